This design comes from an exercise in tuning for small area and a short achievable clock period on the open sky130 flow, not from production work.
RTL that was checked went through simulation tests only; none was proved equivalent to the original.
The runs stand in the order in which they began. Some may have run side by side, so a run need not build on the results above it, and the first need not be the original design.
Some runs may be left out. An edit can pass the tests and still lose a function that they never use.
Only the layout flow was run in runs 1 to 7, 16, 17, 19, 21 and 22; the RTL was not checked for function there.
Power is estimated from default activity; no workload was simulated.

$ cat flow/run.sh
#!/bin/bash
# synth_recipe.tcl (not shown) runs the flow's synth.tcl, then flattens the netlist and writes it again
# the make line also repeats each setting of config.mk as NAME=value (left out here)
make -C /OpenROAD-flow-scripts/flow DESIGN_CONFIG=/design/flow/config.mk WORK_HOME=/design/flow/orfs CLKGATE_MAP_FILE= SYNTH_SCRIPT=/design/flow/synth_recipe.tcl finish
$ cat flow/config.mk
export PLATFORM = sky130hd
export DESIGN_NAME = sfs
export DESIGN_NICKNAME = sfs
export VERILOG_FILES = /design/flow/design.v
export SDC_FILE = /design/flow/constraint.sdc
export NUM_CORES = 4
export LEC_CHECK = 0
export CAP_MARGIN = 20
export CORE_MARGIN = 2
export CORE_UTILIZATION = 40
export SLEW_MARGIN = 20
$ cat flow/constraint.sdc
create_clock -name core_clock -period 12.0 [get_ports {clk}]
set_input_delay 2.4000 -clock core_clock [delete_from_list [all_inputs] [get_ports {clk}]]
set_output_delay 2.4000 -clock core_clock [all_outputs]
set_load 0.01 [all_outputs]
$ cat flow/design.v
module sfs (
    input  wire        clk,
    input  wire        rst,         
    input  wire        clr,         
    input  wire        in_valid,
    input  wire [7:0]  in_data,
    output wire        in_ready,
    output wire        res_valid,
    output wire [1:0]  res_kind,    
    output wire [31:0] res_idx,
    output wire [15:0] res_x,
    output wire [15:0] res_y,
    output wire [15:0] res_z,
    output wire [31:0] res_ax,
    output wire [31:0] res_ay,
    output wire [31:0] res_az,
    output wire [31:0] res_loss,
    input  wire        cfg_we,
    input  wire [2:0]  cfg_addr,
    input  wire [31:0] cfg_wdata,
    output reg  [31:0] cfg_rdata
);
    localparam [7:0]  SYNC_VALUE  = 8'h53;
    localparam [15:0] SCALE_RESET = 16'd16;
    localparam [1:0] KIND_PENDING = 2'd0;
    localparam [1:0] KIND_LOST    = 2'd1;
    localparam [1:0] KIND_DECODED = 2'd2;
    localparam [2:0] REG_SCALE      = 3'd0;
    localparam [2:0] REG_STATUS     = 3'd1;
    localparam [2:0] REG_SAMPLE_IDX = 3'd2;
    localparam [2:0] REG_LOSS_RUN   = 3'd3;
    localparam [2:0] REG_LOSS_TOTAL = 3'd4;
    reg [2:0]  pos;           
    reg [7:0]  buf0, buf1, buf2, buf3, buf4;    
    reg [31:0] idx;           
    reg        idx_wrap;      
    reg [31:0] loss_run;      
    reg [31:0] loss_total;    
    reg [15:0] scale_num;     
    assign in_ready = ~(rst | clr);
    wire accept  = in_valid & in_ready;
    wire at_sync = (pos == 3'd0);
    wire is_sync = (in_data == SYNC_VALUE);
    wire op_sync = accept & at_sync &  is_sync;
    wire op_lost = accept & at_sync & ~is_sync;
    wire op_data = accept & (pos >= 3'd1) & (pos <= 3'd5);
    wire op_emit = accept & (pos == 3'd6);
    wire signed [15:0] x = {buf1, buf0};
    wire signed [15:0] y = {buf3, buf2};
    wire signed [15:0] z = {in_data, buf4};
    wire signed [16:0] scale_s = {1'b0, scale_num};
    wire signed [31:0] ax = x * scale_s;
    wire signed [31:0] ay = y * scale_s;
    wire signed [31:0] az = z * scale_s;
    wire [31:0] loss_run_inc   = (loss_run   == 32'hFFFF_FFFF) ? loss_run   : loss_run   + 32'd1;
    wire [31:0] loss_total_inc = (loss_total == 32'hFFFF_FFFF) ? loss_total : loss_total + 32'd1;
    assign res_valid = accept;
    assign res_kind  = op_emit ? KIND_DECODED : (op_lost ? KIND_LOST : KIND_PENDING);
    assign res_idx   = op_emit ? idx : 32'd0;
    assign res_x     = op_emit ? x   : 16'd0;
    assign res_y     = op_emit ? y   : 16'd0;
    assign res_z     = op_emit ? z   : 16'd0;
    assign res_ax    = op_emit ? ax  : 32'd0;
    assign res_ay    = op_emit ? ay  : 32'd0;
    assign res_az    = op_emit ? az  : 32'd0;
    assign res_loss  = op_lost ? loss_run_inc : 32'd0;
    always @(*) begin
        if (rst) begin
            cfg_rdata = 32'd0;
        end else begin
            case (cfg_addr)
                REG_SCALE:      cfg_rdata = {16'd0, scale_num};
                REG_STATUS:     cfg_rdata = {28'd0, idx_wrap, pos};
                REG_SAMPLE_IDX: cfg_rdata = idx;
                REG_LOSS_RUN:   cfg_rdata = loss_run;
                REG_LOSS_TOTAL: cfg_rdata = loss_total;
                default:        cfg_rdata = 32'd0;
            endcase
        end
    end
    always @(posedge clk) begin
        if (rst) begin
            pos        <= 3'd0;
            idx        <= 32'd0;
            idx_wrap   <= 1'b0;
            loss_run   <= 32'd0;
            loss_total <= 32'd0;
            scale_num  <= SCALE_RESET;
        end else begin
            if (clr) begin
                pos        <= 3'd0;
                idx        <= 32'd0;
                idx_wrap   <= 1'b0;
                loss_run   <= 32'd0;
                loss_total <= 32'd0;
            end else begin
                if (op_sync)
                    pos <= 3'd1;
                if (op_data)
                    pos <= pos + 3'd1;
                if (op_lost) begin
                    loss_run   <= loss_run_inc;
                    loss_total <= loss_total_inc;
                end
                if (op_emit) begin
                    pos      <= 3'd0;
                    idx      <= idx + 32'd1;
                    loss_run <= 32'd0;
                    if (idx == 32'hFFFF_FFFF)
                        idx_wrap <= 1'b1;
                end
            end
            if (cfg_we && cfg_addr == REG_SCALE)
                scale_num <= cfg_wdata[15:0];
        end
    end
    always @(posedge clk) begin
        if (op_data) begin
            case (pos)
                3'd1: buf0 <= in_data;
                3'd2: buf1 <= in_data;
                3'd3: buf2 <= in_data;
                3'd4: buf3 <= in_data;
                3'd5: buf4 <= in_data;
                default: ;
            endcase
        end
    end
endmodule
==> impl_results.rst, run 1 <==
.. list-table::
   :header-rows: 1

   * - Metric
     - Value
   * - Starting DRC count in detailed routing
     - approximately 1,700
   * - Number of standard-cell rows in the floorplan
     - ~110
   * - Cell accounting for the most synthesized area
     - fa_1
   * - Count of yosys warnings during synthesis
     - 1
   * - Worst setup skew after layout
     - between 0.015 and 0.02 ns
   * - Final net count
     - 5,369
   * - First-pass GRT wire length
     - between 150,000 and 200,000 um
   * - Insertion delay to the later sink of the worst-skew pair
     - approximately 0.44 ns
   * - Routability congestion estimate from global placement
     - 0.8945
   * - Clock-pin transition on the worst setup and hold timing paths
     - 0.06 ns
   * - 1st-pass router iterations
     - 6
   * - Number of buffers inserted by post-CTS setup repair
     - 0
   * - Upper clock frequency limit
     - between 80 and 90 MHz
   * - Peak ir drop on the vdd network
     - 0.0001012 V
   * - Total routing resource utilization after global routing
     - 23.42%
   * - Number of enable-type register cells in the synthesized netlist
     - 40
   * - Fraction of synthesized cell area taken by the top area cell type
     - 32.89%
   * - Dominant register cell in the synthesized netlist
     - dfxtp_1
   * - IO Pins
     - just under 300
   * - Height of the die
     - 301.6 um
   * - Core region area
     - 0.08810 mm2
   * - Mean instance size in the synthesized netlist
     - 8.313 um2
   * - Max-capacitance violation count
     - 0
   * - Post-detailed-placement half-perimeter wirelength
     - 80,950 um
   * - Overall overflow remaining after global route
     - 0
   * - Result of the run
     - complete, no violations
   * - Count of endpoints failing hold in the final timing report
     - 0
   * - Clock period minus worst slack
     - between 10 and 15 ns
   * - Clock tree from TritonCTS
     - built
   * - Total number of clock tree sinks
     - about 160
   * - Post-synth cell types
     - slightly above 70
   * - Maximum number of buffers from clock root to sink
     - 2
   * - Post-route non-filler standard cell count
     - ~5,600
   * - Gate count of the mapped netlist
     - 4,261
   * - Overall die width
     - 301.6 um
   * - Total Negative Setup Slacks
     - 0 ns
   * - Buffers added on ports
     - 275
   * - Slew headroom
     - between 20% and 30%
   * - Antenna violations before repair
     - 5
   * - Final routed wirelength across all metal layers
     - roughly 100,000 um
   * - Number of buffers inserted during clock tree synthesis
     - 17
   * - Area growth, synth to finish
     - 12.34%
   * - WL/cell
     - 18.73 um
   * - CTS root buf
     - clkbuf_16
   * - Arrival time at the worst endpoint
     - ~9.2 ns
   * - Worst-margin pin slew
     - roughly 1.1 ns
   * - Fraction of layout cells with a size suffix above 1
     - under 10%
   * - Area enclosed by the die boundary
     - a little over 0.09 mm2
   * - DR vias
     - ~29,000
   * - Syn Std Cell Area
     - about 0.035 mm2
   * - Most area-consuming cells after synthesis
     - fa_1 (33%), ha_1 (13%), inv_1 (7.9%), and2_1 (7.8%), dfxtp_1 (6.6%)
   * - Kind of start point of the critical path
     - input pin
   * - Asr flop ratio synth
     - 0%
   * - Post-placement cell count
     - 5,526
   * - Starting density of the core
     - about two fifths
   * - Cell area power density
     - ~48 mW/mm2
   * - Detailed-route vias per instance
     - around 5.2
   * - Kind of critical path
     - in -> out
   * - Worst setup EP type
     - output port
   * - Largest net degree at the start of global routing
     - 64
   * - Finish-stage setup viols
     - 0
   * - Post-CTS sizing
     - 0
   * - Unrepaired setup endpoints after global routing
     - false
   * - Final antenna-violating net count
     - 0
   * - Register area share after synthesis
     - around 10%
   * - Static Leakage
     - 18.02 nW
   * - Number of buffers inserted by hold repair at cts
     - 0
   * - Worst Hold Slack
     - 0.4911 ns
   * - Worst Path Max Fanout
     - 12
   * - Count of state elements after synthesis
     - roughly 160
   * - Detailed-route DRC error count
     - 0
   * - Worst min-delay path category
     - reg -> reg
   * - Final-report max-slew violation count
     - 0
   * - Vias in the first global route
     - between 30,000 and 40,000
   * - Share of the clock period used by the worst path
     - 96.43%
   * - H-tree depth
     - 4
   * - Critical path data required time
     - between 9 and 10 ns
## state kept, by name, summed over array words and instances, names as in the netlist
| register | count |
|---|---|
| buf0 | 8 |
| buf1 | 8 |
| buf2 | 8 |
| buf3 | 8 |
| buf4 | 8 |
| idx | 32 |
| idx_wrap | 1 |
| loss_run | 32 |
| loss_total | 32 |
| pos | 3 |
| scale_num | 16 |
## worst max-delay path, stage by stage
cell and delay (ns):
clkdlybuf4s50_1 0.94, buf_4 0.28, nand2_1 0.09, fa_1 0.55
inv_1 0.06, fa_1 0.55, fa_1 0.43, fa_1 0.45
fa_1 0.49, inv_1 0.05, fa_1 0.53, inv_1 0.06
ha_1 0.38, and3_1 0.25, and3_1 0.21, and2_1 0.19
and3_1 0.18, a211oi_1 0.28, xor2_1 0.12, nor2_1 0.11
clkdlybuf4s50_1 0.56
## area by class of cell
type	count	area, um2
flip-flops and latches	156	3543
clock inverters	13	166.4
diodes	2	5.005
inverters	747	2805
multi-input cells	3134	28260
repair buffers	324	3120
well taps	1165	1458
fillers	8780	48310
clock buffers	19	432.9
## cell families after synthesis
| logic type | share of synthesized area (%) |
|---|---|
| buffers and inverters | 10.36 |
| adders and majority gates | 45.57 |
| AOI/OAI and AO/OA | 7.223 |
| xor gates and xnor gates | 4.426 |
| and+or+nand+nor | 21.82 |
| muxes | 0.6535 |
| DFF | 9.947 |
## cell usage after synthesis, drive strengths merged, types with 3 or more instances
cell type	count
nand2b	36
inv	747
o21a	15
or4	4
a311oi	5
nor3b	4
xor2	87
a31o	5
nor2b	3
ha	359
or2	5
o31ai	3
a21boi	7
xnor2	92
mux2i	22
or3	26
o211ai	13
o21ai	83
fa	582
buf	22
nor4	9
o221ai	3
and3	29
nand3	59
a21o	27
nor2	311
o21bai	7
a21oi	158
and4	9
o22ai	4
and2	442
edfxtp	40
a31oi	24
o31a	5
nand4	48
nor3	45
nand2	533
a22oi	30
a211oi	17
clkbuf	202
dfxtp	116
## through the flow
stage	utilization (%)	area [um2]	total power [W]	setup WS, ns
2_1_floorplan	-	35420	0.001115	1.919
3_3_place_gp	44.48	39180	0.001333	0.4673
3_5_place_dp	44.48	39190	0.001336	0.4309
4_1_cts	45.16	39790	0.001905	0.4233
5_1_grt	45.16	39790	0.002032	0.1933
6_report	45.17	39790	0.001893	0.4280
## path summary, 6_finish.rpt
path	startpoint	endpoint	slack [ns]	depth (start not counted)
setup / recovery	in_data[2]	res_az[28]	0.43	21
hold / removal	idx_wrap	idx_wrap	0.49	2
hold reg to reg	idx_wrap	idx_wrap	0.49	2
setup reg to reg	pos[0]	pos[2]	8.89	8
## cell usage in the layout, fill, tap and decap left out, types with 22 or more instances in the layout
| master | Yosys | routed |
|---|---|---|
| fa_1 | 582 | 582 |
| nand2_1 | 533 | 533 |
| ha_1 | 359 | 359 |
| dfxtp_1 | 116 | 100 |
| xnor2_1 | 92 | 92 |
| nor2_1 | 311 | 311 |
| a21o_1 | 27 | 27 |
| and2_1 | 441 | 441 |
| edfxtp_1 | 40 | 40 |
| xor2_1 | 87 | 87 |
| mux2i_1 | 22 | 22 |
| nand4_1 | 48 | 48 |
| o21ai_0 | 82 | 82 |
| clkdlybuf4s50_1 | 0 | 275 |
| nand3_1 | 57 | 57 |
| or3_1 | 26 | 26 |
| and3_1 | 29 | 29 |
| nor3_1 | 44 | 42 |
| a22oi_1 | 30 | 30 |
| a21oi_1 | 158 | 158 |
| buf_4 | 1 | 49 |
| inv_1 | 745 | 745 |
| nand2b_1 | 36 | 36 |
| a31oi_1 | 24 | 24 |
## routing by layer
metal / share of wire [%] / GRT usage, % / vias to the layer above
met2: 47 / 39.32 / 802
met5: 0.036 / 0 / -
met1: 44 / 31.32 / 14420
li1: - / - / 13440
met4: 2.3 / 5.245 / 6
met3: 6.7 / 4.344 / 127
## report_power, final
part / leakage (nW) / switching (W) / internal (W)
Clock: 0.281 / 0.000238 / 0.000329
Combinational: 16.4 / 0.000471 / 0.000298
Sequential: 1.30 / 0.0000151 / 0.000540
Total: 18.0 / 0.000725 / 0.00117
==> inputs of run 2 (changes only) <==
--- a/flow/design.v
+++ b/flow/design.v
@@ -22,9 +22,6 @@
 );
     localparam [7:0]  SYNC_VALUE  = 8'h53;
     localparam [15:0] SCALE_RESET = 16'd16;
-    localparam [1:0] KIND_PENDING = 2'd0;
-    localparam [1:0] KIND_LOST    = 2'd1;
-    localparam [1:0] KIND_DECODED = 2'd2;
     localparam [2:0] REG_SCALE      = 3'd0;
     localparam [2:0] REG_STATUS     = 3'd1;
     localparam [2:0] REG_SAMPLE_IDX = 3'd2;
@@ -38,32 +35,15 @@
     reg [31:0] loss_total;    
     reg [15:0] scale_num;     
     assign in_ready = ~(rst | clr);
-    wire accept  = in_valid & in_ready;
+    wire accept  = in_valid & ~rst & ~clr;
     wire at_sync = (pos == 3'd0);
     wire is_sync = (in_data == SYNC_VALUE);
     wire op_sync = accept & at_sync &  is_sync;
     wire op_lost = accept & at_sync & ~is_sync;
     wire op_data = accept & (pos >= 3'd1) & (pos <= 3'd5);
     wire op_emit = accept & (pos == 3'd6);
-    wire signed [15:0] x = {buf1, buf0};
-    wire signed [15:0] y = {buf3, buf2};
-    wire signed [15:0] z = {in_data, buf4};
-    wire signed [16:0] scale_s = {1'b0, scale_num};
-    wire signed [31:0] ax = x * scale_s;
-    wire signed [31:0] ay = y * scale_s;
-    wire signed [31:0] az = z * scale_s;
-    wire [31:0] loss_run_inc   = (loss_run   == 32'hFFFF_FFFF) ? loss_run   : loss_run   + 32'd1;
-    wire [31:0] loss_total_inc = (loss_total == 32'hFFFF_FFFF) ? loss_total : loss_total + 32'd1;
-    assign res_valid = accept;
-    assign res_kind  = op_emit ? KIND_DECODED : (op_lost ? KIND_LOST : KIND_PENDING);
-    assign res_idx   = op_emit ? idx : 32'd0;
-    assign res_x     = op_emit ? x   : 16'd0;
-    assign res_y     = op_emit ? y   : 16'd0;
-    assign res_z     = op_emit ? z   : 16'd0;
-    assign res_ax    = op_emit ? ax  : 32'd0;
-    assign res_ay    = op_emit ? ay  : 32'd0;
-    assign res_az    = op_emit ? az  : 32'd0;
-    assign res_loss  = op_lost ? loss_run_inc : 32'd0;
+    wire [31:0] loss_run_inc   = (loss_run   + 32'd1) | {32{&loss_run}};
+    wire [31:0] loss_total_inc = (loss_total + 32'd1) | {32{&loss_total}};
     always @(*) begin
         if (rst) begin
             cfg_rdata = 32'd0;
@@ -106,7 +86,7 @@
                     pos      <= 3'd0;
                     idx      <= idx + 32'd1;
                     loss_run <= 32'd0;
-                    if (idx == 32'hFFFF_FFFF)
+                    if (&idx)
                         idx_wrap <= 1'b1;
                 end
             end
@@ -114,16 +94,62 @@
                 scale_num <= cfg_wdata[15:0];
         end
     end
+    reg [7:0] d5;             
     always @(posedge clk) begin
-        if (op_data) begin
-            case (pos)
-                3'd1: buf0 <= in_data;
-                3'd2: buf1 <= in_data;
-                3'd3: buf2 <= in_data;
-                3'd4: buf3 <= in_data;
-                3'd5: buf4 <= in_data;
-                default: ;
-            endcase
+        if (pos == 3'd1) buf0 <= in_data;
+        if (pos == 3'd2) buf1 <= in_data;
+        if (pos == 3'd3) buf2 <= in_data;
+        if (pos == 3'd4) buf3 <= in_data;
+        if (pos == 3'd5) buf4 <= in_data;
+        if (pos == 3'd6) d5   <= in_data;
+    end
+    reg [2:0] k1, k2, k3;
+    wire [2:0] k0 = op_emit ? 3'b110 :
+                    op_lost ? 3'b101 :
+                    accept  ? 3'b100 :
+                    (clr & ~rst) ? 3'b010 : 3'b000;
+    always @(posedge clk) begin
+        if (rst) begin
+            k1 <= 3'd0; k2 <= 3'd0; k3 <= 3'd0;
+        end else begin
+            k1 <= k0; k2 <= k1; k3 <= k2;
         end
     end
+    wire emit1 = k1[2] & k1[1];    
+    wire emit2 = k2[2] & k2[1];    
+    reg [15:0] s_hold;            
+    always @(posedge clk)
+        if (!emit1) s_hold <= scale_num;
+    reg [7:0] d0_hold;            
+    always @(posedge clk)
+        d0_hold <= buf0;
+    wire [15:0] m_a = emit1 ? {buf3, buf2} : emit2 ? {d5, buf4} : {buf1, buf0};
+    wire [15:0] m_s = (emit1 | emit2) ? s_hold : scale_num;
+    wire signed [31:0] m_p = $signed(m_a) * $signed({1'b0, m_s});
+    reg [31:0] p0, p1, p2;        
+    always @(posedge clk) begin
+        p0 <= m_p; p1 <= p0; p2 <= p1;
+    end
+    reg [31:0] r;
+    wire [31:0] r_inc = (r + 32'd1) | {32{&r}};
+    always @(posedge clk) begin
+        if (rst)
+            r <= 32'd0;
+        else if (op_emit)
+            r <= idx;
+        else if (k3[1])
+            r <= 32'd0;
+        else if (k3[0])
+            r <= r_inc;
+    end
+    assign res_valid = k3[2] & ~rst;
+    assign res_kind  = k3[1:0];
+    assign res_idx   = r;
+    assign res_loss  = r_inc;
+    assign res_x     = {buf1, d0_hold};
+    assign res_y     = {buf3, buf2};
+    assign res_z     = {d5, buf4};
+    assign res_ax    = p2;
+    assign res_ay    = p1;
+    assign res_az    = p0;
 endmodule
==> impl_results.rst, run 2 <==
.. list-table::
   :header-rows: 1

   * - Metric
     - Value
   * - Result of the run
     - complete, no violations
   * - Post-detailed-placement half-perimeter wirelength
     - about 48,000 um
   * - Kind of critical path
     - reg -> reg
   * - Worst setup skew after layout
     - around 0.044 ns
   * - Upper clock frequency limit
     - around 120 MHz
   * - Most common library cell in the layout ignoring fill and taps
     - nand2_1
   * - Share of the clock period used by the worst path
     - approximately 71%
   * - Leading post-synthesis cells by instance count
     - nand2_1 (276), inv_1 (270), dfxtp_1 (261), nor2_1 (259), fa_1 (194)
   * - Mean instance size in the synthesized netlist
     - roughly 9.2 um2
   * - Post-placement worst setup slack
     - 3.549 ns
   * - Detailed-route vias per instance
     - 5.313
   * - Fraction of synthesized cell area taken by the top area cell type
     - 24.10%
   * - Register area share after synthesis
     - 32.97%
   * - Core region area
     - 0.05371 mm2
   * - Height of the die
     - ~240 um
   * - Static Leakage
     - ~11 nW
   * - CTS root buf
     - clkbuf_16
   * - Count of state elements after synthesis
     - 325
   * - Antenna cells
     - 0
   * - Fraction of layout cells with a size suffix above 1
     - under 10%
   * - H-tree depth
     - 2
   * - Clock-pin transition on the worst setup and hold timing paths
     - about 0.060 ns
   * - Crit path max-delay family
     - adder cells
   * - Critical path, cell by cell
     - and2_1 > buf_4 > a21oi_4 > buf_4 > mux2i_1 > nor2_1 > fa_1 > inv_1 > fa_1 > fa_1 > fa_1 > inv_1 > fa_1 > inv_1 > fa_1 > inv_1 > ha_1 > o21ai_0 > nor2_1 > o41ai_1 > a211o_1 > a211oi_1 > or3_1 > o311ai_0
   * - Number of buffers inserted by post-CTS setup repair
     - 0
   * - 1st-pass router iterations
     - 7
   * - Highest-count cells in the layout ignoring fill and taps
     - nand2_1 (275), clkdlybuf4s50_1 (274), inv_1 (270)
   * - Antenna violations before repair
     - 1
   * - Final antenna-violating net count
     - 0
   * - Worst path bufs/invs
     - 6
   * - Routability congestion estimate from global placement
     - 0.9062
   * - Count of endpoints failing hold in the final timing report
     - 0
   * - Largest net degree at the start of global routing
     - 56
   * - Dominant register cell in the synthesized netlist
     - dfxtp_1
   * - Worst reg2reg path depth
     - 24
   * - Detailed-route DRC error count
     - 0
   * - Leading cell type by number of instances after synthesis
     - nand2_1
   * - First-pass GRT wire length
     - slightly below 100,000 um
   * - CP max stage cell
     - mux2i_1
   * - Starting density of the core
     - between 40% and 50%
   * - Overall die width
     - 236.8 um
   * - Clock tree from TritonCTS
     - built
   * - Most area-consuming cells after synthesis
     - dfxtp_1 (24%), fa_1 (18%), edfxtp_1 (8.9%), ha_1 (7.3%), nand2_1 (4.8%)
   * - Buffers added on ports
     - about 280
   * - WL/cell
     - 18.70 um
   * - Worst flop-to-flop path startpoint
     - k1[2]
   * - Clock period minus worst slack
     - around 8.5 ns
   * - Post-synth cell types
     - 71
   * - Fin worst setup slack
     - about 3.5 ns
   * - Gate count of the mapped netlist
     - between 2,000 and 2,500
   * - Number of standard-cell rows in the floorplan
     - 85
   * - Slew headroom
     - between 10% and 20%
   * - Cell accounting for the most synthesized area
     - dfxtp_1
   * - Worst Hold Launch
     - p1[17]
   * - Starting DRC count in detailed routing
     - ~1,100
   * - Critical path data required time
     - around 12 ns
   * - Worst setup slack for register-to-register paths
     - approximately 3.5 ns
   * - Post-CTS sizing
     - 0
   * - Worst-case hold path end point
     - p2[17]
   * - Total Negative Setup Slacks
     - 0 ns
   * - Cell area power density
     - between 100 and 150 mW/mm2
   * - Final-report max-slew violation count
     - 0
   * - Total number of clock tree sinks
     - 325
   * - Final Util
     - between 40% and 50%
   * - Worst Path Max Fanout
     - 43
   * - Peak ir drop on the vdd network
     - between 0.00008 and 0.00009 V
   * - Cell with the most instances on the worst path
     - fa_1
   * - Number of buffers inserted during clock tree synthesis
     - 38
   * - Final net count
     - roughly 3,000
   * - Worst Hold Slack
     - about 0.35 ns
   * - Syn Std Cell Area
     - 0.02168 mm2
   * - Worst min-delay path category
     - reg -> reg
   * - Final routed wirelength across all metal layers
     - between 60,000 and 70,000 um
   * - Area growth, synth to finish
     - 21.85%
   * - Arrival time at the worst endpoint
     - roughly 9.0 ns
   * - Multi-input gate area in the final layout
     - ~0.013 mm2
   * - Worst hold path depth
     - 0
   * - Count of yosys warnings during synthesis
     - 1
   * - Unrepaired setup endpoints after global routing
     - false
   * - Asr flop ratio synth
     - 0%
   * - Overall overflow remaining after global route
     - 0
   * - Number of enable-type register cells in the synthesized netlist
     - 64
   * - Register cell area after layout
     - 0.007147 mm2
   * - Maximum number of buffers from clock root to sink
     - 3
   * - Worst-margin pin slew
     - 1.175 ns
   * - Area enclosed by the die boundary
     - between 0.05 and 0.06 mm2
   * - CP max stage delay
     - between 1 and 1.5 ns
   * - Vias in the first global route
     - around 18,000
   * - IO Pins
     - slightly below 300
   * - Worst setup EP type
     - register
   * - Finish-stage setup viols
     - 0
   * - Total routing resource utilization after global routing
     - roughly 22%
   * - Insertion delay to the later sink of the worst-skew pair
     - about 0.6 ns
   * - Kind of start point of the critical path
     - register
   * - Endpoint of the worst-slack reg-to-reg timing path
     - p0[29]
   * - DR vias
     - 17,680
   * - Number of buffers inserted by hold repair at cts
     - 0
   * - Fill cell total of the finished layout
     - approximately 5,000
   * - Max-capacitance violation count
     - 0
==> run 2: changes by cell type after synthesis, moves of 52 or more <==
cell | previous run | this run
ha_1 | 359 | 126
nand2_1 | 533 | 276
inv_1 | 745 | 270
nor2_1 | 311 | 259
dfxtp_1 | 116 | 261
and2_1 | 441 | 25
fa_1 | 582 | 194
clkbuf_1 | 200 | 72
==> run 2: through the flow <==
stage | area (um2) | std cells | total power, W
2_1_floorplan | 21680 | 2349 | 0.001528
6_report | 26410 | 3328 | 0.002904
4_1_cts | 26400 | 3327 | 0.002944
3_3_place_gp | 25170 | 3259 | 0.001780
3_5_place_dp | 25170 | 3259 | 0.001787
5_1_grt | 26410 | 3328 | 0.003038
==> run 2: worst max path at each step <==
| stage | depth (start not counted) | end | slack (ns) | from |
|---|---|---|---|---|
| 2_1_floorplan | 25 | p0[29] | 4.84 | k1[2] |
| 3_3_place_gp | 21 | p0[29] | 3.62 | k2[2] |
| 3_5_place_dp | 21 | p0[29] | 3.55 | k2[2] |
| 4_1_cts | 21 | p0[29] | 3.51 | k2[2] |
| 5_1_grt | 24 | p0[29] | 3.13 | k1[2] |
| 6_report | 24 | p0[29] | 3.50 | k1[2] |
==> run 2: layout make-up <==
cell class | count | area share (%)
clock buffers | 47 | 3.804
clock inverters | 21 | 0.8337
inverters | 271 | 3.851
multi-input cells | 1662 | 49.85
flip-flops and latches | 325 | 27.06
well taps | 696 | 3.297
repair buffers | 306 | 11.31
==> run 2: routing by layer <==
metal  global-route usage [%]  routed length [um]
met5                        0                  13
met1                    28.44               26170
met2                    38.35               30420
met4                    8.477                2037
met3                    3.381                3593
==> run 2: kinds of logic (layout without fill, tap and decap cells) <==
| logic type | Yosys count | in the layout | share of synthesized area (%) |
|---|---|---|---|
| AO/OA/AOI/OAI | 354 | 354 | 10.09 |
| AND/OR/NAND/NOR | 799 | 799 | 17.18 |
| adder cells (fa/ha/maj) | 320 | 320 | 25.19 |
| multiplexers | 69 | 69 | 3.313 |
| buffers and inverters | 362 | 645 | 6.407 |
| XOR/XNOR | 120 | 120 | 4.848 |
| flip-flops | 325 | 325 | 32.97 |
==> run 2: report_power, final <==
part           internal (W)  switching (W)
Combinational      0.000261       0.000257
Clock              0.000650       0.000497
Sequential          0.00120      0.0000378
==> inputs of run 3 (changes only) <==
--- a/flow/config.mk
+++ b/flow/config.mk
@@ -5,7 +5,9 @@
 export SDC_FILE = /design/flow/constraint.sdc
 export NUM_CORES = 4
 export LEC_CHECK = 0
+export ABC_CLOCK_PERIOD_IN_PS = 4000
 export CAP_MARGIN = 20
 export CORE_MARGIN = 2
 export CORE_UTILIZATION = 40
+export SETUP_SLACK_MARGIN = 5
 export SLEW_MARGIN = 20
==> impl_results.rst, run 3 <==
.. list-table::
   :header-rows: 1

   * - Metric
     - Value
   * - Result of the run
     - complete, no violations
   * - Overall overflow remaining after global route
     - 0
   * - Kind of start point of the critical path
     - input pin
   * - Number of buffers inserted by hold repair at cts
     - 0
   * - Worst Hold Launch
     - p1[3]
   * - Final routed wirelength across all metal layers
     - roughly 66,000 um
   * - Mean instance size in the synthesized netlist
     - between 9 and 10 um2
   * - Number of standard-cell rows in the floorplan
     - 85
   * - Maximum number of buffers from clock root to sink
     - 3
   * - Final net count
     - 3,006
   * - Post-synth cell types
     - 71
   * - 1st-pass router iterations
     - 5
   * - Clock-pin transition on the worst setup and hold timing paths
     - about 0.06 ns
   * - Dominant register cell in the synthesized netlist
     - dfxtp_1
   * - Worst setup slack for register-to-register paths
     - between 5 and 6 ns
   * - Worst setup skew after layout
     - roughly 0.038 ns
   * - Max-capacitance violation count
     - 0
   * - Worst hold path depth
     - 0
   * - Most area-consuming cells after synthesis
     - dfxtp_1 (24%), fa_1 (18%), edfxtp_1 (8.9%), ha_1 (7.3%), nand2_1 (4.8%)
   * - Arrival time at the worst endpoint
     - roughly 4.6 ns
   * - Kind of critical path
     - in -> out
   * - Vias in the first global route
     - 18,330
   * - Syn Std Cell Area
     - ~0.022 mm2
   * - IO Pins
     - a little under 300
   * - Upper clock frequency limit
     - 143.4 MHz
   * - Insertion delay to the later sink of the worst-skew pair
     - between 0.5 and 0.6 ns
   * - Static Leakage
     - 11.48 nW
   * - Core region area
     - between 0.05 and 0.06 mm2
   * - Detailed-route DRC error count
     - 0
   * - Clock network fraction of total power
     - roughly two fifths
   * - First-pass GRT wire length
     - ~100,000 um
   * - Starting density of the core
     - 40.36%
   * - Clock tree from TritonCTS
     - built
   * - Share of the clock period used by the worst path
     - approximately three fifths
   * - Antenna violations before repair
     - 1
   * - Area enclosed by the die boundary
     - 0.05607 mm2
   * - Peak ir drop on the vdd network
     - 0.00008505 V
   * - Register area share after synthesis
     - between 30% and 40%
   * - Combinational fraction of design power
     - between 10% and 20%
   * - Area growth, synth to finish
     - 26.31%
   * - Total Negative Setup Slacks
     - 0 ns
   * - Total routing resource utilization after global routing
     - ~23%
   * - Cell area power density
     - 109.4 mW/mm2
   * - Leading cell type by number of instances after synthesis
     - nand2_1
   * - Largest net degree at the start of global routing
     - between 50 and 60
   * - NetSw
     - 0.0007964 W
   * - Height of the die
     - about 240 um
   * - Post-detailed-placement half-perimeter wirelength
     - approximately 48,000 um
   * - Fraction of layout cells with a size suffix above 1
     - a little under a tenth
   * - Asr flop ratio synth
     - 0%
   * - Sequential group share of total power
     - between 40% and 50%
   * - Fin worst setup slack
     - 5.027 ns
   * - Final antenna-violating net count
     - 0
   * - Overall die width
     - 236.8 um
   * - Worst min-delay path category
     - reg -> reg
   * - Count of state elements after synthesis
     - roughly 330
   * - Clock period minus worst slack
     - 6.973 ns
   * - Finish-stage setup viols
     - 0
   * - Final Util
     - 50.98%
   * - Fraction of synthesized cell area taken by the top area cell type
     - 24.10%
   * - Starting DRC count in detailed routing
     - around 1,100
   * - Final Instance Area
     - approximately 0.027 mm2
   * - H-tree depth
     - 2
   * - Worst-margin pin slew
     - approximately 1.1 ns
   * - Cell accounting for the most synthesized area
     - dfxtp_1
   * - Instance area after placement
     - ~0.025 mm2
   * - CTS root buf
     - clkbuf_16
   * - Detailed-route vias per instance
     - between 5 and 6
   * - Switching portion of total power
     - 26.60%
   * - Internal power
     - ~0.0022 W
   * - Worst reg2reg path depth
     - 26
   * - WL/cell
     - 19.48 um
   * - Total number of clock tree sinks
     - 325
   * - Leading post-synthesis cells by instance count
     - nand2_1 (276), inv_1 (270), dfxtp_1 (261), nor2_1 (259), fa_1 (194)
   * - Gate count of the mapped netlist
     - roughly 2,300
   * - Antenna cells
     - 0
   * - Unrepaired setup endpoints after global routing
     - true
   * - Count of endpoints failing hold in the final timing report
     - 0
   * - Worst flop-to-flop path startpoint
     - k1[2]
   * - Worst-case hold path end point
     - p2[3]
   * - Post-placement worst setup slack
     - between 3 and 4 ns
   * - Fill cell total of the finished layout
     - just under 5,000
   * - Critical path data required time
     - between 9 and 10 ns
   * - Number of buffers inserted during clock tree synthesis
     - 38
   * - Highest-count cells in the layout ignoring fill and taps
     - nand2_1 (271), inv_1 (269), clkdlybuf4s50_1 (267)
   * - DR vias
     - between 15,000 and 20,000
   * - Endpoint of the worst-slack reg-to-reg timing path
     - p0[29]
   * - Count of yosys warnings during synthesis
     - 1
   * - Routability congestion estimate from global placement
     - ~0.90
   * - Worst setup EP type
     - output port
   * - Buffers added on ports
     - 275
   * - Worst Path Max Fanout
     - 13
   * - Most common library cell in the layout ignoring fill and taps
     - nand2_1
   * - Final-report max-slew violation count
     - 0
   * - Number of enable-type register cells in the synthesized netlist
     - between 60 and 70
   * - Slew headroom
     - 28.91%
==> run 3: changes by cell type in the layout (fill, tap and decap cells not counted), moves of 5 or more <==
| cell | before | now |
|---|---|---|
| buf_4 | 30 | 46 |
| a21oi_1 | 150 | 138 |
| a21oi_2 | 0 | 12 |
| mux2i_1 | 46 | 34 |
| mux2i_4 | 0 | 11 |
| clkdlybuf4s50_1 | 274 | 267 |
| a211oi_1 | 21 | 16 |
| buf_6 | 0 | 5 |
| dlymetal6s2s_1 | 0 | 5 |
| o21ai_0 | 46 | 41 |
==> run 3: what timing repair did <==
item                       CTS  global route
pin swaps                    5            14
setup endpoints to repair   52            26
setup buffers               12            16
gates resized for setup     72            59
cloned                       4             5
==> run 3: critical path, cell delays in order <==
cell,delay (ns)
clkdlybuf4s50_1,0.50
buf_12,0.20
nor2_4,0.23
and2_2,0.28
a22oi_1,0.12
a21oi_2,0.25
clkdlybuf4s50_1,0.59
==> run 3: final cells by class <==
| cell class | count | area, um2 | area share (%) |
|---|---|---|---|
| Inverter | 271 | 1021 | 3.729 |
| Clock buffer | 51 | 1071 | 3.911 |
| Sequential cell | 325 | 7154 | 26.13 |
| Tap cell | 696 | 870.8 | 3.180 |
| Clock inverter | 19 | 237.7 | 0.8682 |
| Timing Repair Buffer | 335 | 3358 | 12.26 |
| Multi-Input combinational cell | 1667 | 13670 | 49.92 |
==> run 3: cell families (layout without fill, tap and decap cells) <==
group / after synthesis / count (layout) / synth area share (%)
AOI/OAI and AO/OA: 354 / 355 / 10.09
adders and majority gates: 320 / 320 / 25.19
muxes: 69 / 71 / 3.313
xor gates and xnor gates: 120 / 120 / 4.848
DFF: 325 / 325 / 32.97
and+or+nand+nor: 799 / 801 / 17.18
buffers and inverters: 362 / 676 / 6.407
==> run 3: through the flow <==
step,instances,hold slack (ns),total power [W]
4_1_cts,3343,0.3475,0.003013
6_report,3364,0.3445,0.002995
3_3_place_gp,3257,0.3330,0.001779
3_5_place_dp,3257,0.3356,0.001788
2_1_floorplan,2349,0.3478,0.001528
5_1_grt,3364,0.3517,0.003133
==> run 3: power groups by stage <==
stage	clock network, W	registers, W	logic (W)
detailed placement	0	0.00127	0.000522
finish	0.00120	0.00124	0.000550
CTS	0.00123	0.00124	0.000535
global route	0.00128	0.00125	0.000602
floorplan	0	0.00130	0.000226
global placement	0	0.00126	0.000515
==> run 3: how the worst max path moves through the flow <==
stage | startpoint | endpoint | slack (ns) | depth (start not counted)
global route | k1[2] | p0[29] | 4.89 | 26
floorplan | k2[2] | p0[29] | 5.00 | 24
finish | cfg_addr[0] | cfg_rdata[8] | 5.03 | 7
CTS | k1[2] | p0[29] | 4.90 | 25
global placement | k1[2] | p0[29] | 3.37 | 23
detailed placement | k1[2] | p0[29] | 3.25 | 23
==> run 3: routing by layer <==
metal  track usage [%]  vias to the layer above  share of wire, %
li1                  -                     8353                 -
met1             28.93                     8931                41
met2             39.45                      660                49
met3             3.602                      136               5.9
met4             8.516                        2               3.6
met5                 0                        -             0.020
==> inputs of run 4 (changes only) <==
--- a/flow/config.mk
+++ b/flow/config.mk
@@ -5,7 +5,6 @@
 export SDC_FILE = /design/flow/constraint.sdc
 export NUM_CORES = 4
 export LEC_CHECK = 0
-export ABC_CLOCK_PERIOD_IN_PS = 4000
 export CAP_MARGIN = 20
 export CORE_MARGIN = 2
 export CORE_UTILIZATION = 40
==> impl_results.rst, run 4 <==
.. list-table::
   :header-rows: 1

   * - Metric
     - Value
   * - Peak ir drop on the vdd network
     - ~0.000085 V
   * - Largest family of logic cells by synthesized area
     - adder cells
   * - Starting density of the core
     - approximately two fifths
   * - Insertion delay to the later sink of the worst-skew pair
     - about 0.58 ns
   * - Overall overflow remaining after global route
     - 0
   * - Finish-stage setup viols
     - 0
   * - Largest net degree at the start of global routing
     - 56
   * - Post-detailed-placement half-perimeter wirelength
     - 48,350 um
   * - Worst reg2reg path depth
     - 26
   * - Worst setup EP type
     - output port
   * - Result of the run
     - complete, no violations
   * - Static Leakage
     - around 11 nW
   * - Core region area
     - 0.05371 mm2
   * - Number of enable-type register cells in the synthesized netlist
     - 64
   * - Gate count of the mapped netlist
     - ~2,300
   * - Final routed wirelength across all metal layers
     - 65,520 um
   * - Fraction of synthesized cell area taken by the top area cell type
     - between 20 and 25%
   * - Clock-pin transition on the worst setup and hold timing paths
     - approximately 0.060 ns
   * - Vias in the first global route
     - about 18,000
   * - Overall die width
     - about 240 um
   * - Share of synthesized area spent on multiplexers
     - under 10%
   * - CTS root buf
     - clkbuf_16
   * - Register area share after synthesis
     - around a third
   * - Total Negative Setup Slacks
     - 0 ns
   * - Internal power
     - roughly 0.0022 W
   * - Clock tree from TritonCTS
     - built
   * - NetSw
     - between 0.0007 and 0.0008 W
   * - Final-report max-slew violation count
     - 0
   * - Count of yosys warnings during synthesis
     - 1
   * - Final antenna-violating net count
     - 0
   * - Final net count
     - around 3,000
   * - Height of the die
     - 236.8 um
   * - Mean instance size in the synthesized netlist
     - around 9.2 um2
   * - Number of standard-cell rows in the floorplan
     - 85
   * - Cell accounting for the most synthesized area
     - dfxtp_1
   * - Slew headroom
     - slightly below 30%
   * - Maximum number of buffers from clock root to sink
     - 3
   * - Area growth, synth to finish
     - 26.31%
   * - 1st-pass router iterations
     - 5
   * - Clock period minus worst slack
     - approximately 7 ns
   * - Detailed-route vias per instance
     - between 5 and 6
   * - Area fraction in and, or, nand and nor cells after synthesis
     - between 15 and 20%
   * - Total power
     - approximately 0.003 W
   * - Kind of critical path
     - in -> out
   * - Most common library cell in the layout ignoring fill and taps
     - nand2_1
   * - Leading post-synthesis cells by instance count
     - nand2_1 (276), inv_1 (270), dfxtp_1 (261), nor2_1 (259), fa_1 (194)
   * - Upper clock frequency limit
     - roughly 140 MHz
   * - Count of endpoints failing hold in the final timing report
     - 0
   * - Sequential group share of total power
     - 41.5%
   * - Max-capacitance violation count
     - 0
   * - Post-placement cell count
     - approximately 3,300
   * - Arrival time at the worst endpoint
     - around 4.6 ns
   * - Area enclosed by the die boundary
     - ~0.056 mm2
   * - Syn Std Cell Area
     - roughly 0.022 mm2
   * - Unrepaired setup endpoints after global routing
     - true
   * - Clock network fraction of total power
     - around two fifths
   * - Critical path data required time
     - about 9.6 ns
   * - Count of state elements after synthesis
     - ~330
   * - Total routing resource utilization after global routing
     - 22.88%
   * - First-pass GRT wire length
     - ~100,000 um
   * - Worst-margin pin slew
     - 1.052 ns
   * - Area fraction in compound gates after synthesis
     - about a tenth
   * - Most area-consuming cells after synthesis
     - dfxtp_1 (24%), fa_1 (18%), edfxtp_1 (8.9%), ha_1 (7.3%), nand2_1 (4.8%)
   * - IO Pins
     - slightly below 300
   * - Combinational fraction of design power
     - a little under a fifth
   * - Starting DRC count in detailed routing
     - approximately 1,100
   * - Fraction of layout cells with a size suffix above 1
     - 9.295%
   * - Post-synth cell types
     - around 70
   * - H-tree depth
     - 2
   * - Worst hold path depth
     - 0
   * - Worst setup skew after layout
     - approximately 0.038 ns
   * - Number of buffers inserted during clock tree synthesis
     - 38
   * - Total number of clock tree sinks
     - 325
   * - Highest-count cells in the layout ignoring fill and taps
     - nand2_1 (271), inv_1 (269), clkdlybuf4s50_1 (267)
   * - Xor/xnor cell area share of the yosys netlist
     - a little under 5%
   * - WL/cell
     - around 20 um
   * - Worst min-delay path category
     - reg -> reg
   * - Kind of start point of the critical path
     - input pin
   * - Routability congestion estimate from global placement
     - 0.9042
   * - Cell area power density
     - about 110 mW/mm2
   * - Buffers added on ports
     - around 280
   * - Switching portion of total power
     - between 20% and 30%
   * - Post-synthesis share of cell area spent on full adders, half adders and majority gates
     - about 25%
   * - Worst Path Max Fanout
     - 13
   * - Detailed-route DRC error count
     - 0
   * - Antenna cells
     - 0
   * - Post-route non-filler standard cell count
     - approximately 3,400
   * - DR vias
     - about 18,000
   * - Fill cell total of the finished layout
     - between 4,000 and 5,000
   * - Share of the clock period used by the worst path
     - about three fifths
   * - Antenna violations before repair
     - 1
   * - Leading cell type by number of instances after synthesis
     - nand2_1
   * - Dominant register cell in the synthesized netlist
     - dfxtp_1
   * - Asr flop ratio synth
     - 0%
[run 4: cell counts in the layout (fill, tap and decap cells not counted)]
Identical to the previous run, type by type.
[run 4: cell families (layout without fill, tap and decap cells)]
kind of cell | count (synthesis) | after routing
xor+xnor | 120 | 120
simple gates | 799 | 801
flops | 325 | 325
fa+ha+maj | 320 | 320
compound gates | 354 | 355
mux | 69 | 71
buf+inv | 362 | 676
[run 4: per-stage QoR]
step           setup slack (ns)  cell area, um2  hold slack (ns)  util [%]
2_1_floorplan             5.001           21680           0.3478         -
3_3_place_gp              3.366           25150           0.3330     46.83
3_5_place_dp              3.254           25160           0.3356     46.84
4_1_cts                   4.900           26930           0.3475     50.14
5_1_grt                   4.893           27380           0.3517     50.98
6_report                  5.027           27380           0.3445     50.98
[run 4: power groups by stage]
| stage | combinational [W] | sequential, W | clock, W |
|---|---|---|---|
| after floorplan | 0.000226 | 0.00130 | 0 |
| after global placement | 0.000515 | 0.00126 | 0 |
| after detailed placement | 0.000522 | 0.00127 | 0 |
| after CTS | 0.000535 | 0.00124 | 0.00123 |
| after global routing | 0.000602 | 0.00125 | 0.00128 |
| final | 0.000550 | 0.00124 | 0.00120 |
[run 4: path summary, 6_finish.rpt]
check | startpoint | to | slack (ns)
hold / removal | p1[3] | p2[3] | 0.34
setup / recovery | cfg_addr[0] | cfg_rdata[8] | 5.03
setup reg to reg | k1[2] | p0[29] | 5.08
hold reg to reg | p1[3] | p2[3] | 0.34
[run 4: metal layers]
metal	part of all wire, %	global-route usage [%]	wire [um]	vias to the layer above
met4	3.6	8.516	2384	2
li1	-	-	-	8353
met3	5.9	3.602	3871	136
met5	0.020	0	13	-
met1	41	28.93	27190	8931
met2	49	39.45	32060	660
[run 4: what timing repair did]
action,CTS,global route
endpoints found under the hold margin,0,0
setup buffers,12,16
pin swaps,5,14
gates resized for setup,72,59
gates cloned,4,5
endpoints found under the setup margin,52,26
hold buffers,0,0
[run 4: final cells by class]
type / instances / area, um2 / area share, %
timing repair buffer: 335 / 3358 / 12.26
tap: 696 / 870.8 / 3.180
clock inverter: 19 / 237.7 / 0.8682
multi-input combinational: 1667 / 13670 / 49.92
sequential: 325 / 7154 / 26.13
inverter: 271 / 1021 / 3.729
clock buffer: 51 / 1071 / 3.911
[run 4: critical path: stages]
cell and delay, ns:
clkdlybuf4s50_1 0.50, buf_12 0.20, nor2_4 0.23, and2_2 0.28, a22oi_1 0.12, a21oi_2 0.25, clkdlybuf4s50_1 0.59
==> inputs of run 5 (changes only) <==
--- a/flow/design.v
+++ b/flow/design.v
@@ -38,10 +38,11 @@
     wire accept  = in_valid & ~rst & ~clr;
     wire at_sync = (pos == 3'd0);
     wire is_sync = (in_data == SYNC_VALUE);
+    wire at_emit = (pos == 3'd6);
     wire op_sync = accept & at_sync &  is_sync;
     wire op_lost = accept & at_sync & ~is_sync;
     wire op_data = accept & (pos >= 3'd1) & (pos <= 3'd5);
-    wire op_emit = accept & (pos == 3'd6);
+    wire op_emit = accept & at_emit;
     wire [31:0] loss_run_inc   = (loss_run   + 32'd1) | {32{&loss_run}};
     wire [31:0] loss_total_inc = (loss_total + 32'd1) | {32{&loss_total}};
     always @(*) begin
@@ -94,16 +95,20 @@
                 scale_num <= cfg_wdata[15:0];
         end
     end
-    reg [7:0] d5;             
+    reg [7:0]  d5;            
+    reg [15:0] s_hold;        
     always @(posedge clk) begin
         if (pos == 3'd1) buf0 <= in_data;
         if (pos == 3'd2) buf1 <= in_data;
         if (pos == 3'd3) buf2 <= in_data;
         if (pos == 3'd4) buf3 <= in_data;
         if (pos == 3'd5) buf4 <= in_data;
-        if (pos == 3'd6) d5   <= in_data;
+        if (at_emit) begin
+            d5     <= in_data;
+            s_hold <= scale_num;
+        end
     end
-    reg [2:0] k1, k2, k3;
+    reg [2:0] k1, k2, k3, k4, k5, k6;
     wire [2:0] k0 = op_emit ? 3'b110 :
                     op_lost ? 3'b101 :
                     accept  ? 3'b100 :
@@ -111,24 +116,42 @@
     always @(posedge clk) begin
         if (rst) begin
             k1 <= 3'd0; k2 <= 3'd0; k3 <= 3'd0;
+            k4 <= 3'd0; k5 <= 3'd0; k6 <= 3'd0;
         end else begin
             k1 <= k0; k2 <= k1; k3 <= k2;
+            k4 <= k3; k5 <= k4; k6 <= k5;
         end
     end
-    wire emit1 = k1[2] & k1[1];    
-    wire emit2 = k2[2] & k2[1];    
-    reg [15:0] s_hold;            
-    always @(posedge clk)
-        if (!emit1) s_hold <= scale_num;
-    reg [7:0] d0_hold;            
-    always @(posedge clk)
-        d0_hold <= buf0;
-    wire [15:0] m_a = emit1 ? {buf3, buf2} : emit2 ? {d5, buf4} : {buf1, buf0};
-    wire [15:0] m_s = (emit1 | emit2) ? s_hold : scale_num;
-    wire signed [31:0] m_p = $signed(m_a) * $signed({1'b0, m_s});
-    reg [31:0] p0, p1, p2;        
+    wire st1 = k1[2] & k1[1];
+    wire st2 = k2[2] & k2[1];
+    wire st3 = k3[2] & k3[1];
+    wire st4 = k4[2] & k4[1];
+    wire st5 = k5[2] & k5[1];
+    wire        hi     = st1 | st3 | st5;
+    wire [7:0]  m_b    = st1 ? buf1 : st2 ? buf2 : st3 ? buf3 :
+                         st4 ? buf4 : st5 ? d5 : buf0;
+    wire        m_prev = (st1 & buf0[7]) | (st3 & buf2[7]) | (st5 & buf4[7]);
+    wire [15:0] m_s    = (st1 | st2 | st3 | st4 | st5) ? s_hold : scale_num;
+    reg  [23:0] q;                     
+    wire [15:0] m_a    = q[23:8] & {16{hi}};
+    wire [23:0] m_o;
+    sfs_mac u_mac (.b(m_b), .prev(m_prev), .s(m_s), .a(m_a), .o(m_o));
+    reg [7:0]  ax_lo, ay_lo, az_lo;
+    reg [23:0] ax_hi, ay_hi;
+    reg [7:0]  x0_keep, x1_keep, y0_keep, y1_keep;    
     always @(posedge clk) begin
-        p0 <= m_p; p1 <= p0; p2 <= p1;
+        q <= m_o;
+        if (st1) begin
+            ax_lo   <= q[7:0];
+            x0_keep <= buf0;
+            x1_keep <= buf1;
+            y0_keep <= buf2;
+            y1_keep <= buf3;
+        end
+        if (st2) ax_hi <= q;
+        if (st3) ay_lo <= q[7:0];
+        if (st4) ay_hi <= q;
+        if (st5) az_lo <= q[7:0];
     end
     reg [31:0] r;
     wire [31:0] r_inc = (r + 32'd1) | {32{&r}};
@@ -137,19 +160,323 @@
             r <= 32'd0;
         else if (op_emit)
             r <= idx;
-        else if (k3[1])
+        else if (k6[1])
             r <= 32'd0;
-        else if (k3[0])
+        else if (k6[0])
             r <= r_inc;
     end
-    assign res_valid = k3[2] & ~rst;
-    assign res_kind  = k3[1:0];
+    assign res_valid = k6[2] & ~rst;
+    assign res_kind  = k6[1:0];
     assign res_idx   = r;
     assign res_loss  = r_inc;
-    assign res_x     = {buf1, d0_hold};
-    assign res_y     = {buf3, buf2};
+    assign res_x     = {x1_keep, x0_keep};
+    assign res_y     = {y1_keep, y0_keep};
     assign res_z     = {d5, buf4};
-    assign res_ax    = p2;
-    assign res_ay    = p1;
-    assign res_az    = p0;
+    assign res_ax    = {ax_hi, ax_lo};
+    assign res_ay    = {ay_hi, ay_lo};
+    assign res_az    = {q, az_lo};
+endmodule
+module sfs_mac (
+    input  wire [7:0]  b,
+    input  wire        prev,
+    input  wire [15:0] s,
+    input  wire [15:0] a,
+    output wire [23:0] o
+);
+    wire [8:0] bw = {b, prev};
+    wire one0 = bw[1] ^ bw[0];
+    wire two0 = (bw[2] & ~bw[1] & ~bw[0]) | (~bw[2] & bw[1] & bw[0]);
+    wire neg0 = bw[2];
+    wire t0 = (one0 & s[0]) ^ neg0;
+    wire t1;
+    sfs_bsel u_t1 (.one(one0), .two(two0), .neg(neg0), .s1(s[1]), .s0(s[0]), .y(t1));
+    wire t2;
+    sfs_bsel u_t2 (.one(one0), .two(two0), .neg(neg0), .s1(s[2]), .s0(s[1]), .y(t2));
+    wire t3;
+    sfs_bsel u_t3 (.one(one0), .two(two0), .neg(neg0), .s1(s[3]), .s0(s[2]), .y(t3));
+    wire t4;
+    sfs_bsel u_t4 (.one(one0), .two(two0), .neg(neg0), .s1(s[4]), .s0(s[3]), .y(t4));
+    wire t5;
+    sfs_bsel u_t5 (.one(one0), .two(two0), .neg(neg0), .s1(s[5]), .s0(s[4]), .y(t5));
+    wire t6;
+    sfs_bsel u_t6 (.one(one0), .two(two0), .neg(neg0), .s1(s[6]), .s0(s[5]), .y(t6));
+    wire t7;
+    sfs_bsel u_t7 (.one(one0), .two(two0), .neg(neg0), .s1(s[7]), .s0(s[6]), .y(t7));
+    wire t8;
+    sfs_bsel u_t8 (.one(one0), .two(two0), .neg(neg0), .s1(s[8]), .s0(s[7]), .y(t8));
+    wire t9;
+    sfs_bsel u_t9 (.one(one0), .two(two0), .neg(neg0), .s1(s[9]), .s0(s[8]), .y(t9));
+    wire t10;
+    sfs_bsel u_t10 (.one(one0), .two(two0), .neg(neg0), .s1(s[10]), .s0(s[9]), .y(t10));
+    wire t11;
+    sfs_bsel u_t11 (.one(one0), .two(two0), .neg(neg0), .s1(s[11]), .s0(s[10]), .y(t11));
+    wire t12;
+    sfs_bsel u_t12 (.one(one0), .two(two0), .neg(neg0), .s1(s[12]), .s0(s[11]), .y(t12));
+    wire t13;
+    sfs_bsel u_t13 (.one(one0), .two(two0), .neg(neg0), .s1(s[13]), .s0(s[12]), .y(t13));
+    wire t14;
+    sfs_bsel u_t14 (.one(one0), .two(two0), .neg(neg0), .s1(s[14]), .s0(s[13]), .y(t14));
+    wire t15;
+    sfs_bsel u_t15 (.one(one0), .two(two0), .neg(neg0), .s1(s[15]), .s0(s[14]), .y(t15));
+    wire t16 = (two0 & s[15]) ^ neg0;
+    wire t17 = ~neg0;
+    wire one1 = bw[3] ^ bw[2];
+    wire two1 = (bw[4] & ~bw[3] & ~bw[2]) | (~bw[4] & bw[3] & bw[2]);
+    wire neg1 = bw[4];
+    wire t18 = (one1 & s[0]) ^ neg1;
+    wire t19;
+    sfs_bsel u_t19 (.one(one1), .two(two1), .neg(neg1), .s1(s[1]), .s0(s[0]), .y(t19));
+    wire t20;
+    sfs_bsel u_t20 (.one(one1), .two(two1), .neg(neg1), .s1(s[2]), .s0(s[1]), .y(t20));
+    wire t21;
+    sfs_bsel u_t21 (.one(one1), .two(two1), .neg(neg1), .s1(s[3]), .s0(s[2]), .y(t21));
+    wire t22;
+    sfs_bsel u_t22 (.one(one1), .two(two1), .neg(neg1), .s1(s[4]), .s0(s[3]), .y(t22));
+    wire t23;
+    sfs_bsel u_t23 (.one(one1), .two(two1), .neg(neg1), .s1(s[5]), .s0(s[4]), .y(t23));
+    wire t24;
+    sfs_bsel u_t24 (.one(one1), .two(two1), .neg(neg1), .s1(s[6]), .s0(s[5]), .y(t24));
+    wire t25;
+    sfs_bsel u_t25 (.one(one1), .two(two1), .neg(neg1), .s1(s[7]), .s0(s[6]), .y(t25));
+    wire t26;
+    sfs_bsel u_t26 (.one(one1), .two(two1), .neg(neg1), .s1(s[8]), .s0(s[7]), .y(t26));
+    wire t27;
+    sfs_bsel u_t27 (.one(one1), .two(two1), .neg(neg1), .s1(s[9]), .s0(s[8]), .y(t27));
+    wire t28;
+    sfs_bsel u_t28 (.one(one1), .two(two1), .neg(neg1), .s1(s[10]), .s0(s[9]), .y(t28));
+    wire t29;
+    sfs_bsel u_t29 (.one(one1), .two(two1), .neg(neg1), .s1(s[11]), .s0(s[10]), .y(t29));
+    wire t30;
+    sfs_bsel u_t30 (.one(one1), .two(two1), .neg(neg1), .s1(s[12]), .s0(s[11]), .y(t30));
+    wire t31;
+    sfs_bsel u_t31 (.one(one1), .two(two1), .neg(neg1), .s1(s[13]), .s0(s[12]), .y(t31));
+    wire t32;
+    sfs_bsel u_t32 (.one(one1), .two(two1), .neg(neg1), .s1(s[14]), .s0(s[13]), .y(t32));
+    wire t33;
+    sfs_bsel u_t33 (.one(one1), .two(two1), .neg(neg1), .s1(s[15]), .s0(s[14]), .y(t33));
+    wire t34 = (two1 & s[15]) ^ neg1;
+    wire t35 = ~neg1;
+    wire one2 = bw[5] ^ bw[4];
+    wire two2 = (bw[6] & ~bw[5] & ~bw[4]) | (~bw[6] & bw[5] & bw[4]);
+    wire neg2 = bw[6];
+    wire t36 = (one2 & s[0]) ^ neg2;
+    wire t37;
+    sfs_bsel u_t37 (.one(one2), .two(two2), .neg(neg2), .s1(s[1]), .s0(s[0]), .y(t37));
+    wire t38;
+    sfs_bsel u_t38 (.one(one2), .two(two2), .neg(neg2), .s1(s[2]), .s0(s[1]), .y(t38));
+    wire t39;
+    sfs_bsel u_t39 (.one(one2), .two(two2), .neg(neg2), .s1(s[3]), .s0(s[2]), .y(t39));
+    wire t40;
+    sfs_bsel u_t40 (.one(one2), .two(two2), .neg(neg2), .s1(s[4]), .s0(s[3]), .y(t40));
+    wire t41;
+    sfs_bsel u_t41 (.one(one2), .two(two2), .neg(neg2), .s1(s[5]), .s0(s[4]), .y(t41));
+    wire t42;
+    sfs_bsel u_t42 (.one(one2), .two(two2), .neg(neg2), .s1(s[6]), .s0(s[5]), .y(t42));
+    wire t43;
+    sfs_bsel u_t43 (.one(one2), .two(two2), .neg(neg2), .s1(s[7]), .s0(s[6]), .y(t43));
+    wire t44;
+    sfs_bsel u_t44 (.one(one2), .two(two2), .neg(neg2), .s1(s[8]), .s0(s[7]), .y(t44));
+    wire t45;
+    sfs_bsel u_t45 (.one(one2), .two(two2), .neg(neg2), .s1(s[9]), .s0(s[8]), .y(t45));
+    wire t46;
+    sfs_bsel u_t46 (.one(one2), .two(two2), .neg(neg2), .s1(s[10]), .s0(s[9]), .y(t46));
+    wire t47;
+    sfs_bsel u_t47 (.one(one2), .two(two2), .neg(neg2), .s1(s[11]), .s0(s[10]), .y(t47));
+    wire t48;
+    sfs_bsel u_t48 (.one(one2), .two(two2), .neg(neg2), .s1(s[12]), .s0(s[11]), .y(t48));
+    wire t49;
+    sfs_bsel u_t49 (.one(one2), .two(two2), .neg(neg2), .s1(s[13]), .s0(s[12]), .y(t49));
+    wire t50;
+    sfs_bsel u_t50 (.one(one2), .two(two2), .neg(neg2), .s1(s[14]), .s0(s[13]), .y(t50));
+    wire t51;
+    sfs_bsel u_t51 (.one(one2), .two(two2), .neg(neg2), .s1(s[15]), .s0(s[14]), .y(t51));
+    wire t52 = (two2 & s[15]) ^ neg2;
+    wire t53 = ~neg2;
+    wire one3 = bw[7] ^ bw[6];
+    wire two3 = (bw[8] & ~bw[7] & ~bw[6]) | (~bw[8] & bw[7] & bw[6]);
+    wire neg3 = bw[8];
+    wire t54 = (one3 & s[0]) ^ neg3;
+    wire t55;
+    sfs_bsel u_t55 (.one(one3), .two(two3), .neg(neg3), .s1(s[1]), .s0(s[0]), .y(t55));
+    wire t56;
+    sfs_bsel u_t56 (.one(one3), .two(two3), .neg(neg3), .s1(s[2]), .s0(s[1]), .y(t56));
+    wire t57;
+    sfs_bsel u_t57 (.one(one3), .two(two3), .neg(neg3), .s1(s[3]), .s0(s[2]), .y(t57));
+    wire t58;
+    sfs_bsel u_t58 (.one(one3), .two(two3), .neg(neg3), .s1(s[4]), .s0(s[3]), .y(t58));
+    wire t59;
+    sfs_bsel u_t59 (.one(one3), .two(two3), .neg(neg3), .s1(s[5]), .s0(s[4]), .y(t59));
+    wire t60;
+    sfs_bsel u_t60 (.one(one3), .two(two3), .neg(neg3), .s1(s[6]), .s0(s[5]), .y(t60));
+    wire t61;
+    sfs_bsel u_t61 (.one(one3), .two(two3), .neg(neg3), .s1(s[7]), .s0(s[6]), .y(t61));
+    wire t62;
+    sfs_bsel u_t62 (.one(one3), .two(two3), .neg(neg3), .s1(s[8]), .s0(s[7]), .y(t62));
+    wire t63;
+    sfs_bsel u_t63 (.one(one3), .two(two3), .neg(neg3), .s1(s[9]), .s0(s[8]), .y(t63));
+    wire t64;
+    sfs_bsel u_t64 (.one(one3), .two(two3), .neg(neg3), .s1(s[10]), .s0(s[9]), .y(t64));
+    wire t65;
+    sfs_bsel u_t65 (.one(one3), .two(two3), .neg(neg3), .s1(s[11]), .s0(s[10]), .y(t65));
+    wire t66;
+    sfs_bsel u_t66 (.one(one3), .two(two3), .neg(neg3), .s1(s[12]), .s0(s[11]), .y(t66));
+    wire t67;
+    sfs_bsel u_t67 (.one(one3), .two(two3), .neg(neg3), .s1(s[13]), .s0(s[12]), .y(t67));
+    wire t68;
+    sfs_bsel u_t68 (.one(one3), .two(two3), .neg(neg3), .s1(s[14]), .s0(s[13]), .y(t68));
+    wire t69;
+    sfs_bsel u_t69 (.one(one3), .two(two3), .neg(neg3), .s1(s[15]), .s0(s[14]), .y(t69));
+    wire t70 = (two3 & s[15]) ^ neg3;
+    wire t71 = ~neg3;
+    wire t72 = ~a[15];
+    wire t73, t74;
+    sfs_ha u_t73 (.a(t4), .b(t20), .s(t73), .co(t74));
+    wire t75, t76;
+    sfs_ha u_t75 (.a(t5), .b(t21), .s(t75), .co(t76));
+    wire t77, t78;
+    sfs_fa u_t77 (.a(t6), .b(t22), .c(t38), .s(t77), .co(t78));
+    wire t79, t80;
+    sfs_ha u_t79 (.a(t54), .b(neg3), .s(t79), .co(t80));
+    wire t81, t82;
+    sfs_fa u_t81 (.a(t7), .b(t23), .c(t39), .s(t81), .co(t82));
+    wire t83, t84;
+    sfs_ha u_t83 (.a(t55), .b(a[7]), .s(t83), .co(t84));
+    wire t85, t86;
+    sfs_fa u_t85 (.a(t8), .b(t24), .c(t40), .s(t85), .co(t86));
+    wire t87, t88;
+    sfs_ha u_t87 (.a(t56), .b(a[8]), .s(t87), .co(t88));
+    wire t89, t90;
+    sfs_fa u_t89 (.a(t9), .b(t25), .c(t41), .s(t89), .co(t90));
+    wire t91, t92;
+    sfs_ha u_t91 (.a(t57), .b(a[9]), .s(t91), .co(t92));
+    wire t93, t94;
+    sfs_fa u_t93 (.a(t10), .b(t26), .c(t42), .s(t93), .co(t94));
+    wire t95, t96;
+    sfs_ha u_t95 (.a(t58), .b(a[10]), .s(t95), .co(t96));
+    wire t97, t98;
+    sfs_fa u_t97 (.a(t11), .b(t27), .c(t43), .s(t97), .co(t98));
+    wire t99, t100;
+    sfs_ha u_t99 (.a(t59), .b(a[11]), .s(t99), .co(t100));
+    wire t101, t102;
+    sfs_fa u_t101 (.a(t12), .b(t28), .c(t44), .s(t101), .co(t102));
+    wire t103, t104;
+    sfs_ha u_t103 (.a(t60), .b(a[12]), .s(t103), .co(t104));
+    wire t105, t106;
+    sfs_fa u_t105 (.a(t13), .b(t29), .c(t45), .s(t105), .co(t106));
+    wire t107, t108;
+    sfs_ha u_t107 (.a(t61), .b(a[13]), .s(t107), .co(t108));
+    wire t109, t110;
+    sfs_fa u_t109 (.a(t14), .b(t30), .c(t46), .s(t109), .co(t110));
+    wire t111, t112;
+    sfs_ha u_t111 (.a(t62), .b(a[14]), .s(t111), .co(t112));
+    wire t113, t114;
+    sfs_fa u_t113 (.a(t15), .b(t31), .c(t47), .s(t113), .co(t114));
+    wire t115, t116;
+    sfs_fa u_t115 (.a(t63), .b(t72), .c(1'b1), .s(t115), .co(t116));
+    wire t117, t118;
+    sfs_fa u_t117 (.a(t16), .b(t32), .c(t48), .s(t117), .co(t118));
+    wire t119, t120;
+    sfs_ha u_t119 (.a(t64), .b(1'b1), .s(t119), .co(t120));
+    wire t121, t122;
+    sfs_fa u_t121 (.a(t17), .b(t33), .c(t49), .s(t121), .co(t122));
+    wire t123, t124;
+    sfs_ha u_t123 (.a(t34), .b(t50), .s(t123), .co(t124));
+    wire t125, t126;
+    sfs_ha u_t125 (.a(t2), .b(t18), .s(t125), .co(t126));
+    wire t127, t128;
+    sfs_ha u_t127 (.a(t3), .b(t19), .s(t127), .co(t128));
+    wire t129, t130;
+    sfs_fa u_t129 (.a(t73), .b(t36), .c(neg2), .s(t129), .co(t130));
+    wire t131, t132;
+    sfs_fa u_t131 (.a(t74), .b(t75), .c(t37), .s(t131), .co(t132));
+    wire t133, t134;
+    sfs_fa u_t133 (.a(t76), .b(t77), .c(t79), .s(t133), .co(t134));
+    wire t135, t136;
+    sfs_fa u_t135 (.a(t78), .b(t80), .c(t81), .s(t135), .co(t136));
+    wire t137, t138;
+    sfs_fa u_t137 (.a(t82), .b(t84), .c(t85), .s(t137), .co(t138));
+    wire t139, t140;
+    sfs_fa u_t139 (.a(t86), .b(t88), .c(t89), .s(t139), .co(t140));
+    wire t141, t142;
+    sfs_fa u_t141 (.a(t90), .b(t92), .c(t93), .s(t141), .co(t142));
+    wire t143, t144;
+    sfs_fa u_t143 (.a(t94), .b(t96), .c(t97), .s(t143), .co(t144));
+    wire t145, t146;
+    sfs_fa u_t145 (.a(t98), .b(t100), .c(t101), .s(t145), .co(t146));
+    wire t147, t148;
+    sfs_fa u_t147 (.a(t102), .b(t104), .c(t105), .s(t147), .co(t148));
+    wire t149, t150;
+    sfs_fa u_t149 (.a(t106), .b(t108), .c(t109), .s(t149), .co(t150));
+    wire t151, t152;
+    sfs_fa u_t151 (.a(t110), .b(t112), .c(t113), .s(t151), .co(t152));
+    wire t153, t154;
+    sfs_fa u_t153 (.a(t114), .b(t116), .c(t117), .s(t153), .co(t154));
+    wire t155, t156;
+    sfs_fa u_t155 (.a(t118), .b(t120), .c(t121), .s(t155), .co(t156));
+    wire t157, t158;
+    sfs_fa u_t157 (.a(t122), .b(t123), .c(t66), .s(t157), .co(t158));
+    wire t159, t160;
+    sfs_fa u_t159 (.a(t124), .b(t35), .c(t51), .s(t159), .co(t160));
+    wire t161, t162;
+    sfs_ha u_t161 (.a(t52), .b(t68), .s(t161), .co(t162));
+    wire t163, t164;
+    sfs_ha u_t163 (.a(t0), .b(neg0), .s(t163), .co(t164));
+    wire t165, t166;
+    sfs_ha u_t165 (.a(t1), .b(a[1]), .s(t165), .co(t166));
+    wire t167, t168;
+    sfs_fa u_t167 (.a(t125), .b(neg1), .c(a[2]), .s(t167), .co(t168));
+    wire t169, t170;
+    sfs_fa u_t169 (.a(t126), .b(t127), .c(a[3]), .s(t169), .co(t170));
+    wire t171, t172;
+    sfs_fa u_t171 (.a(t128), .b(t129), .c(a[4]), .s(t171), .co(t172));
+    wire t173, t174;
+    sfs_fa u_t173 (.a(t130), .b(t131), .c(a[5]), .s(t173), .co(t174));
+    wire t175, t176;
+    sfs_fa u_t175 (.a(t132), .b(t133), .c(a[6]), .s(t175), .co(t176));
+    wire t177, t178;
+    sfs_fa u_t177 (.a(t134), .b(t135), .c(t83), .s(t177), .co(t178));
+    wire t179, t180;
+    sfs_fa u_t179 (.a(t136), .b(t137), .c(t87), .s(t179), .co(t180));
+    wire t181, t182;
+    sfs_fa u_t181 (.a(t138), .b(t139), .c(t91), .s(t181), .co(t182));
+    wire t183, t184;
+    sfs_fa u_t183 (.a(t140), .b(t141), .c(t95), .s(t183), .co(t184));
+    wire t185, t186;
+    sfs_fa u_t185 (.a(t142), .b(t143), .c(t99), .s(t185), .co(t186));
+    wire t187, t188;
+    sfs_fa u_t187 (.a(t144), .b(t145), .c(t103), .s(t187), .co(t188));
+    wire t189, t190;
+    sfs_fa u_t189 (.a(t146), .b(t147), .c(t107), .s(t189), .co(t190));
+    wire t191, t192;
+    sfs_fa u_t191 (.a(t148), .b(t149), .c(t111), .s(t191), .co(t192));
+    wire t193, t194;
+    sfs_fa u_t193 (.a(t150), .b(t151), .c(t115), .s(t193), .co(t194));
+    wire t195, t196;
+    sfs_fa u_t195 (.a(t152), .b(t153), .c(t119), .s(t195), .co(t196));
+    wire t197, t198;
+    sfs_fa u_t197 (.a(t154), .b(t155), .c(t65), .s(t197), .co(t198));
+    wire t199, t200;
+    sfs_fa u_t199 (.a(t156), .b(t157), .c(1'b1), .s(t199), .co(t200));
+    wire t201, t202;
+    sfs_fa u_t201 (.a(t158), .b(t159), .c(t67), .s(t201), .co(t202));
+    wire t203, t204;
+    sfs_fa u_t203 (.a(t160), .b(t161), .c(1'b1), .s(t203), .co(t204));
+    wire t205, t206;
+    sfs_fa u_t205 (.a(t162), .b(t53), .c(t69), .s(t205), .co(t206));
+    wire t207, t208;
+    sfs_ha u_t207 (.a(t70), .b(1'b1), .s(t207), .co(t208));
+    wire [23:0] r0 = {t208, t206, t204, t202, t200, t198, t196, t194, t192, t190, t188, t186, t184, t182, t180, t178, t176, t174, t172, t170, t168, t166, t164, t163};
+    wire [23:0] r1 = {t71, t207, t205, t203, t201, t199, t197, t195, t193, t191, t189, t187, t185, t183, t181, t179, t177, t175, t173, t171, t169, t167, t165, a[0]};
+    assign o = r0 + r1;
+endmodule
+module sfs_bsel (input wire one, input wire two, input wire neg, input wire s1, input wire s0, output wire y);
+    assign y = ((one & s1) | (two & s0)) ^ neg;
+endmodule
+module sfs_fa (input wire a, input wire b, input wire c, output wire s, output wire co);
+    assign s  = a ^ b ^ c;
+    assign co = (a & b) | (a & c) | (b & c);
+endmodule
+module sfs_ha (input wire a, input wire b, output wire s, output wire co);
+    assign s  = a ^ b;
+    assign co = a & b;
 endmodule
==> impl_results.rst, run 5 <==
.. list-table::
   :header-rows: 1

   * - Metric
     - Value
   * - Worst setup skew after layout
     - ~0.017 ns
   * - Critical path, cell by cell
     - clkdlybuf4s15_1 > inv_2 > nand2_4 > nor2_2 > a22oi_1 > a21oi_2 > clkdlybuf4s50_1
   * - Area growth, synth to finish
     - 25.44%
   * - Count of endpoints failing hold in the final timing report
     - 0
   * - Gate count of the mapped netlist
     - 2,130
   * - Worst min-delay path category
     - reg -> reg
   * - Count of yosys warnings during synthesis
     - 1
   * - Overall die width
     - 228.1 um
   * - Mean instance size in the synthesized netlist
     - about 9.4 um2
   * - Count of state elements after synthesis
     - approximately 360
   * - Largest net degree at the start of global routing
     - 66
   * - CP max stage cell
     - clkdlybuf4s50_1
   * - Unrepaired setup endpoints after global routing
     - true
   * - First-pass GRT wire length
     - 99,780 um
   * - Static Leakage
     - 8.772 nW
   * - Crit path max-delay family
     - buffers and inverters
   * - Area enclosed by the die boundary
     - roughly 0.052 mm2
   * - 1st-pass router iterations
     - 6
   * - Worst Path Max Fanout
     - 18
   * - Post-synth cell types
     - 84
   * - Leading cell type by number of instances after synthesis
     - a21oi_1
   * - Finish-stage setup viols
     - 0
   * - Register cell area after layout
     - a little under 0.009 mm2
   * - Kind of critical path
     - in -> out
   * - Leading post-synthesis cells by instance count
     - a21oi_1 (245), dfxtp_1 (190), nand2_1 (185), nor2_1 (170), edfxtp_1 (168)
   * - Number of buffers inserted during clock tree synthesis
     - slightly above 40
   * - Core region area
     - roughly 0.05 mm2
   * - Total power
     - 0.003104 W
   * - IO Pins
     - between 200 and 300
   * - Syn Std Cell Area
     - approximately 0.02 mm2
   * - Switching portion of total power
     - about a quarter
   * - CP max stage delay
     - ~0.60 ns
   * - H-tree depth
     - 2
   * - Antenna violations before repair
     - 1
   * - Fill cell total of the finished layout
     - roughly 4,600
   * - Routability congestion estimate from global placement
     - between 0.9 and 1
   * - DR vias
     - roughly 18,000
   * - Cell area power density
     - between 100 and 150 mW/mm2
   * - Clock period minus worst slack
     - around 6.9 ns
   * - Fraction of layout cells with a size suffix above 1
     - 8.421%
   * - Number of standard-cell rows in the floorplan
     - 82
   * - Buffers added on ports
     - 275
   * - Insertion delay to the later sink of the worst-skew pair
     - approximately 0.58 ns
   * - Upper clock frequency limit
     - approximately 150 MHz
   * - NetSw
     - between 0.0008 and 0.0009 W
   * - Starting DRC count in detailed routing
     - ~1,500
   * - Max-capacitance violation count
     - 0
   * - Sequential group share of total power
     - between 40 and 50%
   * - Detailed-route DRC error count
     - 0
   * - Clock network fraction of total power
     - roughly two fifths
   * - Worst path bufs/invs
     - 3
   * - Maximum number of buffers from clock root to sink
     - 3
   * - Peak ir drop on the vdd network
     - between 0.00009 and 0.0001 V
   * - Arrival time at the worst endpoint
     - between 4 and 5 ns
   * - Internal power
     - roughly 0.0023 W
   * - Fraction of synthesized cell area taken by the top area cell type
     - 25.11%
   * - Worst setup EP type
     - output port
   * - Critical path data required time
     - about 9.6 ns
   * - Clock-pin transition on the worst setup and hold timing paths
     - about 0.06 ns
   * - Final antenna-violating net count
     - 0
   * - Asr flop ratio synth
     - 0%
   * - Worst setup slack for register-to-register paths
     - between 5 and 6 ns
   * - Combinational fraction of design power
     - 14.8%
   * - Final net count
     - 2,498
   * - Vias in the first global route
     - between 15,000 and 20,000
   * - Overall overflow remaining after global route
     - 0
   * - Final-report max-slew violation count
     - 0
   * - Highest-count cells in the layout ignoring fill and taps
     - clkdlybuf4s50_1 (271), a21oi_1 (236), dfxtp_1 (188)
   * - Height of the die
     - about 230 um
   * - Share of the clock period used by the worst path
     - a little under three fifths
   * - Total routing resource utilization after global routing
     - a little under a quarter
   * - Multi-input gate area in the final layout
     - around 0.011 mm2
   * - Result of the run
     - complete, no violations
   * - CTS root buf
     - clkbuf_16
   * - Total Negative Setup Slacks
     - 0 ns
   * - Detailed-route vias per instance
     - slightly below 6
   * - Number of enable-type register cells in the synthesized netlist
     - 168
   * - Most area-consuming cells after synthesis
     - edfxtp_1 (25%), dfxtp_1 (19%), a21oi_1 (6.1%), fa_1 (4.3%), nand2_1 (3.5%)
   * - WL/cell
     - ~21 um
   * - Cell accounting for the most synthesized area
     - edfxtp_1
   * - Register area share after synthesis
     - 44.05%
   * - Final routed wirelength across all metal layers
     - roughly 66,000 um
   * - Post-detailed-placement half-perimeter wirelength
     - ~46,000 um
   * - Total number of clock tree sinks
     - between 300 and 400
   * - Clock tree from TritonCTS
     - built
   * - Starting density of the core
     - about two fifths
   * - Kind of start point of the critical path
     - input pin
   * - Worst-margin pin slew
     - 1.096 ns
   * - Most common library cell in the layout ignoring fill and taps
     - clkdlybuf4s50_1
   * - Slew headroom
     - a little over a quarter
   * - Dominant register cell in the synthesized netlist
     - dfxtp_1
## run 5: cell count changes after synthesis, sizes merged, moves of 90 or more
| cell | before | now |
|---|---|---|
| fa | 194 | 43 |
| a21oi | 151 | 245 |
| nand2 | 277 | 186 |
| nor2 | 261 | 171 |
| edfxtp | 64 | 168 |
| inv | 270 | 65 |
## run 5: worst paths after layout
kind	depth (start not counted)	to	from
setup / recovery	7	cfg_rdata[5]	cfg_addr[2]
setup reg to reg	21	q[22]	k4[2]
hold / removal	1	k2[0]	k1[0]
hold reg to reg	1	k2[0]	k1[0]
## run 5: metal layers
layer,wire (um),track usage [%],vias up
li1,-,-,8326
met1,26990,30.98,8823
met2,31600,40.44,815
met3,4890,3.975,145
met4,2240,8.578,2
met5,13,0,-
## run 5: through the flow
step / instances / util [%] / setup slack [ns] / cell area, um2 / hold slack [ns]
after floorplan: 2130 / - / 5.563 / 20090 / 0.4138
after global placement: 2975 / 46.90 / 4.040 / 23390 / 0.4319
after detailed placement: 2975 / 46.90 / 3.995 / 23390 / 0.4262
after CTS: 3053 / 50.00 / 4.979 / 24930 / 0.4435
after global routing: 3059 / 50.53 / 4.976 / 25200 / 0.4749
final: 3060 / 50.53 / 5.135 / 25200 / 0.4473
## run 5: worst register-to-register path, delay by kind of cell, from the launching register on
kind / cells / cell delay, ns
compound gates: 12 / 2.76
fa+ha+maj: 4 / 1.84
buf+inv: 2 / 0.42
flops: 1 / 0.42
simple gates: 3 / 1.12
## run 5: area by class of cell
type                       count  share of cell area, %
timing repair buffer         311                  12.40
sequential                   358                  35.13
inverter                      66                  1.033
tap                          672                  3.337
clock buffer                  65                  4.956
clock inverter                10                 0.4221
antenna                        1               0.009931
multi-input combinational   1577                  42.72
## run 5: power by group through the flow
stage,registers (W),logic (W),clock network [W]
after floorplan,0.00142,0.000265,0
after global placement,0.00142,0.000437,0
after detailed placement,0.00142,0.000444,0
after CTS,0.00139,0.000451,0.00128
after global routing,0.00140,0.000503,0.00132
final,0.00139,0.000460,0.00125
## run 5: timing repair
item | 4_1_cts | 5_1_grt
setup buffers | 2 | 2
endpoints found under the setup margin | 26 | 17
cloned | 1 | 4
resized for setup | 46 | 40
pin swaps | 3 | 6
hold buffers | 0 | 0
## run 5: cell families (layout without fill, tap and decap cells)
| kind of cell | after synthesis | after routing | synth area share (%) |
|---|---|---|---|
| AO/OA/AOI/OAI | 641 | 643 | 20.14 |
| flip-flops | 358 | 358 | 44.05 |
| other | 0 | 1 | 0 |
| multiplexers | 58 | 58 | 3.077 |
| XOR/XNOR | 125 | 125 | 5.450 |
| AND/OR/NAND/NOR | 654 | 655 | 15.70 |
| buffers and inverters | 198 | 452 | 3.999 |
| adder cells (fa/ha/maj) | 96 | 96 | 7.580 |
==> inputs of run 6 (changes only) <==
--- a/flow/config.mk
+++ b/flow/config.mk
@@ -10,3 +10,5 @@
 export CORE_UTILIZATION = 40
 export SETUP_SLACK_MARGIN = 5
 export SLEW_MARGIN = 20
+export SYNTH_HIERARCHICAL = 1
+export SYNTH_MINIMUM_KEEP_SIZE = 0
==> impl_results.rst, run 6 <==
.. list-table::
   :header-rows: 1

   * - Metric
     - Value
   * - Result of the run
     - complete, no violations
   * - Kind of critical path
     - in -> out
   * - Antenna cells
     - 0
   * - Max-capacitance violation count
     - 0
   * - Detailed-route DRC error count
     - 0
   * - Area enclosed by the die boundary
     - 0.05106 mm2
   * - Count of yosys warnings during synthesis
     - 7
   * - Instance area after placement
     - approximately 0.023 mm2
   * - Buffers added on ports
     - roughly 280
   * - IO Pins
     - 292
   * - Clock period minus worst slack
     - 6.934 ns
   * - Worst min-delay path category
     - reg -> reg
   * - Total power
     - about 0.0032 W
   * - Fraction of layout cells with a size suffix above 1
     - between 10% and 20%
   * - Mean instance size in the synthesized netlist
     - about 10 um2
   * - CTS root buf
     - clkbuf_16
   * - Total number of clock tree sinks
     - 358
   * - Critical path, cell by cell
     - dlygate4sd2_1 > nand2b_4 > nor2_4 > a22oi_1 > a21oi_1 > clkdlybuf4s50_1
   * - Metal-1 WL
     - around 25,000 um
   * - Worst-margin pin slew
     - approximately 0.99 ns
   * - Overall overflow remaining after global route
     - 0
   * - Post-placement worst setup slack
     - between 4 and 5 ns
   * - Number of standard-cell rows in the floorplan
     - 81
   * - Worst setup EP type
     - output port
   * - Clock tree from TritonCTS
     - built
   * - Count of state elements after synthesis
     - ~360
   * - Starting DRC count in detailed routing
     - between 1,000 and 1,500
   * - Final net count
     - ~2,300
   * - Register area share after synthesis
     - 44.90%
   * - Largest net degree at the start of global routing
     - 63
   * - Detailed-route vias per instance
     - between 5 and 6
   * - First-pass GRT wire length
     - between 80,000 and 90,000 um
   * - Core region area
     - 0.04875 mm2
   * - Most common library cell in the layout ignoring fill and taps
     - clkdlybuf4s50_1
   * - Total routing resource utilization after global routing
     - 22.59%
   * - Dominant register cell in the synthesized netlist
     - dfxtp_1
   * - Insertion delay to the later sink of the worst-skew pair
     - around 0.59 ns
   * - Maximum number of buffers from clock root to sink
     - 3
   * - CP max stage delay
     - about 0.60 ns
   * - Slew headroom
     - 34.00%
   * - Routed met3 length
     - between 3000 and 4000 um
   * - Top routing layer in use
     - met4
   * - Clock-pin transition on the worst setup and hold timing paths
     - about 0.06 ns
   * - DR WL met2
     - ~28,000 um
   * - Arrival time at the worst endpoint
     - approximately 4.5 ns
   * - Asr flop ratio synth
     - 0%
   * - Final antenna-violating net count
     - 0
   * - DR vias
     - roughly 16,000
   * - Upper clock frequency limit
     - between 100 and 150 MHz
   * - Critical path data required time
     - between 9 and 10 ns
   * - Final-report max-slew violation count
     - 0
   * - Cell area power density
     - ~130 mW/mm2
   * - Worst setup skew after layout
     - roughly 0.016 ns
   * - Post-detailed-placement half-perimeter wirelength
     - about 42,000 um
   * - Worst Path Max Fanout
     - 17
   * - Overall die width
     - ~230 um
   * - Share of the clock period used by the worst path
     - around 58%
   * - Fin worst setup slack
     - between 5 and 6 ns
   * - Antenna violations before repair
     - 0
   * - Total Negative Setup Slacks
     - 0 ns
   * - Post-synth cell types
     - 90
   * - Starting density of the core
     - 40.43%
   * - Final Instance Area
     - approximately 0.025 mm2
   * - H-tree depth
     - 2
   * - WL/cell
     - 20.52 um
   * - Height of the die
     - 226.0 um
   * - Static Leakage
     - approximately 8.5 nW
   * - Cell accounting for the most synthesized area
     - edfxtp_1
   * - Unrepaired setup endpoints after global routing
     - false
   * - Kind of start point of the critical path
     - input pin
   * - Routability congestion estimate from global placement
     - around 0.9
   * - Final routed wirelength across all metal layers
     - between 50,000 and 60,000 um
   * - Vias in the first global route
     - about 15,000
   * - Area growth, synth to finish
     - 25.32%
   * - Peak ir drop on the vdd network
     - around 0.000094 V
   * - Number of enable-type register cells in the synthesized netlist
     - 168
   * - Leading cell type by number of instances after synthesis
     - dfxtp_1
   * - Number of buffers inserted during clock tree synthesis
     - 40
   * - Syn Std Cell Area
     - ~0.020 mm2
   * - Leading post-synthesis cells by instance count
     - dfxtp_1 (190), nand2_1 (177), edfxtp_1 (168), a21oi_1 (146), nor2_1 (121)
   * - Most area-consuming cells after synthesis
     - edfxtp_1 (26%), dfxtp_1 (19%), fa_1 (5.1%), xnor2_1 (4.6%), a22oi_2 (3.8%)
   * - 1st-pass router iterations
     - 5
   * - Count of endpoints failing hold in the final timing report
     - 0
   * - Gate count of the mapped netlist
     - 1,927
   * - Finish-stage setup viols
     - 0
   * - Fraction of synthesized cell area taken by the top area cell type
     - 25.60%
   * - Worst Hold Slack
     - 0.4429 ns
   * - Highest-count cells in the layout ignoring fill and taps
     - clkdlybuf4s50_1 (267), dfxtp_1 (190), nand2_1 (176)
   * - CP max stage cell
     - clkdlybuf4s50_1
## run 6: power breakdown
group	leakage, nW	switching, W	internal, W
clock	0.683	0.000531	0.000757
combinational	4.74	0.000289	0.000251
sequential	3.07	0.0000446	0.00135
total	8.49	0.000865	0.00236
## run 6: per-layer routing
| metal | GRT usage (%) | vias to the layer above |
|---|---|---|
| met1 | 29.63 | 7901 |
| met3 | 3.370 | 92 |
| li1 | - | 7620 |
| met5 | 0 | - |
| met2 | 38.16 | 569 |
| met4 | 7.498 | 0 |
## run 6: final timing paths
check	from	end	slack [ns]	depth (start not counted)
max reg2reg	k1[2]	q[23]	5.63	18
min	k2[0]	k3[0]	0.44	1
min reg2reg	k2[0]	k3[0]	0.44	1
max	cfg_addr[2]	cfg_rdata[8]	5.07	6
## run 6: what timing repair did
item | CTS | global route
hold buffers | 0 | 0
setup buffers | 0 | 2
pin swaps | 0 | 4
resized for setup | 21 | 16
setup endpoints to repair | 44 | 24
gates cloned | 2 | 3
## run 6: Yosys stat by module (local to each module, per instance)
module	cells	flops+latches	copies in the design
sfs	1518	358	1
sfs_mac	221	0	1
sfs_bsel	2	0	60
sfs_fa	1	0	49
sfs_ha	1	0	19
## run 6: cell type report
type	count	area, um2
Sequential cell	358	8848
Tap cell	664	830.8
Timing Repair Buffer	306	3044
Clock inverter	17	222.7
Clock buffer	57	1175
Inverter	43	165.2
Multi-Input combinational cell	1432	10400
Fill cell	4479	24050
Timing Repair inverter	2	10.01
## run 6: kinds of logic after synthesis
| kind of cell | synth area share [%] |
|---|---|
| flops | 44.90 |
| buf+inv | 3.041 |
| compound gates | 16.76 |
| fa+ha+maj | 8.317 |
| xor+xnor | 6.800 |
| other cells | 0.01903 |
| simple gates | 17.36 |
| mux | 2.806 |
## run 6: stage by stage
step / cells / util, %
3_3_place_gp: 2796 / 47.36
3_5_place_dp: 2796 / 47.36
6_report: 2879 / 50.66
2_1_floorplan: 1931 / -
5_1_grt: 2879 / 50.66
4_1_cts: 2872 / 50.37
## run 6: critical path: cells and delay by family
kind	cells	cell delay, ns
buffers and inverters	2	1.03
AND/OR/NAND/NOR	2	0.65
AO/OA/AOI/OAI	2	0.44
==> inputs of run 7 (changes only) <==
==> flow/flow/run.sh (new file) <==
#!/bin/bash
set -euo pipefail
bash standard.sh \
    "BUFFER_PORTS_ARGS=-buffer_cell sky130_fd_sc_hd__buf_1" \
    SETUP_SLACK_MARGIN=6 \
    finish > standard.log 2>&1
==> flow/standard.sh (new file) <==
#!/bin/bash
# synth_recipe.tcl (not shown) runs the flow's synth.tcl, then flattens the netlist and writes it again
# the make line also repeats each setting of config.mk as NAME=value (left out here)
make -C /OpenROAD-flow-scripts/flow DESIGN_CONFIG=/design/flow/config.mk WORK_HOME=/design/flow/orfs CLKGATE_MAP_FILE= SYNTH_SCRIPT=/design/flow/synth_recipe.tcl "${@:-finish}"
removed: flow/run.sh
==> impl_results.rst, run 7 <==
.. list-table::
   :header-rows: 1

   * - Metric
     - Value
   * - Total number of clock tree sinks
     - 358
   * - Core region area
     - roughly 0.05 mm2
   * - Peak ir drop on the vdd network
     - approximately 0.00010 V
   * - Final routed wirelength across all metal layers
     - ~60,000 um
   * - Final-report max-slew violation count
     - 0
   * - CTS root buf
     - clkbuf_16
   * - Area enclosed by the die boundary
     - roughly 0.051 mm2
   * - 1st-pass router iterations
     - 5
   * - Buffers added on ports
     - about 280
   * - Overall overflow remaining after global route
     - 0
   * - Unrepaired setup endpoints after global routing
     - true
   * - Antenna violations before repair
     - 0
   * - WL/cell
     - about 21 um
   * - Worst setup EP type
     - output port
   * - Number of enable-type register cells in the synthesized netlist
     - roughly 170
   * - Clock-pin transition on the worst setup and hold timing paths
     - 0.06 ns
   * - Asr flop ratio synth
     - 0%
   * - Worst-margin pin slew
     - ~1 ns
   * - Worst min-delay path category
     - reg -> reg
   * - Starting DRC count in detailed routing
     - 1,445
   * - Detailed-route DRC error count
     - 0
   * - H-tree depth
     - 2
   * - Overall die width
     - between 200 and 250 um
   * - Gate count of the mapped netlist
     - a little under 2,000
   * - Register area share after synthesis
     - 44.90%
   * - Antenna cells
     - 0
   * - Kind of critical path
     - in -> out
   * - Maximum number of buffers from clock root to sink
     - 3
   * - DR vias
     - approximately 17,000
   * - Leading cell type by number of instances after synthesis
     - dfxtp_1
   * - Count of state elements after synthesis
     - about 360
   * - Number of standard-cell rows in the floorplan
     - between 80 and 90
   * - Total routing resource utilization after global routing
     - 22.80%
   * - Final net count
     - about 2,400
   * - Kind of start point of the critical path
     - input pin
   * - Upper clock frequency limit
     - 165.4 MHz
   * - Leading post-synthesis cells by instance count
     - dfxtp_1 (190), nand2_1 (177), edfxtp_1 (168), a21oi_1 (146), nor2_1 (121)
   * - Final Util
     - approximately half
   * - Arrival time at the worst endpoint
     - ~3.7 ns
   * - First-pass GRT wire length
     - ~90,000 um
   * - Cell accounting for the most synthesized area
     - edfxtp_1
   * - Dominant register cell in the synthesized netlist
     - dfxtp_1
   * - Routability congestion estimate from global placement
     - between 0.9 and 1
   * - Area growth, synth to finish
     - 23.27%
   * - Total Negative Setup Slacks
     - 0 ns
   * - Post-detailed-placement half-perimeter wirelength
     - around 41,000 um
   * - Cell area power density
     - roughly 130 mW/mm2
   * - Final antenna-violating net count
     - 0
   * - Worst setup skew after layout
     - ~0.015 ns
   * - Result of the run
     - complete, no violations
   * - Slew headroom
     - roughly a third
   * - Fraction of synthesized cell area taken by the top area cell type
     - around a quarter
   * - Syn Std Cell Area
     - just under 0.02 mm2
   * - Fraction of layout cells with a size suffix above 1
     - between 10% and 20%
   * - Highest-count cells in the layout ignoring fill and taps
     - buf_1 (241), dfxtp_1 (189), nand2_1 (174)
   * - Finish-stage setup viols
     - 0
   * - Share of the clock period used by the worst path
     - 50.39%
   * - Max-capacitance violation count
     - 0
   * - Height of the die
     - between 200 and 250 um
   * - Multi-input gate area in the final layout
     - 0.01093 mm2
   * - Worst setup slack for register-to-register paths
     - about 6.2 ns
   * - Clock tree from TritonCTS
     - built
   * - Count of yosys warnings during synthesis
     - 7
   * - Register cell area after layout
     - approximately 0.0088 mm2
   * - Most common library cell in the layout ignoring fill and taps
     - buf_1
   * - Critical path data required time
     - 9.60 ns
   * - Number of buffers inserted during clock tree synthesis
     - 41
   * - Post-synth cell types
     - 90
   * - Vias in the first global route
     - between 15,000 and 20,000
   * - Largest net degree at the start of global routing
     - 57
   * - Fill cell total of the finished layout
     - approximately 4,400
   * - Mean instance size in the synthesized netlist
     - 10.23 um2
   * - Static Leakage
     - 8.340 nW
   * - IO Pins
     - 292
   * - Most area-consuming cells after synthesis
     - edfxtp_1 (26%), dfxtp_1 (19%), fa_1 (5.1%), xnor2_1 (4.6%), a22oi_2 (3.8%)
   * - Insertion delay to the later sink of the worst-skew pair
     - roughly 0.57 ns
   * - Clock period minus worst slack
     - 6.046 ns
   * - Detailed-route vias per instance
     - ~5.7
   * - Starting density of the core
     - between 40% and 50%
   * - Count of endpoints failing hold in the final timing report
     - 0
   * - Worst Path Max Fanout
     - 13
## run 7: cell counts after synthesis
No cell type changed its count.
## run 7: per-module statistics from Yosys (local to each module, per instance)
module    flip-flops and latches  cells inside  copies in the design  cell area [um2]
sfs                          358          1518                     1            15690
sfs_mac                        0           221                     1             1525
sfs_bsel                       0             2                    60            21.27
sfs_fa                         0             1                    49            20.02
sfs_ha                         0             1                    19            12.51
## run 7: final timing paths
path                     from             to  cells past startpoint
setup / recovery  cfg_addr[0]  cfg_rdata[11]                      7
setup reg to reg        k5[1]          q[23]                     23
hold reg to reg         k1[0]          k2[0]                      1
hold / removal          k1[0]          k2[0]                      1
## run 7: where the power goes
| part | internal (W) | leakage (nW) | total, W | switching [W] |
|---|---|---|---|---|
| registers | 0.00135 | 3.07 | 0.00139 | 0.0000458 |
| logic | 0.000227 | 4.57 | 0.000533 | 0.000306 |
| clock network | 0.000780 | 0.696 | 0.00130 | 0.000516 |
## run 7: what timing repair did
| item | CTS | global route |
|---|---|---|
| pin swaps | 19 | 11 |
| setup endpoints to repair | 53 | 46 |
| gates cloned | 13 | 3 |
| hold buffers | 0 | 0 |
| gates resized for setup | 91 | 83 |
| setup buffers | 35 | 24 |
## run 7: kinds of logic (layout without fill, tap and decap cells)
family	after synthesis	in the layout	share of synthesized area, %
and+or+nand+nor	661	667	17.36
AOI/OAI and AO/OA	458	460	16.76
DFF	358	358	44.90
xor gates and xnor gates	153	153	6.800
buffers and inverters	143	479	3.041
adders and majority gates	101	101	8.317
muxes	52	52	2.806
other	1	5	0.01903
## run 7: area by class of cell
class	instances	area share [%]
clock buffer	62	5.258
clock inverter	12	0.5562
inverter	43	0.7210
multi-input combinational	1438	45.00
sequential	358	36.43
tap	664	3.420
timing repair buffer	360	8.565
timing repair inverter	2	0.05150
## run 7: critical path, cell delays in order
cell and delay (ns):
buf_6 0.12, bufbuf_16 0.30, o21ai_4 0.18, buf_12 0.15
nand2_4 0.13, a21oi_4 0.19, buf_1 0.17
## run 7: stage by stage
stage                     worst slack (ns)  hold slack, ns  instances  area (um2)  power [W]
after detailed placement             4.661          0.4239       2790       21470   0.001898
final                                5.954          0.4335       2939       24290   0.003222
after global placement               4.690          0.4275       2790       21470   0.001889
after floorplan                      5.956          0.4138       1931       19910   0.001764
after CTS                            5.995          0.4362       2912       23790   0.003224
after global routing                 5.940          0.4474       2939       24290   0.003358
## run 7: layer usage
metal  routed length [um]  GRT usage (%)  vias up
li1                     -              -     7771
met1                25510          29.95     8189
met2                29480          38.78      579
met3                 3935          3.682       96
met4                 1449          6.345        0
met5                    0              0        -
==> inputs of run 8 (changes only) <==
--- a/flow/design.v
+++ b/flow/design.v
@@ -43,8 +43,23 @@
     wire op_lost = accept & at_sync & ~is_sync;
     wire op_data = accept & (pos >= 3'd1) & (pos <= 3'd5);
     wire op_emit = accept & at_emit;
-    wire [31:0] loss_run_inc   = (loss_run   + 32'd1) | {32{&loss_run}};
-    wire [31:0] loss_total_inc = (loss_total + 32'd1) | {32{&loss_total}};
+    function [31:0] chain;
+        input [31:0] c;
+        integer i;
+        reg [32:0] t;
+        begin
+            t[0] = 1'b1;
+            for (i = 0; i < 32; i = i + 1)
+                if (i % 4 == 3) t[i+1] = t[i-3] & (&c[i -: 4]);
+                else            t[i+1] = t[i] & c[i];
+            chain = t[31:0];
+        end
+    endfunction
+    wire [31:0] idx_t        = chain(idx);
+    wire [31:0] loss_run_t   = chain(loss_run);
+    wire [31:0] loss_total_t = chain(loss_total);
+    wire loss_run_go   = op_lost & ~(&loss_run);
+    wire loss_total_go = op_lost & ~(&loss_total);
     always @(*) begin
         if (rst) begin
             cfg_rdata = 32'd0;
@@ -59,37 +74,27 @@
             endcase
         end
     end
+    wire run_clear = rst | clr;
+    always @(posedge clk) begin
+        idx        <= (idx ^ (idx_t & {32{op_emit}})) & {32{~run_clear}};
+        idx_wrap   <= (idx_wrap | (op_emit & (&idx))) & ~run_clear;
+        loss_run   <= (loss_run ^ (loss_run_t & {32{loss_run_go}})) & {32{~(run_clear | op_emit)}};
+        loss_total <= (loss_total ^ (loss_total_t & {32{loss_total_go}})) & {32{~run_clear}};
+    end
     always @(posedge clk) begin
         if (rst) begin
             pos        <= 3'd0;
-            idx        <= 32'd0;
-            idx_wrap   <= 1'b0;
-            loss_run   <= 32'd0;
-            loss_total <= 32'd0;
             scale_num  <= SCALE_RESET;
         end else begin
             if (clr) begin
                 pos        <= 3'd0;
-                idx        <= 32'd0;
-                idx_wrap   <= 1'b0;
-                loss_run   <= 32'd0;
-                loss_total <= 32'd0;
             end else begin
                 if (op_sync)
                     pos <= 3'd1;
                 if (op_data)
                     pos <= pos + 3'd1;
-                if (op_lost) begin
-                    loss_run   <= loss_run_inc;
-                    loss_total <= loss_total_inc;
-                end
-                if (op_emit) begin
-                    pos      <= 3'd0;
-                    idx      <= idx + 32'd1;
-                    loss_run <= 32'd0;
-                    if (&idx)
-                        idx_wrap <= 1'b1;
-                end
+                if (op_emit)
+                    pos <= 3'd0;
             end
             if (cfg_we && cfg_addr == REG_SCALE)
                 scale_num <= cfg_wdata[15:0];
@@ -154,16 +159,16 @@
         if (st5) az_lo <= q[7:0];
     end
     reg [31:0] r;
-    wire [31:0] r_inc = (r + 32'd1) | {32{&r}};
+    wire [31:0] r_t   = chain(r);
+    wire        r_sat = &r;
+    wire [31:0] r_inc = (r ^ r_t) | {32{r_sat}};
     always @(posedge clk) begin
         if (rst)
             r <= 32'd0;
         else if (op_emit)
             r <= idx;
-        else if (k6[1])
-            r <= 32'd0;
-        else if (k6[0])
-            r <= r_inc;
+        else
+            r <= (r ^ (r_t & {32{k6[0] & ~r_sat}})) & {32{~k6[1]}};
     end
     assign res_valid = k6[2] & ~rst;
     assign res_kind  = k6[1:0];
==> flow/flow/run.sh (replaced) <==
#!/bin/bash
# Layout flow: the standard ORFS flow (standard.sh, standard synthesis
# unchanged), with these changes to how the layout is made:
#  - the port buffers that buffer_ports adds are the smallest buffer cell
#    (every input and output still gets its own buffer);
#  - clock tree synthesis inserts no dummy loads.
# make's full output goes to standard.log in the folder this runs in; ORFS
# writes each step's own log under orfs/logs.
set -euo pipefail
bash standard.sh \
    "BUFFER_PORTS_ARGS=-buffer_cell sky130_fd_sc_hd__buf_1" \
    SETUP_SLACK_MARGIN=6 \
    "CTS_ARGS=-sink_clustering_enable -repair_clock_nets -dont_use_dummy_load -sink_clustering_size 20 -buf_list sky130_fd_sc_hd__clkbuf_8" \
    finish > standard.log 2>&1
--- a/flow/config.mk
+++ b/flow/config.mk
@@ -8,6 +8,8 @@
 export CAP_MARGIN = 20
 export CORE_MARGIN = 2
 export CORE_UTILIZATION = 40
+export CTS_BUF_LIST = sky130_fd_sc_hd__clkbuf_8
+export CTS_CLUSTER_SIZE = 20
 export SETUP_SLACK_MARGIN = 5
 export SLEW_MARGIN = 20
 export SYNTH_HIERARCHICAL = 1
==> impl_results.rst, run 8 <==
.. list-table::
   :header-rows: 1

   * - Metric
     - Value
   * - Finish-stage setup viols
     - 0
   * - Area growth, synth to finish
     - 19.79%
   * - Number of enable-type register cells in the synthesized netlist
     - about 170
   * - Kind of critical path
     - in -> out
   * - Worst Path Max Fanout
     - 6
   * - Routed met3 length
     - 4213 um
   * - Post-synth cell types
     - slightly above 90
   * - Area enclosed by the die boundary
     - between 0.05 and 0.06 mm2
   * - Fill cell total of the finished layout
     - between 4,000 and 5,000
   * - NetSw
     - a little under 0.0008 W
   * - Final net count
     - about 2,400
   * - Maximum number of buffers from clock root to sink
     - 3
   * - Total number of clock tree sinks
     - approximately 360
   * - Detailed-route DRC error count
     - 0
   * - Upper clock frequency limit
     - around 160 MHz
   * - Clock network fraction of total power
     - around a third
   * - Number of buffers inserted by hold repair at cts
     - 0
   * - Core region area
     - ~0.05 mm2
   * - Starting DRC count in detailed routing
     - between 1,000 and 1,500
   * - Routability congestion estimate from global placement
     - slightly below 0.9
   * - Count of endpoints failing hold in the final timing report
     - 0
   * - Kind of start point of the critical path
     - input pin
   * - Internal power
     - 0.002004 W
   * - Metal-1 WL
     - 23,280 um
   * - IO Pins
     - 292
   * - Most common library cell in the layout ignoring fill and taps
     - buf_1
   * - Leading post-synthesis cells by instance count
     - dfxtp_1 (190), edfxtp_1 (168), nand2_1 (138), a21oi_1 (134), nor2_1 (118)
   * - Worst setup skew after layout
     - approximately 0.085 ns
   * - Register area share after synthesis
     - a little under half
   * - Mean instance size in the synthesized netlist
     - around 11 um2
   * - Asr flop ratio synth
     - 0%
   * - Overall overflow remaining after global route
     - 0
   * - Clock period minus worst slack
     - 6.080 ns
   * - Detailed-route vias per instance
     - ~5.7
   * - Cell accounting for the most synthesized area
     - edfxtp_1
   * - Buffers added on ports
     - 275
   * - Switching portion of total power
     - between 20% and 30%
   * - Gate count of the mapped netlist
     - roughly 1,800
   * - Sequential group share of total power
     - approximately 50%
   * - Height of the die
     - approximately 230 um
   * - Worst setup EP type
     - output port
   * - Clock-pin transition on the worst setup and hold timing paths
     - 0.05 ns
   * - Total Negative Setup Slacks
     - 0 ns
   * - Overall die width
     - roughly 230 um
   * - Worst-margin pin slew
     - ~1.1 ns
   * - H-tree depth
     - 2
   * - Vias in the first global route
     - around 15,000
   * - 1st-pass router iterations
     - 5
   * - Static Leakage
     - roughly 8.2 nW
   * - Dominant register cell in the synthesized netlist
     - dfxtp_1
   * - Final antenna-violating net count
     - 0
   * - Top routing layer in use
     - met5
   * - Unrepaired setup endpoints after global routing
     - true
   * - Arrival time at the worst endpoint
     - ~3.7 ns
   * - Result of the run
     - complete, no violations
   * - Final routed wirelength across all metal layers
     - roughly 56,000 um
   * - Insertion delay to the later sink of the worst-skew pair
     - 0.66 ns
   * - Most area-consuming cells after synthesis
     - edfxtp_1 (26%), dfxtp_1 (19%), fa_1 (5.1%), ha_1 (4.7%), xnor2_1 (4.5%)
   * - Leading cell type by number of instances after synthesis
     - dfxtp_1
   * - DR WL met2
     - about 27,000 um
   * - Clock tree from TritonCTS
     - built
   * - Total routing resource utilization after global routing
     - around a fifth
   * - Peak ir drop on the vdd network
     - 0.00008407 V
   * - Critical path data required time
     - approximately 9.6 ns
   * - Cell area power density
     - around 120 mW/mm2
   * - Share of the clock period used by the worst path
     - 50.67%
   * - Final-report max-slew violation count
     - 0
   * - Slew headroom
     - 28.94%
   * - Count of state elements after synthesis
     - about 360
   * - Antenna violations before repair
     - 1
   * - Max-capacitance violation count
     - 0
   * - Highest-count cells in the layout ignoring fill and taps
     - buf_1 (254), dfxtp_1 (189), edfxtp_1 (168)
   * - WL/cell
     - about 20 um
   * - Starting density of the core
     - between 40% and 50%
   * - Number of buffers inserted during clock tree synthesis
     - 60
   * - Largest net degree at the start of global routing
     - 59
   * - CTS root buf
     - clkbuf_8
   * - Count of yosys warnings during synthesis
     - 7
   * - Number of standard-cell rows in the floorplan
     - 81
   * - Combinational fraction of design power
     - between 10% and 20%
   * - Post-detailed-placement half-perimeter wirelength
     - 38,690 um
   * - Worst min-delay path category
     - reg -> reg
   * - Fraction of layout cells with a size suffix above 1
     - 17.18%
   * - Antenna cells
     - 0
   * - Syn Std Cell Area
     - 0.01959 mm2
   * - Fraction of synthesized cell area taken by the top area cell type
     - about a quarter
   * - DR vias
     - between 15,000 and 20,000
   * - First-pass GRT wire length
     - 84,810 um
   * - Final Util
     - between 40% and 50%
-- run 8: cell count changes after synthesis, sizes merged, moves of 18 or more --
cell    before  now
mux2i       26   44
nor3        36   18
o21ai       65   87
ha          51   74
a31oi       24    6
nand2      177  142
a22oi       95   69
nand2b      12   38
nand4       55   36
o311ai       4   29
-- run 8: cell families (layout without fill, tap and decap cells) --
family	count (synthesis)	after routing	synth area share [%]
XOR/XNOR	145	145	6.483
flip-flops	358	358	45.17
AND/OR/NAND/NOR	586	588	16.04
multiplexers	65	65	3.456
adder cells (fa/ha/maj)	124	124	9.836
other	1	5	0.01914
AO/OA/AOI/OAI	434	436	16.18
buffers and inverters	131	456	2.810
-- run 8: metal layers --
layer,global-route usage [%],up-vias
met5,0,-
met4,7.990,2
met3,4.276,98
met2,35.40,610
met1,27.49,7784
li1,-,7414
-- run 8: worst paths after layout --
| check | slack, ns | startpoint | depth (start not counted) | to |
|---|---|---|---|---|
| worst max register to register | 6.25 | k3[2] | 18 | q[22] |
| worst max-delay path | 5.92 | cfg_addr[2] | 8 | cfg_rdata[12] |
| worst min register to register | 0.44 | buf3[3] | 0 | y1_keep[3] |
| worst min-delay path | 0.44 | buf3[3] | 0 | y1_keep[3] |
-- run 8: through the flow --
stage	cell area [um2]	power (W)	setup slack, ns	std cells	hold WS, ns
2_1_floorplan	19770	0.001761	5.995	1848	0.4138
3_5_place_dp	21390	0.001897	5.190	2683	0.4262
6_report	23470	0.002791	5.920	2799	0.4372
3_3_place_gp	21390	0.001886	5.265	2683	0.4251
5_1_grt	23470	0.002940	5.906	2799	0.4523
4_1_cts	22950	0.002805	5.978	2775	0.4366
-- run 8: cell type report --
| class | instances | area (um2) | share of cell area [%] |
|---|---|---|---|
| inverters | 46 | 193.9 | 0.8265 |
| repair buffers | 350 | 1976 | 8.420 |
| well taps | 622 | 778.2 | 3.317 |
| multi-input cells | 1363 | 10840 | 46.20 |
| clock buffers | 60 | 825.8 | 3.519 |
| flip-flops and latches | 358 | 8850 | 37.71 |
-- run 8: timing repair --
action	in CTS	in global routing
setup endpoints to repair	51	47
pin swaps	24	38
cloned	9	2
setup buffers	23	22
resized for setup	101	75
-- run 8: power by group through the flow --
stage / Sequential [W] / Clock (W) / Combinational (W)
6_report: 0.00140 / 0.000883 / 0.000512
4_1_cts: 0.00140 / 0.000912 / 0.000495
5_1_grt: 0.00140 / 0.000965 / 0.000570
3_3_place_gp: 0.00142 / 0 / 0.000465
2_1_floorplan: 0.00143 / 0 / 0.000335
3_5_place_dp: 0.00142 / 0 / 0.000473
-- run 8: critical path, stage by stage --
cell and delay, ns:
buf_12 0.12, buf_12 0.14, mux2i_4 0.19, nor2_2 0.16, a21oi_2 0.05, or2_4 0.27, a21oi_4 0.20, buf_6 0.13
-- run 8: Yosys stat by module (local to each module, per instance) --
module / cells inside / times used / flip-flops and latches / area, um2
sfs_mac: 221 / 1 / 0 / 1525
sfs: 1435 / 1 / 358 / 15570
sfs_bsel: 2 / 60 / 0 / 21.27
sfs_ha: 1 / 19 / 0 / 12.51
sfs_fa: 1 / 49 / 0 / 20.02
==> inputs of run 9 (changes only) <==
--- a/flow/flow/run.sh
+++ b/flow/flow/run.sh
@@ -9,6 +9,6 @@
 set -euo pipefail
 bash standard.sh \
     "BUFFER_PORTS_ARGS=-buffer_cell sky130_fd_sc_hd__buf_1" \
-    SETUP_SLACK_MARGIN=6 \
+    SETUP_SLACK_MARGIN=6.6 \
     "CTS_ARGS=-sink_clustering_enable -repair_clock_nets -dont_use_dummy_load -sink_clustering_size 20 -buf_list sky130_fd_sc_hd__clkbuf_8" \
     finish > standard.log 2>&1
==> impl_results.rst, run 9 <==
.. list-table::
   :header-rows: 1

   * - Metric
     - Value
   * - Detailed-route vias per instance
     - about 5.7
   * - Final net count
     - between 2,000 and 2,500
   * - Arrival time at the worst endpoint
     - around 3.7 ns
   * - Leading cell type by number of instances after synthesis
     - dfxtp_1
   * - Worst path bufs/invs
     - 5
   * - Total power
     - about 0.0029 W
   * - Worst-margin pin slew
     - 1.023 ns
   * - Finish-stage setup viols
     - 0
   * - Largest net degree at the start of global routing
     - between 40 and 50
   * - First-pass GRT wire length
     - about 90,000 um
   * - 1st-pass router iterations
     - 6
   * - Maximum number of buffers from clock root to sink
     - 3
   * - Number of buffers inserted by hold repair at cts
     - 0
   * - Most common library cell in the layout ignoring fill and taps
     - buf_1
   * - Post-detailed-placement half-perimeter wirelength
     - between 30,000 and 40,000 um
   * - Insertion delay to the later sink of the worst-skew pair
     - around 0.67 ns
   * - Number of buffers inserted during clock tree synthesis
     - between 60 and 70
   * - Buffers added on ports
     - approximately 280
   * - Worst setup EP type
     - output port
   * - Slew headroom
     - 31.68%
   * - Worst setup skew after layout
     - ~0.085 ns
   * - Kind of start point of the critical path
     - input pin
   * - Static Leakage
     - 8.886 nW
   * - Peak ir drop on the vdd network
     - between 0.00006 and 0.00007 V
   * - Vias in the first global route
     - between 15,000 and 20,000
   * - Starting DRC count in detailed routing
     - 1,134
   * - Cell area power density
     - around 110 mW/mm2
   * - Final antenna-violating net count
     - 0
   * - Crit path max-delay family
     - buffers and inverters
   * - Fraction of synthesized cell area taken by the top area cell type
     - roughly 26%
   * - Cell accounting for the most synthesized area
     - edfxtp_1
   * - Critical path data required time
     - 9.60 ns
   * - Worst setup path startpoint
     - cfg_addr[1]
   * - Fraction of layout cells with a size suffix above 1
     - between 20 and 30%
   * - Critical path, cell by cell
     - buf_12 > buf_12 > nor2b_4 > buf_6 > buf_6 > a21oi_1 > or2_4 > a21oi_4 > buf_2
   * - Mean instance size in the synthesized netlist
     - 10.62 um2
   * - Total routing resource utilization after global routing
     - a little under a quarter
   * - Worst min-delay path category
     - reg -> reg
   * - Count of endpoints failing hold in the final timing report
     - 0
   * - Syn Std Cell Area
     - 0.01959 mm2
   * - Area growth, synth to finish
     - 29.27%
   * - H-tree depth
     - 2
   * - Antenna cells
     - 0
   * - Result of the run
     - complete, no violations
   * - Final routed wirelength across all metal layers
     - a little under 60,000 um
   * - Upper clock frequency limit
     - around 160 MHz
   * - Core region area
     - about 0.05 mm2
   * - Worst flop-to-flop path startpoint
     - k5[2]
   * - Routability congestion estimate from global placement
     - a little over 0.9
   * - Kind of critical path
     - in -> out
   * - Worst setup slack for register-to-register paths
     - 6.73 ns
   * - CP max stage delay
     - 0.26 ns
   * - Asr flop ratio synth
     - 0%
   * - Highest-count cells in the layout ignoring fill and taps
     - buf_1 (234), dfxtp_1 (174), edfxtp_1 (168)
   * - Leading post-synthesis cells by instance count
     - dfxtp_1 (190), edfxtp_1 (168), nand2_1 (138), a21oi_1 (134), nor2_1 (118)
   * - Worst Path Max Fanout
     - 5
   * - Count of yosys warnings during synthesis
     - 7
   * - Gate count of the mapped netlist
     - 1,844
   * - Overall overflow remaining after global route
     - 0
   * - Register area share after synthesis
     - ~45%
   * - Number of standard-cell rows in the floorplan
     - 81
   * - Most area-consuming cells after synthesis
     - edfxtp_1 (26%), dfxtp_1 (19%), fa_1 (5.1%), ha_1 (4.7%), xnor2_1 (4.5%)
   * - Number of enable-type register cells in the synthesized netlist
     - between 150 and 200
   * - IO Pins
     - slightly below 300
   * - Clock period minus worst slack
     - between 6 and 7 ns
   * - Dominant register cell in the synthesized netlist
     - dfxtp_1
   * - Detailed-route DRC error count
     - 0
   * - Count of state elements after synthesis
     - about 360
   * - CP max stage cell
     - or2_4
   * - Post-synth cell types
     - 91
   * - Share of the clock period used by the worst path
     - roughly 51%
   * - Clock-pin transition on the worst setup and hold timing paths
     - about 0.060 ns
   * - Starting density of the core
     - just over 40%
   * - DR vias
     - ~16,000
   * - CTS root buf
     - clkbuf_8
   * - Worst Hold Launch
     - buf3[7]
   * - Overall die width
     - 225.3 um
   * - Antenna violations before repair
     - 0
   * - Height of the die
     - around 230 um
   * - Max-capacitance violation count
     - 0
   * - Area enclosed by the die boundary
     - 0.05076 mm2
   * - Unrepaired setup endpoints after global routing
     - true
   * - Clock tree from TritonCTS
     - built
   * - Final-report max-slew violation count
     - 0
   * - WL/cell
     - 20.82 um
   * - Total Negative Setup Slacks
     - 0 ns
   * - Total number of clock tree sinks
     - 358
-- run 9: metrics by stage --
step	hold slack (ns)	utilization, %	area [um2]	instances	setup slack (ns)
floorplan	0.4138	-	20390	1848	6.277
global placement	0.4251	44.84	21810	2682	5.403
detailed placement	0.4260	44.84	21810	2682	5.310
CTS	0.3592	50.31	24470	2825	5.991
global route	0.3645	52.05	25320	2856	5.906
finish	0.3654	52.05	25320	2856	5.938
-- run 9: timing repair --
| item | CTS | global route |
|---|---|---|
| resized for setup | 198 | 118 |
| setup buffers | 66 | 31 |
| gates cloned | 16 | 0 |
| setup endpoints to repair | 86 | 57 |
| pin swaps | 41 | 72 |
-- run 9: metal layers --
metal  global-route usage (%)  vias up  wire (um)
li1                         -     7543          -
met2                    38.98      612      29110
met5                        0        -          0
met3                    4.707      123       4133
met1                    28.53     7988      24340
met4                    7.947        0       1869
-- run 9: area by class of cell --
cell class,instances,area [um2]
inverter,46,207.7
clock buffer,61,839.6
sequential,358,8881
fill,4320,23320
multi-input combinational,1364,11730
timing repair buffer,405,2882
tap,622,778.2
-- run 9: power breakdown --
part,internal [W],switching (W)
clock network,0.000443,0.000448
logic,0.000287,0.000337
registers,0.00135,0.0000482
-- run 9: Yosys stat by module (local to each module, per instance) --
module / cells inside / area, um2
sfs_fa: 1 / 20.02
sfs_bsel: 2 / 21.27
sfs_mac: 221 / 1525
sfs: 1435 / 15570
sfs_ha: 1 / 12.51
-- run 9: final timing paths --
kind             endpoint  cells past startpoint
min reg2reg    y1_keep[7]                      0
max          cfg_rdata[6]                      9
max reg2reg         q[23]                     22
min            y1_keep[7]                      0
-- run 9: logic make-up after synthesis --
group	after synthesis	synth area share [%]
other	1	0.01914
and+or+nand+nor	586	16.04
adders and majority gates	124	9.836
muxes	65	3.456
DFF	358	45.17
AOI/OAI and AO/OA	434	16.18
buffers and inverters	131	2.810
xor gates and xnor gates	145	6.483
==> inputs of run 10 (changes only) <==
--- a/flow/design.v
+++ b/flow/design.v
@@ -60,20 +60,21 @@
     wire [31:0] loss_total_t = chain(loss_total);
     wire loss_run_go   = op_lost & ~(&loss_run);
     wire loss_total_go = op_lost & ~(&loss_total);
-    always @(*) begin
-        if (rst) begin
-            cfg_rdata = 32'd0;
-        end else begin
-            case (cfg_addr)
-                REG_SCALE:      cfg_rdata = {16'd0, scale_num};
-                REG_STATUS:     cfg_rdata = {28'd0, idx_wrap, pos};
-                REG_SAMPLE_IDX: cfg_rdata = idx;
-                REG_LOSS_RUN:   cfg_rdata = loss_run;
-                REG_LOSS_TOTAL: cfg_rdata = loss_total;
-                default:        cfg_rdata = 32'd0;
-            endcase
-        end
-    end
+    wire [31:0] rd_data;
+    sfs_rd5 #(.W(4)) u_rd0 (.addr(cfg_addr), .rst(rst),
+        .v0(scale_num[3:0]), .v1({idx_wrap, pos}), .v2(idx[3:0]),
+        .v3(loss_run[3:0]), .v4(loss_total[3:0]), .y(rd_data[3:0]));
+    sfs_rd4 #(.W(6)) u_rd1 (.addr(cfg_addr), .rst(rst),
+        .v0(scale_num[9:4]), .v2(idx[9:4]),
+        .v3(loss_run[9:4]), .v4(loss_total[9:4]), .y(rd_data[9:4]));
+    sfs_rd4 #(.W(6)) u_rd2 (.addr(cfg_addr), .rst(rst),
+        .v0(scale_num[15:10]), .v2(idx[15:10]),
+        .v3(loss_run[15:10]), .v4(loss_total[15:10]), .y(rd_data[15:10]));
+    sfs_rd3 #(.W(8)) u_rd3 (.addr(cfg_addr), .rst(rst),
+        .v2(idx[23:16]), .v3(loss_run[23:16]), .v4(loss_total[23:16]), .y(rd_data[23:16]));
+    sfs_rd3 #(.W(8)) u_rd4 (.addr(cfg_addr), .rst(rst),
+        .v2(idx[31:24]), .v3(loss_run[31:24]), .v4(loss_total[31:24]), .y(rd_data[31:24]));
+    always @(*) cfg_rdata = rd_data;
     wire run_clear = rst | clr;
     always @(posedge clk) begin
         idx        <= (idx ^ (idx_t & {32{op_emit}})) & {32{~run_clear}};
@@ -181,6 +182,43 @@
     assign res_ay    = {ay_hi, ay_lo};
     assign res_az    = {q, az_lo};
 endmodule
+module sfs_rd5 #(parameter W = 4) (
+    input  wire [2:0]   addr,
+    input  wire         rst,
+    input  wire [W-1:0] v0, v1, v2, v3, v4,
+    output wire [W-1:0] y
+);
+    wire s0 = ~rst & (addr == 3'd0);
+    wire s1 = ~rst & (addr == 3'd1);
+    wire s2 = ~rst & (addr == 3'd2);
+    wire s3 = ~rst & (addr == 3'd3);
+    wire s4 = ~rst & (addr == 3'd4);
+    assign y = (v0 & {W{s0}}) | (v1 & {W{s1}}) | (v2 & {W{s2}}) |
+               (v3 & {W{s3}}) | (v4 & {W{s4}});
+endmodule
+module sfs_rd4 #(parameter W = 6) (
+    input  wire [2:0]   addr,
+    input  wire         rst,
+    input  wire [W-1:0] v0, v2, v3, v4,
+    output wire [W-1:0] y
+);
+    wire s0 = ~rst & (addr == 3'd0);
+    wire s2 = ~rst & (addr == 3'd2);
+    wire s3 = ~rst & (addr == 3'd3);
+    wire s4 = ~rst & (addr == 3'd4);
+    assign y = (v0 & {W{s0}}) | (v2 & {W{s2}}) | (v3 & {W{s3}}) | (v4 & {W{s4}});
+endmodule
+module sfs_rd3 #(parameter W = 8) (
+    input  wire [2:0]   addr,
+    input  wire         rst,
+    input  wire [W-1:0] v2, v3, v4,
+    output wire [W-1:0] y
+);
+    wire s2 = ~rst & (addr == 3'd2);
+    wire s3 = ~rst & (addr == 3'd3);
+    wire s4 = ~rst & (addr == 3'd4);
+    assign y = (v2 & {W{s2}}) | (v3 & {W{s3}}) | (v4 & {W{s4}});
+endmodule
 module sfs_mac (
     input  wire [7:0]  b,
     input  wire        prev,
--- a/flow/flow/run.sh
+++ b/flow/flow/run.sh
@@ -9,6 +9,6 @@
 set -euo pipefail
 bash standard.sh \
     "BUFFER_PORTS_ARGS=-buffer_cell sky130_fd_sc_hd__buf_1" \
-    SETUP_SLACK_MARGIN=6.6 \
+    SETUP_SLACK_MARGIN=6 \
     "CTS_ARGS=-sink_clustering_enable -repair_clock_nets -dont_use_dummy_load -sink_clustering_size 20 -buf_list sky130_fd_sc_hd__clkbuf_8" \
     finish > standard.log 2>&1
==> impl_results.rst, run 10 <==
.. list-table::
   :header-rows: 1

   * - Metric
     - Value
   * - WL/cell
     - 19.60 um
   * - Detailed-route DRC error count
     - 0
   * - Clock-pin transition on the worst setup and hold timing paths
     - roughly 0.060 ns
   * - Highest-count cells in the layout ignoring fill and taps
     - buf_1 (262), dfxtp_1 (190), edfxtp_1 (168)
   * - Largest net degree at the start of global routing
     - between 60 and 70
   * - Register area share after synthesis
     - approximately 46%
   * - Result of the run
     - complete, no violations
   * - Leading post-synthesis cells by instance count
     - dfxtp_1 (190), edfxtp_1 (168), nand2_1 (162), xnor2_1 (138), a21oi_1 (112)
   * - Buffers added on ports
     - ~280
   * - Instance area after placement
     - roughly 0.021 mm2
   * - Final-report max-slew violation count
     - 0
   * - First-pass GRT wire length
     - a little over 80,000 um
   * - Area growth, synth to finish
     - 18.38%
   * - Peak ir drop on the vdd network
     - 0.00008282 V
   * - Worst reg2reg path depth
     - 23
   * - Number of standard-cell rows in the floorplan
     - 80
   * - DR vias
     - 15,090
   * - Insertion delay to the later sink of the worst-skew pair
     - 0.67 ns
   * - Slew headroom
     - between 20% and 30%
   * - Kind of critical path
     - in -> out
   * - Mean instance size in the synthesized netlist
     - about 11 um2
   * - Total routing resource utilization after global routing
     - roughly a fifth
   * - Dominant register cell in the synthesized netlist
     - dfxtp_1
   * - Clock tree from TritonCTS
     - built
   * - Multi-input gate area in the final layout
     - 0.01050 mm2
   * - Starting density of the core
     - ~40%
   * - Cell area power density
     - about 120 mW/mm2
   * - Final routed wirelength across all metal layers
     - 53,660 um
   * - Starting DRC count in detailed routing
     - 950
   * - CP max stage cell
     - or3b_4
   * - Total power
     - roughly 0.0028 W
   * - Finish-stage setup viols
     - 0
   * - Worst min-delay path category
     - reg -> reg
   * - CP max stage delay
     - roughly 0.50 ns
   * - Worst setup EP type
     - output port
   * - Worst hold path depth
     - 0
   * - Most area-consuming cells after synthesis
     - edfxtp_1 (26%), dfxtp_1 (20%), xnor2_1 (6.2%), fa_1 (5.1%), ha_1 (4.8%)
   * - Fill cell total of the finished layout
     - about 4,500
   * - Leading cell type by number of instances after synthesis
     - dfxtp_1
   * - H-tree depth
     - 2
   * - Worst-margin pin slew
     - approximately 1.1 ns
   * - Count of state elements after synthesis
     - between 300 and 400
   * - Worst Path Max Fanout
     - 7
   * - Critical path, cell by cell
     - buf_4 > buf_12 > or3b_4 > o22ai_4 > buf_2
   * - Fraction of layout cells with a size suffix above 1
     - between 15 and 20%
   * - Vias in the first global route
     - approximately 15,000
   * - Area enclosed by the die boundary
     - 0.05039 mm2
   * - Count of endpoints failing hold in the final timing report
     - 0
   * - Crit path max-delay family
     - buffers and inverters
   * - Post-detailed-placement half-perimeter wirelength
     - around 37,000 um
   * - CTS root buf
     - clkbuf_8
   * - Most common library cell in the layout ignoring fill and taps
     - buf_1
   * - Total number of clock tree sinks
     - 358
   * - Gate count of the mapped netlist
     - roughly 1,800
   * - Worst setup skew after layout
     - ~0.12 ns
   * - Maximum number of buffers from clock root to sink
     - 3
   * - Core region area
     - approximately 0.048 mm2
   * - Total Negative Setup Slacks
     - 0 ns
   * - Worst-case hold path end point
     - s_hold[2]
   * - Worst path bufs/invs
     - 3
   * - Clock period minus worst slack
     - around 6.0 ns
   * - 1st-pass router iterations
     - 5
   * - IO Pins
     - around 290
   * - Unrepaired setup endpoints after global routing
     - true
   * - Post-synth cell types
     - 86
   * - Syn Std Cell Area
     - a little under 0.02 mm2
   * - Final net count
     - ~2,300
   * - Arrival time at the worst endpoint
     - about 3.7 ns
   * - Number of buffers inserted during clock tree synthesis
     - 60
   * - Worst flop-to-flop path startpoint
     - k5[2]
   * - Endpoint of the worst-slack reg-to-reg timing path
     - q[22]
   * - Fraction of synthesized cell area taken by the top area cell type
     - 25.95%
   * - Asr flop ratio synth
     - 0%
   * - Upper clock frequency limit
     - between 150 and 200 MHz
   * - Register cell area after layout
     - 0.008848 mm2
   * - Final Instance Area
     - 0.02302 mm2
   * - Routability congestion estimate from global placement
     - between 0.8 and 0.9
   * - Post-placement worst setup slack
     - around 4.6 ns
   * - Fin worst setup slack
     - 5.952 ns
   * - Number of enable-type register cells in the synthesized netlist
     - between 150 and 200
   * - Height of the die
     - approximately 220 um
   * - Final antenna-violating net count
     - 0
   * - Kind of start point of the critical path
     - input pin
   * - Share of the clock period used by the worst path
     - between 50 and 60%
   * - Overall overflow remaining after global route
     - 0
   * - Worst Hold Launch
     - scale_num[2]
   * - Final Util
     - between 40% and 50%
   * - Worst setup slack for register-to-register paths
     - ~6.2 ns
   * - Antenna violations before repair
     - 2
   * - Cell accounting for the most synthesized area
     - edfxtp_1
   * - Detailed-route vias per instance
     - between 5 and 6
   * - Count of yosys warnings during synthesis
     - 7
   * - Critical path data required time
     - ~9.6 ns
   * - Max-capacitance violation count
     - 0
   * - Static Leakage
     - 7.910 nW
   * - Overall die width
     - ~220 um
## run 10: cell count changes in the layout (fill, tap and decap cells not counted), moves of 15 or more
cell / previous run / this run
xnor2_2: 16 / 1
dfxtp_1: 174 / 190
buf_4: 80 / 53
buf_12: 29 / 12
xnor2_1: 85 / 137
nand2_1: 135 / 160
a21oi_4: 30 / 4
mux2i_1: 36 / 61
buf_1: 234 / 262
o311ai_1: 19 / 2
buf_6: 31 / 2
a211oi_1: 7 / 22
## run 10: modules after synthesis (local to each module, per instance), excerpt
| module | cells | cell area, um2 | flops+latches |
|---|---|---|---|
| sfs | 1262 | 14310 | 358 |
| sfs_bsel | 2 | 21.27 | 0 |
| sfs_fa | 1 | 20.02 | 0 |
| sfs_ha | 1 | 12.51 | 0 |
| sfs_mac | 221 | 1525 | 0 |
## run 10: worst max path at each step
stage | endpoint | from | slack, ns | cells after the start
3_3_place_gp | q[23] | k1[2] | 4.71 | 17
4_1_cts | cfg_rdata[4] | cfg_addr[0] | 5.97 | 5
2_1_floorplan | q[23] | k5[2] | 6.00 | 21
6_report | cfg_rdata[8] | rst | 5.95 | 5
3_5_place_dp | q[23] | k1[2] | 4.63 | 17
5_1_grt | cfg_rdata[8] | rst | 5.95 | 5
## run 10: area by class of cell
cell class	count	area share [%]
Antenna cell	1	0.01087
Clock buffer	60	3.588
Inverter	40	0.6686
Multi-Input combinational cell	1314	45.60
Sequential cell	358	38.44
Tap cell	615	3.343
Timing Repair Buffer	348	8.306
Timing Repair inverter	2	0.04349
## run 10: kinds of logic (layout without fill, tap and decap cells)
group | after synthesis | after routing | share of synthesized area, %
AOI/OAI and AO/OA | 377 | 379 | 14.48
xor gates and xnor gates | 168 | 168 | 7.568
adders and majority gates | 124 | 124 | 9.910
buffers and inverters | 120 | 450 | 2.928
DFF | 358 | 358 | 45.51
muxes | 81 | 81 | 4.292
other | 1 | 6 | 0.01929
and+or+nand+nor | 557 | 557 | 15.30
## run 10: per-stage QoR
| step | cells | hold WS [ns] |
|---|---|---|
| global route | 2738 | 0.4202 |
| global placement | 2622 | 0.4307 |
| floorplan | 1790 | 0.4138 |
| CTS | 2708 | 0.4138 |
| detailed placement | 2622 | 0.4271 |
| finish | 2738 | 0.4246 |
## run 10: worst reg2reg max path, cell delays in order (launching register included)
cell	delay (ns)
dfxtp_1	0.31
and2_1	0.18
buf_12	0.15
mux2i_1	0.12
a211oi_1	0.24
a21oi_1	0.12
a21oi_4	0.22
buf_12	0.19
inv_1	0.14
or3_4	0.44
o21ai_2	0.18
buf_4	0.24
a22oi_2	0.07
xnor2_1	0.14
ha_1	0.34
fa_1	0.52
fa_1	0.44
ha_1	0.39
a21o_1	0.22
nor2_1	0.16
a21boi_2	0.12
or2_4	0.27
a211oi_2	0.27
xnor2_1	0.15
## run 10: repair_timing
action / CTS / global route
hold buffers: 0 / 0
pin swaps: 10 / 14
setup buffers: 22 / 20
gates cloned: 4 / 7
resized for setup: 41 / 50
endpoints found under the setup margin: 85 / 72
## run 10: report_power, final
part,total [W],internal [W],switching [W],leakage (nW)
Combinational,0.000513,0.000220,0.000294,4.41
Sequential,0.00139,0.00135,0.0000443,3.07
Clock,0.000872,0.000436,0.000436,0.431
## run 10: metal layers
metal,global-route usage (%),vias up,routed length [um]
met1,26.43,7377,23360
li1,-,7169,-
met2,34.71,448,25930
met4,7.327,2,1419
met5,0,-,13
met3,3.187,94,2930
==> inputs of run 11 (changes only) <==
--- a/flow/flow/run.sh
+++ b/flow/flow/run.sh
@@ -10,5 +10,5 @@
 bash standard.sh \
     "BUFFER_PORTS_ARGS=-buffer_cell sky130_fd_sc_hd__buf_1" \
     SETUP_SLACK_MARGIN=6 \
-    "CTS_ARGS=-sink_clustering_enable -repair_clock_nets -dont_use_dummy_load -sink_clustering_size 20 -buf_list sky130_fd_sc_hd__clkbuf_8" \
+    "CTS_ARGS=-sink_clustering_enable -repair_clock_nets -dont_use_dummy_load -sink_clustering_size 16 -buf_list sky130_fd_sc_hd__clkbuf_4" \
     finish > standard.log 2>&1
--- a/flow/config.mk
+++ b/flow/config.mk
@@ -8,8 +8,8 @@
 export CAP_MARGIN = 20
 export CORE_MARGIN = 2
 export CORE_UTILIZATION = 40
-export CTS_BUF_LIST = sky130_fd_sc_hd__clkbuf_8
-export CTS_CLUSTER_SIZE = 20
+export CTS_BUF_LIST = sky130_fd_sc_hd__clkbuf_4
+export CTS_CLUSTER_SIZE = 16
 export SETUP_SLACK_MARGIN = 5
 export SLEW_MARGIN = 20
 export SYNTH_HIERARCHICAL = 1
==> impl_results.rst, run 11 <==
.. list-table::
   :header-rows: 1

   * - Metric
     - Value
   * - Result of the run
     - complete, no violations
   * - Worst setup EP type
     - output port
   * - Kind of start point of the critical path
     - input pin
   * - Overall overflow remaining after global route
     - 0
   * - Most area-consuming cells after synthesis
     - edfxtp_1 (26%), dfxtp_1 (20%), xnor2_1 (6.2%), fa_1 (5.1%), ha_1 (4.8%)
   * - Arrival time at the worst endpoint
     - between 3 and 4 ns
   * - Starting density of the core
     - 40.64%
   * - Worst setup skew after layout
     - between 0.1 and 0.15 ns
   * - Worst-margin pin slew
     - 1.021 ns
   * - Worst Hold Launch
     - buf0[6]
   * - Critical path data required time
     - between 9 and 10 ns
   * - Mean instance size in the synthesized netlist
     - 10.89 um2
   * - 1st-pass router iterations
     - 5
   * - CTS root buf
     - clkbuf_4
   * - Number of buffers inserted by hold repair at cts
     - 0
   * - Register area share after synthesis
     - 45.51%
   * - Fraction of layout cells with a size suffix above 1
     - roughly 17%
   * - Insertion delay to the later sink of the worst-skew pair
     - 0.83 ns
   * - Worst path bufs/invs
     - 3
   * - Area enclosed by the die boundary
     - about 0.050 mm2
   * - CP max stage delay
     - 0.49 ns
   * - Area growth, synth to finish
     - 18.37%
   * - Final routed wirelength across all metal layers
     - about 54,000 um
   * - Fin worst setup slack
     - approximately 5.9 ns
   * - Most common library cell in the layout ignoring fill and taps
     - buf_1
   * - Starting DRC count in detailed routing
     - around 890
   * - Clock period minus worst slack
     - between 6 and 7 ns
   * - Maximum number of buffers from clock root to sink
     - 3
   * - Worst hold path depth
     - 0
   * - Static Leakage
     - around 8 nW
   * - Gate count of the mapped netlist
     - around 1,800
   * - Syn Std Cell Area
     - approximately 0.019 mm2
   * - Critical path, cell by cell
     - clkbuf_2 > clkbuf_16 > or3b_4 > o2bb2ai_2 > buf_1
   * - Post-detailed-placement half-perimeter wirelength
     - 37,420 um
   * - Routability congestion estimate from global placement
     - ~0.9
   * - Overall die width
     - roughly 220 um
   * - Count of state elements after synthesis
     - ~360
   * - Worst-case hold path end point
     - x0_keep[6]
   * - IO Pins
     - between 200 and 300
   * - Asr flop ratio synth
     - 0%
   * - Kind of critical path
     - in -> out
   * - Leading cell type by number of instances after synthesis
     - dfxtp_1
   * - Count of yosys warnings during synthesis
     - 7
   * - Post-synth cell types
     - 86
   * - Worst reg2reg path depth
     - 22
   * - Largest net degree at the start of global routing
     - 61
   * - Unrepaired setup endpoints after global routing
     - true
   * - Worst min-delay path category
     - reg -> reg
   * - Fraction of synthesized cell area taken by the top area cell type
     - 25.95%
   * - Total number of clock tree sinks
     - 358
   * - Max-capacitance violation count
     - 0
   * - Upper clock frequency limit
     - around 170 MHz
   * - Final Util
     - 48.10%
   * - Leading post-synthesis cells by instance count
     - dfxtp_1 (190), edfxtp_1 (168), nand2_1 (162), xnor2_1 (138), a21oi_1 (112)
   * - DR vias
     - about 15,000
   * - Finish-stage setup viols
     - 0
   * - Total Negative Setup Slacks
     - 0 ns
   * - Worst Path Max Fanout
     - 8
   * - Number of enable-type register cells in the synthesized netlist
     - 168
   * - Crit path max-delay family
     - buffers and inverters
   * - Share of the clock period used by the worst path
     - approximately half
   * - Detailed-route DRC error count
     - 0
   * - Number of buffers inserted during clock tree synthesis
     - 96
   * - Total power
     - around 0.0027 W
   * - Worst setup slack for register-to-register paths
     - 6.21 ns
   * - Final-report max-slew violation count
     - 0
   * - Vias in the first global route
     - about 15,000
   * - Dominant register cell in the synthesized netlist
     - dfxtp_1
   * - Detailed-route vias per instance
     - 5.510
   * - Worst flop-to-flop path startpoint
     - k5[1]
   * - Clock tree from TritonCTS
     - built
   * - Peak ir drop on the vdd network
     - 0.00005402 V
   * - Antenna violations before repair
     - 2
   * - Height of the die
     - around 220 um
   * - H-tree depth
     - 3
   * - Count of endpoints failing hold in the final timing report
     - 0
   * - Core region area
     - between 0.04 and 0.05 mm2
   * - Highest-count cells in the layout ignoring fill and taps
     - buf_1 (252), dfxtp_1 (190), edfxtp_1 (168)
   * - Cell area power density
     - between 100 and 150 mW/mm2
   * - First-pass GRT wire length
     - 81,540 um
   * - WL/cell
     - 19.58 um
   * - Worst Hold Slack
     - 0.4291 ns
   * - CP max stage cell
     - or3b_4
   * - Final net count
     - about 2,300
   * - Post-placement worst setup slack
     - ~4.6 ns
   * - Total routing resource utilization after global routing
     - between 20 and 25%
   * - Number of standard-cell rows in the floorplan
     - 80
   * - Buffers added on ports
     - around 280
   * - Cell accounting for the most synthesized area
     - edfxtp_1
   * - Slew headroom
     - a little under a third
   * - Final antenna-violating net count
     - 0
   * - Clock-pin transition on the worst setup and hold timing paths
     - 0.06 ns
   * - Endpoint of the worst-slack reg-to-reg timing path
     - q[23]
==> run 11: per-layer routing <==
metal | wire length [um] | GRT usage [%]
met3 | 3453 | 4.076
met2 | 26360 | 35.02
met1 | 23260 | 26.13
met4 | 1183 | 7.263
met5 | 14 | 0
==> run 11: how the worst max path moves through the flow <==
stage	startpoint	end	slack, ns	depth (start not counted)
after floorplan	k5[2]	q[23]	6.00	21
after global placement	k1[2]	q[23]	4.71	17
after detailed placement	k1[2]	q[23]	4.63	17
after CTS	cfg_addr[0]	cfg_rdata[4]	5.97	5
after global routing	k5[1]	q[22]	5.91	22
final	cfg_addr[2]	cfg_rdata[19]	5.95	5
==> run 11: cell families (layout without fill, tap and decap cells) <==
group                    after synthesis  after routing  synth area share (%)
multiplexers                          81             81                 4.292
AO/OA/AOI/OAI                        377            379                 14.48
adder cells (fa/ha/maj)              124            124                 9.910
XOR/XNOR                             168            168                 7.568
buffers and inverters                120            483                 2.928
flip-flops                           358            358                 45.51
other                                  1              7               0.01929
AND/OR/NAND/NOR                      557            557                 15.30
==> run 11: report_power, final <==
group          internal [W]  switching (W)
logic              0.000219       0.000296
clock network      0.000360       0.000437
registers           0.00135      0.0000443
total               0.00193       0.000778
==> run 11: worst reg2reg max path, cell delays in order, from the launching register on <==
cell      delay (ns)
dfxtp_1         0.33
and2_1          0.17
buf_12          0.19
mux2i_1         0.11
a211oi_1        0.24
a21oi_1         0.12
a21oi_4         0.21
buf_12          0.19
inv_1           0.14
or3_4           0.44
o21ai_4         0.13
a22oi_2         0.11
xnor2_2         0.17
fa_1            0.57
fa_1            0.44
fa_1            0.47
ha_1            0.41
nand2_1         0.18
nor2_1          0.10
a221o_1         0.37
and2_4          0.17
a41oi_2         0.19
mux2i_1         0.19
==> run 11: layout make-up <==
| class | instances | area [um2] |
|---|---|---|
| Fill cell | 4486 | 24830 |
| Multi-Input combinational cell | 1314 | 10540 |
| Sequential cell | 358 | 8848 |
| Timing Repair Buffer | 345 | 1969 |
| Tap cell | 615 | 769.5 |
| Clock buffer | 96 | 720.7 |
| Inverter | 40 | 153.9 |
| Timing Repair inverter | 2 | 12.51 |
| Antenna cell | 2 | 5.005 |
==> run 11: per-module statistics from Yosys, one instance, submodules excluded, excerpt <==
module | copies in the design | flip-flops and latches | area [um2] | cells inside
sfs_bsel | 60 | 0 | 21.27 | 2
sfs_fa | 49 | 0 | 20.02 | 1
sfs_mac | 1 | 0 | 1525 | 221
sfs_ha | 19 | 0 | 12.51 | 1
sfs | 1 | 358 | 14310 | 1262
==> run 11: stage by stage <==
step	instances	area, um2
6_report	2772	23010
4_1_cts	2746	22320
2_1_floorplan	1790	19630
3_3_place_gp	2622	21200
5_1_grt	2772	23010
3_5_place_dp	2622	21200
==> run 11: repair_timing <==
| item | 4_1_cts | 5_1_grt |
|---|---|---|
| setup buffers | 25 | 13 |
| setup endpoints to repair | 85 | 74 |
| gates resized for setup | 38 | 69 |
| pin swaps | 12 | 14 |
| cloned | 3 | 10 |
==> inputs of run 12 (changes only) <==
--- a/flow/flow/run.sh
+++ b/flow/flow/run.sh
@@ -9,6 +9,6 @@
 set -euo pipefail
 bash standard.sh \
     "BUFFER_PORTS_ARGS=-buffer_cell sky130_fd_sc_hd__buf_1" \
-    SETUP_SLACK_MARGIN=6 \
+    SETUP_SLACK_MARGIN=6.3 \
     "CTS_ARGS=-sink_clustering_enable -repair_clock_nets -dont_use_dummy_load -sink_clustering_size 16 -buf_list sky130_fd_sc_hd__clkbuf_4" \
     finish > standard.log 2>&1
==> impl_results.rst, run 12 <==
.. list-table::
   :header-rows: 1

   * - Metric
     - Value
   * - Result of the run
     - complete, no violations
   * - Routability congestion estimate from global placement
     - ~0.87
   * - Final Instance Area
     - about 0.024 mm2
   * - 1st-pass router iterations
     - 5
   * - Overall overflow remaining after global route
     - 0
   * - Area growth, synth to finish
     - 24.92%
   * - Height of the die
     - 224.5 um
   * - Fill cell total of the finished layout
     - between 4,000 and 5,000
   * - Kind of critical path
     - in -> out
   * - Final net count
     - ~2,400
   * - Leading cell type by number of instances after synthesis
     - dfxtp_1
   * - Max-capacitance violation count
     - 0
   * - Highest-count cells in the layout ignoring fill and taps
     - buf_1 (237), dfxtp_1 (186), edfxtp_1 (168)
   * - Starting density of the core
     - ~40%
   * - Post-synth cell types
     - 86
   * - Post-detailed-placement half-perimeter wirelength
     - 38,090 um
   * - Total number of clock tree sinks
     - 358
   * - Total Negative Setup Slacks
     - 0 ns
   * - Largest net degree at the start of global routing
     - between 60 and 70
   * - Clock period minus worst slack
     - ~6 ns
   * - Dominant register cell in the synthesized netlist
     - dfxtp_1
   * - Core region area
     - approximately 0.048 mm2
   * - Number of enable-type register cells in the synthesized netlist
     - ~170
   * - Upper clock frequency limit
     - approximately 170 MHz
   * - H-tree depth
     - 3
   * - Clock-pin transition on the worst setup and hold timing paths
     - about 0.060 ns
   * - Detailed-route vias per instance
     - between 5 and 6
   * - Most common library cell in the layout ignoring fill and taps
     - buf_1
   * - Worst hold path depth
     - 0
   * - Final-report max-slew violation count
     - 0
   * - Syn Std Cell Area
     - slightly below 0.02 mm2
   * - Clock tree from TritonCTS
     - built
   * - Count of yosys warnings during synthesis
     - 7
   * - Share of the clock period used by the worst path
     - approximately half
   * - Cell accounting for the most synthesized area
     - edfxtp_1
   * - Number of standard-cell rows in the floorplan
     - 80
   * - Most area-consuming cells after synthesis
     - edfxtp_1 (26%), dfxtp_1 (20%), xnor2_1 (6.2%), fa_1 (5.1%), ha_1 (4.8%)
   * - Area enclosed by the die boundary
     - 0.05039 mm2
   * - First-pass GRT wire length
     - around 86,000 um
   * - Buffers added on ports
     - around 280
   * - Worst Path Max Fanout
     - 6
   * - Worst setup skew after layout
     - 0.09560 ns
   * - Antenna violations before repair
     - 5
   * - Instance area after placement
     - 0.02127 mm2
   * - Total routing resource utilization after global routing
     - 22.03%
   * - Fraction of layout cells with a size suffix above 1
     - around 22%
   * - Total power
     - between 0.002 and 0.003 W
   * - Number of buffers inserted during clock tree synthesis
     - 94
   * - Cell area power density
     - about 110 mW/mm2
   * - Worst setup EP type
     - output port
   * - Kind of start point of the critical path
     - input pin
   * - Maximum number of buffers from clock root to sink
     - 3
   * - Worst Hold Slack
     - about 0.41 ns
   * - IO Pins
     - ~300
   * - Final antenna-violating net count
     - 0
   * - Vias in the first global route
     - approximately 15,000
   * - Asr flop ratio synth
     - 0%
   * - Leading post-synthesis cells by instance count
     - dfxtp_1 (190), edfxtp_1 (168), nand2_1 (162), xnor2_1 (138), a21oi_1 (112)
   * - Critical path data required time
     - between 9 and 10 ns
   * - Worst min-delay path category
     - reg -> reg
   * - Register area share after synthesis
     - roughly 46%
   * - Finish-stage setup viols
     - 0
   * - Slew headroom
     - slightly above 30%
   * - Mean instance size in the synthesized netlist
     - between 10 and 15 um2
   * - Worst-margin pin slew
     - around 1.0 ns
   * - Peak ir drop on the vdd network
     - about 0.000054 V
   * - Worst reg2reg path depth
     - 22
   * - Gate count of the mapped netlist
     - 1,786
   * - Final routed wirelength across all metal layers
     - between 50,000 and 60,000 um
   * - Count of endpoints failing hold in the final timing report
     - 0
   * - Count of state elements after synthesis
     - approximately 360
   * - Fraction of synthesized cell area taken by the top area cell type
     - between 20% and 30%
   * - WL/cell
     - approximately 20 um
   * - Starting DRC count in detailed routing
     - slightly below 1,000
   * - Arrival time at the worst endpoint
     - 3.59 ns
   * - Detailed-route DRC error count
     - 0
   * - Static Leakage
     - around 8.5 nW
   * - Insertion delay to the later sink of the worst-skew pair
     - about 0.83 ns
   * - DR vias
     - 15,590
   * - Overall die width
     - between 200 and 250 um
   * - CTS root buf
     - clkbuf_4
   * - Unrepaired setup endpoints after global routing
     - true
-- run 12: repair_timing --
| item | in CTS | in global routing |
|---|---|---|
| resized for setup | 176 | 72 |
| cloned | 13 | 2 |
| pin swaps | 42 | 20 |
| setup buffers | 52 | 30 |
| hold buffers | 0 | 0 |
| setup endpoints to repair | 59 | 80 |
-- run 12: cell type report --
class | instances | area [um2] | area share, %
Antenna cell | 4 | 10.01 | 0.04121
Sequential cell | 358 | 8853 | 36.45
Tap cell | 615 | 769.5 | 3.168
Multi-Input combinational cell | 1313 | 10990 | 45.23
Clock buffer | 94 | 705.7 | 2.905
Timing Repair Buffer | 396 | 2809 | 11.56
Inverter | 40 | 156.4 | 0.6439
-- run 12: metal layers --
layer  GRT usage, %  vias to the layer above  wire length (um)
met3          5.278                       94              3629
met4          8.032                        4              1417
met2          37.17                      499             27830
li1               -                     7375                 -
met1          27.44                     7619             23950
met5              0                        -                27
-- run 12: worst paths after layout --
kind,end,slack [ns],start
max reg2reg,q[23],6.51,k5[1]
max,cfg_rdata[16],6.01,rst
min,x0_keep[2],0.41,buf0[2]
min reg2reg,x0_keep[2],0.41,buf0[2]
-- run 12: critical path, stage by stage --
cell and delay, ns:
clkbuf_16 0.14, buf_12 0.14, or3b_4 0.47, buf_12 0.17, o2bb2ai_4 0.15, buf_6 0.13
-- run 12: logic make-up (layout without fill, tap and decap cells) --
family | count (synthesis) | count (layout) | synth area share, %
AOI/OAI and AO/OA | 377 | 377 | 14.48
adders and majority gates | 124 | 124 | 9.910
and+or+nand+nor | 557 | 558 | 15.30
other | 1 | 9 | 0.01929
buffers and inverters | 120 | 530 | 2.928
muxes | 81 | 81 | 4.292
xor gates and xnor gates | 168 | 168 | 7.568
DFF | 358 | 358 | 45.51
-- run 12: per-module statistics from Yosys (local to each module, per instance), excerpt --
module    cells inside  area [um2]  times used  flops+latches
sfs_ha               1       12.51          19              0
sfs_bsel             2       21.27          60              0
sfs_mac            221        1525           1              0
sfs_fa               1       20.02          49              0
sfs               1262       14310           1            358
-- run 12: power breakdown --
part / switching (W) / leakage [nW] / internal (W)
Clock: 0.000441 / 0.432 / 0.000353
Combinational: 0.000312 / 5.02 / 0.000253
Sequential: 0.0000485 / 3.07 / 0.00135
-- run 12: per-stage QoR --
step	setup WS [ns]	instances	util (%)
2_1_floorplan	6.281	1790	-
6_report	6.006	2820	50.77
3_3_place_gp	5.563	2624	44.42
4_1_cts	6.044	2784	49.47
3_5_place_dp	5.523	2625	44.45
5_1_grt	5.989	2820	50.77
==> inputs of run 13 (changes only) <==
--- a/flow/flow/run.sh
+++ b/flow/flow/run.sh
@@ -9,6 +9,6 @@
 set -euo pipefail
 bash standard.sh \
     "BUFFER_PORTS_ARGS=-buffer_cell sky130_fd_sc_hd__buf_1" \
-    SETUP_SLACK_MARGIN=6.3 \
+    SETUP_SLACK_MARGIN=6 \
     "CTS_ARGS=-sink_clustering_enable -repair_clock_nets -dont_use_dummy_load -sink_clustering_size 16 -buf_list sky130_fd_sc_hd__clkbuf_4" \
     finish > standard.log 2>&1
--- a/flow/config.mk
+++ b/flow/config.mk
@@ -7,9 +7,10 @@
 export LEC_CHECK = 0
 export CAP_MARGIN = 20
 export CORE_MARGIN = 2
-export CORE_UTILIZATION = 40
+export CORE_UTILIZATION = 65
 export CTS_BUF_LIST = sky130_fd_sc_hd__clkbuf_4
 export CTS_CLUSTER_SIZE = 16
+export PLACE_DENSITY = 0.75
 export SETUP_SLACK_MARGIN = 5
 export SLEW_MARGIN = 20
 export SYNTH_HIERARCHICAL = 1
==> impl_results.rst, run 13 <==
.. list-table::
   :header-rows: 1

   * - Metric
     - Value
   * - Multi-input gate area in the final layout
     - about 0.010 mm2
   * - Largest net degree at the start of global routing
     - between 60 and 70
   * - Clock period minus worst slack
     - roughly 6 ns
   * - WL/cell
     - between 15 and 20 um
   * - Static Leakage
     - ~7.8 nW
   * - Upper clock frequency limit
     - 166.4 MHz
   * - Post-synthesis share of cell area spent on full adders, half adders and majority gates
     - under 10%
   * - 1st-pass router iterations
     - 6
   * - Result of the run
     - complete, no violations
   * - Number of buffers inserted by hold repair at cts
     - 0
   * - Final routed wirelength across all metal layers
     - slightly below 50,000 um
   * - Starting density of the core
     - 65.78%
   * - Syn Std Cell Area
     - ~0.019 mm2
   * - Worst Hold Slack
     - 0.4128 ns
   * - Unrepaired setup endpoints after global routing
     - true
   * - Core region area
     - 0.02956 mm2
   * - Worst setup skew after layout
     - approximately 0.13 ns
   * - Register area share after synthesis
     - 45.51%
   * - Clock-pin transition on the worst setup and hold timing paths
     - about 0.06 ns
   * - Most common library cell in the layout ignoring fill and taps
     - buf_1
   * - Peak ir drop on the vdd network
     - between 0.00006 and 0.00007 V
   * - Worst setup EP type
     - output port
   * - Final-report max-slew violation count
     - 0
   * - Register cell area after layout
     - around 0.0088 mm2
   * - CTS root buf
     - clkbuf_4
   * - Overall die width
     - approximately 180 um
   * - Final Util
     - roughly 76%
   * - Cell area power density
     - between 100 and 150 mW/mm2
   * - Largest family of logic cells by synthesized area
     - simple AND/OR/NAND/NOR gates
   * - Area fraction in compound gates after synthesis
     - between 10% and 20%
   * - Leading post-synthesis cells by instance count
     - dfxtp_1 (190), edfxtp_1 (168), nand2_1 (162), xnor2_1 (138), a21oi_1 (112)
   * - Instance area after placement
     - 0.02090 mm2
   * - Xor/xnor cell area share of the yosys netlist
     - under 10%
   * - Height of the die
     - roughly 180 um
   * - Worst-margin pin slew
     - 1.092 ns
   * - Count of yosys warnings during synthesis
     - 7
   * - Cell accounting for the most synthesized area
     - edfxtp_1
   * - Mean instance size in the synthesized netlist
     - 10.89 um2
   * - Routability congestion estimate from global placement
     - 0.9244
   * - Number of enable-type register cells in the synthesized netlist
     - between 150 and 200
   * - Most area-consuming cells after synthesis
     - edfxtp_1 (26%), dfxtp_1 (20%), xnor2_1 (6.2%), fa_1 (5.1%), ha_1 (4.8%)
   * - Maximum number of buffers from clock root to sink
     - 3
   * - Clock tree from TritonCTS
     - built
   * - Final Instance Area
     - about 0.022 mm2
   * - Max-capacitance violation count
     - 0
   * - Critical path, cell by cell
     - clkbuf_2 > clkbuf_16 > or3b_4 > o2bb2ai_1 > buf_1
   * - Fraction of synthesized cell area taken by the top area cell type
     - approximately a quarter
   * - Slew headroom
     - a little over a quarter
   * - Fraction of layout cells with a size suffix above 1
     - approximately 17%
   * - Share of synthesized area spent on multiplexers
     - roughly 4.3%
   * - Total power
     - 0.002662 W
   * - Kind of critical path
     - in -> out
   * - Insertion delay to the later sink of the worst-skew pair
     - between 0.7 and 0.8 ns
   * - Total number of clock tree sinks
     - roughly 360
   * - Number of standard-cell rows in the floorplan
     - 63
   * - Dominant register cell in the synthesized netlist
     - dfxtp_1
   * - Asr flop ratio synth
     - 0%
   * - Highest-count cells in the layout ignoring fill and taps
     - buf_1 (261), dfxtp_1 (190), edfxtp_1 (168)
   * - Area fraction in and, or, nand and nor cells after synthesis
     - approximately 15%
   * - Area enclosed by the die boundary
     - between 0.03 and 0.04 mm2
   * - CP max stage delay
     - approximately 0.44 ns
   * - Critical path data required time
     - 9.60 ns
   * - Buffers added on ports
     - 275
   * - IO Pins
     - around 290
   * - CP max stage cell
     - or3b_4
   * - Vias in the first global route
     - ~14,000
   * - Final antenna-violating net count
     - 0
   * - Number of buffers inserted during clock tree synthesis
     - 90
   * - Finish-stage setup viols
     - 0
   * - Worst min-delay path category
     - reg -> reg
   * - Overall overflow remaining after global route
     - 0
   * - Gate count of the mapped netlist
     - 1,786
   * - H-tree depth
     - 3
   * - Final net count
     - ~2,300
   * - Detailed-route vias per instance
     - slightly above 6
   * - Total Negative Setup Slacks
     - 0 ns
   * - Count of endpoints failing hold in the final timing report
     - 0
   * - Total routing resource utilization after global routing
     - 29.71%
   * - Area growth, synth to finish
     - 15.17%
   * - Count of state elements after synthesis
     - about 360
   * - Share of the clock period used by the worst path
     - 50.07%
   * - Antenna violations before repair
     - 2
   * - Post-detailed-placement half-perimeter wirelength
     - 33,820 um
   * - Worst Path Max Fanout
     - 13
   * - DR vias
     - approximately 15,000
   * - Arrival time at the worst endpoint
     - 3.61 ns
   * - Starting DRC count in detailed routing
     - between 1,000 and 1,500
   * - Fill cell total of the finished layout
     - between 2,000 and 2,500
   * - Post-synth cell types
     - 86
   * - First-pass GRT wire length
     - approximately 74,000 um
   * - Worst setup slack for register-to-register paths
     - 6.16 ns
   * - Detailed-route DRC error count
     - 0
   * - Kind of start point of the critical path
     - input pin
   * - Leading cell type by number of instances after synthesis
     - dfxtp_1
run 13: cell counts after synthesis:
No cell type changed its count.
run 13: final timing paths:
check | cells past startpoint | endpoint | from
setup reg to reg | 23 | q[23] | k5[1]
setup / recovery | 5 | cfg_rdata[22] | cfg_addr[2]
hold reg to reg | 1 | k3[0] | k2[0]
hold / removal | 1 | k3[0] | k2[0]
run 13: Yosys stat by module, one instance, submodules excluded, excerpt:
module	area (um2)	times used	cells inside	flip-flops and latches
sfs	14310	1	1262	358
sfs_bsel	21.27	60	2	0
sfs_fa	20.02	49	1	0
sfs_ha	12.51	19	1	0
sfs_mac	1525	1	221	0
run 13: where the power goes:
group | switching (W) | internal [W] | leakage, nW
Sequential | 0.0000474 | 0.00135 | 3.07
Clock | 0.000419 | 0.000339 | 0.414
Combinational | 0.000293 | 0.000216 | 4.37
Total | 0.000760 | 0.00190 | 7.85
run 13: cells by family (layout without fill, tap and decap cells):
kind of cell / after synthesis / in the layout
flops: 358 / 358
compound gates: 377 / 378
simple gates: 557 / 558
other cells: 1 / 6
xor+xnor: 168 / 168
buf+inv: 120 / 484
fa+ha+maj: 124 / 124
mux: 81 / 81
run 13: timing repair:
item | CTS | global route
gates resized for setup | 24 | 44
endpoints found under the setup margin | 83 | 67
pin swaps | 4 | 15
setup buffers | 11 | 44
cloned | 2 | 4
run 13: per-stage QoR:
stage,cells,setup WS [ns]
2_1_floorplan,1790,6.005
3_3_place_gp,2395,5.003
3_5_place_dp,2395,4.954
4_1_cts,2498,5.987
5_1_grt,2547,5.827
6_report,2547,5.992
run 13: per-layer routing:
layer | GRT usage [%] | share of wire, % | vias up
met1 | 36.96 | 40 | 7378
li1 | - | - | 7280
met3 | 4.961 | 6.3 | 130
met5 | 0 | 0.014 | -
met4 | 12.64 | 3.6 | 2
met2 | 51.18 | 50 | 626
run 13: final cells by class:
type	instances	share of cell area, %
Clock buffer	90	3.017
Multi-Input combinational cell	1314	46.43
Timing Repair inverter	2	0.04470
Timing Repair Buffer	352	8.118
Antenna cell	1	0.01117
Tap cell	390	2.179
Sequential cell	358	39.51
Inverter	40	0.6872
run 13: worst max-delay path, delay by kind of cell:
family                 cells  cell delay, ns
and+or+nand+nor            1            0.44
buffers and inverters      3            0.55
AOI/OAI and AO/OA          1            0.21
==> inputs of run 14 (changes only) <==
--- a/flow/config.mk
+++ b/flow/config.mk
@@ -7,10 +7,10 @@
 export LEC_CHECK = 0
 export CAP_MARGIN = 20
 export CORE_MARGIN = 2
-export CORE_UTILIZATION = 65
+export CORE_UTILIZATION = 80
 export CTS_BUF_LIST = sky130_fd_sc_hd__clkbuf_4
 export CTS_CLUSTER_SIZE = 16
-export PLACE_DENSITY = 0.75
+export PLACE_DENSITY = 0.88
 export SETUP_SLACK_MARGIN = 5
 export SLEW_MARGIN = 20
 export SYNTH_HIERARCHICAL = 1
==> impl_results.rst, run 14 <==
.. list-table::
   :header-rows: 1

   * - Metric
     - Value
   * - Cell accounting for the most synthesized area
     - edfxtp_1
   * - Overall die width
     - approximately 160 um
   * - Gate count of the mapped netlist
     - 1,786
   * - Syn Std Cell Area
     - 0.01944 mm2
   * - Fail Step
     - global routing (5_1_grt)
   * - IO Pins
     - 292
   * - Count of yosys warnings during synthesis
     - 7
   * - Worst_ep grt
     - q[23]$_DFF_P_/D
   * - Register area share after synthesis
     - between 40 and 50%
   * - Antenna violations before repair
     - 14
   * - Maximum number of buffers from clock root to sink
     - 3
   * - CTS root buf
     - clkbuf_4
   * - Height of the die
     - ~160 um
   * - Largest net degree at the start of global routing
     - between 60 and 70
   * - Leading cell type by number of instances after synthesis
     - dfxtp_1
   * - Starting density of the core
     - 80.66%
   * - Mean instance size in the synthesized netlist
     - between 10 and 15 um2
   * - Result of the run
     - aborted with a tool error
   * - Buffers added on ports
     - about 280
   * - Post-synth cell types
     - 86
   * - Worst endpoint pin kind
     - register data pin
   * - Routability congestion estimate from global placement
     - 0.9356
   * - Stop Error
     - [ERROR GRT-0232] Routing congestion too high. Check the congestion heatmap in the GUI.
   * - Overall overflow remaining after global route
     - approximately 60
   * - Total number of clock tree sinks
     - ~360
   * - Post-placement worst setup slack
     - between 4 and 5 ns
   * - Number of buffers inserted by hold repair at cts
     - 0
   * - Total routing resource utilization after global routing
     - 79.94%
   * - Number of enable-type register cells in the synthesized netlist
     - approximately 170
   * - Fraction of synthesized cell area taken by the top area cell type
     - between 20 and 30%
   * - Most area-consuming cells after synthesis
     - edfxtp_1 (26%), dfxtp_1 (20%), xnor2_1 (6.2%), fa_1 (5.1%), ha_1 (4.8%)
   * - Count of state elements after synthesis
     - between 300 and 400
   * - Number of standard-cell rows in the floorplan
     - 57
   * - Leading post-synthesis cells by instance count
     - dfxtp_1 (190), edfxtp_1 (168), nand2_1 (162), xnor2_1 (138), a21oi_1 (112)
   * - H-tree depth
     - 3
   * - Dominant register cell in the synthesized netlist
     - dfxtp_1
   * - Asr flop ratio synth
     - 0%
   * - Post-detailed-placement half-perimeter wirelength
     - 35,610 um
   * - Number of buffers inserted during clock tree synthesis
     - 85
==> run 14: stage by stage <==
stage	power (W)	hold slack (ns)	cell area, um2	util (%)	std cells
4_1_cts	0.002676	0.4253	21840	90.61	2444
2_1_floorplan	0.001769	0.4138	19630	-	1790
3_3_place_gp	0.001874	0.4189	20820	86.39	2330
3_5_place_dp	0.001910	0.4226	20820	86.39	2330
==> run 14: routing by layer <==
metal  track usage (%)  GRT overflow
met1             78.58             0
met3             68.29             3
met4             79.65            32
met2             94.08            26
met5             44.70             0
==> run 14: kinds of logic after synthesis <==
| group | after synthesis | share of synthesized area [%] |
|---|---|---|
| xor+xnor | 168 | 7.568 |
| fa+ha+maj | 124 | 9.910 |
| flops | 358 | 45.51 |
| other cells | 1 | 0.01929 |
| simple gates | 557 | 15.30 |
| mux | 81 | 4.292 |
| buf+inv | 120 | 2.928 |
| compound gates | 377 | 14.48 |
==> run 14: how the worst min path moves through the flow <==
stage | end | from | cells after the start | slack [ns]
after floorplan | k2[0] | k1[0] | 1 | 0.41
after global placement | k4[0] | k3[0] | 1 | 0.42
after CTS | x0_keep[0] | buf0[0] | 0 | 0.43
after detailed placement | k4[0] | k3[0] | 1 | 0.42
==> run 14: Yosys stat by module, one instance, submodules excluded, excerpt <==
module | copies in the design | flip-flops and latches | cell area, um2
sfs | 1 | 358 | 14310
sfs_ha | 19 | 0 | 12.51
sfs_fa | 49 | 0 | 20.02
sfs_mac | 1 | 0 | 1525
sfs_bsel | 60 | 0 | 21.27
==> run 14: what timing repair did <==
action / in CTS
cloned: 2
pin swaps: 5
setup buffers: 27
setup endpoints to repair: 52
resized for setup: 34
==> run 14: power groups by stage <==
| stage | logic [W] | registers [W] | clock network [W] |
|---|---|---|---|
| after floorplan | 0.000348 | 0.00142 | 0 |
| after detailed placement | 0.000489 | 0.00142 | 0 |
| after global placement | 0.000459 | 0.00141 | 0 |
| after CTS | 0.000523 | 0.00140 | 0.000757 |
==> inputs of run 15 (changes only) <==
--- a/flow/config.mk
+++ b/flow/config.mk
@@ -7,10 +7,10 @@
 export LEC_CHECK = 0
 export CAP_MARGIN = 20
 export CORE_MARGIN = 2
-export CORE_UTILIZATION = 80
+export CORE_UTILIZATION = 72
 export CTS_BUF_LIST = sky130_fd_sc_hd__clkbuf_4
 export CTS_CLUSTER_SIZE = 16
-export PLACE_DENSITY = 0.88
+export PLACE_DENSITY = 0.8
 export SETUP_SLACK_MARGIN = 5
 export SLEW_MARGIN = 20
 export SYNTH_HIERARCHICAL = 1
==> impl_results.rst, run 15 <==
.. list-table::
   :header-rows: 1

   * - Metric
     - Value
   * - Worst setup EP type
     - output port
   * - Number of enable-type register cells in the synthesized netlist
     - 168
   * - Count of yosys warnings during synthesis
     - 7
   * - Final antenna-violating net count
     - 0
   * - Number of buffers inserted by hold repair at cts
     - 0
   * - Core region area
     - 0.02673 mm2
   * - Most common library cell in the layout ignoring fill and taps
     - buf_1
   * - Count of state elements after synthesis
     - ~360
   * - Detailed-route DRC error count
     - 0
   * - Cell accounting for the most synthesized area
     - edfxtp_1
   * - Final routed wirelength across all metal layers
     - 50,730 um
   * - Result of the run
     - complete, no violations
   * - Kind of start point of the critical path
     - input pin
   * - Critical path data required time
     - about 9.6 ns
   * - Leading cell type by number of instances after synthesis
     - dfxtp_1
   * - Met3 Track Usage GR
     - under 10%
   * - Asr flop ratio synth
     - 0%
   * - Cell area power density
     - between 100 and 150 mW/mm2
   * - IO Pins
     - between 200 and 300
   * - Number of standard-cell rows in the floorplan
     - 60
   * - Antenna violations before repair
     - 1
   * - Most crowded layer after global routing
     - met2
   * - Clock period minus worst slack
     - 6.007 ns
   * - Insertion delay to the later sink of the worst-skew pair
     - 0.76 ns
   * - Clock-pin transition on the worst setup and hold timing paths
     - around 0.060 ns
   * - Total Negative Setup Slacks
     - 0 ns
   * - Max-capacitance violation count
     - 0
   * - Total number of clock tree sinks
     - roughly 360
   * - Mean instance size in the synthesized netlist
     - 10.89 um2
   * - Register cell area after layout
     - 0.008848 mm2
   * - Overall overflow remaining after global route
     - 0
   * - Leading post-synthesis cells by instance count
     - dfxtp_1 (190), edfxtp_1 (168), nand2_1 (162), xnor2_1 (138), a21oi_1 (112)
   * - Largest net degree at the start of global routing
     - between 60 and 70
   * - Slew headroom
     - 31.10%
   * - Buffers added on ports
     - between 200 and 300
   * - DR vias
     - ~16,000
   * - Post-synth cell types
     - between 80 and 90
   * - Multi-input gate area in the final layout
     - ~0.010 mm2
   * - Worst Path Max Fanout
     - 14
   * - Highest-count cells in the layout ignoring fill and taps
     - buf_1 (259), dfxtp_1 (190), edfxtp_1 (168)
   * - CTS root buf
     - clkbuf_4
   * - Detailed-route vias per instance
     - between 6 and 7
   * - 1st-pass router iterations
     - 6
   * - H-tree depth
     - 3
   * - Arrival time at the worst endpoint
     - about 3.6 ns
   * - GRT met2 Usage
     - approximately three fifths
   * - Peak ir drop on the vdd network
     - ~0.000068 V
   * - Final net count
     - 2,323
   * - Fraction of synthesized cell area taken by the top area cell type
     - 25.95%
   * - Fraction of layout cells with a size suffix above 1
     - about 17%
   * - Fill cell total of the finished layout
     - approximately 1,600
   * - First-pass GRT wire length
     - between 70,000 and 80,000 um
   * - Clock tree from TritonCTS
     - built
   * - Static Leakage
     - around 8 nW
   * - Vias in the first global route
     - 15,010
   * - Worst Hold Slack
     - just under 0.4 ns
   * - Share of the clock period used by the worst path
     - about half
   * - Kind of critical path
     - in -> out
   * - WL/cell
     - 20.36 um
   * - Worst min-delay path category
     - reg -> reg
   * - Starting DRC count in detailed routing
     - around 1,400
   * - Final-report max-slew violation count
     - 0
   * - Worst setup skew after layout
     - ~0.13 ns
   * - Post-detailed-placement half-perimeter wirelength
     - ~34,000 um
   * - Unrepaired setup endpoints after global routing
     - true
   * - Syn Std Cell Area
     - around 0.019 mm2
   * - Height of the die
     - about 170 um
   * - Area growth, synth to finish
     - 14.91%
   * - Register area share after synthesis
     - 45.51%
   * - Finish-stage setup viols
     - 0
   * - Total routing resource utilization after global routing
     - between 30% and 40%
   * - Dominant register cell in the synthesized netlist
     - dfxtp_1
   * - Count of endpoints failing hold in the final timing report
     - 0
   * - Area enclosed by the die boundary
     - about 0.028 mm2
   * - Starting density of the core
     - 72.75%
   * - Met1 Track Usage GR
     - slightly above 40%
   * - Gate count of the mapped netlist
     - between 1,500 and 2,000
   * - Routability congestion estimate from global placement
     - 0.9419
   * - Overall die width
     - 168.3 um
   * - Number of buffers inserted during clock tree synthesis
     - 87
   * - Most area-consuming cells after synthesis
     - edfxtp_1 (26%), dfxtp_1 (20%), xnor2_1 (6.2%), fa_1 (5.1%), ha_1 (4.8%)
   * - Worst reg2reg path depth
     - 19
   * - Worst-margin pin slew
     - a little over 1 ns
   * - Worst hold path depth
     - 0
   * - Maximum number of buffers from clock root to sink
     - 3
   * - Upper clock frequency limit
     - ~170 MHz
==> run 15: cell counts after synthesis <==
No cell type changed its count.
==> run 15: routing by layer <==
layer,vias to the layer above,routed length (um)
met5,-,0
met4,0,2077
met3,169,3626
met2,803,25970
met1,7626,19050
li1,7241,-
==> run 15: worst paths after layout <==
path,start,end,slack (ns)
max,cfg_addr[2],cfg_rdata[3],5.99
min reg2reg,buf3[4],y1_keep[4],0.39
max reg2reg,k1[2],q[23],6.12
min,buf3[4],y1_keep[4],0.39
==> run 15: worst max-delay path, stage by stage <==
cell	delay, ns
clkbuf_2	0.18
buf_12	0.18
mux2_2	0.35
nand2_1	0.11
o211ai_1	0.17
buf_2	0.19
==> run 15: cell type report <==
type	count	area share, %
clock buffer	87	2.923
multi-input combinational	1313	46.61
tap	341	1.910
sequential	358	39.60
antenna	1	0.01120
timing repair buffer	349	8.204
timing repair inverter	2	0.04480
inverter	40	0.6888
==> run 15: report_power, final <==
part	total (W)	switching [W]	leakage, nW	internal [W]
Combinational	0.000516	0.000299	4.37	0.000217
Clock	0.000747	0.000418	0.400	0.000329
Sequential	0.00139	0.0000460	3.07	0.00135
==> run 15: cell families after synthesis <==
kind of cell | Yosys count | synth area share (%)
fa+ha+maj | 124 | 9.910
buf+inv | 120 | 2.928
simple gates | 557 | 15.30
xor+xnor | 168 | 7.568
flops | 358 | 45.51
mux | 81 | 4.292
compound gates | 377 | 14.48
other cells | 1 | 0.01929
==> run 15: through the flow <==
| stage | setup slack, ns | utilization [%] | std cells | cell area (um2) | total power (W) |
|---|---|---|---|---|---|
| finish | 5.993 | 83.60 | 2491 | 22340 | 0.002656 |
| global route | 5.911 | 83.60 | 2491 | 22340 | 0.002777 |
| CTS | 5.991 | 81.45 | 2451 | 21770 | 0.002633 |
| detailed placement | 4.909 | 77.97 | 2346 | 20840 | 0.001898 |
| global placement | 5.035 | 77.97 | 2346 | 20840 | 0.001878 |
| floorplan | 6.005 | - | 1790 | 19630 | 0.001769 |
==> run 15: per-module statistics from Yosys, one instance, submodules excluded, a selection <==
module / flip-flops and latches / times used / cells inside
sfs_fa: 0 / 49 / 1
sfs: 358 / 1 / 1262
sfs_bsel: 0 / 60 / 2
sfs_mac: 0 / 1 / 221
sfs_ha: 0 / 19 / 1
==> run 15: what timing repair did <==
action	in CTS	in global routing
setup buffers	16	34
setup endpoints to repair	84	66
gates cloned	2	4
pin swaps	5	11
resized for setup	30	46
==> inputs of run 16 (changes only) <==
--- a/flow/design.v
+++ b/flow/design.v
@@ -118,7 +118,7 @@
     wire [2:0] k0 = op_emit ? 3'b110 :
                     op_lost ? 3'b101 :
                     accept  ? 3'b100 :
-                    (clr & ~rst) ? 3'b010 : 3'b000;
+                    (clr & ~rst) ? 3'b001 : 3'b000;
     always @(posedge clk) begin
         if (rst) begin
             k1 <= 3'd0; k2 <= 3'd0; k3 <= 3'd0;
@@ -128,11 +128,11 @@
             k4 <= k3; k5 <= k4; k6 <= k5;
         end
     end
-    wire st1 = k1[2] & k1[1];
-    wire st2 = k2[2] & k2[1];
-    wire st3 = k3[2] & k3[1];
-    wire st4 = k4[2] & k4[1];
-    wire st5 = k5[2] & k5[1];
+    wire st1 = k1[1];
+    wire st2 = k2[1];
+    wire st3 = k3[1];
+    wire st4 = k4[1];
+    wire st5 = k5[1];
     wire        hi     = st1 | st3 | st5;
     wire [7:0]  m_b    = st1 ? buf1 : st2 ? buf2 : st3 ? buf3 :
                          st4 ? buf4 : st5 ? d5 : buf0;
@@ -163,13 +163,15 @@
     wire [31:0] r_t   = chain(r);
     wire        r_sat = &r;
     wire [31:0] r_inc = (r ^ r_t) | {32{r_sat}};
+    wire        r_zero = k6[1] | (~k6[2] & k6[0]);    
+    wire        r_step = k6[2] & k6[0] & ~r_sat;       
     always @(posedge clk) begin
         if (rst)
             r <= 32'd0;
-        else if (op_emit)
+        else if (at_emit)
             r <= idx;
         else
-            r <= (r ^ (r_t & {32{k6[0] & ~r_sat}})) & {32{~k6[1]}};
+            r <= (r ^ (r_t & {32{r_step}})) & {32{~r_zero}};
     end
     assign res_valid = k6[2] & ~rst;
     assign res_kind  = k6[1:0];
--- a/flow/config.mk
+++ b/flow/config.mk
@@ -7,10 +7,10 @@
 export LEC_CHECK = 0
 export CAP_MARGIN = 20
 export CORE_MARGIN = 2
-export CORE_UTILIZATION = 72
+export CORE_UTILIZATION = 65
 export CTS_BUF_LIST = sky130_fd_sc_hd__clkbuf_4
 export CTS_CLUSTER_SIZE = 16
-export PLACE_DENSITY = 0.8
+export PLACE_DENSITY = 0.75
 export SETUP_SLACK_MARGIN = 5
 export SLEW_MARGIN = 20
 export SYNTH_HIERARCHICAL = 1
==> impl_results.rst, run 16 <==
.. list-table::
   :header-rows: 1

   * - Metric
     - Value
   * - Count of yosys warnings during synthesis
     - 7
   * - Overall die width
     - 177.2 um
   * - Insertion delay to the later sink of the worst-skew pair
     - approximately 0.76 ns
   * - First-pass GRT wire length
     - roughly 74,000 um
   * - Number of buffers inserted by hold repair at cts
     - 0
   * - IO Pins
     - 292
   * - Number of standard-cell rows in the floorplan
     - 63
   * - 1st-pass router iterations
     - 7
   * - Maximum number of buffers from clock root to sink
     - 3
   * - Count of endpoints failing hold in the final timing report
     - 0
   * - Routed met3 length
     - between 3000 and 4000 um
   * - Syn Std Cell Area
     - 0.01950 mm2
   * - Core region area
     - between 0.02 and 0.03 mm2
   * - Area growth, synth to finish
     - 14.73%
   * - Metal-1 WL
     - 19,720 um
   * - Number of enable-type register cells in the synthesized netlist
     - between 150 and 200
   * - Number of buffers inserted during clock tree synthesis
     - 88
   * - Worst-margin pin slew
     - about 0.95 ns
   * - Peak ir drop on the vdd network
     - approximately 0.000070 V
   * - Clock tree from TritonCTS
     - built
   * - WL/cell
     - slightly below 20 um
   * - Fraction of synthesized cell area taken by the top area cell type
     - 25.88%
   * - Area enclosed by the die boundary
     - 0.03140 mm2
   * - CTS root buf
     - clkbuf_4
   * - Arrival time at the worst endpoint
     - 3.59 ns
   * - DR vias
     - 15,530
   * - Register area share after synthesis
     - 45.39%
   * - Worst Path Max Fanout
     - 27
   * - Gate count of the mapped netlist
     - around 1,800
   * - Clock period minus worst slack
     - roughly 6.0 ns
   * - Leading cell type by number of instances after synthesis
     - dfxtp_1
   * - Worst min-delay path category
     - reg -> reg
   * - Cell accounting for the most synthesized area
     - edfxtp_1
   * - Overall overflow remaining after global route
     - 0
   * - Most area-consuming cells after synthesis
     - edfxtp_1 (26%), dfxtp_1 (20%), fa_1 (5.1%), ha_1 (4.7%), xnor2_1 (4.7%)
   * - Starting DRC count in detailed routing
     - between 1,000 and 1,500
   * - Unrepaired setup endpoints after global routing
     - true
   * - Cell area power density
     - approximately 100 mW/mm2
   * - Routability congestion estimate from global placement
     - 0.8864
   * - Worst setup skew after layout
     - between 0.09 and 0.1 ns
   * - Final net count
     - 2,312
   * - Worst Hold Slack
     - between 0.4 and 0.5 ns
   * - Antenna violations before repair
     - 3
   * - Post-detailed-placement half-perimeter wirelength
     - around 34,000 um
   * - Buffers added on ports
     - roughly 280
   * - Most common library cell in the layout ignoring fill and taps
     - buf_1
   * - Final antenna-violating net count
     - 0
   * - Mean instance size in the synthesized netlist
     - 10.90 um2
   * - Worst setup EP type
     - output port
   * - Top routing layer in use
     - met4
   * - Max-capacitance violation count
     - 0
   * - Instance area after placement
     - roughly 0.021 mm2
   * - H-tree depth
     - 3
   * - Final routed wirelength across all metal layers
     - between 40,000 and 50,000 um
   * - Fraction of layout cells with a size suffix above 1
     - between 15 and 20%
   * - Static Leakage
     - 7.983 nW
   * - Upper clock frequency limit
     - 167.0 MHz
   * - Detailed-route vias per instance
     - 6.129
   * - Largest net degree at the start of global routing
     - 63
   * - Total Negative Setup Slacks
     - 0 ns
   * - Dominant register cell in the synthesized netlist
     - dfxtp_1
   * - Height of the die
     - approximately 180 um
   * - Total routing resource utilization after global routing
     - about 30%
   * - Total number of clock tree sinks
     - roughly 360
   * - Result of the run
     - complete, no violations
   * - Clock-pin transition on the worst setup and hold timing paths
     - 0.06 ns
   * - Fin worst setup slack
     - around 6 ns
   * - Leading post-synthesis cells by instance count
     - dfxtp_1 (190), edfxtp_1 (168), nand2_1 (125), xnor2_1 (104), a21oi_1 (86)
   * - Share of the clock period used by the worst path
     - between 40% and 50%
   * - Final-report max-slew violation count
     - 0
   * - DR WL met2
     - ~25,000 um
   * - Kind of start point of the critical path
     - input pin
   * - Kind of critical path
     - in -> out
   * - Final Instance Area
     - between 0.02 and 0.025 mm2
   * - Post-synth cell types
     - between 80 and 90
   * - Highest-count cells in the layout ignoring fill and taps
     - buf_1 (263), dfxtp_1 (185), edfxtp_1 (168)
   * - Vias in the first global route
     - 14,410
   * - Starting density of the core
     - approximately two thirds
   * - Post-placement worst setup slack
     - 5.528 ns
   * - Finish-stage setup viols
     - 0
   * - Slew headroom
     - between 30% and 40%
   * - Asr flop ratio synth
     - 0%
   * - Detailed-route DRC error count
     - 0
   * - Count of state elements after synthesis
     - between 300 and 400
   * - Critical path data required time
     - approximately 9.6 ns
## run 16: worst paths after layout
| check | slack, ns | start | endpoint | cells after the start |
|---|---|---|---|---|
| worst max-delay path | 6.01 | cfg_addr[2] | cfg_rdata[3] | 6 |
| worst min-delay path | 0.43 | k1[0] | k2[0] | 1 |
| worst min register to register | 0.43 | k1[0] | k2[0] | 1 |
| worst max register to register | 6.19 | k5[1] | q[22] | 23 |
## run 16: area by class of cell
class | instances | area [um2]
sequential | 358 | 8862
antenna | 5 | 12.51
inverter | 67 | 256.5
fill | 2038 | 7192
clock buffer | 88 | 660.6
multi-input combinational | 1284 | 10340
timing repair buffer | 341 | 1749
tap | 390 | 488.0
## run 16: stage by stage
step | power, W | cells | util [%]
after floorplan | 0.001508 | 1792 | -
after global routing | 0.002404 | 2532 | 75.66
after global placement | 0.001564 | 2395 | 70.89
after detailed placement | 0.001572 | 2395 | 70.89
after CTS | 0.002318 | 2487 | 73.67
final | 0.002308 | 2533 | 75.67
## run 16: modules after synthesis (local to each module, per instance), excerpt
module | cells inside | area, um2 | copies in the design
sfs_mac | 221 | 1525 | 1
sfs_bsel | 2 | 21.27 | 60
sfs_fa | 1 | 20.02 | 49
sfs_ha | 1 | 12.51 | 19
sfs | 1264 | 14370 | 1
## run 16: repair_timing
action                     in CTS  in global routing
cloned                          0                  3
setup endpoints to repair      80                 39
resized for setup              28                 45
pin swaps                       2                 16
setup buffers                   4                 37
## run 16: routing by layer
layer / vias to the layer above / global-route usage, %
met4: 0 / 13.33
met5: - / 0
li1: 7305 / -
met3: 125 / 5.649
met2: 606 / 51.69
met1: 7489 / 36.47
## run 16: cell families after synthesis
| family | Yosys count | share of synthesized area, % |
|---|---|---|
| DFF | 358 | 45.39 |
| muxes | 94 | 5.006 |
| xor gates and xnor gates | 128 | 5.750 |
| AOI/OAI and AO/OA | 383 | 15.15 |
| buffers and inverters | 151 | 3.446 |
| adders and majority gates | 124 | 9.883 |
| and+or+nand+nor | 549 | 15.36 |
| other | 1 | 0.01923 |
## run 16: worst max-delay path: stages
cell	delay (ns)
buf_1	0.12
buf_12	0.21
mux2_2	0.37
nand2_1	0.09
o211ai_1	0.17
buf_2	0.20
## run 16: where the power goes
part / leakage (nW) / total (W) / internal, W / switching, W
registers: 3.07 / 0.00134 / 0.00131 / 0.0000288
clock network: 0.405 / 0.000752 / 0.000332 / 0.000421
logic: 4.50 / 0.000216 / 0.0000887 / 0.000127
total: 7.98 / 0.00231 / 0.00173 / 0.000576
==> inputs of run 17 (changes only) <==
--- a/flow/config.mk
+++ b/flow/config.mk
@@ -5,13 +5,13 @@
 export SDC_FILE = /design/flow/constraint.sdc
 export NUM_CORES = 4
 export LEC_CHECK = 0
-export CAP_MARGIN = 20
+export CAP_MARGIN = 10
 export CORE_MARGIN = 2
 export CORE_UTILIZATION = 65
 export CTS_BUF_LIST = sky130_fd_sc_hd__clkbuf_4
 export CTS_CLUSTER_SIZE = 16
 export PLACE_DENSITY = 0.75
 export SETUP_SLACK_MARGIN = 5
-export SLEW_MARGIN = 20
+export SLEW_MARGIN = 10
 export SYNTH_HIERARCHICAL = 1
 export SYNTH_MINIMUM_KEEP_SIZE = 0
==> impl_results.rst, run 17 <==
.. list-table::
   :header-rows: 1

   * - Metric
     - Value
   * - Result of the run
     - complete, no violations
   * - Worst Hold Slack
     - between 0.4 and 0.5 ns
   * - Number of buffers inserted during clock tree synthesis
     - between 80 and 90
   * - Worst setup skew after layout
     - 0.09595 ns
   * - Top routing layer in use
     - met4
   * - Static Leakage
     - 7.914 nW
   * - Height of the die
     - approximately 180 um
   * - Max-capacitance violation count
     - 0
   * - Routed met3 length
     - 3057 um
   * - Detailed-route DRC error count
     - 0
   * - Slew headroom
     - between 20% and 30%
   * - Gate count of the mapped netlist
     - between 1,500 and 2,000
   * - Number of standard-cell rows in the floorplan
     - 63
   * - Number of enable-type register cells in the synthesized netlist
     - around 170
   * - Share of the clock period used by the worst path
     - roughly half
   * - Critical path data required time
     - roughly 9.6 ns
   * - Clock-pin transition on the worst setup and hold timing paths
     - about 0.06 ns
   * - Post-synth cell types
     - 84
   * - Starting DRC count in detailed routing
     - 1,116
   * - Post-placement cell count
     - ~2,400
   * - Largest net degree at the start of global routing
     - 63
   * - Final Instance Area
     - approximately 0.022 mm2
   * - Leading post-synthesis cells by instance count
     - dfxtp_1 (190), edfxtp_1 (168), nand2_1 (125), xnor2_1 (104), a21oi_1 (86)
   * - Most common library cell in the layout ignoring fill and taps
     - buf_1
   * - Leading cell type by number of instances after synthesis
     - dfxtp_1
   * - Starting density of the core
     - between 60% and 70%
   * - Most area-consuming cells after synthesis
     - edfxtp_1 (26%), dfxtp_1 (20%), fa_1 (5.1%), ha_1 (4.7%), xnor2_1 (4.7%)
   * - Count of endpoints failing hold in the final timing report
     - 0
   * - Kind of critical path
     - in -> out
   * - Unrepaired setup endpoints after global routing
     - true
   * - Count of state elements after synthesis
     - 358
   * - Post-route non-filler standard cell count
     - 2,528
   * - Register area share after synthesis
     - a little under half
   * - Detailed-route vias per instance
     - 6.135
   * - Final-report max-slew violation count
     - 0
   * - IO Pins
     - slightly below 300
   * - Maximum number of buffers from clock root to sink
     - 3
   * - Vias in the first global route
     - between 10,000 and 15,000
   * - Finish-stage setup viols
     - 0
   * - Total Negative Setup Slacks
     - 0 ns
   * - Kind of start point of the critical path
     - input pin
   * - Upper clock frequency limit
     - approximately 170 MHz
   * - Antenna violations before repair
     - 3
   * - Final routed wirelength across all metal layers
     - between 40,000 and 50,000 um
   * - Final antenna-violating net count
     - 0
   * - Asr flop ratio synth
     - 0%
   * - Worst min-delay path category
     - reg -> reg
   * - DR WL met2
     - approximately 25,000 um
   * - Total number of clock tree sinks
     - around 360
   * - Overall overflow remaining after global route
     - 0
   * - Syn Std Cell Area
     - 0.01950 mm2
   * - Total routing resource utilization after global routing
     - 29.94%
   * - Multi-input gate area in the final layout
     - approximately 0.010 mm2
   * - Core region area
     - 0.02956 mm2
   * - Final net count
     - between 2,000 and 2,500
   * - Fill cell total of the finished layout
     - approximately 2,000
   * - Worst setup EP type
     - output port
   * - Clock period minus worst slack
     - between 5 and 6 ns
   * - CTS root buf
     - clkbuf_4
   * - Cell area power density
     - between 100 and 150 mW/mm2
   * - Peak ir drop on the vdd network
     - roughly 0.000070 V
   * - Cell accounting for the most synthesized area
     - edfxtp_1
   * - Arrival time at the worst endpoint
     - 3.59 ns
   * - Highest-count cells in the layout ignoring fill and taps
     - buf_1 (269), dfxtp_1 (185), edfxtp_1 (168)
   * - Dominant register cell in the synthesized netlist
     - dfxtp_1
   * - Worst-margin pin slew
     - 1.105 ns
   * - First-pass GRT wire length
     - around 74,000 um
   * - Insertion delay to the later sink of the worst-skew pair
     - between 0.7 and 0.8 ns
   * - 1st-pass router iterations
     - 8
   * - DR vias
     - 15,510
   * - Fraction of layout cells with a size suffix above 1
     - between 10% and 20%
   * - Mean instance size in the synthesized netlist
     - 10.90 um2
   * - Area enclosed by the die boundary
     - 0.03140 mm2
   * - Overall die width
     - between 150 and 200 um
   * - Metal-1 WL
     - 19,540 um
   * - WL/cell
     - 19.37 um
   * - Post-detailed-placement half-perimeter wirelength
     - between 30,000 and 40,000 um
   * - Area growth, synth to finish
     - 14.25%
   * - Fraction of synthesized cell area taken by the top area cell type
     - about a quarter
   * - Instance area after placement
     - about 0.021 mm2
   * - Total power
     - 0.002305 W
   * - Routability congestion estimate from global placement
     - a little under 0.9
   * - Count of yosys warnings during synthesis
     - 7
   * - Worst Path Max Fanout
     - 53
   * - Clock tree from TritonCTS
     - built
   * - Buffers added on ports
     - ~280
   * - Register cell area after layout
     - ~0.0089 mm2
   * - H-tree depth
     - 3
-- run 17: cell counts after synthesis --
No cell type changed its count.
-- run 17: logic make-up (layout without fill, tap and decap cells) --
logic type / after synthesis / after routing / synth area share [%]
simple gates: 549 / 549 / 15.36
compound gates: 383 / 384 / 15.15
flops: 358 / 358 / 45.39
buf+inv: 151 / 491 / 3.446
xor+xnor: 128 / 128 / 5.750
fa+ha+maj: 124 / 124 / 9.883
mux: 94 / 94 / 5.006
other cells: 1 / 10 / 0.01923
-- run 17: final timing paths --
check,from,depth (start not counted),slack [ns],to
setup reg to reg,k5[1],23,6.19,q[22]
setup / recovery,rst,5,6.01,cfg_rdata[8]
hold / removal,k1[0],1,0.43,k2[0]
hold reg to reg,k1[0],1,0.43,k2[0]
-- run 17: worst max-delay path, stage by stage --
cell	delay, ns
clkbuf_2	0.10
buf_12	0.19
or3b_4	0.49
o22ai_2	0.20
buf_1	0.17
-- run 17: power breakdown --
group / switching, W / internal (W) / leakage [nW] / total [W]
combinational: 0.000126 / 0.0000873 / 4.44 / 0.000213
sequential: 0.0000286 / 0.00131 / 3.07 / 0.00134
clock: 0.000420 / 0.000332 / 0.405 / 0.000752
total: 0.000575 / 0.00173 / 7.91 / 0.00231
-- run 17: through the flow --
stage / utilization (%) / setup WS [ns]
after floorplan: - / 6.020
after global placement: 70.89 / 5.594
after detailed placement: 70.89 / 5.528
after CTS: 73.67 / 5.982
after global routing: 75.34 / 5.952
final: 75.35 / 6.009
-- run 17: metal layers --
metal / vias up / track usage, %
li1: 7303 / -
met4: 0 / 13.33
met2: 639 / 51.69
met5: - / 0
met1: 7431 / 36.47
met3: 136 / 5.649
-- run 17: timing repair --
| action | in CTS | in global routing |
|---|---|---|
| gates cloned | 0 | 2 |
| hold endpoints to repair | 0 | 0 |
| setup buffers | 4 | 34 |
| endpoints found under the setup margin | 80 | 39 |
| gates resized for setup | 28 | 33 |
| pin swaps | 2 | 15 |
| hold buffers | 0 | 0 |
-- run 17: Yosys stat by module (local to each module, per instance), a selection --
module    area, um2  times used  cells inside
sfs_fa        20.02          49             1
sfs           14370           1          1264
sfs_mac        1525           1           221
sfs_ha        12.51          19             1
sfs_bsel      21.27          60             2
-- run 17: area by class of cell --
cell class                 count  area share [%]
timing repair buffer         336           7.583
inverter                      67           1.152
tap                          390           2.191
sequential                   358           39.79
multi-input combinational   1284           46.26
antenna                        5         0.05617
clock buffer                  88           2.966
==> inputs of run 18 (changes only) <==
--- a/flow/design.v
+++ b/flow/design.v
@@ -82,10 +82,12 @@
         loss_run   <= (loss_run ^ (loss_run_t & {32{loss_run_go}})) & {32{~(run_clear | op_emit)}};
         loss_total <= (loss_total ^ (loss_total_t & {32{loss_total_go}})) & {32{~run_clear}};
     end
+    wire [15:0] scale_next = rst ? SCALE_RESET :
+                             (cfg_we && cfg_addr == REG_SCALE) ? cfg_wdata[15:0] : scale_num;
     always @(posedge clk) begin
+        scale_num <= scale_next;
         if (rst) begin
             pos        <= 3'd0;
-            scale_num  <= SCALE_RESET;
         end else begin
             if (clr) begin
                 pos        <= 3'd0;
@@ -97,22 +99,16 @@
                 if (op_emit)
                     pos <= 3'd0;
             end
-            if (cfg_we && cfg_addr == REG_SCALE)
-                scale_num <= cfg_wdata[15:0];
         end
     end
     reg [7:0]  d5;            
-    reg [15:0] s_hold;        
     always @(posedge clk) begin
         if (pos == 3'd1) buf0 <= in_data;
         if (pos == 3'd2) buf1 <= in_data;
         if (pos == 3'd3) buf2 <= in_data;
         if (pos == 3'd4) buf3 <= in_data;
         if (pos == 3'd5) buf4 <= in_data;
-        if (at_emit) begin
-            d5     <= in_data;
-            s_hold <= scale_num;
-        end
+        if (at_emit)     d5   <= in_data;
     end
     reg [2:0] k1, k2, k3, k4, k5, k6;
     wire [2:0] k0 = op_emit ? 3'b110 :
@@ -133,11 +129,14 @@
     wire st3 = k3[1];
     wire st4 = k4[1];
     wire st5 = k5[1];
+    reg [15:0] s_hold;
+    always @(posedge clk)
+        if (!(op_emit | st1 | st2 | st3 | st4)) s_hold <= scale_next;
     wire        hi     = st1 | st3 | st5;
     wire [7:0]  m_b    = st1 ? buf1 : st2 ? buf2 : st3 ? buf3 :
                          st4 ? buf4 : st5 ? d5 : buf0;
     wire        m_prev = (st1 & buf0[7]) | (st3 & buf2[7]) | (st5 & buf4[7]);
-    wire [15:0] m_s    = (st1 | st2 | st3 | st4 | st5) ? s_hold : scale_num;
+    wire [15:0] m_s    = s_hold;
     reg  [23:0] q;                     
     wire [15:0] m_a    = q[23:8] & {16{hi}};
     wire [23:0] m_o;
--- a/flow/config.mk
+++ b/flow/config.mk
@@ -5,13 +5,13 @@
 export SDC_FILE = /design/flow/constraint.sdc
 export NUM_CORES = 4
 export LEC_CHECK = 0
-export CAP_MARGIN = 10
+export CAP_MARGIN = 20
 export CORE_MARGIN = 2
 export CORE_UTILIZATION = 65
 export CTS_BUF_LIST = sky130_fd_sc_hd__clkbuf_4
 export CTS_CLUSTER_SIZE = 16
 export PLACE_DENSITY = 0.75
 export SETUP_SLACK_MARGIN = 5
-export SLEW_MARGIN = 10
+export SLEW_MARGIN = 20
 export SYNTH_HIERARCHICAL = 1
 export SYNTH_MINIMUM_KEEP_SIZE = 0
==> impl_results.rst, run 18 <==
.. list-table::
   :header-rows: 1

   * - Metric
     - Value
   * - Most common library cell in the layout ignoring fill and taps
     - buf_1
   * - Fraction of layout cells with a size suffix above 1
     - between 10% and 20%
   * - Worst-margin pin slew
     - 1.122 ns
   * - Kind of critical path
     - in -> out
   * - Cell area power density
     - roughly 100 mW/mm2
   * - WL/cell
     - ~19 um
   * - Post-synthesis share of cell area spent on full adders, half adders and majority gates
     - 9.956%
   * - Fin worst setup slack
     - about 6.0 ns
   * - CTS root buf
     - clkbuf_4
   * - Crit path max-delay family
     - buffers and inverters
   * - Final antenna-violating net count
     - 0
   * - Final Util
     - 74.71%
   * - Area growth, synth to finish
     - 13.80%
   * - Detailed-route DRC error count
     - 0
   * - Syn Std Cell Area
     - ~0.019 mm2
   * - CP max stage cell
     - or3b_4
   * - Instance area after placement
     - 0.02081 mm2
   * - Worst setup skew after layout
     - approximately 0.12 ns
   * - Height of the die
     - roughly 180 um
   * - Static Leakage
     - between 7 and 8 nW
   * - Share of synthesized area spent on multiplexers
     - 3.950%
   * - Core region area
     - 0.02948 mm2
   * - Largest family of logic cells by synthesized area
     - simple AND/OR/NAND/NOR gates
   * - Arrival time at the worst endpoint
     - 3.60 ns
   * - Count of state elements after synthesis
     - 358
   * - Worst path bufs/invs
     - 3
   * - Clock tree from TritonCTS
     - built
   * - Worst Path Max Fanout
     - 13
   * - Fill cell total of the finished layout
     - approximately 2,200
   * - Cell accounting for the most synthesized area
     - edfxtp_1
   * - Vias in the first global route
     - between 10,000 and 15,000
   * - Total power
     - roughly 0.0023 W
   * - Dominant register cell in the synthesized netlist
     - dfxtp_1
   * - Worst setup EP type
     - output port
   * - Unrepaired setup endpoints after global routing
     - true
   * - Detailed-route vias per instance
     - between 6 and 7
   * - H-tree depth
     - 3
   * - Final Instance Area
     - 0.02202 mm2
   * - Post-placement worst setup slack
     - between 5 and 6 ns
   * - Finish-stage setup viols
     - 0
   * - Worst min-delay path category
     - reg -> reg
   * - Area fraction in compound gates after synthesis
     - 15.21%
   * - Final net count
     - about 2,300
   * - Routed met3 length
     - around 2900 um
   * - Slew headroom
     - roughly a quarter
   * - Starting DRC count in detailed routing
     - approximately 1,000
   * - Number of buffers inserted during clock tree synthesis
     - a little under 90
   * - Maximum number of buffers from clock root to sink
     - 3
   * - Gate count of the mapped netlist
     - ~1,800
   * - Multi-input gate area in the final layout
     - between 0.01 and 0.015 mm2
   * - Most area-consuming cells after synthesis
     - edfxtp_1 (26%), dfxtp_1 (20%), xnor2_1 (6.1%), fa_1 (5.2%), ha_1 (4.8%)
   * - Starting density of the core
     - 65.65%
   * - DR WL met2
     - 23,790 um
   * - Area enclosed by the die boundary
     - around 0.031 mm2
   * - Peak ir drop on the vdd network
     - 0.00006377 V
   * - Share of the clock period used by the worst path
     - around 50%
   * - Cell with the most instances on the worst path
     - clkbuf_2
   * - Top routing layer in use
     - met4
   * - Leading cell type by number of instances after synthesis
     - dfxtp_1
   * - Buffers added on ports
     - roughly 280
   * - Leading post-synthesis cells by instance count
     - dfxtp_1 (190), nand2_1 (177), edfxtp_1 (168), xnor2_1 (135), a21oi_1 (105)
   * - Insertion delay to the later sink of the worst-skew pair
     - 0.73 ns
   * - Largest net degree at the start of global routing
     - 61
   * - Asr flop ratio synth
     - 0%
   * - Antenna violations before repair
     - 3
   * - Kind of start point of the critical path
     - input pin
   * - IO Pins
     - a little under 300
   * - Post-detailed-placement half-perimeter wirelength
     - ~33,000 um
   * - Post-synth cell types
     - between 80 and 90
   * - Area fraction in and, or, nand and nor cells after synthesis
     - ~16%
   * - Overall overflow remaining after global route
     - 0
   * - Total number of clock tree sinks
     - between 300 and 400
   * - 1st-pass router iterations
     - 5
   * - Result of the run
     - complete, no violations
   * - Mean instance size in the synthesized netlist
     - roughly 11 um2
   * - Overall die width
     - approximately 180 um
   * - Critical path, cell by cell
     - clkbuf_2 > clkbuf_16 > or3b_4 > o2bb2ai_1 > clkbuf_2
   * - Number of standard-cell rows in the floorplan
     - 63
   * - Register cell area after layout
     - a little under 0.009 mm2
   * - Count of yosys warnings during synthesis
     - 7
   * - Count of endpoints failing hold in the final timing report
     - 0
   * - First-pass GRT wire length
     - between 70,000 and 80,000 um
   * - CP max stage delay
     - about 0.42 ns
   * - Final routed wirelength across all metal layers
     - about 47,000 um
   * - Max-capacitance violation count
     - 0
   * - Total Negative Setup Slacks
     - 0 ns
   * - Clock period minus worst slack
     - approximately 6.0 ns
   * - Upper clock frequency limit
     - about 170 MHz
   * - Highest-count cells in the layout ignoring fill and taps
     - buf_1 (263), dfxtp_1 (186), nand2_1 (176)
   * - Metal-1 WL
     - roughly 19,000 um
   * - DR vias
     - approximately 15,000
   * - Critical path data required time
     - 9.60 ns
   * - Fraction of synthesized cell area taken by the top area cell type
     - 26.07%
   * - Total routing resource utilization after global routing
     - between 20% and 30%
   * - Register area share after synthesis
     - around 46%
   * - Number of buffers inserted by hold repair at cts
     - 0
   * - Routability congestion estimate from global placement
     - roughly 0.9
   * - Final-report max-slew violation count
     - 0
   * - Xor/xnor cell area share of the yosys netlist
     - under 10%
   * - Number of enable-type register cells in the synthesized netlist
     - 168
   * - Clock-pin transition on the worst setup and hold timing paths
     - 0.06 ns
-- run 18: cell count changes after synthesis, moves of 13 or more --
cell and change:
o21ai_0 +16, nand2_1 +52, mux2_2 -17, xnor2_1 +31
inv_1 -26, nand3_1 -30, a21oi_1 +19, a32oi_1 -16
nand4b_1 -13
-- run 18: final cells by class --
cell class,count,area share [%]
Multi-Input combinational cell,1310,46.39
Sequential cell,358,40.23
Timing Repair Buffer,327,7.471
Clock buffer,88,3.000
Tap cell,390,2.216
Inverter,39,0.6647
Antenna cell,2,0.02272
-- run 18: logic make-up after synthesis --
family | count (synthesis)
DFF | 358
buffers and inverters | 118
adders and majority gates | 124
muxes | 75
xor gates and xnor gates | 148
other | 1
and+or+nand+nor | 562
AOI/OAI and AO/OA | 395
-- run 18: worst reg2reg max path, cell delays in order, from the launching register on --
cell and delay, ns:
dfxtp_1 0.34, buf_8 0.22, mux2i_1 0.22, o21ai_0 0.10, mux2_2 0.28, mux2i_1 0.24, o21ai_4 0.08, buf_6 0.23
inv_1 0.17, nand3_1 0.14, o21ai_4 0.09, buf_12 0.17, a22oi_2 0.07, xnor2_1 0.22, fa_1 0.49, fa_1 0.52
fa_1 0.42, ha_1 0.40, nand2_1 0.18, nor2_1 0.11, a221o_1 0.38, and2_4 0.17, a41oi_2 0.16, mux2i_1 0.19
-- run 18: stage by stage --
step           instances  hold slack (ns)
2_1_floorplan       1785           0.4138
3_3_place_gp        2393           0.4246
3_5_place_dp        2393           0.4270
4_1_cts             2482           0.3824
5_1_grt             2514           0.4206
6_report            2514           0.3915
-- run 18: modules after synthesis (local to each module, per instance), excerpt --
module	times used	area (um2)	flip-flops and latches	cells inside
sfs	1	14220	358	1257
sfs_bsel	60	21.27	0	2
sfs_fa	49	20.02	0	1
sfs_ha	19	12.51	0	1
sfs_mac	1	1525	0	221
-- run 18: worst paths after layout --
kind,from,endpoint,slack [ns],depth (start not counted)
setup / recovery,cfg_addr[2],cfg_rdata[29],6.00,5
hold / removal,buf2[0],y0_keep[0],0.39,0
setup reg to reg,k5[1],q[23],6.30,23
hold reg to reg,buf2[0],y0_keep[0],0.39,0
-- run 18: routing by layer --
| metal | track usage [%] | vias up |
|---|---|---|
| met2 | 51.29 | 546 |
| met3 | 5.254 | 103 |
| li1 | - | 7213 |
| met4 | 12.88 | 0 |
| met5 | 0 | - |
| met1 | 36.25 | 7282 |
-- run 18: repair_timing --
action / CTS / global route
setup buffers: 1 / 27
cloned: 0 / 3
setup endpoints to repair: 82 / 77
hold endpoints to repair: 0 / 0
gates resized for setup: 23 / 28
pin swaps: 2 / 10
-- run 18: power by group --
| group | switching [W] | internal [W] |
|---|---|---|
| combinational | 0.000118 | 0.0000859 |
| clock | 0.000410 | 0.000332 |
| sequential | 0.0000325 | 0.00131 |
==> inputs of run 19 (changes only) <==
--- a/flow/design.v
+++ b/flow/design.v
@@ -34,7 +34,7 @@
     reg [31:0] loss_run;      
     reg [31:0] loss_total;    
     reg [15:0] scale_num;     
-    assign in_ready = ~(rst | clr);
+    sfs_ready u_ready (.rst(rst), .clr(clr), .ready(in_ready));
     wire accept  = in_valid & ~rst & ~clr;
     wire at_sync = (pos == 3'd0);
     wire is_sync = (in_data == SYNC_VALUE);
@@ -117,7 +117,7 @@
                     (clr & ~rst) ? 3'b001 : 3'b000;
     always @(posedge clk) begin
         if (rst) begin
-            k1 <= 3'd0; k2 <= 3'd0; k3 <= 3'd0;
+            k1 <= 3'b001; k2 <= 3'd0; k3 <= 3'd0;
             k4 <= 3'd0; k5 <= 3'd0; k6 <= 3'd0;
         end else begin
             k1 <= k0; k2 <= k1; k3 <= k2;
@@ -165,9 +165,7 @@
     wire        r_zero = k6[1] | (~k6[2] & k6[0]);    
     wire        r_step = k6[2] & k6[0] & ~r_sat;       
     always @(posedge clk) begin
-        if (rst)
-            r <= 32'd0;
-        else if (at_emit)
+        if (at_emit)
             r <= idx;
         else
             r <= (r ^ (r_t & {32{r_step}})) & {32{~r_zero}};
@@ -183,6 +181,9 @@
     assign res_ay    = {ay_hi, ay_lo};
     assign res_az    = {q, az_lo};
 endmodule
+module sfs_ready (input wire rst, input wire clr, output wire ready);
+    assign ready = ~(rst | clr);
+endmodule
 module sfs_rd5 #(parameter W = 4) (
     input  wire [2:0]   addr,
     input  wire         rst,
--- a/flow/config.mk
+++ b/flow/config.mk
@@ -5,13 +5,13 @@
 export SDC_FILE = /design/flow/constraint.sdc
 export NUM_CORES = 4
 export LEC_CHECK = 0
-export CAP_MARGIN = 20
+export CAP_MARGIN = 10
 export CORE_MARGIN = 2
 export CORE_UTILIZATION = 65
 export CTS_BUF_LIST = sky130_fd_sc_hd__clkbuf_4
 export CTS_CLUSTER_SIZE = 16
 export PLACE_DENSITY = 0.75
 export SETUP_SLACK_MARGIN = 5
-export SLEW_MARGIN = 20
+export SLEW_MARGIN = 10
 export SYNTH_HIERARCHICAL = 1
 export SYNTH_MINIMUM_KEEP_SIZE = 0
==> impl_results.rst, run 19 <==
.. list-table::
   :header-rows: 1

   * - Metric
     - Value
   * - Post-detailed-placement half-perimeter wirelength
     - about 33,000 um
   * - Detailed-route DRC error count
     - 0
   * - Buffers added on ports
     - ~280
   * - Unrepaired setup endpoints after global routing
     - false
   * - Antenna violations before repair
     - 2
   * - Upper clock frequency limit
     - around 170 MHz
   * - Worst setup skew after layout
     - 0.08370 ns
   * - Final antenna-violating net count
     - 0
   * - First-pass GRT wire length
     - roughly 73,000 um
   * - Arrival time at the worst endpoint
     - between 3 and 4 ns
   * - Worst setup slack for register-to-register paths
     - slightly above 6 ns
   * - Xor/xnor cell area share of the yosys netlist
     - approximately 7.3%
   * - Largest family of logic cells by synthesized area
     - compound AO/OA/AOI/OAI gates
   * - Dominant register cell in the synthesized netlist
     - dfxtp_1
   * - Detailed-route vias per instance
     - 6.115
   * - Slew headroom
     - between 20 and 25%
   * - Number of standard-cell rows in the floorplan
     - 63
   * - Leading cell type by number of instances after synthesis
     - dfxtp_1
   * - Core region area
     - roughly 0.029 mm2
   * - Worst min-delay path category
     - reg -> reg
   * - Fraction of layout cells with a size suffix above 1
     - 14.89%
   * - WL/cell
     - roughly 20 um
   * - Max-capacitance violation count
     - 0
   * - Most common library cell in the layout ignoring fill and taps
     - buf_1
   * - Clock-pin transition on the worst setup and hold timing paths
     - 0.05 ns
   * - Count of yosys warnings during synthesis
     - 7
   * - CP max stage cell
     - or3_4
   * - Area enclosed by the die boundary
     - 0.03110 mm2
   * - CP max stage delay
     - 0.46 ns
   * - Kind of critical path
     - in -> out
   * - Total Negative Setup Slacks
     - 0 ns
   * - Cell area power density
     - 103.6 mW/mm2
   * - Instance area after placement
     - ~0.021 mm2
   * - Multi-input gate area in the final layout
     - 0.01014 mm2
   * - Final-report max-slew violation count
     - 0
   * - Count of state elements after synthesis
     - about 360
   * - H-tree depth
     - 3
   * - Post-synth cell types
     - between 80 and 90
   * - Asr flop ratio synth
     - 0%
   * - Mean instance size in the synthesized netlist
     - approximately 11 um2
   * - Count of endpoints failing hold in the final timing report
     - 0
   * - GRT met2 Usage
     - 52.21%
   * - Worst setup EP type
     - output port
   * - Share of the clock period used by the worst path
     - around half
   * - Cell accounting for the most synthesized area
     - edfxtp_1
   * - Gate count of the mapped netlist
     - 1,741
   * - Register area share after synthesis
     - about 46%
   * - Peak ir drop on the vdd network
     - about 0.000058 V
   * - Number of buffers inserted during clock tree synthesis
     - 87
   * - Post-synthesis share of cell area spent on full adders, half adders and majority gates
     - under 10%
   * - Worst Hold Slack
     - about 0.44 ns
   * - Area fraction in compound gates after synthesis
     - 15.00%
   * - Overall overflow remaining after global route
     - 0
   * - Overall die width
     - between 150 and 200 um
   * - 1st-pass router iterations
     - 5
   * - Number of buffers inserted by hold repair at cts
     - 0
   * - Share of synthesized area spent on multiplexers
     - 4.012%
   * - Total number of clock tree sinks
     - around 360
   * - Routability congestion estimate from global placement
     - around 0.91
   * - Register cell area after layout
     - about 0.009 mm2
   * - Clock tree from TritonCTS
     - built
   * - Clock period minus worst slack
     - around 6.0 ns
   * - Met1 Track Usage GR
     - 36.18%
   * - Highest-count cells in the layout ignoring fill and taps
     - buf_1 (270), dfxtp_1 (186), edfxtp_1 (168)
   * - Vias in the first global route
     - 14,180
   * - Finish-stage setup viols
     - 0
   * - IO Pins
     - about 290
   * - Worst-margin pin slew
     - around 1.1 ns
   * - Largest net degree at the start of global routing
     - slightly above 60
   * - Area growth, synth to finish
     - 14.71%
   * - Starting DRC count in detailed routing
     - between 1,000 and 1,500
   * - Post-placement worst setup slack
     - roughly 5.5 ns
   * - Most area-consuming cells after synthesis
     - edfxtp_1 (26%), dfxtp_1 (20%), fa_1 (5.2%), xnor2_1 (4.9%), ha_1 (4.8%)
   * - CTS root buf
     - clkbuf_4
   * - DR vias
     - roughly 15,000
   * - Final Util
     - around three quarters
   * - Insertion delay to the later sink of the worst-skew pair
     - around 0.74 ns
   * - Final Instance Area
     - ~0.022 mm2
   * - Height of the die
     - 176.3 um
   * - Syn Std Cell Area
     - a little under 0.02 mm2
   * - Worst path bufs/invs
     - 3
   * - Most crowded layer after global routing
     - met2
   * - Total routing resource utilization after global routing
     - 29.77%
   * - Critical path, cell by cell
     - clkbuf_2 > buf_12 > or3_4 > o22ai_2 > buf_1
   * - Area fraction in and, or, nand and nor cells after synthesis
     - around 15%
   * - Final routed wirelength across all metal layers
     - 49,650 um
   * - Fin worst setup slack
     - about 6 ns
   * - Worst Path Max Fanout
     - 39
   * - Kind of start point of the critical path
     - input pin
   * - Final net count
     - around 2,300
   * - Starting density of the core
     - between 60% and 70%
   * - Crit path max-delay family
     - simple AND/OR/NAND/NOR gates
   * - Maximum number of buffers from clock root to sink
     - 3
   * - Leading post-synthesis cells by instance count
     - dfxtp_1 (190), edfxtp_1 (168), nand2_1 (131), xnor2_1 (107), nor2_1 (83)
   * - Met3 Track Usage GR
     - under 10%
   * - Number of enable-type register cells in the synthesized netlist
     - about 170
   * - Static Leakage
     - about 7.8 nW
   * - Result of the run
     - complete, no violations
   * - Fraction of synthesized cell area taken by the top area cell type
     - 26.13%
   * - Critical path data required time
     - about 9.6 ns
   * - Fill cell total of the finished layout
     - between 2,000 and 2,500
## run 19: cells by family (layout without fill, tap and decap cells)
kind of cell | Yosys count | in the layout
AO/OA/AOI/OAI | 368 | 370
XOR/XNOR | 161 | 161
flip-flops | 358 | 358
other | 1 | 6
adder cells (fa/ha/maj) | 124 | 124
AND/OR/NAND/NOR | 531 | 532
multiplexers | 76 | 76
buffers and inverters | 122 | 476
## run 19: final timing paths
path                                   from            to  cells after the start
worst max-delay path            cfg_addr[0]  cfg_rdata[7]                      5
worst min register to register        k5[0]         k6[0]                      1
worst min-delay path                  k5[0]         k6[0]                      1
worst max register to register        k5[1]         q[23]                     22
## run 19: final cells by class
cell class	count	area share (%)
Antenna cell	1	0.01130
Timing Repair Buffer	349	8.334
Sequential cell	358	40.01
Tap cell	390	2.204
Inverter	40	0.6780
Clock buffer	87	2.949
Multi-Input combinational cell	1268	45.81
## run 19: report_power, final
part | total [W] | switching [W] | internal, W
Clock | 0.000743 | 0.000414 | 0.000328
Sequential | 0.00134 | 0.0000322 | 0.00131
Combinational | 0.000207 | 0.000119 | 0.0000879
Total | 0.00229 | 0.000566 | 0.00173
## run 19: routing by layer
| layer | share of wire [%] | routed length [um] | vias up |
|---|---|---|---|
| met2 | 51 | 25190 | 590 |
| met3 | 6.2 | 3095 | 131 |
| met1 | 39 | 19590 | 7385 |
| met5 | 0 | 0 | - |
| li1 | - | - | 7138 |
| met4 | 3.6 | 1780 | 0 |
## run 19: repair_timing
action	in CTS	in global routing
pin swaps	5	12
gates resized for setup	26	20
gates cloned	2	6
setup buffers	5	44
setup endpoints to repair	79	52
## run 19: metrics by stage
step / cells / total power [W]
3_3_place_gp: 2348 / 0.001558
6_report: 2493 / 0.002294
4_1_cts: 2442 / 0.002301
5_1_grt: 2493 / 0.002384
3_5_place_dp: 2348 / 0.001565
2_1_floorplan: 1745 / 0.001503
## run 19: modules after synthesis, one instance, submodules excluded, excerpt
module / cells inside / flops+latches / copies in the design / area [um2]
sfs_mac: 221 / 0 / 1 / 1525
sfs_ready: 1 / 0 / 1 / 3.754
sfs_bsel: 2 / 0 / 60 / 21.27
sfs_fa: 1 / 0 / 49 / 20.02
sfs: 1216 / 358 / 1 / 14170
sfs_ha: 1 / 0 / 19 / 12.51
## run 19: worst reg2reg max path: cells and delay by family (launching register included)
| family | cells | cell delay (ns) |
|---|---|---|
| AO/OA/AOI/OAI | 8 | 1.37 |
| multiplexers | 4 | 1.06 |
| buffers and inverters | 3 | 0.58 |
| flip-flops | 1 | 0.36 |
| AND/OR/NAND/NOR | 2 | 0.33 |
| adder cells (fa/ha/maj) | 4 | 1.82 |
| XOR/XNOR | 1 | 0.24 |
==> inputs of run 20 (changes only) <==
--- a/flow/design.v
+++ b/flow/design.v
@@ -34,7 +34,7 @@
     reg [31:0] loss_run;      
     reg [31:0] loss_total;    
     reg [15:0] scale_num;     
-    sfs_ready u_ready (.rst(rst), .clr(clr), .ready(in_ready));
+    assign in_ready = ~(rst | clr);
     wire accept  = in_valid & ~rst & ~clr;
     wire at_sync = (pos == 3'd0);
     wire is_sync = (in_data == SYNC_VALUE);
@@ -117,7 +117,7 @@
                     (clr & ~rst) ? 3'b001 : 3'b000;
     always @(posedge clk) begin
         if (rst) begin
-            k1 <= 3'b001; k2 <= 3'd0; k3 <= 3'd0;
+            k1 <= 3'd0; k2 <= 3'd0; k3 <= 3'd0;
             k4 <= 3'd0; k5 <= 3'd0; k6 <= 3'd0;
         end else begin
             k1 <= k0; k2 <= k1; k3 <= k2;
@@ -165,7 +165,9 @@
     wire        r_zero = k6[1] | (~k6[2] & k6[0]);    
     wire        r_step = k6[2] & k6[0] & ~r_sat;       
     always @(posedge clk) begin
-        if (at_emit)
+        if (rst)
+            r <= 32'd0;
+        else if (at_emit)
             r <= idx;
         else
             r <= (r ^ (r_t & {32{r_step}})) & {32{~r_zero}};
@@ -181,9 +183,6 @@
     assign res_ay    = {ay_hi, ay_lo};
     assign res_az    = {q, az_lo};
 endmodule
-module sfs_ready (input wire rst, input wire clr, output wire ready);
-    assign ready = ~(rst | clr);
-endmodule
 module sfs_rd5 #(parameter W = 4) (
     input  wire [2:0]   addr,
     input  wire         rst,
==> impl_results.rst, run 20 <==
.. list-table::
   :header-rows: 1

   * - Metric
     - Value
   * - Detailed-route vias per instance
     - 6.002
   * - Overall overflow remaining after global route
     - 0
   * - Internal power
     - 0.001729 W
   * - Clock-pin transition on the worst setup and hold timing paths
     - 0.06 ns
   * - Starting density of the core
     - 65.65%
   * - Detailed-route DRC error count
     - 0
   * - Buffers added on ports
     - 275
   * - Area growth, synth to finish
     - 13.61%
   * - Final net count
     - 2,295
   * - Routability congestion estimate from global placement
     - 0.8747
   * - Kind of critical path
     - in -> out
   * - IO Pins
     - slightly below 300
   * - Critical path data required time
     - about 9.6 ns
   * - Static Leakage
     - 7.670 nW
   * - Final antenna-violating net count
     - 0
   * - Number of standard-cell rows in the floorplan
     - 63
   * - Arrival time at the worst endpoint
     - 3.57 ns
   * - Overall die width
     - ~180 um
   * - DR vias
     - 15,080
   * - Met3 Track Usage GR
     - under 10%
   * - Fill cell total of the finished layout
     - approximately 2,200
   * - Sequential group share of total power
     - between 50% and 60%
   * - GRT met2 Usage
     - 51.29%
   * - Number of enable-type register cells in the synthesized netlist
     - between 150 and 200
   * - Fraction of layout cells with a size suffix above 1
     - 14.24%
   * - Switching portion of total power
     - between 20% and 30%
   * - Peak ir drop on the vdd network
     - 0.00006430 V
   * - Count of yosys warnings during synthesis
     - 7
   * - WL/cell
     - 18.70 um
   * - Final routed wirelength across all metal layers
     - 47,000 um
   * - Worst Path Max Fanout
     - 21
   * - Mean instance size in the synthesized netlist
     - about 11 um2
   * - Fraction of synthesized cell area taken by the top area cell type
     - between 20% and 30%
   * - Worst min-delay path category
     - reg -> reg
   * - Register area share after synthesis
     - around 46%
   * - Number of buffers inserted by hold repair at cts
     - 0
   * - Post-route non-filler standard cell count
     - around 2,500
   * - Final-report max-slew violation count
     - 0
   * - Most crowded layer after global routing
     - met2
   * - Antenna violations before repair
     - 3
   * - Finish-stage setup viols
     - 0
   * - Dominant register cell in the synthesized netlist
     - dfxtp_1
   * - Leading cell type by number of instances after synthesis
     - dfxtp_1
   * - Vias in the first global route
     - 14,380
   * - Result of the run
     - complete, no violations
   * - Most area-consuming cells after synthesis
     - edfxtp_1 (26%), dfxtp_1 (20%), xnor2_1 (6.1%), fa_1 (5.2%), ha_1 (4.8%)
   * - CTS root buf
     - clkbuf_4
   * - Clock network fraction of total power
     - between 30 and 40%
   * - Worst setup skew after layout
     - 0.1179 ns
   * - Upper clock frequency limit
     - between 150 and 200 MHz
   * - Slew headroom
     - between 20% and 30%
   * - Count of state elements after synthesis
     - 358
   * - Worst-margin pin slew
     - between 1 and 1.5 ns
   * - Maximum number of buffers from clock root to sink
     - 3
   * - Insertion delay to the later sink of the worst-skew pair
     - roughly 0.73 ns
   * - Unrepaired setup endpoints after global routing
     - true
   * - Starting DRC count in detailed routing
     - ~1,000
   * - Most common library cell in the layout ignoring fill and taps
     - buf_1
   * - Cell area power density
     - 104.2 mW/mm2
   * - Highest-count cells in the layout ignoring fill and taps
     - buf_1 (267), dfxtp_1 (186), nand2_1 (175)
   * - NetSw
     - roughly 0.00056 W
   * - Total Negative Setup Slacks
     - 0 ns
   * - 1st-pass router iterations
     - 6
   * - Syn Std Cell Area
     - 0.01935 mm2
   * - Post-synth cell types
     - 86
   * - Asr flop ratio synth
     - 0%
   * - Gate count of the mapped netlist
     - roughly 1,800
   * - Max-capacitance violation count
     - 0
   * - Leading post-synthesis cells by instance count
     - dfxtp_1 (190), nand2_1 (177), edfxtp_1 (168), xnor2_1 (135), a21oi_1 (105)
   * - Worst setup EP type
     - output port
   * - Clock tree from TritonCTS
     - built
   * - Number of buffers inserted during clock tree synthesis
     - between 80 and 90
   * - Largest net degree at the start of global routing
     - 61
   * - Cell accounting for the most synthesized area
     - edfxtp_1
   * - Clock period minus worst slack
     - between 5 and 6 ns
   * - Area enclosed by the die boundary
     - approximately 0.031 mm2
   * - Total number of clock tree sinks
     - roughly 360
   * - Met1 Track Usage GR
     - between 30% and 40%
   * - Combinational fraction of design power
     - 8.8%
   * - Kind of start point of the critical path
     - input pin
   * - Post-detailed-placement half-perimeter wirelength
     - 33,370 um
   * - Count of endpoints failing hold in the final timing report
     - 0
   * - Total routing resource utilization after global routing
     - between 20% and 30%
   * - Core region area
     - about 0.029 mm2
   * - Height of the die
     - between 150 and 200 um
   * - Final Util
     - 74.58%
   * - Share of the clock period used by the worst path
     - 49.78%
   * - Worst Hold Slack
     - between 0.3 and 0.4 ns
   * - Post-placement cell count
     - between 2,000 and 2,500
   * - First-pass GRT wire length
     - approximately 73,000 um
   * - H-tree depth
     - 3
-- run 20: cell types whose count changed in the layout (fill, tap and decap cells not counted), moves of 8 or more --
cell | before | now
nor2_1 | 82 | 71
nand2_1 | 130 | 175
xnor2_1 | 107 | 135
xor2_1 | 50 | 9
o311ai_0 | 22 | 1
buf_4 | 56 | 35
o21ai_0 | 67 | 79
o211ai_1 | 7 | 16
and2_1 | 18 | 10
nand4_1 | 45 | 34
a21oi_1 | 72 | 105
-- run 20: worst max-delay path, cell delays in order --
cell	delay [ns]
buf_1	0.13
buf_12	0.20
or3b_4	0.45
o2bb2ai_1	0.22
buf_1	0.18
-- run 20: power by group through the flow --
stage               sequential, W  combinational [W]  clock (W)
global placement          0.00137           0.000193          0
detailed placement        0.00137           0.000197          0
floorplan                 0.00137           0.000137          0
global route              0.00135           0.000222   0.000824
CTS                       0.00135           0.000199   0.000764
finish                    0.00134           0.000202   0.000744
-- run 20: Yosys stat by module, one instance, submodules excluded, excerpt --
module    cells inside  times used
sfs_ha               1          19
sfs_fa               1          49
sfs_bsel             2          60
sfs               1257           1
sfs_mac            221           1
-- run 20: cell type report --
type | instances | area, um2 | share of cell area, %
multi-input combinational | 1310 | 10210 | 46.44
sequential | 358 | 8861 | 40.30
timing repair buffer | 326 | 1615 | 7.347
clock buffer | 88 | 660.6 | 3.005
tap | 390 | 488.0 | 2.219
inverter | 39 | 146.4 | 0.6658
antenna | 2 | 5.005 | 0.02276
-- run 20: final timing paths --
check             slack, ns   startpoint       endpoint  cells after the start
hold / removal         0.40      buf2[0]     y0_keep[0]                      0
setup / recovery       6.03  cfg_addr[1]  cfg_rdata[29]                      5
hold reg to reg        0.40      buf2[0]     y0_keep[0]                      0
setup reg to reg       6.29        k5[1]          q[23]                     23
-- run 20: repair_timing --
| action | in CTS | in global routing |
|---|---|---|
| setup buffers | 1 | 27 |
| cloned | 0 | 2 |
| gates resized for setup | 23 | 25 |
| setup endpoints to repair | 82 | 77 |
| pin swaps | 2 | 9 |
-- run 20: kinds of logic (layout without fill, tap and decap cells) --
group	Yosys count	after routing	share of synthesized area [%]
and+or+nand+nor	562	562	15.52
AOI/OAI and AO/OA	395	396	15.21
DFF	358	358	45.72
xor gates and xnor gates	148	148	6.698
adders and majority gates	124	124	9.956
buffers and inverters	118	453	2.929
muxes	75	75	3.950
other	1	7	0.01938
-- run 20: through the flow --
step / area [um2] / setup WS [ns] / total power (W)
floorplan: 19540 / 6.007 / 0.001506
global placement: 20810 / 5.503 / 0.001562
detailed placement: 20810 / 5.414 / 0.001568
CTS: 21590 / 5.940 / 0.002308
global route: 21990 / 5.981 / 0.002394
finish: 21990 / 6.026 / 0.002291
-- run 20: per-layer routing --
metal / wire length [um] / up-vias / part of all wire (%)
met5: 0 / - / 0
met4: 1644 / 0 / 3.5
met3: 2863 / 103 / 6.1
met2: 23560 / 525 / 50
li1: - / 7209 / -
met1: 18930 / 7245 / 40
==> inputs of run 21 (changes only) <==
--- a/flow/design.v
+++ b/flow/design.v
@@ -34,7 +34,7 @@
     reg [31:0] loss_run;      
     reg [31:0] loss_total;    
     reg [15:0] scale_num;     
-    assign in_ready = ~(rst | clr);
+    sfs_ready u_ready (.rst(rst), .clr(clr), .ready(in_ready));
     wire accept  = in_valid & ~rst & ~clr;
     wire at_sync = (pos == 3'd0);
     wire is_sync = (in_data == SYNC_VALUE);
@@ -64,16 +64,19 @@
     sfs_rd5 #(.W(4)) u_rd0 (.addr(cfg_addr), .rst(rst),
         .v0(scale_num[3:0]), .v1({idx_wrap, pos}), .v2(idx[3:0]),
         .v3(loss_run[3:0]), .v4(loss_total[3:0]), .y(rd_data[3:0]));
-    sfs_rd4 #(.W(6)) u_rd1 (.addr(cfg_addr), .rst(rst),
-        .v0(scale_num[9:4]), .v2(idx[9:4]),
-        .v3(loss_run[9:4]), .v4(loss_total[9:4]), .y(rd_data[9:4]));
-    sfs_rd4 #(.W(6)) u_rd2 (.addr(cfg_addr), .rst(rst),
-        .v0(scale_num[15:10]), .v2(idx[15:10]),
-        .v3(loss_run[15:10]), .v4(loss_total[15:10]), .y(rd_data[15:10]));
-    sfs_rd3 #(.W(8)) u_rd3 (.addr(cfg_addr), .rst(rst),
-        .v2(idx[23:16]), .v3(loss_run[23:16]), .v4(loss_total[23:16]), .y(rd_data[23:16]));
-    sfs_rd3 #(.W(8)) u_rd4 (.addr(cfg_addr), .rst(rst),
-        .v2(idx[31:24]), .v3(loss_run[31:24]), .v4(loss_total[31:24]), .y(rd_data[31:24]));
+    genvar gs;
+    generate
+        for (gs = 1; gs < 4; gs = gs + 1) begin : g_rd4
+            sfs_rd4 #(.W(4)) u_rd (.addr(cfg_addr), .rst(rst),
+                .v0(scale_num[4*gs +: 4]), .v2(idx[4*gs +: 4]),
+                .v3(loss_run[4*gs +: 4]), .v4(loss_total[4*gs +: 4]), .y(rd_data[4*gs +: 4]));
+        end
+        for (gs = 4; gs < 8; gs = gs + 1) begin : g_rd3
+            sfs_rd3 #(.W(4)) u_rd (.addr(cfg_addr), .rst(rst),
+                .v2(idx[4*gs +: 4]), .v3(loss_run[4*gs +: 4]), .v4(loss_total[4*gs +: 4]),
+                .y(rd_data[4*gs +: 4]));
+        end
+    endgenerate
     always @(*) cfg_rdata = rd_data;
     wire run_clear = rst | clr;
     always @(posedge clk) begin
@@ -117,7 +120,7 @@
                     (clr & ~rst) ? 3'b001 : 3'b000;
     always @(posedge clk) begin
         if (rst) begin
-            k1 <= 3'd0; k2 <= 3'd0; k3 <= 3'd0;
+            k1 <= 3'b001; k2 <= 3'd0; k3 <= 3'd0;
             k4 <= 3'd0; k5 <= 3'd0; k6 <= 3'd0;
         end else begin
             k1 <= k0; k2 <= k1; k3 <= k2;
@@ -165,9 +168,7 @@
     wire        r_zero = k6[1] | (~k6[2] & k6[0]);    
     wire        r_step = k6[2] & k6[0] & ~r_sat;       
     always @(posedge clk) begin
-        if (rst)
-            r <= 32'd0;
-        else if (at_emit)
+        if (at_emit)
             r <= idx;
         else
             r <= (r ^ (r_t & {32{r_step}})) & {32{~r_zero}};
@@ -183,6 +184,9 @@
     assign res_ay    = {ay_hi, ay_lo};
     assign res_az    = {q, az_lo};
 endmodule
+module sfs_ready (input wire rst, input wire clr, output wire ready);
+    assign ready = ~(rst | clr);
+endmodule
 module sfs_rd5 #(parameter W = 4) (
     input  wire [2:0]   addr,
     input  wire         rst,
==> impl_results.rst, run 21 <==
.. list-table::
   :header-rows: 1

   * - Metric
     - Value
   * - Result of the run
     - complete, no violations
   * - Most area-consuming cells after synthesis
     - edfxtp_1 (26%), dfxtp_1 (20%), fa_1 (5.2%), xnor2_1 (4.9%), ha_1 (4.8%)
   * - Insertion delay to the later sink of the worst-skew pair
     - between 0.7 and 0.8 ns
   * - Peak ir drop on the vdd network
     - 0.00006834 V
   * - Worst setup EP type
     - output port
   * - Xor/xnor cell area share of the yosys netlist
     - about 7.3%
   * - Kind of critical path
     - in -> out
   * - Total routing resource utilization after global routing
     - 29.94%
   * - Largest family of logic cells by synthesized area
     - simple AND/OR/NAND/NOR gates
   * - Routability congestion estimate from global placement
     - approximately 0.9
   * - Leading post-synthesis cells by instance count
     - dfxtp_1 (190), edfxtp_1 (168), nand2_1 (131), xnor2_1 (107), nor2_1 (83)
   * - Total power
     - 0.002297 W
   * - Post-synth cell types
     - 85
   * - Top routing layer in use
     - met5
   * - H-tree depth
     - 3
   * - Critical path, cell by cell
     - clkbuf_2 > clkbuf_16 > or3_1 > o22ai_1 > buf_1
   * - Final Util
     - about three quarters
   * - Crit path max-delay family
     - buffers and inverters
   * - Core region area
     - between 0.02 and 0.03 mm2
   * - Mean instance size in the synthesized netlist
     - roughly 11 um2
   * - Number of enable-type register cells in the synthesized netlist
     - between 150 and 200
   * - CTS root buf
     - clkbuf_4
   * - Count of yosys warnings during synthesis
     - 7
   * - Worst setup skew after layout
     - between 0.1 and 0.15 ns
   * - Arrival time at the worst endpoint
     - approximately 3.7 ns
   * - CP max stage delay
     - approximately 0.45 ns
   * - Post-detailed-placement half-perimeter wirelength
     - 33,320 um
   * - Overall overflow remaining after global route
     - 0
   * - Cell area power density
     - roughly 100 mW/mm2
   * - Fraction of synthesized cell area taken by the top area cell type
     - 26.18%
   * - Upper clock frequency limit
     - approximately 170 MHz
   * - Highest-count cells in the layout ignoring fill and taps
     - buf_1 (261), dfxtp_1 (187), edfxtp_1 (168)
   * - Routed met3 length
     - roughly 2900 um
   * - Total Negative Setup Slacks
     - 0 ns
   * - IO Pins
     - around 290
   * - Clock tree from TritonCTS
     - built
   * - DR vias
     - 15,080
   * - Height of the die
     - approximately 180 um
   * - Antenna violations before repair
     - 2
   * - Area fraction in compound gates after synthesis
     - ~15%
   * - Kind of start point of the critical path
     - input pin
   * - Dominant register cell in the synthesized netlist
     - dfxtp_1
   * - Syn Std Cell Area
     - roughly 0.019 mm2
   * - Critical path data required time
     - between 9 and 10 ns
   * - Final net count
     - between 2,000 and 2,500
   * - Detailed-route DRC error count
     - 0
   * - Most common library cell in the layout ignoring fill and taps
     - buf_1
   * - Total number of clock tree sinks
     - 358
   * - Finish-stage setup viols
     - 0
   * - Area growth, synth to finish
     - 14.28%
   * - Leading cell type by number of instances after synthesis
     - dfxtp_1
   * - Gate count of the mapped netlist
     - between 1,500 and 2,000
   * - Worst-margin pin slew
     - ~1.2 ns
   * - Static Leakage
     - about 7.7 nW
   * - Number of buffers inserted during clock tree synthesis
     - a little under 90
   * - Final routed wirelength across all metal layers
     - slightly below 50,000 um
   * - Max-capacitance violation count
     - 0
   * - Share of synthesized area spent on multiplexers
     - about 4%
   * - Maximum number of buffers from clock root to sink
     - 3
   * - Area enclosed by the die boundary
     - slightly above 0.03 mm2
   * - Post-synthesis share of cell area spent on full adders, half adders and majority gates
     - between 10 and 15%
   * - Final antenna-violating net count
     - 0
   * - Buffers added on ports
     - approximately 280
   * - Fraction of layout cells with a size suffix above 1
     - 14.19%
   * - Clock-pin transition on the worst setup and hold timing paths
     - 0.06 ns
   * - Register area share after synthesis
     - between 40% and 50%
   * - Largest net degree at the start of global routing
     - between 60 and 70
   * - 1st-pass router iterations
     - 5
   * - Metal-1 WL
     - a little under 20,000 um
   * - Starting DRC count in detailed routing
     - between 1,000 and 1,500
   * - Overall die width
     - ~180 um
   * - Count of state elements after synthesis
     - roughly 360
   * - WL/cell
     - about 20 um
   * - Unrepaired setup endpoints after global routing
     - true
   * - Area fraction in and, or, nand and nor cells after synthesis
     - between 10% and 20%
   * - Vias in the first global route
     - 14,300
   * - Worst Path Max Fanout
     - 13
   * - Slew headroom
     - a little under a quarter
   * - DR WL met2
     - roughly 25,000 um
   * - Asr flop ratio synth
     - 0%
   * - Count of endpoints failing hold in the final timing report
     - 0
   * - Share of the clock period used by the worst path
     - 50.43%
   * - First-pass GRT wire length
     - between 70,000 and 80,000 um
   * - Detailed-route vias per instance
     - 6.088
   * - Cell accounting for the most synthesized area
     - edfxtp_1
   * - CP max stage cell
     - or3_1
   * - Clock period minus worst slack
     - approximately 6 ns
   * - Worst min-delay path category
     - reg -> reg
   * - Starting density of the core
     - between 60% and 70%
   * - Number of standard-cell rows in the floorplan
     - 63
   * - Final-report max-slew violation count
     - 0
   * - Worst path bufs/invs
     - 3
[run 21: layout make-up]
type	instances	area, um2
flip-flops and latches	358	8860
diodes	1	2.502
inverters	40	150.1
fillers	2125	7383
multi-input cells	1272	10180
well taps	390	488.0
repair buffers	329	1689
clock buffers	87	653.1
[run 21: what timing repair did]
| item | CTS | global route |
|---|---|---|
| pin swaps | 3 | 8 |
| setup endpoints to repair | 48 | 58 |
| gates cloned | 1 | 5 |
| hold buffers | 0 | 0 |
| gates resized for setup | 26 | 28 |
| setup buffers | 3 | 26 |
[run 21: Yosys stat by module, one instance, submodules excluded, a selection]
module	flip-flops and latches	copies in the design	area, um2	cells
sfs_fa	0	49	20.02	1
sfs_ha	0	19	12.51	1
sfs_bsel	0	60	21.27	2
sfs_mac	0	1	1525	221
sfs	358	1	14170	1216
sfs_ready	0	1	3.754	1
[run 21: layer usage]
metal | global-route usage, % | vias to the layer above
li1 | - | 7125
met3 | 4.264 | 124
met2 | 52.27 | 552
met1 | 37.21 | 7277
met4 | 12.91 | 2
met5 | 0 | -
[run 21: cell families (layout without fill, tap and decap cells)]
kind of cell | after synthesis | count (layout)
buffers and inverters | 120 | 456
other | 1 | 6
AND/OR/NAND/NOR | 537 | 537
flip-flops | 358 | 358
multiplexers | 76 | 76
XOR/XNOR | 161 | 161
AO/OA/AOI/OAI | 368 | 369
adder cells (fa/ha/maj) | 124 | 124
[run 21: final timing paths]
kind,depth (start not counted),to,start,slack (ns)
worst min-delay path,1,k5[0],k4[0],0.39
worst max-delay path,5,cfg_rdata[9],cfg_addr[1],5.95
worst min register to register,1,k5[0],k4[0],0.39
worst max register to register,23,q[23],k5[1],6.21
[run 21: per-stage QoR]
stage	setup WS, ns	instance area, um2	std cells	hold WS (ns)
after CTS	5.993	21560	2445	0.3709
after detailed placement	5.454	20750	2354	0.4239
after global placement	5.583	20750	2354	0.4173
after global routing	5.939	22020	2477	0.3855
after floorplan	6.007	19450	1749	0.4138
final	5.949	22020	2477	0.3932
[run 21: power breakdown]
part	leakage [nW]	switching (W)	internal [W]
registers	3.10	0.0000305	0.00131
clock network	0.400	0.000419	0.000329
logic	4.25	0.000119	0.0000878
total	7.75	0.000569	0.00173
==> inputs of run 22 (changes only) <==
--- a/flow/design.v
+++ b/flow/design.v
@@ -64,19 +64,16 @@
     sfs_rd5 #(.W(4)) u_rd0 (.addr(cfg_addr), .rst(rst),
         .v0(scale_num[3:0]), .v1({idx_wrap, pos}), .v2(idx[3:0]),
         .v3(loss_run[3:0]), .v4(loss_total[3:0]), .y(rd_data[3:0]));
-    genvar gs;
-    generate
-        for (gs = 1; gs < 4; gs = gs + 1) begin : g_rd4
-            sfs_rd4 #(.W(4)) u_rd (.addr(cfg_addr), .rst(rst),
-                .v0(scale_num[4*gs +: 4]), .v2(idx[4*gs +: 4]),
-                .v3(loss_run[4*gs +: 4]), .v4(loss_total[4*gs +: 4]), .y(rd_data[4*gs +: 4]));
-        end
-        for (gs = 4; gs < 8; gs = gs + 1) begin : g_rd3
-            sfs_rd3 #(.W(4)) u_rd (.addr(cfg_addr), .rst(rst),
-                .v2(idx[4*gs +: 4]), .v3(loss_run[4*gs +: 4]), .v4(loss_total[4*gs +: 4]),
-                .y(rd_data[4*gs +: 4]));
-        end
-    endgenerate
+    sfs_rd4 #(.W(6)) u_rd1 (.addr(cfg_addr), .rst(rst),
+        .v0(scale_num[9:4]), .v2(idx[9:4]),
+        .v3(loss_run[9:4]), .v4(loss_total[9:4]), .y(rd_data[9:4]));
+    sfs_rd4 #(.W(6)) u_rd2 (.addr(cfg_addr), .rst(rst),
+        .v0(scale_num[15:10]), .v2(idx[15:10]),
+        .v3(loss_run[15:10]), .v4(loss_total[15:10]), .y(rd_data[15:10]));
+    sfs_rd3 #(.W(8)) u_rd3 (.addr(cfg_addr), .rst(rst),
+        .v2(idx[23:16]), .v3(loss_run[23:16]), .v4(loss_total[23:16]), .y(rd_data[23:16]));
+    sfs_rd3 #(.W(8)) u_rd4 (.addr(cfg_addr), .rst(rst),
+        .v2(idx[31:24]), .v3(loss_run[31:24]), .v4(loss_total[31:24]), .y(rd_data[31:24]));
     always @(*) cfg_rdata = rd_data;
     wire run_clear = rst | clr;
     always @(posedge clk) begin
@@ -136,8 +133,9 @@
     always @(posedge clk)
         if (!(op_emit | st1 | st2 | st3 | st4)) s_hold <= scale_next;
     wire        hi     = st1 | st3 | st5;
-    wire [7:0]  m_b    = st1 ? buf1 : st2 ? buf2 : st3 ? buf3 :
-                         st4 ? buf4 : st5 ? d5 : buf0;
+    wire        st0    = ~(st1 | st2 | st3 | st4 | st5);
+    wire [7:0]  m_b    = (buf0 & {8{st0}}) | (buf1 & {8{st1}}) | (buf2 & {8{st2}}) |
+                         (buf3 & {8{st3}}) | (buf4 & {8{st4}}) | (d5   & {8{st5}});
     wire        m_prev = (st1 & buf0[7]) | (st3 & buf2[7]) | (st5 & buf4[7]);
     wire [15:0] m_s    = s_hold;
     reg  [23:0] q;                     
@@ -184,6 +182,17 @@
     assign res_ay    = {ay_hi, ay_lo};
     assign res_az    = {q, az_lo};
 endmodule
+module sfs_rdsel (
+    input  wire [2:0] addr,
+    input  wire       rst,
+    output wire       s0, s1, s2, s3, s4
+);
+    assign s0 = ~rst & (addr == 3'd0);
+    assign s1 = ~rst & (addr == 3'd1);
+    assign s2 = ~rst & (addr == 3'd2);
+    assign s3 = ~rst & (addr == 3'd3);
+    assign s4 = ~rst & (addr == 3'd4);
+endmodule
 module sfs_ready (input wire rst, input wire clr, output wire ready);
     assign ready = ~(rst | clr);
 endmodule
@@ -193,11 +202,8 @@
     input  wire [W-1:0] v0, v1, v2, v3, v4,
     output wire [W-1:0] y
 );
-    wire s0 = ~rst & (addr == 3'd0);
-    wire s1 = ~rst & (addr == 3'd1);
-    wire s2 = ~rst & (addr == 3'd2);
-    wire s3 = ~rst & (addr == 3'd3);
-    wire s4 = ~rst & (addr == 3'd4);
+    wire s0, s1, s2, s3, s4;
+    sfs_rdsel u_sel (.addr(addr), .rst(rst), .s0(s0), .s1(s1), .s2(s2), .s3(s3), .s4(s4));
     assign y = (v0 & {W{s0}}) | (v1 & {W{s1}}) | (v2 & {W{s2}}) |
                (v3 & {W{s3}}) | (v4 & {W{s4}});
 endmodule
@@ -207,10 +213,8 @@
     input  wire [W-1:0] v0, v2, v3, v4,
     output wire [W-1:0] y
 );
-    wire s0 = ~rst & (addr == 3'd0);
-    wire s2 = ~rst & (addr == 3'd2);
-    wire s3 = ~rst & (addr == 3'd3);
-    wire s4 = ~rst & (addr == 3'd4);
+    wire s0, s1, s2, s3, s4;
+    sfs_rdsel u_sel (.addr(addr), .rst(rst), .s0(s0), .s1(s1), .s2(s2), .s3(s3), .s4(s4));
     assign y = (v0 & {W{s0}}) | (v2 & {W{s2}}) | (v3 & {W{s3}}) | (v4 & {W{s4}});
 endmodule
 module sfs_rd3 #(parameter W = 8) (
@@ -219,9 +223,8 @@
     input  wire [W-1:0] v2, v3, v4,
     output wire [W-1:0] y
 );
-    wire s2 = ~rst & (addr == 3'd2);
-    wire s3 = ~rst & (addr == 3'd3);
-    wire s4 = ~rst & (addr == 3'd4);
+    wire s0, s1, s2, s3, s4;
+    sfs_rdsel u_sel (.addr(addr), .rst(rst), .s0(s0), .s1(s1), .s2(s2), .s3(s3), .s4(s4));
     assign y = (v2 & {W{s2}}) | (v3 & {W{s3}}) | (v4 & {W{s4}});
 endmodule
 module sfs_mac (
--- a/flow/flow/run.sh
+++ b/flow/flow/run.sh
@@ -10,5 +10,5 @@
 bash standard.sh \
     "BUFFER_PORTS_ARGS=-buffer_cell sky130_fd_sc_hd__buf_1" \
     SETUP_SLACK_MARGIN=6 \
-    "CTS_ARGS=-sink_clustering_enable -repair_clock_nets -dont_use_dummy_load -sink_clustering_size 16 -buf_list sky130_fd_sc_hd__clkbuf_4" \
+    "CTS_ARGS=-sink_clustering_enable -repair_clock_nets -dont_use_dummy_load -sink_clustering_size 14 -sink_clustering_max_diameter 70 -buf_list sky130_fd_sc_hd__clkbuf_8" \
     finish > standard.log 2>&1
--- a/flow/config.mk
+++ b/flow/config.mk
@@ -8,8 +8,9 @@
 export CAP_MARGIN = 10
 export CORE_MARGIN = 2
 export CORE_UTILIZATION = 65
-export CTS_BUF_LIST = sky130_fd_sc_hd__clkbuf_4
-export CTS_CLUSTER_SIZE = 16
+export CTS_BUF_LIST = sky130_fd_sc_hd__clkbuf_8
+export CTS_CLUSTER_DIAMETER = 70
+export CTS_CLUSTER_SIZE = 14
 export PLACE_DENSITY = 0.75
 export SETUP_SLACK_MARGIN = 5
 export SLEW_MARGIN = 10
==> impl_results.rst, run 22 <==
.. list-table::
   :header-rows: 1

   * - Metric
     - Value
   * - Area growth, synth to finish
     - 16.92%
   * - Unrepaired setup endpoints after global routing
     - true
   * - Worst setup EP type
     - output port
   * - Endpoint of the worst-slack reg-to-reg timing path
     - q[23]
   * - Maximum number of buffers from clock root to sink
     - 3
   * - Gate count of the mapped netlist
     - 1,760
   * - Kind of critical path
     - in -> out
   * - Post-placement worst setup slack
     - around 5 ns
   * - Fraction of layout cells with a size suffix above 1
     - between 10 and 15%
   * - Highest-count cells in the layout ignoring fill and taps
     - buf_1 (239), dfxtp_1 (187), edfxtp_1 (168)
   * - Arrival time at the worst endpoint
     - 3.80 ns
   * - H-tree depth
     - 1
   * - Worst setup path startpoint
     - rst
   * - NetSw
     - between 0.0005 and 0.0006 W
   * - Final net count
     - 2,255
   * - Starting density of the core
     - ~66%
   * - Worst-margin pin slew
     - ~1.2 ns
   * - Final routed wirelength across all metal layers
     - around 51,000 um
   * - Number of buffers inserted during clock tree synthesis
     - 30
   * - Post-detailed-placement half-perimeter wirelength
     - approximately 33,000 um
   * - Height of the die
     - 174.6 um
   * - Internal power
     - between 0.0015 and 0.002 W
   * - Most common library cell in the layout ignoring fill and taps
     - buf_1
   * - Insertion delay to the later sink of the worst-skew pair
     - 0.64 ns
   * - Overall overflow remaining after global route
     - 0
   * - Detailed-route vias per instance
     - 6.321
   * - Upper clock frequency limit
     - ~160 MHz
   * - Final antenna-violating net count
     - 0
   * - Post-route non-filler standard cell count
     - between 2,000 and 2,500
   * - Max-capacitance violation count
     - 0
   * - Starting DRC count in detailed routing
     - ~1,300
   * - Worst setup slack for register-to-register paths
     - approximately 6 ns
   * - Core region area
     - roughly 0.029 mm2
   * - Slew headroom
     - about a fifth
   * - Worst setup skew after layout
     - 0.1014 ns
   * - Count of endpoints failing hold in the final timing report
     - 0
   * - Routability congestion estimate from global placement
     - around 0.88
   * - Sequential group share of total power
     - a little over 60%
   * - Critical path data required time
     - approximately 9.6 ns
   * - Number of standard-cell rows in the floorplan
     - a little over 60
   * - Switching portion of total power
     - approximately a quarter
   * - Syn Std Cell Area
     - ~0.019 mm2
   * - Finish-stage setup viols
     - 0
   * - Combinational fraction of design power
     - approximately a tenth
   * - Vias in the first global route
     - 14,330
   * - First-pass GRT wire length
     - about 76,000 um
   * - Peak ir drop on the vdd network
     - about 0.000078 V
   * - Timing endpoint of the critical path
     - cfg_rdata[5]
   * - CTS root buf
     - clkbuf_8
   * - Total routing resource utilization after global routing
     - a little under a third
   * - Antenna violations before repair
     - 1
   * - Worst Path Max Fanout
     - 6
   * - Total number of clock tree sinks
     - roughly 360
   * - Largest net degree at the start of global routing
     - 59
   * - Overall die width
     - around 170 um
   * - Post-placement cell count
     - about 2,400
   * - Total Negative Setup Slacks
     - 0 ns
   * - Worst Hold Launch
     - k3[2]
   * - Clock network fraction of total power
     - 27.3%
   * - Clock tree from TritonCTS
     - built
   * - Buffers added on ports
     - ~280
   * - WL/cell
     - around 21 um
   * - Count of yosys warnings during synthesis
     - 7
   * - Kind of start point of the critical path
     - input pin
   * - Worst flop-to-flop path startpoint
     - k1[1]
   * - Clock-pin transition on the worst setup and hold timing paths
     - approximately 0.080 ns
   * - Number of buffers inserted by hold repair at cts
     - 0
   * - Static Leakage
     - a little over 8 nW
   * - Worst reg2reg path depth
     - 21
   * - Final-report max-slew violation count
     - 0
   * - Result of the run
     - complete, no violations
   * - Mean instance size in the synthesized netlist
     - between 10 and 15 um2
   * - IO Pins
     - roughly 290
   * - Worst min-delay path category
     - reg -> reg
   * - DR vias
     - approximately 16,000
   * - Total power
     - around 0.0022 W
   * - Fin worst setup slack
     - slightly below 6 ns
   * - Area enclosed by the die boundary
     - roughly 0.030 mm2
   * - Detailed-route DRC error count
     - 0
   * - Cell area power density
     - 97.43 mW/mm2
   * - 1st-pass router iterations
     - 8
   * - Clock period minus worst slack
     - 6.200 ns
   * - Share of the clock period used by the worst path
     - between 50% and 60%
run 22: routing by layer:
| layer | up-vias | global-route usage, % | routed length [um] |
|---|---|---|---|
| li1 | 7204 | - | - |
| met1 | 7508 | 39.12 | 19310 |
| met2 | 728 | 53.31 | 24900 |
| met3 | 146 | 3.742 | 3721 |
| met4 | 2 | 16.04 | 2707 |
| met5 | - | 0 | 13 |
run 22: final cells by class:
class	instances	area [um2]
Tap cell	384	480.5
Antenna cell	1	2.502
Multi-Input combinational cell	1276	10070
Sequential cell	358	8857
Fill cell	1972	6574
Timing Repair Buffer	364	2107
Clock buffer	30	412.9
Inverter	53	198.9
run 22: how the worst min path moves through the flow:
stage | slack (ns) | cells after the start | end
5_1_grt | 0.46 | 1 | k2[2]
4_1_cts | 0.45 | 0 | x0_keep[4]
2_1_floorplan | 0.41 | 1 | k2[0]
6_report | 0.45 | 1 | k4[2]
3_5_place_dp | 0.43 | 1 | k6[2]
3_3_place_gp | 0.42 | 1 | k2[0]
run 22: power groups by stage:
stage                     clock network, W  registers [W]  logic [W]
after floorplan                          0        0.00137   0.000128
after global placement                   0        0.00137   0.000188
after detailed placement                 0        0.00137   0.000192
after CTS                         0.000598        0.00134   0.000216
after global routing              0.000644        0.00135   0.000243
final                             0.000590        0.00134   0.000223
run 22: metrics by stage:
stage | utilization [%] | hold slack [ns] | cell area, um2
2_1_floorplan | - | 0.4138 | 19090
3_3_place_gp | 71.12 | 0.4204 | 20410
3_5_place_dp | 71.12 | 0.4250 | 20410
4_1_cts | 75.37 | 0.4517 | 21630
5_1_grt | 77.09 | 0.4619 | 22130
6_report | 77.10 | 0.4502 | 22130
run 22: timing repair:
item	4_1_cts	5_1_grt
hold endpoints to repair	0	0
setup buffers	31	35
endpoints found under the setup margin	82	49
gates cloned	5	4
gates resized for setup	78	75
pin swaps	30	46
run 22: critical path: stages:
cell and delay (ns):
clkbuf_16 0.13, buf_12 0.12, buf_16 0.14, nor4b_4 0.46, buf_4 0.21, a22oi_2 0.05
nand2_1 0.13, buf_2 0.15
==> inputs of run 23 (changes only) <==
--- a/flow/design.v
+++ b/flow/design.v
@@ -182,17 +182,6 @@
     assign res_ay    = {ay_hi, ay_lo};
     assign res_az    = {q, az_lo};
 endmodule
-module sfs_rdsel (
-    input  wire [2:0] addr,
-    input  wire       rst,
-    output wire       s0, s1, s2, s3, s4
-);
-    assign s0 = ~rst & (addr == 3'd0);
-    assign s1 = ~rst & (addr == 3'd1);
-    assign s2 = ~rst & (addr == 3'd2);
-    assign s3 = ~rst & (addr == 3'd3);
-    assign s4 = ~rst & (addr == 3'd4);
-endmodule
 module sfs_ready (input wire rst, input wire clr, output wire ready);
     assign ready = ~(rst | clr);
 endmodule
@@ -202,8 +191,11 @@
     input  wire [W-1:0] v0, v1, v2, v3, v4,
     output wire [W-1:0] y
 );
-    wire s0, s1, s2, s3, s4;
-    sfs_rdsel u_sel (.addr(addr), .rst(rst), .s0(s0), .s1(s1), .s2(s2), .s3(s3), .s4(s4));
+    wire s0 = ~rst & (addr == 3'd0);
+    wire s1 = ~rst & (addr == 3'd1);
+    wire s2 = ~rst & (addr == 3'd2);
+    wire s3 = ~rst & (addr == 3'd3);
+    wire s4 = ~rst & (addr == 3'd4);
     assign y = (v0 & {W{s0}}) | (v1 & {W{s1}}) | (v2 & {W{s2}}) |
                (v3 & {W{s3}}) | (v4 & {W{s4}});
 endmodule
@@ -213,8 +205,10 @@
     input  wire [W-1:0] v0, v2, v3, v4,
     output wire [W-1:0] y
 );
-    wire s0, s1, s2, s3, s4;
-    sfs_rdsel u_sel (.addr(addr), .rst(rst), .s0(s0), .s1(s1), .s2(s2), .s3(s3), .s4(s4));
+    wire s0 = ~rst & (addr == 3'd0);
+    wire s2 = ~rst & (addr == 3'd2);
+    wire s3 = ~rst & (addr == 3'd3);
+    wire s4 = ~rst & (addr == 3'd4);
     assign y = (v0 & {W{s0}}) | (v2 & {W{s2}}) | (v3 & {W{s3}}) | (v4 & {W{s4}});
 endmodule
 module sfs_rd3 #(parameter W = 8) (
@@ -223,8 +217,9 @@
     input  wire [W-1:0] v2, v3, v4,
     output wire [W-1:0] y
 );
-    wire s0, s1, s2, s3, s4;
-    sfs_rdsel u_sel (.addr(addr), .rst(rst), .s0(s0), .s1(s1), .s2(s2), .s3(s3), .s4(s4));
+    wire s2 = ~rst & (addr == 3'd2);
+    wire s3 = ~rst & (addr == 3'd3);
+    wire s4 = ~rst & (addr == 3'd4);
     assign y = (v2 & {W{s2}}) | (v3 & {W{s3}}) | (v4 & {W{s4}});
 endmodule
 module sfs_mac (
==> impl_results.rst, run 23 <==
.. list-table::
   :header-rows: 1

   * - Metric
     - Value
   * - Result of the run
     - complete, no violations
   * - Starting DRC count in detailed routing
     - between 1,000 and 1,500
   * - Worst Hold Launch
     - k5[2]
   * - Leading cell type by number of instances after synthesis
     - dfxtp_1
   * - Buffers added on ports
     - between 200 and 300
   * - Register area share after synthesis
     - between 40% and 50%
   * - Critical path, cell by cell
     - clkbuf_2 > clkbuf_16 > or3b_4 > o2bb2ai_1 > buf_1
   * - Worst reg2reg path depth
     - 22
   * - Cell accounting for the most synthesized area
     - edfxtp_1
   * - Fraction of synthesized cell area taken by the top area cell type
     - between 20% and 30%
   * - Worst Path Max Fanout
     - 13
   * - Register cell area after layout
     - just under 0.009 mm2
   * - Count of endpoints failing hold in the final timing report
     - 0
   * - 1st-pass router iterations
     - 8
   * - Largest net degree at the start of global routing
     - 59
   * - Final routed wirelength across all metal layers
     - ~49,000 um
   * - Share of the clock period used by the worst path
     - 49.97%
   * - Clock tree from TritonCTS
     - built
   * - CTS root buf
     - clkbuf_8
   * - DR vias
     - about 15,000
   * - Worst hold path depth
     - 1
   * - Antenna cells
     - 0
   * - Total number of clock tree sinks
     - 358
   * - H-tree depth
     - 2
   * - Total routing resource utilization after global routing
     - between 20% and 30%
   * - CP max stage cell
     - or3b_4
   * - First-pass GRT wire length
     - 74,070 um
   * - Post-detailed-placement half-perimeter wirelength
     - roughly 34,000 um
   * - Kind of critical path
     - in -> out
   * - Overall die width
     - 176.3 um
   * - Kind of start point of the critical path
     - input pin
   * - Finish-stage setup viols
     - 0
   * - Area enclosed by the die boundary
     - between 0.03 and 0.04 mm2
   * - Worst setup EP type
     - output port
   * - IO Pins
     - ~290
   * - Final Util
     - between 70 and 80%
   * - Insertion delay to the later sink of the worst-skew pair
     - 0.56 ns
   * - Count of state elements after synthesis
     - 358
   * - Final net count
     - 2,224
   * - Antenna violations before repair
     - 0
   * - Worst setup skew after layout
     - about 0.10 ns
   * - Number of standard-cell rows in the floorplan
     - 63
   * - Worst min-delay path category
     - reg -> reg
   * - Worst-margin pin slew
     - between 1 and 1.5 ns
   * - Worst flop-to-flop path startpoint
     - k1[1]
   * - Highest-count cells in the layout ignoring fill and taps
     - buf_1 (268), dfxtp_1 (185), edfxtp_1 (168)
   * - WL/cell
     - ~20 um
   * - Multi-input gate area in the final layout
     - 0.01015 mm2
   * - Critical path data required time
     - roughly 9.6 ns
   * - CP max stage delay
     - approximately 0.43 ns
   * - Asr flop ratio synth
     - 0%
   * - Syn Std Cell Area
     - 0.01931 mm2
   * - Final-report max-slew violation count
     - 0
   * - Fin worst setup slack
     - ~6 ns
   * - Routability congestion estimate from global placement
     - between 0.9 and 1
   * - Peak ir drop on the vdd network
     - around 0.000089 V
   * - Detailed-route vias per instance
     - 6.202
   * - Max-capacitance violation count
     - 0
   * - Gate count of the mapped netlist
     - 1,772
   * - Post-synth cell types
     - 83
   * - Mean instance size in the synthesized netlist
     - 10.90 um2
   * - Final antenna-violating net count
     - 0
   * - Detailed-route DRC error count
     - 0
   * - Unrepaired setup endpoints after global routing
     - true
   * - Fraction of layout cells with a size suffix above 1
     - a little under an eighth
   * - Core region area
     - a little under 0.03 mm2
   * - Clock-pin transition on the worst setup and hold timing paths
     - approximately 0.090 ns
   * - Starting density of the core
     - about two thirds
   * - Maximum number of buffers from clock root to sink
     - 3
   * - Static Leakage
     - 7.585 nW
   * - Post-placement cell count
     - 2,370
   * - Leading post-synthesis cells by instance count
     - dfxtp_1 (190), edfxtp_1 (168), nand2_1 (150), xnor2_1 (121), a21oi_1 (105)
   * - Most common library cell in the layout ignoring fill and taps
     - buf_1
   * - Slew headroom
     - around 30%
   * - Number of buffers inserted during clock tree synthesis
     - 34
   * - Total Negative Setup Slacks
     - 0 ns
   * - Height of the die
     - between 150 and 200 um
   * - Vias in the first global route
     - about 14,000
   * - Worst setup path startpoint
     - cfg_addr[2]
   * - Endpoint of the worst-slack reg-to-reg timing path
     - q[23]
   * - Clock period minus worst slack
     - about 6.0 ns
   * - Number of enable-type register cells in the synthesized netlist
     - about 170
   * - Post-placement worst setup slack
     - about 5.1 ns
   * - Most area-consuming cells after synthesis
     - edfxtp_1 (26%), dfxtp_1 (20%), xnor2_1 (5.5%), fa_1 (5.2%), ha_1 (4.8%)
   * - Count of yosys warnings during synthesis
     - 7
   * - Worst setup slack for register-to-register paths
     - around 6.2 ns
   * - Dominant register cell in the synthesized netlist
     - dfxtp_1
   * - Cell area power density
     - just over 100 mW/mm2
   * - Overall overflow remaining after global route
     - 0
   * - Worst-case hold path end point
     - k6[2]
   * - Worst Hold Slack
     - 0.4253 ns
   * - Arrival time at the worst endpoint
     - 3.60 ns
   * - Fill cell total of the finished layout
     - 2,176
   * - Post-route non-filler standard cell count
     - about 2,400
   * - Upper clock frequency limit
     - ~170 MHz
   * - Area growth, synth to finish
     - 12.20%
## run 23: cell types whose count changed in the layout (fill, tap and decap cells not counted), moves of 9 or more
cell       delta
a222oi_1     -20
a22oi_1      -18
a22oi_2      -10
buf_1        +29
buf_2        -28
buf_4        -25
inv_1        -16
mux2i_1      +44
nand2_1      -13
nor4b_4       -9
o22ai_2      +12
o2bb2ai_1    +15
## run 23: area by class of cell
type / count / area share [%]
Multi-Input combinational cell: 1295 / 46.85
Clock buffer: 34 / 2.160
Inverter: 37 / 0.6411
Sequential cell: 358 / 40.92
Tap cell: 390 / 2.253
Timing Repair Buffer: 326 / 7.174
## run 23: per-stage QoR
stage	cell area, um2	power (W)
after CTS	21420	0.002186
after detailed placement	20700	0.001569
after global placement	20700	0.001562
after floorplan	19470	0.001508
after global routing	21660	0.002258
final	21660	0.002181
## run 23: timing repair
action,4_1_cts,5_1_grt
endpoints found under the setup margin,76,43
hold buffers,0,0
cloned,0,4
endpoints found under the hold margin,0,0
pin swaps,7,4
setup buffers,21,11
resized for setup,20,29
## run 23: how the worst max path moves through the flow
stage	depth (start not counted)	end	slack [ns]
6_report	5	cfg_rdata[16]	6.00
5_1_grt	5	cfg_rdata[17]	5.98
4_1_cts	19	q[23]	5.99
3_5_place_dp	18	q[23]	5.06
3_3_place_gp	20	q[23]	5.15
2_1_floorplan	20	q[23]	6.02
## run 23: power by group
part / internal, W / switching (W)
Clock: 0.000254 / 0.000378
Combinational: 0.0000869 / 0.000120
Sequential: 0.00131 / 0.0000310
Total: 0.00165 / 0.000530
## run 23: cells by family after synthesis
kind of cell               count (synthesis)  synth area share [%]
AOI/OAI and AO/OA                        388                 15.51
muxes                                     61                 3.182
xor gates and xnor gates                 140                 6.351
adders and majority gates                124                 9.980
DFF                                      358                 45.83
buffers and inverters                    126                 3.111
other                                      1               0.01942
and+or+nand+nor                          574                 16.01
## run 23: routing by layer
layer / part of all wire, % / global-route usage (%) / up-vias / wire length [um]
met2: 50 / 51.98 / 600 / 24390
met5: 0 / 0 / - / 0
met1: 40 / 38.04 / 7311 / 19320
met3: 6.1 / 3.575 / 109 / 2954
li1: - / - / 7113 / -
met4: 4.1 / 12.33 / 0 / 1975
## run 23: critical path, delay by kind of cell
kind,cells,cell delay [ns]
AOI/OAI and AO/OA,1,0.22
buffers and inverters,3,0.54
and+or+nand+nor,1,0.43
## run 23: Yosys stat by module, one instance, submodules excluded, excerpt
| module | flip-flops and latches | cells inside | area, um2 |
|---|---|---|---|
| sfs_ha | 0 | 1 | 12.51 |
| sfs_mac | 0 | 221 | 1525 |
| sfs_bsel | 0 | 2 | 21.27 |
| sfs_ready | 0 | 1 | 3.754 |
| sfs | 358 | 1247 | 14170 |
| sfs_fa | 0 | 1 | 20.02 |
==> inputs of run 24 (changes only) <==
--- a/flow/flow/run.sh
+++ b/flow/flow/run.sh
@@ -10,5 +10,5 @@
 bash standard.sh \
     "BUFFER_PORTS_ARGS=-buffer_cell sky130_fd_sc_hd__buf_1" \
     SETUP_SLACK_MARGIN=6 \
-    "CTS_ARGS=-sink_clustering_enable -repair_clock_nets -dont_use_dummy_load -sink_clustering_size 14 -sink_clustering_max_diameter 70 -buf_list sky130_fd_sc_hd__clkbuf_8" \
+    "CTS_ARGS=-sink_clustering_enable -repair_clock_nets -dont_use_dummy_load -sink_clustering_size 26 -sink_clustering_max_diameter 100 -buf_list sky130_fd_sc_hd__clkbuf_16" \
     finish > standard.log 2>&1
--- a/flow/config.mk
+++ b/flow/config.mk
@@ -8,9 +8,9 @@
 export CAP_MARGIN = 10
 export CORE_MARGIN = 2
 export CORE_UTILIZATION = 65
-export CTS_BUF_LIST = sky130_fd_sc_hd__clkbuf_8
-export CTS_CLUSTER_DIAMETER = 70
-export CTS_CLUSTER_SIZE = 14
+export CTS_BUF_LIST = sky130_fd_sc_hd__clkbuf_16
+export CTS_CLUSTER_DIAMETER = 100
+export CTS_CLUSTER_SIZE = 26
 export PLACE_DENSITY = 0.75
 export SETUP_SLACK_MARGIN = 5
 export SLEW_MARGIN = 10
==> impl_results.rst, run 24 <==
.. list-table::
   :header-rows: 1

   * - Metric
     - Value
   * - Peak ir drop on the vdd network
     - 0.00007910 V
   * - Fill cell total of the finished layout
     - around 2,200
   * - Worst flop-to-flop path startpoint
     - k3[1]
   * - First-pass GRT wire length
     - 73,550 um
   * - Worst setup slack for register-to-register paths
     - 6.19 ns
   * - Worst setup path startpoint
     - cfg_addr[1]
   * - Maximum number of buffers from clock root to sink
     - 3
   * - Worst Path Max Fanout
     - 21
   * - Dominant register cell in the synthesized netlist
     - dfxtp_1
   * - Most common library cell in the layout ignoring fill and taps
     - buf_1
   * - Worst-case hold path end point
     - k3[0]
   * - Register area share after synthesis
     - 45.83%
   * - IO Pins
     - 292
   * - Slew headroom
     - approximately 28%
   * - Final-report max-slew violation count
     - 0
   * - Worst Hold Launch
     - k2[0]
   * - Leading post-synthesis cells by instance count
     - dfxtp_1 (190), edfxtp_1 (168), nand2_1 (150), xnor2_1 (121), a21oi_1 (105)
   * - Starting DRC count in detailed routing
     - ~1,200
   * - Overall die width
     - 176.3 um
   * - Buffers added on ports
     - approximately 280
   * - Post-detailed-placement half-perimeter wirelength
     - 33,660 um
   * - Critical path data required time
     - ~9.6 ns
   * - Static Leakage
     - roughly 7.5 nW
   * - Kind of critical path
     - in -> out
   * - Fraction of layout cells with a size suffix above 1
     - about a tenth
   * - Area enclosed by the die boundary
     - 0.03110 mm2
   * - Post-synth cell types
     - just over 80
   * - Count of yosys warnings during synthesis
     - 7
   * - Core region area
     - a little under 0.03 mm2
   * - Antenna cells
     - 0
   * - Gate count of the mapped netlist
     - about 1,800
   * - Count of state elements after synthesis
     - ~360
   * - Area growth, synth to finish
     - 11.95%
   * - Detailed-route vias per instance
     - 6.211
   * - Number of enable-type register cells in the synthesized netlist
     - 168
   * - Finish-stage setup viols
     - 0
   * - Clock period minus worst slack
     - between 5 and 6 ns
   * - Share of the clock period used by the worst path
     - 49.81%
   * - Arrival time at the worst endpoint
     - between 3 and 4 ns
   * - Insertion delay to the later sink of the worst-skew pair
     - 0.52 ns
   * - Post-placement cell count
     - approximately 2,400
   * - Largest net degree at the start of global routing
     - roughly 60
   * - Most area-consuming cells after synthesis
     - edfxtp_1 (26%), dfxtp_1 (20%), xnor2_1 (5.5%), fa_1 (5.2%), ha_1 (4.8%)
   * - Height of the die
     - 176.3 um
   * - Vias in the first global route
     - roughly 14,000
   * - Syn Std Cell Area
     - around 0.019 mm2
   * - Highest-count cells in the layout ignoring fill and taps
     - buf_1 (271), dfxtp_1 (185), edfxtp_1 (168)
   * - Count of endpoints failing hold in the final timing report
     - 0
   * - Detailed-route DRC error count
     - 0
   * - 1st-pass router iterations
     - 6
   * - Worst setup EP type
     - output port
   * - Cell accounting for the most synthesized area
     - edfxtp_1
   * - Result of the run
     - complete, no violations
   * - Clock tree from TritonCTS
     - built
   * - Routability congestion estimate from global placement
     - about 0.9
   * - Number of standard-cell rows in the floorplan
     - 63
   * - Antenna violations before repair
     - 0
   * - Total routing resource utilization after global routing
     - 29.48%
   * - Worst hold path depth
     - 1
   * - Final antenna-violating net count
     - 0
   * - Endpoint of the worst-slack reg-to-reg timing path
     - q[23]
   * - Upper clock frequency limit
     - roughly 170 MHz
   * - Worst-margin pin slew
     - ~1.1 ns
   * - Final routed wirelength across all metal layers
     - 48,340 um
   * - Worst setup skew after layout
     - 0.02795 ns
   * - Starting density of the core
     - approximately 65%
   * - Total number of clock tree sinks
     - 358
   * - Post-route non-filler standard cell count
     - roughly 2,400
   * - Overall overflow remaining after global route
     - 0
   * - Cell area power density
     - about 100 mW/mm2
   * - Worst reg2reg path depth
     - 20
   * - Number of buffers inserted during clock tree synthesis
     - 17
   * - DR vias
     - approximately 15,000
   * - Clock-pin transition on the worst setup and hold timing paths
     - approximately 0.090 ns
   * - Mean instance size in the synthesized netlist
     - 10.90 um2
   * - Total Negative Setup Slacks
     - 0 ns
   * - CTS root buf
     - clkbuf_16
   * - Unrepaired setup endpoints after global routing
     - true
   * - Kind of start point of the critical path
     - input pin
   * - WL/cell
     - about 20 um
   * - Asr flop ratio synth
     - 0%
   * - Worst min-delay path category
     - reg -> reg
   * - Fraction of synthesized cell area taken by the top area cell type
     - a little over a quarter
   * - Leading cell type by number of instances after synthesis
     - dfxtp_1
   * - Final net count
     - between 2,000 and 2,500
   * - H-tree depth
     - 1
   * - Max-capacitance violation count
     - 0
run 24: changes by cell type in the layout (fill, tap and decap cells not counted), sizes merged:
| cell | delta |
|---|---|
| buf | +5 |
| clkbuf | -20 |
run 24: kinds of logic after synthesis:
logic type	share of synthesized area, %
compound gates	15.51
xor+xnor	6.351
fa+ha+maj	9.980
buf+inv	3.111
flops	45.83
mux	3.182
other cells	0.01942
simple gates	16.01
run 24: worst max-delay path: stages:
cell	delay (ns)
buf_1	0.12
buf_12	0.20
or3b_4	0.45
o2bb2ai_1	0.23
buf_1	0.17
run 24: Yosys stat by module, one instance, submodules excluded, a selection:
module / cells inside / flip-flops and latches
sfs_bsel: 2 / 0
sfs_ready: 1 / 0
sfs: 1247 / 358
sfs_mac: 221 / 0
sfs_fa: 1 / 0
sfs_ha: 1 / 0
run 24: power breakdown:
| part | switching [W] | leakage [nW] | internal, W |
|---|---|---|---|
| combinational | 0.000120 | 4.23 | 0.0000864 |
| clock | 0.000362 | 0.209 | 0.000256 |
| sequential | 0.0000313 | 3.10 | 0.00131 |
| total | 0.000514 | 7.54 | 0.00165 |
run 24: worst max path at each step:
stage,end,slack (ns),depth (start not counted)
6_report,cfg_rdata[17],6.02,5
5_1_grt,q[20],5.92,23
4_1_cts,q[23],6.01,21
3_5_place_dp,q[23],5.06,18
3_3_place_gp,q[23],5.15,20
2_1_floorplan,q[23],6.02,20
run 24: layer usage:
layer | vias to the layer above | share of wire (%) | track usage [%]
met4 | 0 | 4.1 | 11.88
li1 | 7090 | - | -
met1 | 7261 | 40 | 37.80
met3 | 118 | 5.8 | 3.079
met2 | 593 | 50 | 51.41
met5 | - | 0 | 0
run 24: stage by stage:
stage               total power [W]  setup slack (ns)  instance area [um2]  utilization, %  hold WS (ns)
global placement           0.001562             5.152                20700           70.20        0.4260
global route               0.002242             5.923                21610           73.32        0.4634
finish                     0.002167             6.023                21610           73.32        0.4485
floorplan                  0.001508             6.023                19470               -        0.4138
CTS                        0.002173             6.009                21310           72.27        0.4525
detailed placement         0.001569             5.063                20700           70.20        0.4290
run 24: repair_timing:
action,CTS,global route
hold buffers,0,0
setup buffers,12,22
pin swaps,5,8
resized for setup,22,20
gates cloned,0,4
endpoints found under the hold margin,0,0
endpoints found under the setup margin,76,40
run 24: final cells by class:
| class | count | area, um2 | area share, % |
|---|---|---|---|
| inverters | 37 | 138.9 | 0.6425 |
| multi-input cells | 1295 | 10140 | 46.92 |
| flip-flops and latches | 358 | 8860 | 40.99 |
| clock buffers | 17 | 425.4 | 1.968 |
| repair buffers | 328 | 1560 | 7.219 |
| well taps | 390 | 488.0 | 2.258 |

-- port drivers added, routing unchanged --
The results above use ideal ports. As a check the final layouts listed here were re-extracted and re-timed, cells and wires unchanged. Step 1 sets driving cells, clkbuf_16 on the clock port and buf_2 on the other inputs (assumed; they add their load-dependent delay and slew). Step 2 moves the port delays by t, midway between the first and last clock arrival at a register: inputs arrive t later, outputs are due t later. That takes back most of the time a late clock gives input paths. a / b / c = ideal / step 1 / step 2; a / b = the first two.
run	t, ns	slack for setup (ns)	worst setup path after step 2	worst data-port slew with drivers (ns)
run 1	0.483	0.428 / 0.353 / 0.353	input to output	0.10
run 2	0.627	3.503 / 3.503 / 3.503	register to register	0.05
run 3	0.621	5.027 / 5.002 / 5.002	input to output	0.04
run 4	0.621	5.027 / 5.002 / 5.002	input to output	0.04
run 5	0.632	5.135 / 5.079 / 5.079	input to output	0.07
run 6	0.627	5.066 / 5.047 / 5.047	input to output	0.10
run 7	0.616	5.954 / 5.923 / 5.923	input to output	0.08
run 8	0.674	5.920 / 5.874 / 5.874	input to output	0.08
run 9	0.684	5.938 / 5.876 / 5.876	input to output	0.09
run 10	0.664	5.952 / 5.929 / 5.929	input to output	0.08
run 11	0.819	5.946 / 5.924 / 5.924	input to output	0.09
run 12	0.832	6.006 / 5.964 / 5.964	input to output	0.09
run 13	0.731	5.992 / 5.971 / 5.971	input to output	0.06
run 15	0.743	5.993 / 5.967 / 5.967	input to output	0.06
run 16	0.763	6.011 / 5.983 / 5.983	input to output	0.07
run 17	0.760	6.009 / 5.982 / 5.982	input to output	0.07
run 18	0.717	5.998 / 5.978 / 5.978	input to output	0.07
run 19	0.750	6.010 / 5.991 / 5.991	input to output	0.06
run 20	0.717	6.026 / 6.005 / 6.005	input to output	0.07
run 21	0.724	5.949 / 5.927 / 5.927	input to output	0.05
run 22	0.635	5.800 / 5.754 / 5.754	input to output	0.09
run 23	0.556	6.003 / 5.981 / 5.981	input to output	0.06
run 24	0.563	6.023 / 5.998 / 5.998	input to output	0.06
After both steps every run listed still meets setup and hold. The setup slack of run 1, which loses most, moves by -0.075 ns with the drivers and by -0.075 ns with both steps.
